Context: an optimization exercise on an open-source flow, tuned for small area, a short achievable clock period and few clock cycles. The choices shown serve that exercise and are no tape-out recipe.
RTL that was checked went through simulation tests only; none was proved equivalent to the original.
Runs are listed by start time; runs that overlapped did not see each other's results, and the first one shown may already differ from the original design.
Not every run is shown, and edits may drop behaviour that the tests do not exercise.
The RTL of runs 3 and 4 was laid out without a check of its function.
Power and IR drop assume default switching activity.

$ cat flow/design.v
module msdenc (
    input  wire        clk,
    input  wire        rst,
    input  wire        host_valid,
    output wire        host_ready,
    input  wire        host_write,
    input  wire        host_arr,
    input  wire [2:0]  host_id,
    input  wire [7:0]  host_idx,
    input  wire [63:0] host_wdata,
    output reg         rd_valid,
    output reg  [63:0] rd_data
);
    localparam [7:0] OP_ENCBITS  = 8'h01;
    localparam [7:0] OP_ENCWIDE  = 8'h02;
    localparam [7:0] OP_ALNUM    = 8'h03;
    localparam [7:0] OP_ENCMSD   = 8'h10;
    localparam [7:0] OP_ENCERA   = 8'h11;
    localparam [7:0] OP_MAPDIAG  = 8'h20;
    localparam [7:0] OP_MAPCRASH = 8'h21;
    localparam [7:0] ST_OK      = 8'h00;
    localparam [7:0] ST_FAIL    = 8'h01;
    localparam [7:0] ST_ERR_CMD = 8'h02;
    localparam [7:0] ST_ERR_ARG = 8'h03;
    localparam [7:0] C_NONE     = 8'h00;
    localparam [7:0] C_VERSION  = 8'h01;
    localparam [7:0] C_VTYPE    = 8'h02;
    localparam [7:0] C_VIN      = 8'h03;
    localparam [7:0] C_LAT      = 8'h05;
    localparam [7:0] C_LON      = 8'h06;
    localparam [7:0] C_DIR      = 8'h07;
    localparam [7:0] C_N1_DLAT  = 8'h08;
    localparam [7:0] C_N1_DLON  = 8'h09;
    localparam [7:0] C_N2_DLAT  = 8'h0A;
    localparam [7:0] C_N2_DLON  = 8'h0B;
    localparam [7:0] C_LENGTH   = 8'h0C;
    localparam [7:0] C_BAD_LEN  = 8'h10;
    localparam [7:0] C_OFS_OVF  = 8'h11;
    localparam [7:0] C_BAD_OP   = 8'h20;
    localparam [7:0] C_RESERVED = 8'h21;
    localparam [2:0] S_IDLE = 3'd0;
    localparam [2:0] S_DEC  = 3'd1;
    localparam [2:0] S_STEP = 3'd2;
    localparam [2:0] S_EMIT = 3'd3;
    localparam [4:0] M_VER     = 5'd0;
    localparam [4:0] M_OPT     = 5'd1;
    localparam [4:0] M_OIDLEN  = 5'd2;
    localparam [4:0] M_OIDB    = 5'd3;
    localparam [4:0] M_DATALEN = 5'd4;
    localparam [4:0] M_DATAB   = 5'd5;
    localparam [4:0] M_MSGID   = 5'd6;
    localparam [4:0] M_CTRL    = 5'd7;
    localparam [4:0] M_VIN     = 5'd8;
    localparam [4:0] M_PROP    = 5'd9;
    localparam [4:0] M_TS      = 5'd10;
    localparam [4:0] M_LAT     = 5'd11;
    localparam [4:0] M_LON     = 5'd12;
    localparam [4:0] M_DIR     = 5'd13;
    localparam [4:0] M_N1P     = 5'd14;
    localparam [4:0] M_N1LAT   = 5'd15;
    localparam [4:0] M_N1LON   = 5'd16;
    localparam [4:0] M_N2P     = 5'd17;
    localparam [4:0] M_N2LAT   = 5'd18;
    localparam [4:0] M_N2LON   = 5'd19;
    localparam [4:0] M_PAXP    = 5'd20;
    localparam [4:0] M_PAX     = 5'd21;
    localparam [4:0] M_END     = 5'd22;
    reg [7:0]  status, cause, cause_index;
    reg [15:0] res_offset, res_bits;
    reg [7:0]  res_bytes, res_code;
    reg [15:0] r_wide;
    reg [63:0] r_mask;
    reg [7:0]  r_version;
    reg        r_opt;
    reg [7:0]  r_oid_len, r_data_len, r_msgid;
    reg        r_auto, r_test, r_trust;
    reg [7:0]  r_vtype;
    reg [5:0]  r_prop;
    reg [31:0] r_ts, r_lat, r_lon;
    reg [7:0]  r_dir;
    reg        r_n1p;
    reg [15:0] r_n1lat, r_n1lon;
    reg        r_n2p;
    reg [15:0] r_n2lat, r_n2lon;
    reg        r_paxp;
    reg [7:0]  r_pax;
    reg        r_severe, r_diagp, r_crashp;
    reg [20:0] r_diag_pres, r_diag_val;
    reg [5:0]  r_crash_pres, r_crash_val;
    reg [8*4-1:0]   src_f;
    reg [8*17-1:0]  vin_f;
    reg [8*255-1:0] oid_f;
    reg [8*255-1:0] dat_f;
    reg [0:1119]    bstream;
    reg [2:0]  state;
    reg [31:0] cmd_w;
    reg        msd_mode;       
    reg [4:0]  step;
    reg [7:0]  idx;            
    reg [15:0] cursor;
    reg [31:0] em_val;
    reg [5:0]  em_len;
    reg [16:0] end_offset;     
    wire accept = host_valid && host_ready;
    assign host_ready = (state == S_IDLE);
    wire [7:0]  w_op  = cmd_w[7:0];
    wire [7:0]  w_a   = cmd_w[15:8];
    wire [15:0] w_b   = cmd_w[31:16];
    reg  [7:0] al_char;
    reg  [5:0] al_code;
    reg        al_ok;
    always @* begin
        if (state == S_DEC) al_char = w_a;
        else                al_char = vin_f[8*idx +: 8];
    end
    always @* begin
        al_ok   = 1'b1;
        al_code = 6'd0;
        if (al_char >= 8'h30 && al_char <= 8'h39)      al_code = al_char[5:0] - 6'h30;       
        else if (al_char >= 8'h41 && al_char <= 8'h48) al_code = al_char[5:0] + 6'd9;    
        else if (al_char >= 8'h4A && al_char <= 8'h4E) al_code = al_char[5:0] + 6'd8;    
        else if (al_char == 8'h50)                     al_code = 6'd23;                       
        else if (al_char >= 8'h52 && al_char <= 8'h5A) al_code = al_char[5:0] + 6'd6;    
        else                                           al_ok   = 1'b0;
    end
    wire signed [31:0] lat_s = r_lat;
    wire signed [31:0] lon_s = r_lon;
    wire lat_ok = (r_lat == 32'h7FFFFFFF) ||
                  (lat_s >= -32'sd324000000 && lat_s <= 32'sd324000000);
    wire lon_ok = (r_lon == 32'h7FFFFFFF) ||
                  (lon_s >= -32'sd648000000 && lon_s <= 32'sd648000000);
    wire dir_ok = (r_dir <= 8'd179) || (r_dir == 8'd255);
    wire vt_ok  = (r_vtype >= 8'd1) && (r_vtype <= 8'd13);
    wire n1lat_ok = (r_n1lat[15:9] == {7{r_n1lat[9]}});
    wire n1lon_ok = (r_n1lon[15:9] == {7{r_n1lon[9]}});
    wire n2lat_ok = (r_n2lat[15:9] == {7{r_n2lat[9]}});
    wire n2lon_ok = (r_n2lon[15:9] == {7{r_n2lon[9]}});
    reg [31:0] bits_val;
    always @* begin
        case (w_a)
            8'd16:   bits_val = {16'd0, src_f[7:0], src_f[15:8]};
            8'd24:   bits_val = {8'd0, src_f[7:0], src_f[15:8], src_f[23:16]};
            8'd32:   bits_val = {src_f[7:0], src_f[15:8], src_f[23:16], src_f[31:24]};
            default: bits_val = {24'd0, src_f[7:0]};
        endcase
    end
    wire bits_len_ok = (w_a <= 8'd8) || (w_a == 8'd16) || (w_a == 8'd24) || (w_a == 8'd32);
    wire [16:0] arg_end = {1'b0, w_b} + {9'd0, w_a};
    reg [39:0] era_e;
    always @* begin
        era_e = 40'd0;
        era_e[39:32] = 8'd1;
        era_e[31] = r_diagp;
        era_e[30] = r_crashp;
        era_e[29] = r_severe;
        if (r_diagp) begin
            era_e[28:8] = {
                r_diag_pres[0]  & r_diag_val[0],  r_diag_pres[1]  & r_diag_val[1],
                r_diag_pres[2]  & r_diag_val[2],  r_diag_pres[3]  & r_diag_val[3],
                r_diag_pres[4]  & r_diag_val[4],  r_diag_pres[5]  & r_diag_val[5],
                r_diag_pres[6]  & r_diag_val[6],  r_diag_pres[7]  & r_diag_val[7],
                r_diag_pres[8]  & r_diag_val[8],  r_diag_pres[9]  & r_diag_val[9],
                r_diag_pres[10] & r_diag_val[10], r_diag_pres[11] & r_diag_val[11],
                r_diag_pres[12] & r_diag_val[12], r_diag_pres[13] & r_diag_val[13],
                r_diag_pres[14] & r_diag_val[14], r_diag_pres[15] & r_diag_val[15],
                r_diag_pres[16] & r_diag_val[16], r_diag_pres[17] & r_diag_val[17],
                r_diag_pres[18] & r_diag_val[18], r_diag_pres[19] & r_diag_val[19],
                r_diag_pres[20] & r_diag_val[20]};
            if (r_crashp)
                era_e[7:2] = {
                    r_crash_pres[0] & r_crash_val[0], r_crash_pres[1] & r_crash_val[1],
                    r_crash_pres[2] & r_crash_val[2], r_crash_pres[3] & r_crash_val[3],
                    r_crash_pres[4] & r_crash_val[4], r_crash_pres[5] & r_crash_val[5]};
        end else if (r_crashp) begin
            era_e[28:23] = {
                r_crash_pres[0] & r_crash_val[0], r_crash_pres[1] & r_crash_val[1],
                r_crash_pres[2] & r_crash_val[2], r_crash_pres[3] & r_crash_val[3],
                r_crash_pres[4] & r_crash_val[4], r_crash_pres[5] & r_crash_val[5]};
        end
    end
    wire [15:0] era_bits = 16'd11 + (r_diagp ? 16'd21 : 16'd0) + (r_crashp ? 16'd6 : 16'd0);
    reg        ld_fail;         
    reg [7:0]  ld_cause, ld_index;
    reg        ld_emit;         
    reg [31:0] ld_val;
    reg [5:0]  ld_len;
    reg        ld_next;         
    reg [4:0]  ld_step;         
    reg        ld_done;         
    always @* begin
        ld_fail  = 1'b0;
        ld_cause = C_NONE;
        ld_index = 8'd0;
        ld_emit  = 1'b0;
        ld_val   = 32'd0;
        ld_len   = 6'd0;
        ld_next  = 1'b1;
        ld_step  = step + 5'd1;
        ld_done  = 1'b0;
        case (step)
            M_VER: begin
                if (r_version != 8'd1) begin ld_fail = 1'b1; ld_cause = C_VERSION; end
                else begin ld_emit = 1'b1; ld_val = {24'd0, r_version}; ld_len = 6'd8; end
            end
            M_OPT: begin
                ld_emit = 1'b1; ld_val = {31'd0, r_opt}; ld_len = 6'd1;
                if (!r_opt) ld_step = M_MSGID;
            end
            M_OIDLEN: begin
                ld_emit = 1'b1; ld_val = {24'd0, r_oid_len}; ld_len = 6'd8;
            end
            M_OIDB: begin
                if (idx < r_oid_len) begin
                    ld_emit = 1'b1; ld_val = {24'd0, oid_f[8*idx +: 8]}; ld_len = 6'd8;
                    ld_next = 1'b0;
                end
            end
            M_DATALEN: begin
                ld_emit = 1'b1; ld_val = {24'd0, r_data_len}; ld_len = 6'd8;
            end
            M_DATAB: begin
                if (idx < r_data_len) begin
                    ld_emit = 1'b1; ld_val = {24'd0, dat_f[8*idx +: 8]}; ld_len = 6'd8;
                    ld_next = 1'b0;
                end
            end
            M_MSGID: begin
                ld_emit = 1'b1; ld_val = {24'd0, r_msgid}; ld_len = 6'd8;
            end
            M_CTRL: begin
                if (!vt_ok) begin ld_fail = 1'b1; ld_cause = C_VTYPE; end
                else begin
                    ld_emit = 1'b1;
                    ld_val  = {25'd0, r_auto, r_test, r_trust, r_vtype[3:0] - 4'd1};
                    ld_len  = 6'd7;
                end
            end
            M_VIN: begin
                if (!al_ok) begin ld_fail = 1'b1; ld_cause = C_VIN; ld_index = idx; end
                else begin
                    ld_emit = 1'b1; ld_val = {26'd0, al_code}; ld_len = 6'd6;
                    ld_next = (idx == 8'd16);
                end
            end
            M_PROP: begin
                ld_emit = 1'b1;
                if (r_prop[idx[2:0]]) begin ld_val = 32'd3; ld_len = 6'd2; end
                else                  begin ld_val = 32'd0; ld_len = 6'd1; end
                ld_next = (idx == 8'd5);
            end
            M_TS: begin
                ld_emit = 1'b1; ld_val = r_ts; ld_len = 6'd32;
            end
            M_LAT: begin
                if (!lat_ok) begin ld_fail = 1'b1; ld_cause = C_LAT; end
                else begin ld_emit = 1'b1; ld_val = {~r_lat[31], r_lat[30:0]}; ld_len = 6'd32; end
            end
            M_LON: begin
                if (!lon_ok) begin ld_fail = 1'b1; ld_cause = C_LON; end
                else begin ld_emit = 1'b1; ld_val = {~r_lon[31], r_lon[30:0]}; ld_len = 6'd32; end
            end
            M_DIR: begin
                if (!dir_ok) begin ld_fail = 1'b1; ld_cause = C_DIR; end
                else begin ld_emit = 1'b1; ld_val = {24'd0, r_dir}; ld_len = 6'd8; end
            end
            M_N1P: begin
                ld_emit = 1'b1; ld_val = {31'd0, r_n1p}; ld_len = 6'd1;
                if (!r_n1p) ld_step = M_N2P;
            end
            M_N1LAT: begin
                if (!n1lat_ok) begin ld_fail = 1'b1; ld_cause = C_N1_DLAT; end
                else begin ld_emit = 1'b1; ld_val = {22'd0, ~r_n1lat[9], r_n1lat[8:0]}; ld_len = 6'd10; end
            end
            M_N1LON: begin
                if (!n1lon_ok) begin ld_fail = 1'b1; ld_cause = C_N1_DLON; end
                else begin ld_emit = 1'b1; ld_val = {22'd0, ~r_n1lon[9], r_n1lon[8:0]}; ld_len = 6'd10; end
            end
            M_N2P: begin
                ld_emit = 1'b1; ld_val = {31'd0, r_n2p}; ld_len = 6'd1;
                if (!r_n2p) ld_step = M_PAXP;
            end
            M_N2LAT: begin
                if (!n2lat_ok) begin ld_fail = 1'b1; ld_cause = C_N2_DLAT; end
                else begin ld_emit = 1'b1; ld_val = {22'd0, ~r_n2lat[9], r_n2lat[8:0]}; ld_len = 6'd10; end
            end
            M_N2LON: begin
                if (!n2lon_ok) begin ld_fail = 1'b1; ld_cause = C_N2_DLON; end
                else begin ld_emit = 1'b1; ld_val = {22'd0, ~r_n2lon[9], r_n2lon[8:0]}; ld_len = 6'd10; end
            end
            M_PAXP: begin
                ld_emit = 1'b1; ld_val = {31'd0, r_paxp}; ld_len = 6'd1;
                if (!r_paxp) ld_step = M_END;
            end
            M_PAX: begin
                ld_emit = 1'b1; ld_val = {24'd0, r_pax}; ld_len = 6'd8;
            end
            default: begin
                ld_done = 1'b1;
                ld_next = 1'b0;
                if (cursor > 16'd1120) begin ld_fail = 1'b1; ld_cause = C_LENGTH; end
            end
        endcase
    end
    wire reg_wr = accept && host_write && !host_arr;
    wire arr_wr = accept && host_write &&  host_arr;
    wire emit_we = (state == S_EMIT) && (cursor < 16'd1120);
    wire emit_bit = em_val[em_len[4:0] - 5'd1];
    wire era_we  = (state == S_DEC) && (w_op == OP_ENCERA) && (w_a == 8'd0) && (w_b == 16'd0);
    integer i, b;
    always @(posedge clk) begin
        if (reg_wr) begin
            case (host_idx)
                8'h08: r_wide       <= host_wdata[15:0];
                8'h09: r_mask       <= host_wdata;
                8'h10: r_version    <= host_wdata[7:0];
                8'h11: r_opt        <= host_wdata[0];
                8'h12: r_oid_len    <= host_wdata[7:0];
                8'h13: r_data_len   <= host_wdata[7:0];
                8'h14: r_msgid      <= host_wdata[7:0];
                8'h15: r_auto       <= host_wdata[0];
                8'h16: r_test       <= host_wdata[0];
                8'h17: r_trust      <= host_wdata[0];
                8'h18: r_vtype      <= host_wdata[7:0];
                8'h19: r_prop       <= host_wdata[5:0];
                8'h1A: r_ts         <= host_wdata[31:0];
                8'h1B: r_lat        <= host_wdata[31:0];
                8'h1C: r_lon        <= host_wdata[31:0];
                8'h1D: r_dir        <= host_wdata[7:0];
                8'h1E: r_n1p        <= host_wdata[0];
                8'h1F: r_n1lat      <= host_wdata[15:0];
                8'h20: r_n1lon      <= host_wdata[15:0];
                8'h21: r_n2p        <= host_wdata[0];
                8'h22: r_n2lat      <= host_wdata[15:0];
                8'h23: r_n2lon      <= host_wdata[15:0];
                8'h24: r_paxp       <= host_wdata[0];
                8'h25: r_pax        <= host_wdata[7:0];
                8'h30: r_severe     <= host_wdata[0];
                8'h31: r_diagp      <= host_wdata[0];
                8'h32: r_diag_pres  <= host_wdata[20:0];
                8'h33: r_diag_val   <= host_wdata[20:0];
                8'h34: r_crashp     <= host_wdata[0];
                8'h35: r_crash_pres <= host_wdata[5:0];
                8'h36: r_crash_val  <= host_wdata[5:0];
                default: ;
            endcase
        end
        if (state == S_DEC && w_a == 8'd0 && w_b == 16'd0) begin
            if (w_op == OP_MAPDIAG) begin
                for (i = 0; i < 21; i = i + 1) begin
                    r_diag_pres[i] <= r_mask[2*i];
                    r_diag_val[i]  <= r_mask[2*i+1];
                end
                r_diagp <= 1'b1;
            end
            if (w_op == OP_MAPCRASH) begin
                for (i = 0; i < 6; i = i + 1) begin
                    r_crash_pres[i] <= r_mask[2*i];
                    r_crash_val[i]  <= r_mask[2*i+1];
                end
                r_crashp <= 1'b1;
            end
        end
    end
    always @(posedge clk) begin
        for (i = 0; i < 4; i = i + 1)
            if (arr_wr && host_id == 3'd0 && host_idx == i) src_f[8*i +: 8] <= host_wdata[7:0];
        for (i = 0; i < 17; i = i + 1)
            if (arr_wr && host_id == 3'd1 && host_idx == i) vin_f[8*i +: 8] <= host_wdata[7:0];
        for (i = 0; i < 255; i = i + 1)
            if (arr_wr && host_id == 3'd2 && host_idx == i) oid_f[8*i +: 8] <= host_wdata[7:0];
        for (i = 0; i < 255; i = i + 1) begin
            if (era_we && i < 5)
                dat_f[8*i +: 8] <= era_e[39-8*i -: 8];
            else if (arr_wr && host_id == 3'd3 && host_idx == i)
                dat_f[8*i +: 8] <= host_wdata[7:0];
        end
        for (i = 0; i < 140; i = i + 1) begin
            if (arr_wr && host_id == 3'd4 && host_idx == i)
                bstream[8*i +: 8] <= host_wdata[7:0];
            if (emit_we && cursor[15:3] == i)
                for (b = 0; b < 8; b = b + 1)
                    if (cursor[2:0] == b) bstream[8*i + b] <= emit_bit;
        end
    end
    always @(posedge clk) begin
        if (rst) begin
            state       <= S_IDLE;
            status      <= ST_OK;
            cause       <= C_NONE;
            cause_index <= 8'd0;
            res_offset  <= 16'd0;
            res_bits    <= 16'd0;
            res_bytes   <= 8'd0;
            res_code    <= 8'd0;
            cmd_w       <= 32'd0;
            msd_mode    <= 1'b0;
            step        <= 5'd0;
            idx         <= 8'd0;
            cursor      <= 16'd0;
            em_val      <= 32'd0;
            em_len      <= 6'd0;
            end_offset  <= 17'd0;
        end else begin
            case (state)
                S_IDLE: begin
                    if (reg_wr && host_idx == 8'h00) begin
                        cmd_w <= host_wdata[31:0];
                        state <= S_DEC;
                    end
                end
                S_DEC: begin
                    state       <= S_IDLE;
                    status      <= ST_OK;
                    cause       <= C_NONE;
                    cause_index <= 8'd0;
                    case (w_op)
                        OP_ENCBITS, OP_ENCWIDE: begin
                            if ((w_op == OP_ENCBITS) ? !bits_len_ok : (w_a > 8'd16)) begin
                                status <= ST_ERR_ARG; cause <= C_BAD_LEN;
                            end else if (arg_end > 17'h0FFFF) begin
                                status <= ST_ERR_ARG; cause <= C_OFS_OVF;
                            end else if (w_a == 8'd0) begin
                                res_offset <= w_b;
                            end else begin
                                cursor     <= w_b;
                                em_val     <= (w_op == OP_ENCBITS) ? bits_val : {16'd0, r_wide};
                                em_len     <= w_a[5:0];
                                end_offset <= arg_end;
                                msd_mode   <= 1'b0;
                                state      <= S_EMIT;
                            end
                        end
                        OP_ALNUM: begin
                            if (w_b != 16'd0) begin
                                status <= ST_ERR_CMD; cause <= C_RESERVED;
                            end else begin
                                res_code <= al_ok ? {2'b00, al_code} : 8'hFF;
                            end
                        end
                        OP_ENCMSD, OP_ENCERA, OP_MAPDIAG, OP_MAPCRASH: begin
                            if (w_a != 8'd0 || w_b != 16'd0) begin
                                status <= ST_ERR_CMD; cause <= C_RESERVED;
                            end else if (w_op == OP_ENCERA) begin
                                res_bits <= era_bits;
                            end else if (w_op == OP_ENCMSD) begin
                                cursor   <= 16'd0;
                                step     <= M_VER;
                                idx      <= 8'd0;
                                msd_mode <= 1'b1;
                                state    <= S_STEP;
                            end
                        end
                        default: begin
                            status <= ST_ERR_CMD; cause <= C_BAD_OP;
                        end
                    endcase
                end
                S_STEP: begin
                    if (ld_fail) begin
                        status      <= ST_FAIL;
                        cause       <= ld_cause;
                        cause_index <= ld_index;
                        res_bits    <= 16'd0;
                        res_bytes   <= 8'd0;
                        state       <= S_IDLE;
                    end else if (ld_done) begin
                        status      <= ST_OK;
                        cause       <= C_NONE;
                        cause_index <= 8'd0;
                        res_bits    <= cursor;
                        res_bytes   <= cursor[10:3];
                        state       <= S_IDLE;
                    end else begin
                        if (ld_emit) begin
                            em_val <= ld_val;
                            em_len <= ld_len;
                            state  <= S_EMIT;
                        end
                        if (ld_next) begin
                            step <= ld_step;
                            idx  <= 8'd0;
                        end else begin
                            idx  <= idx + 8'd1;
                        end
                    end
                end
                S_EMIT: begin
                    cursor <= cursor + 16'd1;
                    em_len <= em_len - 6'd1;
                    if (em_len == 6'd1) begin
                        if (msd_mode) begin
                            state <= S_STEP;
                        end else begin
                            res_offset <= end_offset[15:0];
                            state      <= S_IDLE;
                        end
                    end
                end
                default: state <= S_IDLE;
            endcase
        end
    end
    reg [63:0] rd_mux;
    always @* begin
        rd_mux = 64'd0;
        if (host_arr) begin
            case (host_id)
                3'd0: if (host_idx < 8'd4)   rd_mux[7:0] = src_f[8*host_idx +: 8];
                3'd1: if (host_idx < 8'd17)  rd_mux[7:0] = vin_f[8*host_idx +: 8];
                3'd2: if (host_idx < 8'd255) rd_mux[7:0] = oid_f[8*host_idx +: 8];
                3'd3: if (host_idx < 8'd255) rd_mux[7:0] = dat_f[8*host_idx +: 8];
                3'd4: if (host_idx < 8'd140) rd_mux[7:0] = bstream[8*host_idx +: 8];
                default: ;
            endcase
        end else begin
            case (host_idx)
                8'h01: rd_mux[7:0]  = status;
                8'h02: rd_mux[7:0]  = cause;
                8'h03: rd_mux[7:0]  = cause_index;
                8'h04: rd_mux[15:0] = res_offset;
                8'h05: rd_mux[15:0] = res_bits;
                8'h06: rd_mux[7:0]  = res_bytes;
                8'h07: rd_mux[7:0]  = res_code;
                8'h08: rd_mux[15:0] = r_wide;
                8'h09: rd_mux       = r_mask;
                8'h10: rd_mux[7:0]  = r_version;
                8'h11: rd_mux[0]    = r_opt;
                8'h12: rd_mux[7:0]  = r_oid_len;
                8'h13: rd_mux[7:0]  = r_data_len;
                8'h14: rd_mux[7:0]  = r_msgid;
                8'h15: rd_mux[0]    = r_auto;
                8'h16: rd_mux[0]    = r_test;
                8'h17: rd_mux[0]    = r_trust;
                8'h18: rd_mux[7:0]  = r_vtype;
                8'h19: rd_mux[5:0]  = r_prop;
                8'h1A: rd_mux[31:0] = r_ts;
                8'h1B: rd_mux[31:0] = r_lat;
                8'h1C: rd_mux[31:0] = r_lon;
                8'h1D: rd_mux[7:0]  = r_dir;
                8'h1E: rd_mux[0]    = r_n1p;
                8'h1F: rd_mux[15:0] = r_n1lat;
                8'h20: rd_mux[15:0] = r_n1lon;
                8'h21: rd_mux[0]    = r_n2p;
                8'h22: rd_mux[15:0] = r_n2lat;
                8'h23: rd_mux[15:0] = r_n2lon;
                8'h24: rd_mux[0]    = r_paxp;
                8'h25: rd_mux[7:0]  = r_pax;
                8'h30: rd_mux[0]    = r_severe;
                8'h31: rd_mux[0]    = r_diagp;
                8'h32: rd_mux[20:0] = r_diag_pres;
                8'h33: rd_mux[20:0] = r_diag_val;
                8'h34: rd_mux[0]    = r_crashp;
                8'h35: rd_mux[5:0]  = r_crash_pres;
                8'h36: rd_mux[5:0]  = r_crash_val;
                default: ;
            endcase
        end
    end
    always @(posedge clk) begin
        if (rst) begin
            rd_valid <= 1'b0;
            rd_data  <= 64'd0;
        end else begin
            rd_valid <= accept && !host_write;
            rd_data  <= (accept && !host_write) ? rd_mux : 64'd0;
        end
    end
endmodule
$ cat flow/run.sh
#!/bin/bash
# synth_recipe.tcl (not shown) runs the flow's synth.tcl, then flattens the netlist and writes it again
# the make line also repeats each setting of config.mk as NAME=value (left out here)
make -C /OpenROAD-flow-scripts/flow DESIGN_CONFIG=/design/flow/config.mk WORK_HOME=/design/flow/orfs CLKGATE_MAP_FILE= SYNTH_SCRIPT=/design/flow/synth_recipe.tcl finish
$ cat flow/config.mk
export PLATFORM = sky130hd
export DESIGN_NAME = msdenc
export DESIGN_NICKNAME = msdenc
export VERILOG_FILES = /design/flow/design.v
export SDC_FILE = /design/flow/constraint.sdc
export NUM_CORES = 8
export LEC_CHECK = 0
export CAP_MARGIN = 20
export CELL_PAD_IN_SITES_DETAIL_PLACEMENT = 1
export CELL_PAD_IN_SITES_GLOBAL_PLACEMENT = 2
export CORE_MARGIN = 2
export CORE_UTILIZATION = 25
export PLACE_DENSITY = 0.45
export SLEW_MARGIN = 20
$ cat flow/constraint.sdc
create_clock -name core_clock -period 10.0 [get_ports {clk}]
set_input_delay 2.0000 -clock core_clock [delete_from_list [all_inputs] [get_ports {clk}]]
set_output_delay 2.0000 -clock core_clock [all_outputs]
set_load 0.01 [all_outputs]
==> impl_metrics.env, run 1 <==
export IMPL_r2r_worst_path_cells=12
export IMPL_wl_met3_um=74030
export IMPL_yosys_top_cells_count="edfxtp_1, mux4_2, clkbuf_1"
export IMPL_drive_above_1_share_pct=27.18
export IMPL_top_layer="met5"
export IMPL_syn_avg_cell_area_um2=14.35
export IMPL_port_buffers=145
export IMPL_skew_ns=0.1083
export IMPL_synth_edf_count=4548
export IMPL_rows=395
export IMPL_critPathKind="primary input to flop"
export IMPL_worst_pin_slew_ns=1.405
export IMPL_cp_data_required_time_ns=11.03
export IMPL_synth_main_ff_cell="edfxtp_1"
export IMPL_clock_latency_ns=1.19
export IMPL_antenna_left=0
export IMPL_drc=0
export IMPL_regToRegStartpoint="idx[2]"
export IMPL_post_cts_resized=0
export IMPL_dr_pass1_iters=8
export IMPL_dpl_worst_slack_ns=1.902
export IMPL_chipHeight_um=1079
export IMPL_nFillCells=120900
export IMPL_vias_per_cell=5.583
export IMPL_routedWlPerCell_um=40.01
export IMPL_gr_total_overflow=0
export IMPL_rsz0062_at_grt="false"
export IMPL_num_nets_final=20380
export IMPL_p_total_uw=56960
export IMPL_clockBufferDepth=5
export IMPL_vias=202300
export IMPL_grt_pass1_wl_um=1945000
export IMPL_startpoint_type="primary input"
export IMPL_ctsHtreeMaxLevel=6
export IMPL_slew_headroom_pct=6.359
export IMPL_cts_hold_buf=0
export IMPL_ir_drop_uv=142.2
export IMPL_hold_depth=1
export IMPL_grtUsageTotal_pct=24.10
export IMPL_synth_seq_cells=5980
export IMPL_async_flop_share_pct=0
export IMPL_area_growth_syn_to_layout_pct=16.93
export IMPL_outcome="complete, no violations"
export IMPL_antenna_found_initial=180
export IMPL_ios=146
export IMPL_start_util_pct=25.04
export IMPL_min_period_ns=7.220
export IMPL_routed_wirelength_um=1450000
export IMPL_cp_max_fo=31
export IMPL_yosysSeqAreaShare_pct=57.16
export IMPL_holdWs_ns=0.4355
export IMPL_power_density_nw_per_um2=168.5
export IMPL_dp_cells=34760
export IMPL_fin_ws_ns=2.780
export IMPL_cts_tree="built"
export IMPL_synth_top_area_share_pct=47.25
export IMPL_core_area_um2=1155000
export IMPL_cap_viol_max_count=0
export IMPL_grt_max_degree=195
export IMPL_hold_viol_final=0
export IMPL_postCtsSetupBuffers=0
export IMPL_cp_startpoint="host_idx[2]"
export IMPL_r2r_setup_slack_ns=2.98
export IMPL_reg2reg_to="em_val[5]"
export IMPL_gp_congestion=0.8449
export IMPL_yosys_top_cells_area="edfxtp_1, mux4_2, dfxtp_1"
export IMPL_p_leak_uw=0.1064
export IMPL_grt_pass1_vias=206600
export IMPL_clock_sinks=5980
export IMPL_dp_hpwl_um=949500
export IMPL_ys_types=102
export IMPL_cts_buffers=754
export IMPL_wl_met1_um=642400
export IMPL_fin_crit_sh_pct=72.20
export IMPL_synthCells=20140
export IMPL_dieArea_um2=1165000
export IMPL_fmax_ghz=0.1385
export IMPL_cp_end_kind="flop"
export IMPL_tns_ns=0
export IMPL_yosysWarnings=251
export IMPL_die_w_um=1079
export IMPL_cts_root_buffer="clkbuf_16"
export IMPL_crit_arrival_ns=8.25
export IMPL_stdcell_count=36240
export IMPL_yosysMostFrequentCell="edfxtp_1"
export IMPL_min_path_type="flop to flop"
export IMPL_routed_wl_met2_um=681700
export IMPL_synth_cell_area_um2=289100
export IMPL_slew_viol_final=0
export IMPL_finalSetupViolations=0
export IMPL_endpoint="rd_data[3]"
export IMPL_yosysTopAreaCell="edfxtp_1"
export IMPL_drt_iter0_markers=21510
export IMPL_clkTransAtPathRegs_ns=0.06
power by group:
group | leakage [µW] | switching, µW | internal (µW)
clock | 0.0116 | 11800 | 15500
sequential | 0.0524 | 18.1 | 26700
combinational | 0.0424 | 2060 | 869
total | 0.106 | 13900 | 43000
stage by stage:
step,util [%],instance area (µm²)
2_1_floorplan,-,289100
3_3_place_gp,27.12,313100
3_5_place_dp,27.16,313600
4_1_cts,29.24,337500
5_1_grt,29.27,337900
6_report,29.28,338000
worst min path at each step:
stage | startpoint | endpoint | slack (ns)
2_1_floorplan | r_mask[42] | rd_data[42] | 0.42
3_3_place_gp | r_mask[42] | rd_data[42] | 0.42
3_5_place_dp | r_mask[47] | rd_data[47] | 0.43
4_1_cts | r_mask[47] | rd_data[47] | 0.44
5_1_grt | r_mask[47] | rd_data[47] | 0.46
6_report | r_mask[47] | rd_data[47] | 0.44
flip-flops by register name (all words and copies together) (netlist names), 21 cells and up:
register and cells:
em_val 32, r_lon 32, r_ts 32, cmd_w 32, rd_data 64, src_f 32
r_lat 32, oid_f 2040, dat_f 2040, r_diag_pres 21, bstream 1120, r_mask 64
vin_f 136, r_diag_val 21
worst max-delay path, stage by stage:
cell	delay (ns)
buf_8	0.33
inv_8	0.35
ha_1	0.53
and2_2	0.61
nand2_1	0.69
nand4_1	0.26
nor3_1	1.01
nand4_1	0.40
o21ai_0	0.52
nor2_1	0.21
a2111oi_0	0.87
a21oi_1	0.15
layer usage:
layer,track usage [%],up-vias
met5,0,-
met4,7.679,20
met3,2.930,1577
met2,39.44,6773
met1,33.31,111200
li1,-,82790
cell families (layout without fill, tap and decap cells):
kind of cell | count (synthesis) | after routing | synth area share, %
AOI/OAI and AO/OA | 4520 | 4520 | 10.30
muxes | 4101 | 4101 | 23.82
other | 0 | 113 | 0
buffers and inverters | 2048 | 2750 | 2.905
xor gates and xnor gates | 46 | 46 | 0.1394
adders and majority gates | 68 | 68 | 0.2969
DFF | 5980 | 5980 | 57.16
and+or+nand+nor | 3377 | 3377 | 5.378
placed cells by master, fill, tap and decap left out, types with 63 or more instances in the layout:
cell and instances:
a21oi_1 1269, nor2_2 146, nor2_1 857, o21ai_0 349, and3_1 224, o22ai_1 251, a31oi_1 1141, a222oi_1 85
buf_4 1044, diode_2 113, a221oi_1 603, clkbuf_16 767, a22oi_1 153, a211oi_1 74, mux2_2 894, o221ai_1 94
mux4_2 2133, clkbuf_1 208, mux2i_1 1070, nor2b_1 187, clkdlybuf4s50_1 128, nand2_1 924, buf_12 109, clkinv_2 109
nor3_1 282, edfxtp_1 4548, nand3_1 284, dfxtp_1 1424, a22o_1 63, nand4_1 63, clkinv_1 142
layout make-up:
type                       count  area [µm²]  area share [%]
sequential                  5980      165300           48.89
multi-input combinational  12110      117300           34.70
clock buffer                1016       20540           6.076
tap                        15280       19120           5.658
timing repair buffer        1315       11810           3.495
clock inverter               348        3388           1.002
inverter                      71       311.5         0.09217
antenna                      113       282.8         0.08366
Testbench counts, summed over its fixed seeds: cycles 50,065.
==> run 2, diff against run 1 <==
==> flow/design.v (replaced) <==
module msdenc (
    input  wire        clk,
    input  wire        rst,
    input  wire        host_valid,
    output wire        host_ready,
    input  wire        host_write,
    input  wire        host_arr,
    input  wire [2:0]  host_id,
    input  wire [7:0]  host_idx,
    input  wire [63:0] host_wdata,
    output reg         rd_valid,
    output reg  [63:0] rd_data
);
    localparam [7:0] OP_ENCBITS  = 8'h01;
    localparam [7:0] OP_ENCWIDE  = 8'h02;
    localparam [7:0] OP_ALNUM    = 8'h03;
    localparam [7:0] OP_ENCMSD   = 8'h10;
    localparam [7:0] OP_ENCERA   = 8'h11;
    localparam [7:0] OP_MAPDIAG  = 8'h20;
    localparam [7:0] OP_MAPCRASH = 8'h21;
    localparam [1:0] ST_OK      = 2'd0;
    localparam [1:0] ST_FAIL    = 2'd1;
    localparam [1:0] ST_ERR_CMD = 2'd2;
    localparam [1:0] ST_ERR_ARG = 2'd3;
    localparam [5:0] C_NONE     = 6'h00;
    localparam [5:0] C_VERSION  = 6'h01;
    localparam [5:0] C_VTYPE    = 6'h02;
    localparam [5:0] C_VIN      = 6'h03;
    localparam [5:0] C_LAT      = 6'h05;
    localparam [5:0] C_LON      = 6'h06;
    localparam [5:0] C_DIR      = 6'h07;
    localparam [5:0] C_N1_DLAT  = 6'h08;
    localparam [5:0] C_N1_DLON  = 6'h09;
    localparam [5:0] C_N2_DLAT  = 6'h0A;
    localparam [5:0] C_N2_DLON  = 6'h0B;
    localparam [5:0] C_LENGTH   = 6'h0C;
    localparam [5:0] C_BAD_LEN  = 6'h10;
    localparam [5:0] C_OFS_OVF  = 6'h11;
    localparam [5:0] C_BAD_OP   = 6'h20;
    localparam [5:0] C_RESERVED = 6'h21;
    localparam [3:0] PH_HDR   = 4'd0;
    localparam [3:0] PH_OID   = 4'd1;
    localparam [3:0] PH_DLEN  = 4'd2;
    localparam [3:0] PH_DATA  = 4'd3;
    localparam [3:0] PH_T1    = 4'd4;
    localparam [3:0] PH_T2    = 4'd5;
    localparam [3:0] PH_T2B   = 4'd6;
    localparam [3:0] PH_T3    = 4'd7;
    localparam [3:0] PH_T4    = 4'd8;
    localparam [3:0] PH_T5    = 4'd9;
    localparam [3:0] PH_PRE   = 4'd10;
    localparam [3:0] PH_VAL   = 4'd11;
    localparam [3:0] PH_BIT   = 4'd12;
    localparam [3:0] PH_FLUSH = 4'd13;
    localparam [3:0] PH_DONE  = 4'd14;
    reg [1:0]  status;
    reg [5:0]  cause;
    reg [4:0]  cause_index;
    reg [15:0] res_offset;
    reg [10:0] res_bits;
    reg [7:0]  res_bytes;
    reg        res_code_ff;      
    reg [5:0]  res_code;
    reg [15:0] r_wide;
    reg [63:0] r_mask;
    reg [7:0]  r_version;
    reg        r_opt;
    reg [7:0]  r_oid_len, r_data_len, r_msgid;
    reg        r_auto, r_test, r_trust;
    reg [7:0]  r_vtype;
    reg [5:0]  r_prop;
    reg [31:0] r_ts, r_lat, r_lon;
    reg [7:0]  r_dir;
    reg        r_n1p;
    reg [15:0] r_n1lat, r_n1lon;
    reg        r_n2p;
    reg [15:0] r_n2lat, r_n2lon;
    reg        r_paxp;
    reg [7:0]  r_pax;
    reg        r_severe, r_diagp, r_crashp;
    reg [20:0] r_diag_pres, r_diag_val;
    reg [5:0]  r_crash_pres, r_crash_val;
    reg [8*4-1:0]   src_f;
    reg [8*17-1:0]  vin_f;
    reg [8*255-1:0] oid_f;
    reg [8*255-1:0] dat_f;
    reg [8*140-1:0] buf_f;
    reg        busy;
    reg [3:0]  ph;
    reg [16:0] pos;         
    reg [4:0]  widx;        
    reg        ewide;       
    reg [5:0]  elen;        
    reg        p_valid;
    reg [63:0] p_data;      
    reg [6:0]  p_len;
    reg [16:0] p_pos;
    reg [7:0]  cbyte;       
    assign host_ready = !busy;
    wire accept = host_valid && !busy;
    wire reg_wr = accept &&  host_write && !host_arr;
    wire arr_wr = accept &&  host_write &&  host_arr;
    wire cmd_wr = reg_wr && (host_idx == 8'h00);
    function [6:0] alnum;     
        input [7:0] c;
        begin
            if (c >= 8'h30 && c <= 8'h39)      alnum = {1'b1, c[5:0] - 6'h30};
            else if (c >= 8'h41 && c <= 8'h48) alnum = {1'b1, c[5:0] + 6'd9};
            else if (c >= 8'h4A && c <= 8'h4E) alnum = {1'b1, c[5:0] + 6'd8};
            else if (c == 8'h50)               alnum = {1'b1, 6'd23};
            else if (c >= 8'h52 && c <= 8'h5A) alnum = {1'b1, c[5:0] + 6'd6};
            else                               alnum = 7'd0;
        end
    endfunction
    wire [6:0]   cmd_al = alnum(host_wdata[15:8]);
    wire [16:0]  vin_ok;
    wire [101:0] vin_codes;      
    genvar gi;
    generate
        for (gi = 0; gi < 17; gi = gi + 1) begin : g_vin
            wire [6:0] a = alnum(vin_f[8*gi +: 8]);
            assign vin_ok[gi] = a[6];
            assign vin_codes[101-6*gi -: 6] = a[5:0];
        end
    endgenerate
    reg [4:0] vin_bad;
    integer k;
    always @* begin
        vin_bad = 5'd0;
        for (k = 16; k >= 0; k = k - 1)
            if (!vin_ok[k]) vin_bad = k;
    end
    wire signed [31:0] lat_s = r_lat;
    wire signed [31:0] lon_s = r_lon;
    wire lat_ok = (r_lat == 32'h7FFFFFFF) ||
                  (lat_s >= -32'sd324000000 && lat_s <= 32'sd324000000);
    wire lon_ok = (r_lon == 32'h7FFFFFFF) ||
                  (lon_s >= -32'sd648000000 && lon_s <= 32'sd648000000);
    wire dir_ok = (r_dir <= 8'd179) || (r_dir == 8'd255);
    wire vt_ok  = (r_vtype >= 8'd1) && (r_vtype <= 8'd13);
    wire n1lat_ok = (r_n1lat[15:9] == {7{r_n1lat[9]}});
    wire n1lon_ok = (r_n1lon[15:9] == {7{r_n1lon[9]}});
    wire n2lat_ok = (r_n2lat[15:9] == {7{r_n2lat[9]}});
    wire n2lon_ok = (r_n2lon[15:9] == {7{r_n2lon[9]}});
    reg [11:0] pe;
    reg [3:0]  pe_n;
    always @* begin
        pe = 12'd0;
        pe_n = 4'd0;
        for (k = 0; k < 6; k = k + 1) begin
            if (r_prop[k]) begin
                pe[11 - pe_n] = 1'b1;
                pe[10 - pe_n] = 1'b1;
                pe_n = pe_n + 4'd2;
            end else begin
                pe_n = pe_n + 4'd1;
            end
        end
    end
    wire prop_all = &r_prop;
    wire [12:0] msd_len = 13'd239 + {9'd0, pe_n} - 13'd6
                        + (r_n1p ? 13'd20 : 13'd0) + (r_n2p ? 13'd20 : 13'd0)
                        + (r_paxp ? 13'd8 : 13'd0)
                        + (r_opt ? (13'd16 + {2'd0, r_oid_len, 3'd0} + {2'd0, r_data_len, 3'd0}) : 13'd0);
    reg       v_fail;
    reg [5:0] v_cause;
    reg [4:0] v_index;
    always @* begin
        v_fail = 1'b1;
        v_index = 5'd0;
        if (r_version != 8'd1)           v_cause = C_VERSION;
        else if (!vt_ok)                 v_cause = C_VTYPE;
        else if (!(&vin_ok)) begin       v_cause = C_VIN; v_index = vin_bad; end
        else if (!lat_ok)                v_cause = C_LAT;
        else if (!lon_ok)                v_cause = C_LON;
        else if (!dir_ok)                v_cause = C_DIR;
        else if (r_n1p && !n1lat_ok)     v_cause = C_N1_DLAT;
        else if (r_n1p && !n1lon_ok)     v_cause = C_N1_DLON;
        else if (r_n2p && !n2lat_ok)     v_cause = C_N2_DLAT;
        else if (r_n2p && !n2lon_ok)     v_cause = C_N2_DLON;
        else if (msd_len > 13'd1120)     v_cause = C_LENGTH;
        else begin                       v_cause = C_NONE; v_fail = 1'b0; end
    end
    wire [20:0] dflags = r_diag_pres & r_diag_val;
    wire [5:0]  cflags = r_crash_pres & r_crash_val;
    reg  [20:0] dflags_r;
    reg  [5:0]  cflags_r;
    always @* begin
        for (k = 0; k < 21; k = k + 1) dflags_r[20-k] = dflags[k];
        for (k = 0; k < 6; k = k + 1)  cflags_r[5-k]  = cflags[k];
    end
    reg [39:0] era_e;
    always @* begin
        era_e = 40'd0;
        era_e[39:32] = 8'd1;
        era_e[31] = r_diagp;
        era_e[30] = r_crashp;
        era_e[29] = r_severe;
        if (r_diagp) begin
            era_e[28:8] = dflags_r;
            if (r_crashp) era_e[7:2] = cflags_r;
        end else if (r_crashp) begin
            era_e[28:23] = cflags_r;
        end
    end
    wire [10:0] era_bits = 11'd11 + (r_diagp ? 11'd21 : 11'd0) + (r_crashp ? 11'd6 : 11'd0);
    wire [7:0]  w_op = host_wdata[7:0];
    wire [7:0]  w_a  = host_wdata[15:8];
    wire [15:0] w_b  = host_wdata[31:16];
    wire op_ok  = (w_op == OP_ENCBITS) || (w_op == OP_ENCWIDE) || (w_op == OP_ALNUM) ||
                  (w_op == OP_ENCMSD) || (w_op == OP_ENCERA) ||
                  (w_op == OP_MAPDIAG) || (w_op == OP_MAPCRASH);
    wire a_zero = (w_a == 8'd0);
    wire b_zero = (w_b == 16'd0);
    wire rsv_bad = (w_op == OP_ALNUM) ? !b_zero : (w_op[7:4] != 4'd0 && !(a_zero && b_zero));
    wire len_bad = (w_op == OP_ENCBITS) ?
                   !((w_a <= 8'd8) || (w_a == 8'd16) || (w_a == 8'd24) || (w_a == 8'd32)) :
                   (w_a > 8'd16);
    wire [16:0] arg_end = {1'b0, w_b} + {9'd0, w_a};
    wire cmd_good = cmd_wr && op_ok && !rsv_bad;
    wire emit_cmd = (w_op == OP_ENCBITS) || (w_op == OP_ENCWIDE);
    wire do_era   = cmd_good && (w_op == OP_ENCERA);
    wire do_diag  = cmd_good && (w_op == OP_MAPDIAG);
    wire do_crash = cmd_good && (w_op == OP_MAPCRASH);
    wire [7:0] bidx = busy ? pos[10:3] : host_idx;          
    wire [4:0] widx_m = busy ? widx : host_idx[7:3];         
    wire [8*256-1:0] buf_pad = {{(8*116){1'b0}}, buf_f};
    wire [7:0]  buf_rd = buf_pad[8*bidx +: 8];
    wire [8*256-1:0] oid_pad = {8'd0, oid_f};
    wire [8*256-1:0] dat_pad = {8'd0, dat_f};
    wire [63:0] oid_wl = oid_pad[64*widx_m +: 64];           
    wire [63:0] dat_wl = dat_pad[64*widx_m +: 64];
    reg  [63:0] oid_w, dat_w;                                
    always @* begin
        for (k = 0; k < 8; k = k + 1) begin
            oid_w[63-8*k -: 8] = oid_wl[8*k +: 8];
            dat_w[63-8*k -: 8] = dat_wl[8*k +: 8];
        end
    end
    wire [8:0] oid_rem = {1'b0, r_oid_len} - {1'b0, widx, 3'd0};
    wire [8:0] dat_rem = {1'b0, r_data_len} - {1'b0, widx, 3'd0};
    wire [15:0] val16 = ewide ? r_wide : {8'd0, src_f[7:0]};
    reg        s_push;
    reg [63:0] s_data;
    reg [6:0]  s_len;
    reg [16:0] s_pos;
    always @* begin
        s_push = busy;
        s_data = 64'd0;
        s_len  = 7'd0;
        s_pos  = pos;
        case (ph)
            PH_HDR: begin
                s_data = {8'h01, r_opt, r_oid_len, 47'd0};
                s_len  = r_opt ? 7'd17 : 7'd9;
            end
            PH_OID: begin
                s_data = oid_w;
                s_len  = (oid_rem >= 9'd8) ? 7'd64 : {oid_rem[3:0], 3'd0};
            end
            PH_DLEN: begin
                s_data = {r_data_len, 56'd0};
                s_len  = 7'd8;
            end
            PH_DATA: begin
                s_data = dat_w;
                s_len  = (dat_rem >= 9'd8) ? 7'd64 : {dat_rem[3:0], 3'd0};
            end
            PH_T1: begin
                s_data = {r_msgid, r_auto, r_test, r_trust, r_vtype[3:0] - 4'd1,
                          vin_codes[101:54], vin_codes[53]};
                s_len  = 7'd64;
            end
            PH_T2: begin
                s_data = {vin_codes[52:0], pe[11:1]};
                s_len  = prop_all ? 7'd64 : 7'd53 + {3'd0, pe_n};
            end
            PH_T2B: begin
                s_data = {1'b1, 63'd0};
                s_len  = 7'd1;
            end
            PH_T3: begin
                s_data = {r_ts, ~r_lat[31], r_lat[30:0]};
                s_len  = 7'd64;
            end
            PH_T4: begin
                s_data = {~r_lon[31], r_lon[30:0], r_dir, r_n1p,
                          ~r_n1lat[9], r_n1lat[8:0], ~r_n1lon[9], r_n1lon[8:0], 3'd0};
                s_len  = r_n1p ? 7'd61 : 7'd41;
            end
            PH_T5: begin
                if (r_n2p)
                    s_data = {1'b1, ~r_n2lat[9], r_n2lat[8:0], ~r_n2lon[9], r_n2lon[8:0],
                              r_paxp, r_pax, 34'd0};
                else
                    s_data = {1'b0, r_paxp, r_pax, 54'd0};
                s_len  = 7'd2 + (r_n2p ? 7'd20 : 7'd0) + (r_paxp ? 7'd8 : 7'd0);
            end
            PH_PRE: begin
                s_data = {buf_rd, 56'd0};
                s_len  = {4'd0, pos[2:0]};
                s_pos  = {pos[16:3], 3'd0};
            end
            PH_VAL: begin
                s_data = {src_f[7:0], src_f[15:8], src_f[23:16], src_f[31:24], 32'd0};
                s_len  = {1'b0, elen};
            end
            PH_BIT: begin
                s_data = {val16[widx[3:0]], 63'd0};
                s_len  = 7'd1;
            end
            PH_FLUSH: begin
                s_data = {buf_rd << pos[2:0], 56'd0};
                s_len  = 7'd8 - {4'd0, pos[2:0]};
            end
            default: begin
                s_push = 1'b0;
            end
        endcase
    end
    wire [16:0] pos_nx = (ph == PH_PRE) ? pos : pos + {10'd0, s_len};
    always @(posedge clk) begin
        if (rst) begin
            busy    <= 1'b0;
            ph      <= PH_DONE;
            p_valid <= 1'b0;
        end else begin
            p_valid <= s_push;
            if (busy) begin
                pos <= pos_nx;
                case (ph)
                    PH_HDR:  ph <= r_opt ? ((r_oid_len != 8'd0) ? PH_OID : PH_DLEN) : PH_T1;
                    PH_OID: begin
                        if (oid_rem <= 9'd8) begin ph <= PH_DLEN; widx <= 5'd0; end
                        else widx <= widx + 5'd1;
                    end
                    PH_DLEN: ph <= (r_data_len != 8'd0) ? PH_DATA : PH_T1;
                    PH_DATA: begin
                        if (dat_rem <= 9'd8) ph <= PH_T1;
                        else widx <= widx + 5'd1;
                    end
                    PH_T1:   ph <= PH_T2;
                    PH_T2:   ph <= prop_all ? PH_T2B : PH_T3;
                    PH_T2B:  ph <= PH_T3;
                    PH_T3:   ph <= PH_T4;
                    PH_T4:   ph <= PH_T5;
                    PH_T5:   ph <= (pos_nx[2:0] != 3'd0) ? PH_FLUSH : PH_DONE;
                    PH_PRE:  ph <= (!ewide && (elen[5] || elen[4])) ? PH_VAL : PH_BIT;
                    PH_VAL:  ph <= (pos_nx[2:0] != 3'd0) ? PH_FLUSH : PH_DONE;
                    PH_BIT: begin
                        widx <= widx - 5'd1;
                        if (widx == 5'd0) ph <= (pos_nx[2:0] != 3'd0) ? PH_FLUSH : PH_DONE;
                    end
                    PH_FLUSH: ph <= PH_DONE;
                    default: begin
                        busy <= 1'b0;
                    end
                endcase
            end else if (cmd_good && w_op == OP_ENCMSD && !v_fail) begin
                busy <= 1'b1;
                ph   <= PH_HDR;
                pos  <= 17'd0;
                widx <= 5'd0;
            end else if (cmd_good && emit_cmd && !len_bad && !arg_end[16] && !a_zero) begin
                busy  <= 1'b1;
                ph    <= PH_PRE;
                pos   <= {1'b0, w_b};
                widx  <= w_a[4:0] - 5'd1;
                elen  <= w_a[5:0];
                ewide <= (w_op == OP_ENCWIDE);
            end
        end
    end
    always @(posedge clk) begin
        p_data <= s_data;
        p_len  <= s_len;
        p_pos  <= s_pos;
    end
    wire [2:0]  wb  = p_pos[2:0];
    wire [2:0]  wfl = p_pos[5:3];
    wire [10:0] ww0 = p_pos[16:6];
    wire [7:0]  c_sh = cbyte >> (4'd8 - {1'b0, wb});
    reg  [63:0] pre;
    always @* begin
        pre = p_data;
        for (k = 0; k < 8; k = k + 1)
            if (k < wb) pre[k] = c_sh[k];
    end
    wire [63:0] r1 = wb[0]  ? {pre[0],     pre[63:1]}  : pre;
    wire [63:0] r2 = wb[1]  ? {r1[1:0],    r1[63:2]}   : r1;
    wire [63:0] r3 = wb[2]  ? {r2[3:0],    r2[63:4]}   : r2;
    wire [63:0] r4 = wfl[0] ? {r3[7:0],    r3[63:8]}   : r3;
    wire [63:0] r5 = wfl[1] ? {r4[15:0],   r4[63:16]}  : r4;
    wire [63:0] rot = wfl[2] ? {r5[31:0],  r5[63:32]}  : r5;
    wire [7:0] we_end = {1'b0, wb} + p_len;       
    wire [3:0] nb = we_end[6:3];                  
    reg  [7:0] lane_lo, lane_hi;                   
    reg  [2:0] rel;
    always @* begin
        for (k = 0; k < 8; k = k + 1) begin
            rel = k[2:0] - wfl;
            lane_lo[k] = p_valid && ({1'b0, rel} < nb) && (k[2:0] >= wfl);
            lane_hi[k] = p_valid && ({1'b0, rel} < nb) && (k[2:0] <  wfl);
        end
    end
    wire [2:0] cl = wfl + nb[2:0];
    wire [7:0] c_next = we_end[6] ? (p_data[7:0] << (4'd8 - {1'b0, wb})) : rot[63-8*cl -: 8];
    always @(posedge clk)
        if (p_valid) cbyte <= c_next;
    reg [17:0] wsel;
    always @* begin
        for (k = 0; k < 18; k = k + 1) wsel[k] = (ww0 == k);
    end
    wire [17:0] wsel_up = {wsel[16:0], 1'b0};      
    always @(posedge clk) begin
        if (reg_wr) begin
            case (host_idx)
                8'h08: r_wide     <= host_wdata[15:0];
                8'h09: r_mask     <= host_wdata;
                8'h10: r_version  <= host_wdata[7:0];
                8'h11: r_opt      <= host_wdata[0];
                8'h12: r_oid_len  <= host_wdata[7:0];
                8'h13: r_data_len <= host_wdata[7:0];
                8'h14: r_msgid    <= host_wdata[7:0];
                8'h15: r_auto     <= host_wdata[0];
                8'h16: r_test     <= host_wdata[0];
                8'h17: r_trust    <= host_wdata[0];
                8'h18: r_vtype    <= host_wdata[7:0];
                8'h19: r_prop     <= host_wdata[5:0];
                8'h1A: r_ts       <= host_wdata[31:0];
                8'h1B: r_lat      <= host_wdata[31:0];
                8'h1C: r_lon      <= host_wdata[31:0];
                8'h1D: r_dir      <= host_wdata[7:0];
                8'h1E: r_n1p      <= host_wdata[0];
                8'h1F: r_n1lat    <= host_wdata[15:0];
                8'h20: r_n1lon    <= host_wdata[15:0];
                8'h21: r_n2p      <= host_wdata[0];
                8'h22: r_n2lat    <= host_wdata[15:0];
                8'h23: r_n2lon    <= host_wdata[15:0];
                8'h24: r_paxp     <= host_wdata[0];
                8'h25: r_pax      <= host_wdata[7:0];
                8'h30: r_severe   <= host_wdata[0];
                default: ;
            endcase
        end
        if (do_diag) begin
            for (k = 0; k < 21; k = k + 1) begin
                r_diag_pres[k] <= r_mask[2*k];
                r_diag_val[k]  <= r_mask[2*k+1];
            end
        end else if (reg_wr && host_idx == 8'h32) r_diag_pres <= host_wdata[20:0];
        else if (reg_wr && host_idx == 8'h33) r_diag_val <= host_wdata[20:0];
        if (do_diag) r_diagp <= 1'b1;
        else if (reg_wr && host_idx == 8'h31) r_diagp <= host_wdata[0];
        if (do_crash) begin
            for (k = 0; k < 6; k = k + 1) begin
                r_crash_pres[k] <= r_mask[2*k];
                r_crash_val[k]  <= r_mask[2*k+1];
            end
        end else if (reg_wr && host_idx == 8'h35) r_crash_pres <= host_wdata[5:0];
        else if (reg_wr && host_idx == 8'h36) r_crash_val <= host_wdata[5:0];
        if (do_crash) r_crashp <= 1'b1;
        else if (reg_wr && host_idx == 8'h34) r_crashp <= host_wdata[0];
    end
    wire [7:0] wd8 = host_wdata[7:0];
    always @(posedge clk) begin
        for (k = 0; k < 4; k = k + 1)
            if (arr_wr && host_id == 3'd0 && host_idx == k) src_f[8*k +: 8] <= wd8;
        for (k = 0; k < 17; k = k + 1)
            if (arr_wr && host_id == 3'd1 && host_idx == k) vin_f[8*k +: 8] <= wd8;
        for (k = 0; k < 255; k = k + 1)
            if (arr_wr && host_id == 3'd2 && host_idx == k) oid_f[8*k +: 8] <= wd8;
        for (k = 0; k < 255; k = k + 1) begin
            if (do_era && k < 5)
                dat_f[8*k +: 8] <= era_e[39-8*k -: 8];
            else if (arr_wr && host_id == 3'd3 && host_idx == k)
                dat_f[8*k +: 8] <= wd8;
        end
        for (k = 0; k < 140; k = k + 1) begin
            if (p_valid) begin
                if ((lane_lo[k%8] && wsel[k/8]) || (lane_hi[k%8] && wsel_up[k/8]))
                    buf_f[8*k +: 8] <= rot[63-8*(k%8) -: 8];
            end else if (arr_wr && host_id == 3'd4 && host_idx == k)
                buf_f[8*k +: 8] <= wd8;
        end
    end
    always @(posedge clk) begin
        if (rst) begin
            status      <= ST_OK;
            cause       <= C_NONE;
            cause_index <= 5'd0;
            res_offset  <= 16'd0;
            res_bits    <= 11'd0;
            res_bytes   <= 8'd0;
            res_code    <= 6'd0;
            res_code_ff <= 1'b0;
        end else if (cmd_wr) begin
            status      <= ST_OK;
            cause       <= C_NONE;
            cause_index <= 5'd0;
            if (!op_ok) begin
                status <= ST_ERR_CMD; cause <= C_BAD_OP;
            end else if (rsv_bad) begin
                status <= ST_ERR_CMD; cause <= C_RESERVED;
            end else begin
                case (w_op)
                    OP_ENCBITS, OP_ENCWIDE: begin
                        if (len_bad) begin
                            status <= ST_ERR_ARG; cause <= C_BAD_LEN;
                        end else if (arg_end[16]) begin
                            status <= ST_ERR_ARG; cause <= C_OFS_OVF;
                        end else begin
                            res_offset <= arg_end[15:0];
                        end
                    end
                    OP_ALNUM: begin
                        res_code    <= cmd_al[5:0];
                        res_code_ff <= !cmd_al[6];
                    end
                    OP_ENCMSD: begin
                        if (v_fail) begin
                            status      <= ST_FAIL;
                            cause       <= v_cause;
                            cause_index <= v_index;
                            res_bits    <= 11'd0;
                            res_bytes   <= 8'd0;
                        end else begin
                            res_bits    <= msd_len[10:0];
                            res_bytes   <= msd_len[10:3];
                        end
                    end
                    OP_ENCERA: res_bits <= era_bits;
                    default: ;
                endcase
            end
        end
    end
    wire [8*32-1:0] vin_pad = {{(8*15){1'b0}}, vin_f};
    wire [7:0] vin_rd = vin_pad[8*host_idx[4:0] +: 8];
    wire [7:0] src_rd = src_f[8*host_idx[1:0] +: 8];
    wire [7:0] oid_rd = oid_w[63-8*host_idx[2:0] -: 8];
    wire [7:0] dat_rd = dat_w[63-8*host_idx[2:0] -: 8];
    reg [7:0] arr_mux;
    always @* begin
        arr_mux = 8'd0;
        case (host_id)
            3'd0: if (host_idx[7:2] == 6'd0)  arr_mux = src_rd;
            3'd1: if (host_idx[7:5] == 3'd0)  arr_mux = vin_rd;
            3'd2: arr_mux = oid_rd;
            3'd3: arr_mux = dat_rd;
            3'd4: arr_mux = buf_rd;
            default: ;
        endcase
    end
    reg [63:0] reg_mux;
    always @* begin
        reg_mux = 64'd0;
        case (host_idx)
            8'h01: reg_mux[1:0]  = status;
            8'h02: reg_mux[5:0]  = cause;
            8'h03: reg_mux[4:0]  = cause_index;
            8'h04: reg_mux[15:0] = res_offset;
            8'h05: reg_mux[10:0] = res_bits;
            8'h06: reg_mux[7:0]  = res_bytes;
            8'h07: reg_mux[7:0]  = {res_code_ff, res_code_ff, res_code | {6{res_code_ff}}};
            8'h08: reg_mux[15:0] = r_wide;
            8'h09: reg_mux       = r_mask;
            8'h10: reg_mux[7:0]  = r_version;
            8'h11: reg_mux[0]    = r_opt;
            8'h12: reg_mux[7:0]  = r_oid_len;
            8'h13: reg_mux[7:0]  = r_data_len;
            8'h14: reg_mux[7:0]  = r_msgid;
            8'h15: reg_mux[0]    = r_auto;
            8'h16: reg_mux[0]    = r_test;
            8'h17: reg_mux[0]    = r_trust;
            8'h18: reg_mux[7:0]  = r_vtype;
            8'h19: reg_mux[5:0]  = r_prop;
            8'h1A: reg_mux[31:0] = r_ts;
            8'h1B: reg_mux[31:0] = r_lat;
            8'h1C: reg_mux[31:0] = r_lon;
            8'h1D: reg_mux[7:0]  = r_dir;
            8'h1E: reg_mux[0]    = r_n1p;
            8'h1F: reg_mux[15:0] = r_n1lat;
            8'h20: reg_mux[15:0] = r_n1lon;
            8'h21: reg_mux[0]    = r_n2p;
            8'h22: reg_mux[15:0] = r_n2lat;
            8'h23: reg_mux[15:0] = r_n2lon;
            8'h24: reg_mux[0]    = r_paxp;
            8'h25: reg_mux[7:0]  = r_pax;
            8'h30: reg_mux[0]    = r_severe;
            8'h31: reg_mux[0]    = r_diagp;
            8'h32: reg_mux[20:0] = r_diag_pres;
            8'h33: reg_mux[20:0] = r_diag_val;
            8'h34: reg_mux[0]    = r_crashp;
            8'h35: reg_mux[5:0]  = r_crash_pres;
            8'h36: reg_mux[5:0]  = r_crash_val;
            default: ;
        endcase
    end
    always @(posedge clk) begin
        if (rst) rd_valid <= 1'b0;
        else     rd_valid <= accept && !host_write;
        rd_data <= host_arr ? {56'd0, arr_mux} : reg_mux;
    end
endmodule
--- a/flow/config.mk
+++ b/flow/config.mk
@@ -10,5 +10,5 @@
 export CELL_PAD_IN_SITES_GLOBAL_PLACEMENT = 2
 export CORE_MARGIN = 2
-export CORE_UTILIZATION = 25
-export PLACE_DENSITY = 0.45
+export CORE_UTILIZATION = 45
+export PLACE_DENSITY = 0.6
 export SLEW_MARGIN = 20
==> impl_metrics.env, run 2 <==
export IMPL_vias=194200
export IMPL_ys_types=101
export IMPL_min_period_ns=9.395
export IMPL_cp_startpoint="r_prop[0]"
export IMPL_dr_pass1_iters=10
export IMPL_yosysMostFrequentCell="edfxtp_1"
export IMPL_outcome="complete, no violations"
export IMPL_crit_arrival_ns=10.26
export IMPL_nFillCells=56520
export IMPL_wl_met3_um=151500
export IMPL_clock_latency_ns=1.19
export IMPL_worst_pin_slew_ns=1.438
export IMPL_clockBufferDepth=4
export IMPL_port_buffers=145
export IMPL_tns_ns=0
export IMPL_critPathKind="flop to flop"
export IMPL_async_flop_share_pct=0
export IMPL_skew_ns=0.09688
export IMPL_drt_iter0_markers=30370
export IMPL_dpl_worst_slack_ns=0.4940
export IMPL_ff_latch_area_um2=177500
export IMPL_antenna_found_initial=186
export IMPL_hold_depth=0
export IMPL_fin_crit_sh_pct=93.95
export IMPL_ir_drop_uv=195.8
export IMPL_hold_start="pos[16]"
export IMPL_cp_slowest_cell="xor2_2"
export IMPL_clock_sinks=5985
export IMPL_final_cell_mix="edfxtp_1, nand2_1, nor2_1"
export IMPL_yosys_top_cells_count="edfxtp_1, nand2_1, nor2_1"
export IMPL_cts_buffers=651
export IMPL_yosysTopAreaCell="edfxtp_1"
export IMPL_critPathMaxStageDelay_ns=0.55
export IMPL_ctsHtreeMaxLevel=6
export IMPL_rows=280
export IMPL_grt_pass1_wl_um=1655000
export IMPL_final_area_um2=298800
export IMPL_holdWs_ns=0.4310
export IMPL_synth_edf_count=5759
export IMPL_top_layer="met5"
export IMPL_antenna_left=0
export IMPL_largestRegisters="dat_f x2040, oid_f x2040, buf_f x1120"
export IMPL_routed_wl_met2_um=529000
export IMPL_drive_above_1_share_pct=13.77
export IMPL_startpoint_type="flop"
export IMPL_p_leak_uw=0.09739
export IMPL_crit_cells=32
export IMPL_num_nets_final=20010
export IMPL_critical_path_top_delay_family="adder cells"
export IMPL_postCtsSetupBuffers=0
export IMPL_routed_wirelength_um=1237000
export IMPL_slew_headroom_pct=3.257
export IMPL_power_density_nw_per_um2=183.8
export IMPL_start_util_pct=45.21
export IMPL_cap_viol_max_count=0
export IMPL_gp_congestion=1.089
export IMPL_ios=146
export IMPL_synth_seq_cells=5985
export IMPL_final_common_cell="edfxtp_1"
export IMPL_multi_input_area_um2=80900
export IMPL_clkTransAtPathRegs_ns=0.06
export IMPL_cp_max_fo=22
export IMPL_core_area_um2=581900
export IMPL_synth_main_ff_cell="edfxtp_1"
export IMPL_yosysWarnings=251
export IMPL_cts_tree="built"
export IMPL_min_path_type="flop to flop"
export IMPL_grt_pass1_vias=186000
export IMPL_routedWlPerCell_um=44.32
export IMPL_grtUsageTotal_pct=40.87
export IMPL_dp_hpwl_um=837100
export IMPL_cp_end_kind="flop"
export IMPL_yosysSeqAreaShare_pct=67.46
export IMPL_grt_max_degree=138
export IMPL_cp_num_buf_inv=6
export IMPL_cts_root_buffer="clkbuf_16"
export IMPL_dieArea_um2=590700
export IMPL_wl_met1_um=476100
export IMPL_synthCells=19230
export IMPL_drc=0
export IMPL_rsz0062_at_grt="false"
export IMPL_regToRegStartpoint="r_prop[0]"
export IMPL_gr_total_overflow=0
export IMPL_hold_viol_final=0
export IMPL_yosys_top_cells_area="edfxtp_1, mux4_2, nand2_1"
export IMPL_fin_ws_ns=0.6045
export IMPL_vias_per_cell=6.958
export IMPL_cp_data_required_time_ns=10.86
export IMPL_fmax_ghz=0.1064
export IMPL_placed_area_um2=277600
export IMPL_synth_top_area_share_pct=65.74
export IMPL_synth_cell_area_um2=263100
export IMPL_area_growth_syn_to_layout_pct=13.58
export IMPL_die_w_um=768.6
export IMPL_chipHeight_um=768.6
export IMPL_finalSetupViolations=0
export IMPL_slew_viol_final=0
export IMPL_syn_avg_cell_area_um2=13.68
export IMPL_r2r_worst_path_cells=32
## run 2: cell count changes in the layout (fill, tap and decap cells not counted), sizes merged, moves of 783 or more
cell	delta
a31oi	-914
edfxtp	+1211
mux4	-1651
nand2	+1111
mux2	-783
dfxtp	-1206
## run 2: power breakdown
group | leakage, µW | internal, µW | switching (µW)
Combinational | 0.0338 | 820 | 2800
Clock | 0.0100 | 13200 | 10600
Sequential | 0.0536 | 27500 | 9.85
## run 2: timing repair
| item | 4_1_cts | 5_1_grt |
|---|---|---|
| endpoints found under the hold margin | 0 | 0 |
| hold buffers | 0 | 0 |
| resized for setup | 0 | 1 |
| endpoints found under the setup margin | 0 | 19 |
## run 2: worst paths after layout
check        slack, ns        end
max               0.60    pos[14]
max reg2reg       0.60    pos[14]
min               0.43  p_pos[16]
min reg2reg       0.43  p_pos[16]
## run 2: area by class of cell
cell class,instances,share of cell area (%)
clock inverter,362,1.213
inverter,321,0.4041
tap,7755,3.247
multi-input combinational,11580,27.07
antenna,112,0.09380
sequential,5985,59.40
timing repair buffer,979,2.864
clock buffer,819,5.708
## run 2: metal layers
metal,up-vias,track usage (%)
met1,101800,54.82
met3,2750,13.17
met2,13070,59.30
met5,-,0.08929
li1,76430,-
met4,106,21.74
## run 2: per-stage QoR
step | power [µW] | utilization (%) | std cells
2_1_floorplan | 29370 | - | 19240
3_3_place_gp | 31430 | 47.66 | 26590
3_5_place_dp | 31470 | 47.71 | 26610
4_1_cts | 54860 | 51.26 | 27790
5_1_grt | 55890 | 51.31 | 27810
6_report | 54920 | 51.35 | 27910
## run 2: cells by family after synthesis
kind of cell    count (synthesis)  synth area share, %
other cells                     2             0.002855
flops                        5985                67.46
xor+xnor                      138               0.4594
buf+inv                      1676                2.535
fa+ha+maj                     411                1.992
simple gates                 5253                8.902
mux                           948                5.958
compound gates               4819                12.69
## run 2: worst reg2reg max path, delay by kind of cell (launching register included)
| kind | cells | cell delay, ns |
|---|---|---|
| compound gates | 9 | 2.27 |
| xor+xnor | 3 | 1.06 |
| fa+ha+maj | 8 | 2.85 |
| buf+inv | 6 | 1.04 |
| flops | 1 | 0.44 |
| simple gates | 6 | 1.50 |
Testbench counts for the RTL of run 2, summed over its fixed seeds: cycles 17,742.
==> run 3, diff against run 2 <==
--- a/flow/design.v
+++ b/flow/design.v
@@ -93,4 +93,5 @@
     reg [5:0]  elen;        
     reg        p_valid;
+    reg        msd_pend;    
     reg [63:0] p_data;      
     reg [6:0]  p_len;
@@ -144,23 +145,98 @@
     wire n2lon_ok = (r_n2lon[15:9] == {7{r_n2lon[9]}});
     reg [11:0] pe;
-    reg [3:0]  pe_n;
     always @* begin
-        pe = 12'd0;
-        pe_n = 4'd0;
-        for (k = 0; k < 6; k = k + 1) begin
-            if (r_prop[k]) begin
-                pe[11 - pe_n] = 1'b1;
-                pe[10 - pe_n] = 1'b1;
-                pe_n = pe_n + 4'd2;
-            end else begin
-                pe_n = pe_n + 4'd1;
-            end
-        end
+        case (r_prop)
+            6'd0: pe = 12'h000;
+            6'd1: pe = 12'hc00;
+            6'd2: pe = 12'h600;
+            6'd3: pe = 12'hf00;
+            6'd4: pe = 12'h300;
+            6'd5: pe = 12'hd80;
+            6'd6: pe = 12'h780;
+            6'd7: pe = 12'hfc0;
+            6'd8: pe = 12'h180;
+            6'd9: pe = 12'hcc0;
+            6'd10: pe = 12'h6c0;
+            6'd11: pe = 12'hf60;
+            6'd12: pe = 12'h3c0;
+            6'd13: pe = 12'hde0;
+            6'd14: pe = 12'h7e0;
+            6'd15: pe = 12'hff0;
+            6'd16: pe = 12'h0c0;
+            6'd17: pe = 12'hc60;
+            6'd18: pe = 12'h660;
+            6'd19: pe = 12'hf30;
+            6'd20: pe = 12'h360;
+            6'd21: pe = 12'hdb0;
+            6'd22: pe = 12'h7b0;
+            6'd23: pe = 12'hfd8;
+            6'd24: pe = 12'h1e0;
+            6'd25: pe = 12'hcf0;
+            6'd26: pe = 12'h6f0;
+            6'd27: pe = 12'hf78;
+            6'd28: pe = 12'h3f0;
+            6'd29: pe = 12'hdf8;
+            6'd30: pe = 12'h7f8;
+            6'd31: pe = 12'hffc;
+            6'd32: pe = 12'h060;
+            6'd33: pe = 12'hc30;
+            6'd34: pe = 12'h630;
+            6'd35: pe = 12'hf18;
+            6'd36: pe = 12'h330;
+            6'd37: pe = 12'hd98;
+            6'd38: pe = 12'h798;
+            6'd39: pe = 12'hfcc;
+            6'd40: pe = 12'h1b0;
+            6'd41: pe = 12'hcd8;
+            6'd42: pe = 12'h6d8;
+            6'd43: pe = 12'hf6c;
+            6'd44: pe = 12'h3d8;
+            6'd45: pe = 12'hdec;
+            6'd46: pe = 12'h7ec;
+            6'd47: pe = 12'hff6;
+            6'd48: pe = 12'h0f0;
+            6'd49: pe = 12'hc78;
+            6'd50: pe = 12'h678;
+            6'd51: pe = 12'hf3c;
+            6'd52: pe = 12'h378;
+            6'd53: pe = 12'hdbc;
+            6'd54: pe = 12'h7bc;
+            6'd55: pe = 12'hfde;
+            6'd56: pe = 12'h1f8;
+            6'd57: pe = 12'hcfc;
+            6'd58: pe = 12'h6fc;
+            6'd59: pe = 12'hf7e;
+            6'd60: pe = 12'h3fc;
+            6'd61: pe = 12'hdfe;
+            6'd62: pe = 12'h7fe;
+            6'd63: pe = 12'hfff;
+            default: pe = 12'h000;
+        endcase
     end
+    wire [2:0] pc = {2'd0, r_prop[0]} + {2'd0, r_prop[1]} + {2'd0, r_prop[2]} +
+                    {2'd0, r_prop[3]} + {2'd0, r_prop[4]} + {2'd0, r_prop[5]};
     wire prop_all = &r_prop;
-    wire [12:0] msd_len = 13'd239 + {9'd0, pe_n} - 13'd6
+    wire [12:0] msd_len = 13'd239 + {10'd0, pc}
                         + (r_n1p ? 13'd20 : 13'd0) + (r_n2p ? 13'd20 : 13'd0)
                         + (r_paxp ? 13'd8 : 13'd0)
                         + (r_opt ? (13'd16 + {2'd0, r_oid_len, 3'd0} + {2'd0, r_data_len, 3'd0}) : 13'd0);
+    reg        vr_ver_bad, vr_vt_bad, vr_vin_bad, vr_lat_bad, vr_lon_bad, vr_dir_bad;
+    reg        vr_n1lat_bad, vr_n1lon_bad, vr_n2lat_bad, vr_n2lon_bad;
+    reg [4:0]  vr_vin_idx;
+    reg [12:0] vr_len;
+    always @(posedge clk) begin
+        vr_ver_bad   <= (r_version != 8'd1);
+        vr_vt_bad    <= !vt_ok;
+        vr_vin_bad   <= !(&vin_ok);
+        vr_vin_idx   <= vin_bad;
+        vr_lat_bad   <= !lat_ok;
+        vr_lon_bad   <= !lon_ok;
+        vr_dir_bad   <= !dir_ok;
+        vr_n1lat_bad <= r_n1p && !n1lat_ok;
+        vr_n1lon_bad <= r_n1p && !n1lon_ok;
+        vr_n2lat_bad <= r_n2p && !n2lat_ok;
+        vr_n2lon_bad <= r_n2p && !n2lon_ok;
+        vr_len       <= msd_len;
+    end
     reg       v_fail;
     reg [5:0] v_cause;
@@ -169,15 +245,15 @@
         v_fail = 1'b1;
         v_index = 5'd0;
-        if (r_version != 8'd1)           v_cause = C_VERSION;
-        else if (!vt_ok)                 v_cause = C_VTYPE;
-        else if (!(&vin_ok)) begin       v_cause = C_VIN; v_index = vin_bad; end
-        else if (!lat_ok)                v_cause = C_LAT;
-        else if (!lon_ok)                v_cause = C_LON;
-        else if (!dir_ok)                v_cause = C_DIR;
-        else if (r_n1p && !n1lat_ok)     v_cause = C_N1_DLAT;
-        else if (r_n1p && !n1lon_ok)     v_cause = C_N1_DLON;
-        else if (r_n2p && !n2lat_ok)     v_cause = C_N2_DLAT;
-        else if (r_n2p && !n2lon_ok)     v_cause = C_N2_DLON;
-        else if (msd_len > 13'd1120)     v_cause = C_LENGTH;
+        if (vr_ver_bad)                  v_cause = C_VERSION;
+        else if (vr_vt_bad)              v_cause = C_VTYPE;
+        else if (vr_vin_bad) begin       v_cause = C_VIN; v_index = vr_vin_idx; end
+        else if (vr_lat_bad)             v_cause = C_LAT;
+        else if (vr_lon_bad)             v_cause = C_LON;
+        else if (vr_dir_bad)             v_cause = C_DIR;
+        else if (vr_n1lat_bad)           v_cause = C_N1_DLAT;
+        else if (vr_n1lon_bad)           v_cause = C_N1_DLON;
+        else if (vr_n2lat_bad)           v_cause = C_N2_DLAT;
+        else if (vr_n2lon_bad)           v_cause = C_N2_DLON;
+        else if (vr_len > 13'd1120)      v_cause = C_LENGTH;
         else begin                       v_cause = C_NONE; v_fail = 1'b0; end
     end
@@ -274,5 +350,5 @@
             PH_T2: begin
                 s_data = {vin_codes[52:0], pe[11:1]};
-                s_len  = prop_all ? 7'd64 : 7'd53 + {3'd0, pe_n};
+                s_len  = prop_all ? 7'd64 : 7'd59 + {4'd0, pc};
             end
             PH_T2B: begin
@@ -325,6 +401,8 @@
             ph      <= PH_DONE;
             p_valid <= 1'b0;
+            msd_pend <= 1'b0;
         end else begin
             p_valid <= s_push;
+            msd_pend <= cmd_good && (w_op == OP_ENCMSD);
             if (busy) begin
                 pos <= pos_nx;
@@ -357,5 +435,5 @@
                     end
                 endcase
-            end else if (cmd_good && w_op == OP_ENCMSD && !v_fail) begin
+            end else if (cmd_good && w_op == OP_ENCMSD) begin
                 busy <= 1'b1;
                 ph   <= PH_HDR;
@@ -495,4 +573,15 @@
             res_code    <= 6'd0;
             res_code_ff <= 1'b0;
+        end else if (msd_pend) begin
+            if (v_fail) begin
+                status      <= ST_FAIL;
+                cause       <= v_cause;
+                cause_index <= v_index;
+                res_bits    <= 11'd0;
+                res_bytes   <= 8'd0;
+            end else begin
+                res_bits    <= vr_len[10:0];
+                res_bytes   <= vr_len[10:3];
+            end
         end else if (cmd_wr) begin
             status      <= ST_OK;
@@ -518,16 +607,4 @@
                         res_code_ff <= !cmd_al[6];
                     end
-                    OP_ENCMSD: begin
-                        if (v_fail) begin
-                            status      <= ST_FAIL;
-                            cause       <= v_cause;
-                            cause_index <= v_index;
-                            res_bits    <= 11'd0;
-                            res_bytes   <= 8'd0;
-                        end else begin
-                            res_bits    <= msd_len[10:0];
-                            res_bytes   <= msd_len[10:3];
-                        end
-                    end
                     OP_ENCERA: res_bits <= era_bits;
                     default: ;
==> impl_metrics.env, run 3 <==
export IMPL_largestRegisters="dat_f x2040, oid_f x2040, buf_f x1120"
export IMPL_critPathMaxStageDelay_ns=0.77
export IMPL_chipHeight_um=768.7
export IMPL_outcome="complete, no violations"
export IMPL_drt_iter0_markers=30510
export IMPL_wl_met1_um=485600
export IMPL_gp_congestion=1.054
export IMPL_ir_drop_uv=229.5
export IMPL_p_total_uw=55400
export IMPL_async_flop_share_pct=0
export IMPL_ctsHtreeMaxLevel=6
export IMPL_ios=146
export IMPL_core_area_um2=581900
export IMPL_drc=0
export IMPL_antenna_left=0
export IMPL_rsz0062_at_grt="false"
export IMPL_fmax_ghz=0.1409
export IMPL_synth_seq_cells=6025
export IMPL_postCtsSetupBuffers=0
export IMPL_worst_pin_slew_ns=1.335
export IMPL_synthCells=18090
export IMPL_reg2reg_to="rd_data[2]"
export IMPL_synth_top_area_share_pct=65.72
export IMPL_cap_viol_max_count=0
export IMPL_cp_data_required_time_ns=11.09
export IMPL_vias_per_cell=6.964
export IMPL_cts_tree="built"
export IMPL_vias=186800
export IMPL_routed_wl_met2_um=512500
export IMPL_nFillCells=55630
export IMPL_grt_pass1_vias=179200
export IMPL_stdcell_count=26830
export IMPL_area_growth_syn_to_layout_pct=13.42
export IMPL_dpl_worst_slack_ns=2.461
export IMPL_r2r_worst_path_cells=13
export IMPL_endpoint="rd_data[2]"
export IMPL_dieArea_um2=590900
export IMPL_ys_types=100
export IMPL_grtUsageTotal_pct=40.67
export IMPL_dp_cells=25530
export IMPL_num_nets_final=18920
export IMPL_tns_ns=0
export IMPL_start_util_pct=45.22
export IMPL_cp_startpoint="busy"
export IMPL_clock_latency_ns=1.20
export IMPL_finalSetupViolations=0
export IMPL_path_common_cell="buf_4"
export IMPL_hold_viol_final=0
export IMPL_die_w_um=768.7
export IMPL_slew_headroom_pct=10.49
export IMPL_synth_edf_count=5759
export IMPL_antenna_found_initial=182
export IMPL_grt_max_degree=174
export IMPL_synth_cell_area_um2=263100
export IMPL_p_leak_uw=0.09712
export IMPL_crit_path_cell_trace="buf_12 -> and3b_2 -> buf_4 -> or2_4 -> buf_4 -> a222oi_1 -> a21o_1 -> mux4_2 -> mux2i_1 -> a221oi_1 -> o21ai_0 -> a22o_1 -> a31o_1"
export IMPL_final_cell_mix="edfxtp_1, nand2_1, nor2_1"
export IMPL_cp_slowest_cell="dfxtp_4"
export IMPL_fin_ws_ns=2.904
export IMPL_wl_met3_um=151100
export IMPL_post_cts_resized=0
export IMPL_multi_input_area_um2=79640
export IMPL_gr_total_overflow=0
export IMPL_routed_wirelength_um=1229000
export IMPL_clkTransAtPathRegs_ns=0.06
export IMPL_cts_buffers=655
export IMPL_regToRegStartpoint="busy"
export IMPL_drive_above_1_share_pct=16.41
export IMPL_crit_arrival_ns=8.19
export IMPL_yosysMostFrequentCell="edfxtp_1"
export IMPL_r2r_setup_slack_ns=2.90
export IMPL_cts_hold_buf=0
export IMPL_hold_start="pos[16]"
export IMPL_top_layer="met5"
export IMPL_clockBufferDepth=4
export IMPL_port_buffers=145
export IMPL_startpoint_type="flop"
export IMPL_syn_avg_cell_area_um2=14.55
export IMPL_grt_pass1_wl_um=1636000
export IMPL_cp_max_fo=46
export IMPL_cts_root_buffer="clkbuf_16"
export IMPL_ff_latch_area_um2=178300
export IMPL_dp_hpwl_um=841900
export IMPL_rows=280
export IMPL_routedWlPerCell_um=45.79
export IMPL_critPathKind="flop to flop"
export IMPL_yosysSeqAreaShare_pct=67.74
export IMPL_clock_sinks=6025
export IMPL_yosysWarnings=251
export IMPL_skew_ns=0.09695
export IMPL_min_period_ns=7.096
export IMPL_cp_end_kind="flop"
export IMPL_slew_viol_final=0
export IMPL_yosys_top_cells_area="edfxtp_1, mux4_2, nand2_1"
export IMPL_yosysTopAreaCell="edfxtp_1"
export IMPL_final_common_cell="edfxtp_1"
export IMPL_min_path_type="flop to flop"
export IMPL_fin_crit_sh_pct=70.96
export IMPL_post_route_util_pct=51.29
export IMPL_synth_main_ff_cell="edfxtp_1"
export IMPL_power_density_nw_per_um2=185.6
export IMPL_dr_pass1_iters=9
export IMPL_yosys_top_cells_count="edfxtp_1, nand2_1, nor2_1"
==> run 3: cell count changes in the layout (fill, tap and decap cells not counted), moves of 92 or more <==
cell,before,now
o21ai_0,749,657
o22ai_1,268,147
a22oi_1,726,379
a21oi_1,800,676
mux4_2,482,734
nor3_1,239,131
a222oi_1,117,259
a211oi_1,209,108
nand3_1,774,619
nor2_1,1316,1080
==> run 3: power breakdown <==
group          switching, µW  total [µW]  internal (µW)
clock                  10800       24300          13400
sequential              12.6       27600          27600
combinational           2650        3510            866
==> run 3: kinds of logic after synthesis <==
family,Yosys count,share of synthesized area (%)
multiplexers,1373,8.833
buffers and inverters,1566,2.708
XOR/XNOR,113,0.3761
AO/OA/AOI/OAI,3981,10.68
AND/OR/NAND/NOR,4638,7.755
flip-flops,6025,67.74
adder cells (fa/ha/maj),392,1.901
==> run 3: worst min-delay path by stage <==
stage,slack [ns],to,cells past startpoint
finish,0.40,p_pos[16],0
global route,0.43,p_pos[16],0
CTS,0.41,p_pos[16],0
detailed placement,0.40,p_pos[16],0
global placement,0.37,p_pos[16],0
floorplan,0.35,p_pos[7],0
==> run 3: routing by layer <==
metal  up-vias  track usage, %
met2     12710           57.10
met3      2427           12.40
met5         -               0
met4        54           21.98
met1     99020           56.64
li1      72630               -
==> run 3: worst max-delay path, delay by kind of cell (launching register included) <==
family,cells,cell delay [ns]
compound gates,6,1.96
buf+inv,3,1.72
flops,1,0.77
mux,2,1.27
simple gates,2,0.94
==> run 3: per-stage QoR <==
stage | hold slack [ns] | area (µm²)
final | 0.4020 | 298500
after global routing | 0.4251 | 298300
after CTS | 0.4059 | 298100
after detailed placement | 0.3988 | 277000
after global placement | 0.3685 | 276300
after floorplan | 0.3462 | 263100
==> run 3: area by class of cell <==
class | instances | area share [%]
multi-input cells | 10500 | 26.69
well taps | 7755 | 3.251
clock buffers | 832 | 5.813
clock inverters | 368 | 1.244
inverters | 289 | 0.3639
repair buffers | 976 | 2.833
diodes | 88 | 0.07378
flip-flops and latches | 6025 | 59.74
==> run 4, diff against run 3 <==
--- a/flow/design.v
+++ b/flow/design.v
@@ -98,6 +98,7 @@
     reg [16:0] p_pos;
     reg [7:0]  cbyte;       
-    assign host_ready = !busy;
-    wire accept = host_valid && !busy;
+    reg        ready_q;     
+    assign host_ready = ready_q;
+    wire accept = host_valid && ready_q;
     wire reg_wr = accept &&  host_write && !host_arr;
     wire arr_wr = accept &&  host_write &&  host_arr;
@@ -106,10 +107,10 @@
         input [7:0] c;
         begin
-            if (c >= 8'h30 && c <= 8'h39)      alnum = {1'b1, c[5:0] - 6'h30};
-            else if (c >= 8'h41 && c <= 8'h48) alnum = {1'b1, c[5:0] + 6'd9};
-            else if (c >= 8'h4A && c <= 8'h4E) alnum = {1'b1, c[5:0] + 6'd8};
-            else if (c == 8'h50)               alnum = {1'b1, 6'd23};
-            else if (c >= 8'h52 && c <= 8'h5A) alnum = {1'b1, c[5:0] + 6'd6};
-            else                               alnum = 7'd0;
+            alnum[6] = (c >= 8'h30 && c <= 8'h39) || (c >= 8'h41 && c <= 8'h48) ||
+                       (c >= 8'h4A && c <= 8'h4E) || (c == 8'h50) ||
+                       (c >= 8'h52 && c <= 8'h5A);
+            if (!c[6])      alnum[5:0] = {2'b00, c[3:0]};
+            else if (!c[4]) alnum[5:0] = {2'b00, c[3:0]} + ((c[3] && (c[2] || c[1])) ? 6'd8 : 6'd9);
+            else            alnum[5:0] = {1'b0, c[4:0]} + ((c[3:0] == 4'd0) ? 6'd7 : 6'd6);
         end
     endfunction
@@ -301,15 +302,18 @@
     wire [7:0] bidx = busy ? pos[10:3] : host_idx;          
     wire [4:0] widx_m = busy ? widx : host_idx[7:3];         
-    wire [8*256-1:0] buf_pad = {{(8*116){1'b0}}, buf_f};
-    wire [7:0]  buf_rd = buf_pad[8*bidx +: 8];
-    wire [8*256-1:0] oid_pad = {8'd0, oid_f};
-    wire [8*256-1:0] dat_pad = {8'd0, dat_f};
-    wire [63:0] oid_wl = oid_pad[64*widx_m +: 64];           
-    wire [63:0] dat_wl = dat_pad[64*widx_m +: 64];
+    wire [15:0] bsel_h = 16'd1 << bidx[7:4];
+    wire [15:0] bsel_l = 16'd1 << bidx[3:0];
+    wire [31:0] wsel_oh = 32'd1 << widx_m;
+    reg  [7:0]  buf_rd;
     reg  [63:0] oid_w, dat_w;                                
     always @* begin
-        for (k = 0; k < 8; k = k + 1) begin
-            oid_w[63-8*k -: 8] = oid_wl[8*k +: 8];
-            dat_w[63-8*k -: 8] = dat_wl[8*k +: 8];
+        buf_rd = 8'd0;
+        for (k = 0; k < 140; k = k + 1)
+            buf_rd = buf_rd | (buf_f[8*k +: 8] & {8{bsel_h[k/16] & bsel_l[k%16]}});
+        oid_w = 64'd0;
+        dat_w = 64'd0;
+        for (k = 0; k < 255; k = k + 1) begin
+            oid_w[63-8*(k%8) -: 8] = oid_w[63-8*(k%8) -: 8] | (oid_f[8*k +: 8] & {8{wsel_oh[k/8]}});
+            dat_w[63-8*(k%8) -: 8] = dat_w[63-8*(k%8) -: 8] | (dat_f[8*k +: 8] & {8{wsel_oh[k/8]}});
         end
     end
@@ -399,4 +403,5 @@
         if (rst) begin
             busy    <= 1'b0;
+            ready_q <= 1'b1;
             ph      <= PH_DONE;
             p_valid <= 1'b0;
@@ -432,14 +437,17 @@
                     PH_FLUSH: ph <= PH_DONE;
                     default: begin
-                        busy <= 1'b0;
+                        busy    <= 1'b0;
+                        ready_q <= 1'b1;
                     end
                 endcase
             end else if (cmd_good && w_op == OP_ENCMSD) begin
-                busy <= 1'b1;
+                busy    <= 1'b1;
+                ready_q <= 1'b0;
                 ph   <= PH_HDR;
                 pos  <= 17'd0;
                 widx <= 5'd0;
             end else if (cmd_good && emit_cmd && !len_bad && !arg_end[16] && !a_zero) begin
-                busy  <= 1'b1;
+                busy    <= 1'b1;
+                ready_q <= 1'b0;
                 ph    <= PH_PRE;
                 pos   <= {1'b0, w_b};
@@ -483,5 +491,12 @@
     end
     wire [2:0] cl = wfl + nb[2:0];
-    wire [7:0] c_next = we_end[6] ? (p_data[7:0] << (4'd8 - {1'b0, wb})) : rot[63-8*cl -: 8];
+    wire [7:0] cl_oh = 8'd1 << cl;
+    reg  [7:0] c_lane;
+    always @* begin
+        c_lane = 8'd0;
+        for (k = 0; k < 8; k = k + 1)
+            c_lane = c_lane | (rot[63-8*k -: 8] & {8{cl_oh[k]}});
+    end
+    wire [7:0] c_next = we_end[6] ? (p_data[7:0] << (4'd8 - {1'b0, wb})) : c_lane;
     always @(posedge clk)
         if (p_valid) cbyte <= c_next;
@@ -613,9 +628,22 @@
         end
     end
-    wire [8*32-1:0] vin_pad = {{(8*15){1'b0}}, vin_f};
-    wire [7:0] vin_rd = vin_pad[8*host_idx[4:0] +: 8];
+    wire [31:0] vsel_oh = 32'd1 << host_idx[4:0];
+    reg  [7:0] vin_rd;
+    always @* begin
+        vin_rd = 8'd0;
+        for (k = 0; k < 17; k = k + 1)
+            vin_rd = vin_rd | (vin_f[8*k +: 8] & {8{vsel_oh[k]}});
+    end
     wire [7:0] src_rd = src_f[8*host_idx[1:0] +: 8];
-    wire [7:0] oid_rd = oid_w[63-8*host_idx[2:0] -: 8];
-    wire [7:0] dat_rd = dat_w[63-8*host_idx[2:0] -: 8];
+    wire [7:0] hsel_oh = 8'd1 << host_idx[2:0];
+    reg  [7:0] oid_rd, dat_rd;
+    always @* begin
+        oid_rd = 8'd0;
+        dat_rd = 8'd0;
+        for (k = 0; k < 8; k = k + 1) begin
+            oid_rd = oid_rd | (oid_w[63-8*k -: 8] & {8{hsel_oh[k]}});
+            dat_rd = dat_rd | (dat_w[63-8*k -: 8] & {8{hsel_oh[k]}});
+        end
+    end
     reg [7:0] arr_mux;
     always @* begin
==> impl_metrics.env, run 4 <==
export IMPL_drc=0
export IMPL_hold_viol_final=0
export IMPL_regToRegStartpoint="busy"
export IMPL_cts_tree="built"
export IMPL_start_util_pct=45.22
export IMPL_fmax_ghz=0.1237
export IMPL_p_total_uw=54590
export IMPL_worst_pin_slew_ns=1.435
export IMPL_critPathMaxStageDelay_ns=1.10
export IMPL_tns_ns=0
export IMPL_dp_hpwl_um=978000
export IMPL_drive_above_1_share_pct=15.12
export IMPL_synth_top_area_share_pct=69.67
export IMPL_finalSetupViolations=0
export IMPL_final_common_cell="edfxtp_1"
export IMPL_multi_input_area_um2=66590
export IMPL_r2r_worst_path_cells=12
export IMPL_port_buffers=145
export IMPL_clock_sinks=6026
export IMPL_postCtsSetupBuffers=0
export IMPL_antenna_found_initial=261
export IMPL_vias=201800
export IMPL_cts_buffers=639
export IMPL_rsz0062_at_grt="false"
export IMPL_startpoint_type="primary input"
export IMPL_ff_latch_area_um2=178300
export IMPL_cts_hold_buf=0
export IMPL_synth_edf_count=5759
export IMPL_final_cell_mix="edfxtp_1, a22oi_1, nand2_1"
export IMPL_r2r_setup_slack_ns=2.80
export IMPL_rows=272
export IMPL_post_cts_resized=0
export IMPL_outcome="complete, no violations"
export IMPL_hold_end="rd_data[63]"
export IMPL_slew_viol_final=0
export IMPL_fin_crit_sh_pct=80.81
export IMPL_p_leak_uw=0.09196
export IMPL_slew_headroom_pct=4.305
export IMPL_clock_latency_ns=1.19
export IMPL_nFillCells=52210
export IMPL_dieArea_um2=557600
export IMPL_cp_max_fo=77
export IMPL_num_nets_final=18100
export IMPL_syn_avg_cell_area_um2=14.42
export IMPL_path_common_cell="or3_1"
export IMPL_yosysWarnings=251
export IMPL_crit_arrival_ns=9.09
export IMPL_largestRegisters="dat_f x2040, oid_f x2040, buf_f x1120"
export IMPL_async_flop_share_pct=0
export IMPL_power_density_nw_per_um2=190.3
export IMPL_core_area_um2=548900
export IMPL_vias_per_cell=7.818
export IMPL_area_growth_syn_to_layout_pct=15.59
export IMPL_hold_start="r_mask[63]"
export IMPL_grtUsageTotal_pct=50.48
export IMPL_drt_iter0_markers=45090
export IMPL_cts_root_buffer="clkbuf_16"
export IMPL_ctsHtreeMaxLevel=6
export IMPL_ios=146
export IMPL_skew_ns=0.08786
export IMPL_die_w_um=746.7
export IMPL_clkTransAtPathRegs_ns=0.06
export IMPL_routed_wirelength_um=1452000
export IMPL_antenna_left=0
export IMPL_yosysMostFrequentCell="edfxtp_1"
export IMPL_min_path_type="flop to flop"
export IMPL_crit_path_cell_trace="clkdlybuf4s50_1 -> or3_1 -> a22oi_2 -> buf_12 -> and2_0 -> a221o_1 -> nor4_1 -> nand4_1 -> or3_1 -> a21oi_1 -> a31oi_1"
export IMPL_cp_end_kind="flop"
export IMPL_reg2reg_to="rd_data[5]"
export IMPL_gr_total_overflow=0
export IMPL_chipHeight_um=746.7
export IMPL_cap_viol_max_count=0
export IMPL_synth_seq_cells=6026
export IMPL_synth_cell_area_um2=248200
export IMPL_hold_depth=1
export IMPL_min_period_ns=8.081
export IMPL_clockBufferDepth=4
export IMPL_routedWlPerCell_um=56.25
export IMPL_grt_max_degree=210
export IMPL_yosysTopAreaCell="edfxtp_1"
export IMPL_dr_pass1_iters=10
export IMPL_ir_drop_uv=201.7
export IMPL_ys_types=98
export IMPL_yosys_top_cells_count="edfxtp_1, a22oi_1, nand2_1"
export IMPL_cp_slowest_cell="clkdlybuf4s50_1"
export IMPL_critPathKind="primary input to flop"
export IMPL_grt_pass1_vias=186300
export IMPL_synth_main_ff_cell="edfxtp_1"
export IMPL_cp_data_required_time_ns=11.01
export IMPL_synthCells=17210
export IMPL_grt_pass1_wl_um=1865000
export IMPL_gp_congestion=1.082
export IMPL_yosysSeqAreaShare_pct=71.82
export IMPL_yosys_top_cells_area="edfxtp_1, a22oi_1, dfxtp_1"
-- run 4: kinds of logic (layout without fill, tap and decap cells) --
group	count (synthesis)	count (layout)	synth area share [%]
buffers and inverters	1535	2628	2.506
other	0	246	0
muxes	330	330	1.870
adders and majority gates	230	230	1.199
and+or+nand+nor	4596	4596	9.077
DFF	6026	6026	71.82
xor gates and xnor gates	86	86	0.3035
AOI/OAI and AO/OA	4409	4409	13.22
-- run 4: metal layers --
| metal | track usage, % | vias to the layer above | routed length, µm |
|---|---|---|---|
| li1 | - | 71070 | - |
| met1 | 64.29 | 104200 | 503000 |
| met2 | 68.15 | 21600 | 580900 |
| met3 | 22.60 | 4767 | 241300 |
| met4 | 35.47 | 130 | 125500 |
| met5 | 1.260 | - | 1337 |
-- run 4: cell type report --
cell class | count | share of cell area (%)
Antenna cell | 246 | 0.2146
Clock buffer | 808 | 5.916
Clock inverter | 353 | 1.242
Inverter | 253 | 0.3310
Multi-Input combinational cell | 9651 | 23.21
Sequential cell | 6026 | 62.15
Tap cell | 7261 | 3.166
Timing Repair Buffer | 1214 | 3.774
-- run 4: worst max-delay path, delay by kind of cell --
kind / cells / cell delay (ns)
buffers and inverters: 2 / 1.36
AO/OA/AOI/OAI: 4 / 1.67
AND/OR/NAND/NOR: 5 / 3.81
-- run 4: metrics by stage --
stage	worst slack [ns]	hold WS, ns	util [%]	instance area, µm²	cells
floorplan	1.348	0.3427	-	248200	17210
global route	2.437	0.4634	52.20	286500	25660
global placement	1.552	0.4254	48.16	264400	24350
CTS	2.624	0.4462	52.08	285900	25550
detailed placement	1.440	0.4313	48.34	265300	24390
finish	1.919	0.4412	52.27	286900	25810
-- run 4: worst max-delay path by stage --
stage	startpoint	endpoint	slack [ns]	depth (start not counted)
after floorplan	host_idx[5]	r_mask[0]	1.35	6
after global placement	host_idx[6]	widx[2]	1.55	13
after detailed placement	host_idx[6]	widx[2]	1.44	13
after CTS	host_idx[6]	widx[2]	2.62	13
after global routing	host_idx[6]	widx[4]	2.44	13
final	host_idx[6]	rd_data[6]	1.92	11
-- run 4: report_power, final --
group	total, µW	internal [µW]	switching (µW)
combinational	2850	481	2370
clock	24100	13300	10800
sequential	27600	27600	13.0
total	54600	41400	13200
==> run 5, diff against run 4 <==
--- a/flow/design.v
+++ b/flow/design.v
@@ -96,9 +96,10 @@
     reg [63:0] p_data;      
     reg [6:0]  p_len;
+    reg [3:0]  p_nb;        
     reg [16:0] p_pos;
     reg [7:0]  cbyte;       
     reg        ready_q;     
     assign host_ready = ready_q;
-    wire accept = host_valid && ready_q;
+    wire accept = host_valid && !busy;
     wire reg_wr = accept &&  host_write && !host_arr;
     wire arr_wr = accept &&  host_write &&  host_arr;
@@ -399,4 +400,5 @@
         endcase
     end
+    wire [6:0]  s_e = {4'd0, s_pos[2:0]} + s_len;
     wire [16:0] pos_nx = (ph == PH_PRE) ? pos : pos + {10'd0, s_len};
     always @(posedge clk) begin
@@ -462,14 +464,24 @@
         p_len  <= s_len;
         p_pos  <= s_pos;
+        p_nb   <= s_e[6:3];
     end
     wire [2:0]  wb  = p_pos[2:0];
     wire [2:0]  wfl = p_pos[5:3];
     wire [10:0] ww0 = p_pos[16:6];
-    wire [7:0]  c_sh = cbyte >> (4'd8 - {1'b0, wb});
     reg  [63:0] pre;
+    reg  [7:0]  c_wrap;    
     always @* begin
         pre = p_data;
-        for (k = 0; k < 8; k = k + 1)
-            if (k < wb) pre[k] = c_sh[k];
+        c_wrap = 8'd0;
+        case (wb)
+            3'd1: begin pre[0:0] = cbyte[7:7]; c_wrap[7:7] = p_data[0:0]; end
+            3'd2: begin pre[1:0] = cbyte[7:6]; c_wrap[7:6] = p_data[1:0]; end
+            3'd3: begin pre[2:0] = cbyte[7:5]; c_wrap[7:5] = p_data[2:0]; end
+            3'd4: begin pre[3:0] = cbyte[7:4]; c_wrap[7:4] = p_data[3:0]; end
+            3'd5: begin pre[4:0] = cbyte[7:3]; c_wrap[7:3] = p_data[4:0]; end
+            3'd6: begin pre[5:0] = cbyte[7:2]; c_wrap[7:2] = p_data[5:0]; end
+            3'd7: begin pre[6:0] = cbyte[7:1]; c_wrap[7:1] = p_data[6:0]; end
+            default: ;
+        endcase
     end
     wire [63:0] r1 = wb[0]  ? {pre[0],     pre[63:1]}  : pre;
@@ -479,6 +491,5 @@
     wire [63:0] r5 = wfl[1] ? {r4[15:0],   r4[63:16]}  : r4;
     wire [63:0] rot = wfl[2] ? {r5[31:0],  r5[63:32]}  : r5;
-    wire [7:0] we_end = {1'b0, wb} + p_len;       
-    wire [3:0] nb = we_end[6:3];                  
+    wire [3:0] nb = p_nb;                         
     reg  [7:0] lane_lo, lane_hi;                   
     reg  [2:0] rel;
@@ -498,5 +509,5 @@
             c_lane = c_lane | (rot[63-8*k -: 8] & {8{cl_oh[k]}});
     end
-    wire [7:0] c_next = we_end[6] ? (p_data[7:0] << (4'd8 - {1'b0, wb})) : c_lane;
+    wire [7:0] c_next = nb[3] ? c_wrap : c_lane;
     always @(posedge clk)
         if (p_valid) cbyte <= c_next;
--- a/flow/config.mk
+++ b/flow/config.mk
@@ -11,4 +11,6 @@
 export CORE_MARGIN = 2
 export CORE_UTILIZATION = 45
+export CTS_BUF_LIST = sky130_fd_sc_hd__clkbuf_8
 export PLACE_DENSITY = 0.6
+export SETUP_SLACK_MARGIN = 5
 export SLEW_MARGIN = 20
==> impl_metrics.env, run 5 <==
export IMPL_reg2reg_to="rd_data[1]"
export IMPL_cp_slowest_cell="a2111oi_0"
export IMPL_cp_max_fo=9
export IMPL_fin_ws_ns=4.630
export IMPL_synth_seq_cells=6022
export IMPL_syn_avg_cell_area_um2=14.64
export IMPL_cp_end_kind="flop"
export IMPL_port_buffers=145
export IMPL_critPathKind="primary input to flop"
export IMPL_synth_edf_count=5758
export IMPL_final_common_cell="edfxtp_1"
export IMPL_rsz0062_at_grt="true"
export IMPL_slew_viol_final=0
export IMPL_synth_cell_area_um2=246800
export IMPL_gp_congestion=1.116
export IMPL_min_period_ns=5.370
export IMPL_outcome="complete, no violations"
export IMPL_dieArea_um2=554300
export IMPL_yosys_top_cells_count="edfxtp_1, a22oi_1, nand2_1"
export IMPL_holdWs_ns=0.4402
export IMPL_regToRegStartpoint="pos[7]"
export IMPL_area_growth_syn_to_layout_pct=16.12
export IMPL_dr_pass1_iters=11
export IMPL_hold_start="pos[16]"
export IMPL_dp_hpwl_um=931100
export IMPL_antenna_left=0
export IMPL_skew_ns=0.1675
export IMPL_yosysSeqAreaShare_pct=72.21
export IMPL_rows=271
export IMPL_hold_end="p_pos[16]"
export IMPL_ys_types=119
export IMPL_clockBufferDepth=5
export IMPL_ctsHtreeMaxLevel=7
export IMPL_cp_data_required_time_ns=11.17
export IMPL_vias=198900
export IMPL_cts_buffers=1098
export IMPL_yosysTopAreaCell="edfxtp_1"
export IMPL_num_nets_final=18510
export IMPL_grt_max_degree=174
export IMPL_dpl_worst_slack_ns=1.873
export IMPL_clock_sinks=6022
export IMPL_yosysMostFrequentCell="edfxtp_1"
export IMPL_drc=0
export IMPL_cts_root_buffer="clkbuf_8"
export IMPL_finalSetupViolations=0
export IMPL_start_util_pct=45.23
export IMPL_tns_ns=0
export IMPL_hold_viol_final=0
export IMPL_routed_wirelength_um=1400000
export IMPL_grtUsageTotal_pct=49.38
export IMPL_fmax_ghz=0.1862
export IMPL_min_path_type="flop to flop"
export IMPL_crit_path_cell_trace="buf_2 -> or3b_4 -> buf_4 -> a22oi_1 -> buf_4 -> and2_1 -> buf_4 -> a22o_1 -> a2111oi_0 -> nand4_1 -> nor4_4 -> buf_12 -> o221ai_1 -> a21oi_1 -> o221ai_1"
export IMPL_fin_crit_sh_pct=53.70
export IMPL_final_cell_mix="edfxtp_1, a22oi_1, nand2_1"
export IMPL_largestRegisters="dat_f x2040, oid_f x2040, buf_f x1120"
export IMPL_async_flop_share_pct=0
export IMPL_p_leak_uw=0.09460
export IMPL_die_w_um=744.5
export IMPL_routedWlPerCell_um=53.14
export IMPL_nFillCells=52360
export IMPL_cts_hold_buf=0
export IMPL_grt_pass1_wl_um=1802000
export IMPL_synthCells=16860
export IMPL_synth_top_area_share_pct=70.07
export IMPL_grt_pass1_vias=186300
export IMPL_path_common_cell="buf_4"
export IMPL_p_total_uw=51850
export IMPL_chipHeight_um=744.5
export IMPL_critPathMaxStageDelay_ns=0.98
export IMPL_r2r_worst_path_cells=13
export IMPL_worst_pin_slew_ns=1.485
export IMPL_vias_per_cell=7.549
export IMPL_yosys_top_cells_area="edfxtp_1, a22oi_1, dfxtp_1"
export IMPL_ir_drop_uv=158.1
export IMPL_power_density_nw_per_um2=180.9
export IMPL_startpoint_type="primary input"
export IMPL_core_area_um2=545600
export IMPL_cap_viol_max_count=0
export IMPL_drt_iter0_markers=41330
export IMPL_clock_latency_ns=1.45
export IMPL_r2r_setup_slack_ns=4.66
export IMPL_clkTransAtPathRegs_ns=0.06
export IMPL_cp_num_buf_inv=5
export IMPL_drive_above_1_share_pct=18.55
export IMPL_gr_total_overflow=0
export IMPL_critical_path_top_delay_family="compound AO/OA/AOI/OAI gates"
export IMPL_ios=146
export IMPL_synth_main_ff_cell="edfxtp_1"
export IMPL_slew_headroom_pct=0.9994
export IMPL_cts_tree="built"
export IMPL_hold_depth=0
export IMPL_crit_arrival_ns=6.54
export IMPL_antenna_found_initial=202
export IMPL_yosysWarnings=251
-- run 5: cell types whose count changed in the layout (fill, tap and decap cells not counted), moves of 43 or more --
cell	previous run	this run
clkbuf_8	19	1143
clkbuf_16	647	3
inv_1	242	585
buf_4	952	1100
clkbuf_1	143	0
a21oi_1	407	284
nand3_1	968	854
clkinv_1	129	221
a22o_1	323	375
o22ai_1	132	81
a221oi_1	284	241
-- run 5: timing repair --
item	CTS	global route
gates cloned	3	6
endpoints found under the setup margin	419	286
pin swaps	68	82
setup buffers	93	58
gates resized for setup	227	178
-- run 5: through the flow --
step | cells | utilization [%] | instance area (µm²)
after global placement | 24110 | 48.11 | 262500
after detailed placement | 24140 | 48.26 | 263300
after global routing | 26160 | 52.44 | 286100
after floorplan | 16860 | - | 246900
final | 26350 | 52.52 | 286600
after CTS | 26050 | 52.09 | 284200
-- run 5: cell families after synthesis --
| kind of cell | after synthesis | share of synthesized area, % |
|---|---|---|
| fa+ha+maj | 249 | 1.302 |
| flops | 6022 | 72.21 |
| simple gates | 4518 | 9.007 |
| mux | 281 | 1.550 |
| compound gates | 4261 | 13.12 |
| buf+inv | 1454 | 2.558 |
| xor+xnor | 72 | 0.2555 |
-- run 5: area by class of cell --
| class | count | area (µm²) | area share [%] |
|---|---|---|---|
| antenna | 218 | 545.5 | 0.1904 |
| clock buffer | 1142 | 15720 | 5.485 |
| clock inverter | 675 | 3045 | 1.063 |
| inverter | 251 | 949.7 | 0.3314 |
| multi-input combinational | 9383 | 66030 | 23.04 |
| sequential | 6022 | 178200 | 62.19 |
| tap | 7234 | 9051 | 3.159 |
| timing repair buffer | 1427 | 13000 | 4.536 |
-- run 5: metal layers --
layer	global-route usage (%)	up-vias	wire [µm]	part of all wire, %
li1	-	71250	-	-
met3	21.68	5259	217500	16
met1	60.68	102000	479700	34
met5	0.6059	-	1293	0.092
met4	39.18	78	135000	9.6
met2	67.48	20320	566900	40
-- run 5: worst max path at each step --
stage	startpoint	endpoint	slack, ns	depth (start not counted)
detailed placement	host_idx[4]	p_data[3]	1.87	12
global route	r_prop[0]	pos[15]	4.64	23
global placement	host_idx[4]	rd_data[2]	1.58	11
finish	host_idx[2]	rd_data[1]	4.63	15
CTS	r_prop[3]	ph[1]	4.84	22
floorplan	host_idx[3]	r_mask[0]	5.01	8
-- run 5: power breakdown --
group	switching, µW	leakage (µW)	internal (µW)
clock	10600	0.0109	10800
combinational	2270	0.0298	558
sequential	9.19	0.0539	27600
total	12900	0.0946	39000
Testbench counts for the RTL of run 5, summed over its fixed seeds: cycles 17,742.
==> run 6, diff against run 5 <==
--- a/flow/design.v
+++ b/flow/design.v
@@ -100,6 +100,8 @@
     reg [7:0]  cbyte;       
     reg        ready_q;     
-    assign host_ready = ready_q;
-    wire accept = host_valid && !busy;
+    reg        rdok_q;      
+    wire       early = rdok_q && !host_write && !host_arr;
+    assign host_ready = ready_q || early;
+    wire accept = host_valid && (!busy || early);
     wire reg_wr = accept &&  host_write && !host_arr;
     wire arr_wr = accept &&  host_write &&  host_arr;
@@ -406,4 +408,5 @@
             busy    <= 1'b0;
             ready_q <= 1'b1;
+            rdok_q  <= 1'b0;
             ph      <= PH_DONE;
             p_valid <= 1'b0;
@@ -412,4 +415,5 @@
             p_valid <= s_push;
             msd_pend <= cmd_good && (w_op == OP_ENCMSD);
+            if (msd_pend) rdok_q <= 1'b1;
             if (busy) begin
                 pos <= pos_nx;
@@ -441,4 +445,5 @@
                         busy    <= 1'b0;
                         ready_q <= 1'b1;
+                        rdok_q  <= 1'b0;
                     end
                 endcase
@@ -451,4 +456,5 @@
             end else if (cmd_good && emit_cmd && !len_bad && !arg_end[16] && !a_zero) begin
                 busy    <= 1'b1;
+                rdok_q  <= 1'b1;
                 ready_q <= 1'b0;
                 ph    <= PH_PRE;
==> impl_metrics.env, run 6 <==
export IMPL_yosysSeqAreaShare_pct=71.77
export IMPL_yosys_area_share_simple_pct=8.826
export IMPL_synth_seq_cells=6023
export IMPL_grt_max_degree=165
export IMPL_outcome="complete, no violations"
export IMPL_cp_startpoint="pos[6]"
export IMPL_slew_headroom_pct=5.956
export IMPL_cts_tree="built"
export IMPL_cp_slowest_cell="o211ai_1"
export IMPL_p_leak_uw=0.09442
export IMPL_grt_pass1_vias=188600
export IMPL_power_frac_seq_pct=53.1
export IMPL_synthMuxAreaShare_pct=1.725
export IMPL_crit_arrival_ns=6.82
export IMPL_cts_root_buffer="clkbuf_8"
export IMPL_cp_num_buf_inv=2
export IMPL_cts_buffers=961
export IMPL_ys_types=101
export IMPL_cp_max_fo=11
export IMPL_dr_pass1_iters=12
export IMPL_gp_congestion=1.091
export IMPL_dieArea_um2=557700
export IMPL_wl_met3_um=234400
export IMPL_critPathMaxStageDelay_ns=0.65
export IMPL_r2r_worst_path_cells=12
export IMPL_core_area_um2=549300
export IMPL_cp_data_required_time_ns=11.24
export IMPL_synth_edf_count=5758
export IMPL_synth_top_area_share_pct=69.64
export IMPL_synth_comb_area_leader="compound AO/OA/AOI/OAI gates"
export IMPL_fin_crit_sh_pct=55.84
export IMPL_p_comb_share_pct=6.0
export IMPL_reg2reg_to="p_data[59]"
export IMPL_rsz0062_at_grt="true"
export IMPL_net_switching_power_uw=13450
export IMPL_grt_pass1_wl_um=1850000
export IMPL_startpoint_type="flop"
export IMPL_finalSetupViolations=0
export IMPL_vias_per_cell=7.686
export IMPL_internal_power_uw=38520
export IMPL_drc=0
export IMPL_crit_path_cell_trace="buf_4 -> or3b_2 -> nand2_1 -> o211ai_1 -> nand4_1 -> nor4_2 -> nand4_1 -> nor4_2 -> buf_4 -> and3_1 -> a211oi_2 -> a221o_1"
export IMPL_ctsHtreeMaxLevel=6
export IMPL_rows=272
export IMPL_routedWlPerCell_um=54.50
export IMPL_grtUsageTotal_pct=49.97
export IMPL_top_layer="met5"
export IMPL_p_sw_share_pct=25.88
export IMPL_regToRegStartpoint="pos[6]"
export IMPL_yosysMostFrequentCell="edfxtp_1"
export IMPL_largestRegisters="dat_f x2040, oid_f x2040, buf_f x1120"
export IMPL_final_common_cell="edfxtp_1"
export IMPL_vias=205500
export IMPL_die_w_um=746.8
export IMPL_syn_avg_cell_area_um2=14.43
export IMPL_yosysTopAreaCell="edfxtp_1"
export IMPL_cap_viol_max_count=0
export IMPL_async_flop_share_pct=0
export IMPL_multi_input_area_um2=68440
export IMPL_cts_hold_buf=0
export IMPL_min_path_type="flop to flop"
export IMPL_gr_total_overflow=0
export IMPL_synth_compound_area_share_pct=13.50
export IMPL_hold_viol_final=0
export IMPL_slew_viol_final=0
export IMPL_routed_wl_met2_um=583600
export IMPL_post_route_util_pct=52.82
export IMPL_p_clk_share_pct=40.9
export IMPL_ff_latch_area_um2=178200
export IMPL_area_growth_syn_to_layout_pct=16.86
export IMPL_fmax_ghz=0.1791
export IMPL_skew_ns=0.2037
export IMPL_synthAdderAreaFrac_pct=1.288
export IMPL_clock_latency_ns=1.50
export IMPL_start_util_pct=45.20
export IMPL_r2r_setup_slack_ns=4.42
export IMPL_power_density_nw_per_um2=179.1
export IMPL_wl_met1_um=494800
export IMPL_chipHeight_um=746.8
export IMPL_num_nets_final=18740
export IMPL_cp_end_kind="flop"
export IMPL_antenna_found_initial=257
export IMPL_crit_cells=12
export IMPL_yosys_top_cells_area="edfxtp_1, a22oi_1, dfxtp_1"
export IMPL_yosysWarnings=251
export IMPL_ir_drop_uv=160.5
export IMPL_final_cell_mix="edfxtp_1, a22oi_1, buf_4"
export IMPL_drive_above_1_share_pct=18.97
export IMPL_yosys_top_cells_count="edfxtp_1, a22oi_1, nand2_1"
export IMPL_dp_hpwl_um=960000
export IMPL_critical_path_top_delay_family="simple AND/OR/NAND/NOR gates"
export IMPL_synthCells=17200
export IMPL_synth_xor_area_share_pct=0.2787
export IMPL_drt_iter0_markers=43150
export IMPL_synth_main_ff_cell="edfxtp_1"
export IMPL_endpoint="p_data[59]"
export IMPL_clkTransAtPathRegs_ns=0.06
export IMPL_clock_sinks=6023
export IMPL_port_buffers=145
export IMPL_tns_ns=0
export IMPL_min_period_ns=5.584
export IMPL_worst_pin_slew_ns=1.411
export IMPL_antenna_left=0
export IMPL_synth_cell_area_um2=248300
export IMPL_critPathKind="flop to flop"
export IMPL_nFillCells=52860
export IMPL_routed_wirelength_um=1457000
export IMPL_ios=146
export IMPL_clockBufferDepth=4
run 6: changes by cell type in the layout (fill, tap and decap cells not counted), sizes merged, moves of 33 or more:
cell | previous run | this run
nand2 | 1226 | 1092
a21oi | 300 | 399
nor2 | 974 | 1041
mux2i | 153 | 188
a22oi | 1618 | 1582
o221ai | 212 | 329
buf | 1289 | 1358
nor3 | 182 | 215
nor4 | 189 | 143
a32oi | 102 | 64
a22o | 376 | 263
clkinv | 299 | 426
clkbuf | 1150 | 1015
and2 | 56 | 106
run 6: metal layers:
metal  vias up  track usage, %
li1      72570               -
met1    104700           62.32
met2     22420           68.05
met3      5699           21.59
met4        94           38.53
met5         -          0.1115
run 6: worst min-delay path by stage:
stage / from / end / slack (ns) / depth (start not counted)
2_1_floorplan: pos[10] / p_pos[10] / 0.35 / 0
6_report: r_mask[50] / rd_data[50] / 0.44 / 1
4_1_cts: r_mask[47] / rd_data[47] / 0.44 / 1
3_5_place_dp: r_mask[63] / rd_data[63] / 0.43 / 1
3_3_place_gp: r_mask[59] / rd_data[59] / 0.42 / 1
5_1_grt: r_mask[53] / rd_data[53] / 0.46 / 1
run 6: kinds of logic after synthesis:
group,count (synthesis)
flops,6023
buf+inv,1587
compound gates,4460
mux,314
simple gates,4490
fa+ha+maj,248
xor+xnor,79
run 6: through the flow:
stage / hold WS [ns] / cell area (µm²) / power (µW) / instances / setup WS [ns]
2_1_floorplan: 0.3462 / 248400 / 28870 / 17200 / 5.004
3_3_place_gp: 0.4219 / 263900 / 30660 / 24310 / 1.709
3_5_place_dp: 0.4305 / 264600 / 30730 / 24330 / 1.955
4_1_cts: 0.4426 / 286100 / 51360 / 26280 / 4.806
5_1_grt: 0.4647 / 289600 / 52550 / 26530 / 4.780
6_report: 0.4427 / 290100 / 51970 / 26740 / 4.416
run 6: power by group through the flow:
stage	Clock, µW	Combinational, µW	Sequential (µW)
finish	21300	3100	27600
global route	22000	2930	27600
CTS	21000	2720	27600
detailed placement	0	2570	28200
global placement	0	2510	28200
floorplan	0	719	28100
run 6: area by class of cell:
cell class,count,share of cell area (%)
clock inverters,794,1.693
flip-flops and latches,6023,61.43
diodes,248,0.2139
well taps,7261,3.131
multi-input cells,9606,23.59
inverters,306,0.4032
repair buffers,1511,4.846
clock buffers,990,4.696
run 6: timing repair:
item,CTS,global route
endpoints found under the setup margin,753,774
pin swaps,97,98
setup buffers,157,162
hold endpoints to repair,0,0
gates cloned,17,24
resized for setup,326,260
Testbench counts for the RTL of run 6, summed over its fixed seeds: cycles 17,486.
==> run 7, diff against run 6 <==
--- a/flow/config.mk
+++ b/flow/config.mk
@@ -11,5 +11,7 @@
 export CORE_MARGIN = 2
 export CORE_UTILIZATION = 45
-export CTS_BUF_LIST = sky130_fd_sc_hd__clkbuf_8
+export CTS_BUF_LIST = sky130_fd_sc_hd__clkbuf_16
+export CTS_CLUSTER_DIAMETER = 60
+export CTS_CLUSTER_SIZE = 30
 export PLACE_DENSITY = 0.6
 export SETUP_SLACK_MARGIN = 5
==> impl_metrics.env, run 7 <==
export IMPL_antenna_left=1
export IMPL_grt_pass1_vias=185200
export IMPL_ys_types=101
export IMPL_vias_per_cell=7.829
export IMPL_hold_start="r_mask[63]"
export IMPL_grt_pass1_wl_um=1856000
export IMPL_yosys_top_cells_count="edfxtp_1, a22oi_1, nand2_1"
export IMPL_multi_input_area_um2=68910
export IMPL_synth_top_area_share_pct=69.64
export IMPL_drc=0
export IMPL_r2r_worst_path_cells=15
export IMPL_crit_arrival_ns=6.63
export IMPL_clkTransAtPathRegs_ns=0.07
export IMPL_synthCells=17200
export IMPL_critPathKind="primary input to flop"
export IMPL_grtUsageTotal_pct=50.35
export IMPL_slew_headroom_pct=5.155
export IMPL_cts_buffers=475
export IMPL_min_period_ns=5.725
export IMPL_net_switching_power_uw=13610
export IMPL_nFillCells=52050
export IMPL_cp_max_fo=22
export IMPL_start_util_pct=45.20
export IMPL_clockBufferDepth=4
export IMPL_async_flop_share_pct=0
export IMPL_cp_end_kind="flop"
export IMPL_area_growth_syn_to_layout_pct=16.98
export IMPL_synth_edf_count=5758
export IMPL_rows=272
export IMPL_rsz0062_at_grt="true"
export IMPL_slew_viol_final=0
export IMPL_gp_congestion=1.091
export IMPL_synth_cell_area_um2=248300
export IMPL_cts_hold_buf=0
export IMPL_ir_drop_uv=294.9
export IMPL_failed_checks="antenna violations"
export IMPL_ctsHtreeMaxLevel=5
export IMPL_synth_seq_cells=6023
export IMPL_die_w_um=746.8
export IMPL_cp_slowest_cell="nor4_1"
export IMPL_dp_hpwl_um=960000
export IMPL_p_leak_uw=0.09284
export IMPL_routedWlPerCell_um=56.35
export IMPL_yosysWarnings=251
export IMPL_port_buffers=145
export IMPL_critPathMaxStageDelay_ns=1.19
export IMPL_num_nets_final=18290
export IMPL_tns_ns=0
export IMPL_min_path_type="flop to flop"
export IMPL_cts_tree="built"
export IMPL_p_comb_share_pct=6.1
export IMPL_drt_iter0_markers=43350
export IMPL_stdcell_count=25890
export IMPL_r2r_setup_slack_ns=4.43
export IMPL_startpoint_type="primary input"
export IMPL_ff_latch_area_um2=178200
export IMPL_routed_wirelength_um=1459000
export IMPL_dieArea_um2=557700
export IMPL_drive_above_1_share_pct=18.37
export IMPL_largestRegisters="dat_f x2040, oid_f x2040, buf_f x1120"
export IMPL_endpoint="rd_data[4]"
export IMPL_vias=202700
export IMPL_synth_main_ff_cell="edfxtp_1"
export IMPL_worst_pin_slew_ns=1.408
export IMPL_internal_power_uw=38490
export IMPL_power_density_nw_per_um2=179.4
export IMPL_final_cell_mix="edfxtp_1, a22oi_1, buf_4"
export IMPL_clock_sinks=6023
export IMPL_crit_path_cell_trace="buf_16 -> nand3b_1 -> buf_6 -> buf_4 -> buf_4 -> a22oi_2 -> buf_4 -> buf_4 -> nand3_1 -> nand4_1 -> nor4_1 -> nand4_1 -> nor3b_2 -> buf_4 -> nor3_1 -> a211oi_1 -> o221ai_1"
export IMPL_final_common_cell="edfxtp_1"
export IMPL_regToRegStartpoint="busy"
export IMPL_power_frac_seq_pct=52.9
export IMPL_yosysMostFrequentCell="edfxtp_1"
export IMPL_hold_viol_final=0
export IMPL_p_clk_share_pct=40.9
export IMPL_cts_root_buffer="clkbuf_16"
export IMPL_cp_data_required_time_ns=10.91
export IMPL_fin_crit_sh_pct=57.25
export IMPL_p_sw_share_pct=26.12
export IMPL_grt_max_degree=165
export IMPL_dp_cells=24330
export IMPL_dr_pass1_iters=10
export IMPL_reg2reg_to="rd_data[4]"
export IMPL_clock_latency_ns=1.16
export IMPL_skew_ns=0.1407
export IMPL_yosys_top_cells_area="edfxtp_1, a22oi_1, dfxtp_1"
export IMPL_finalSetupViolations=0
export IMPL_chipHeight_um=746.8
export IMPL_core_area_um2=549300
export IMPL_ios=146
export IMPL_yosysSeqAreaShare_pct=71.77
export IMPL_cap_viol_max_count=0
export IMPL_outcome="complete, but fails checks"
export IMPL_fmax_ghz=0.1747
export IMPL_cp_startpoint="host_idx[3]"
export IMPL_syn_avg_cell_area_um2=14.43
export IMPL_path_common_cell="buf_4"
export IMPL_antenna_found_initial=262
export IMPL_yosysTopAreaCell="edfxtp_1"
export IMPL_gr_total_overflow=0
run 7: final cells by class:
cell class	count	area share, %
flip-flops and latches	6023	61.36
clock buffers	480	4.135
multi-input cells	9610	23.73
repair buffers	1546	5.204
inverters	306	0.4023
diodes	240	0.2068
clock inverters	422	1.835
well taps	7261	3.128
run 7: worst min path at each step:
| stage | endpoint | slack, ns | cells past startpoint |
|---|---|---|---|
| finish | rd_data[63] | 0.45 | 1 |
| global route | rd_data[60] | 0.46 | 1 |
| CTS | rd_data[47] | 0.44 | 1 |
| detailed placement | rd_data[63] | 0.43 | 1 |
| global placement | rd_data[59] | 0.42 | 1 |
| floorplan | p_pos[10] | 0.35 | 0 |
run 7: cell families (layout without fill, tap and decap cells):
kind of cell	after synthesis	in the layout	synth area share, %
other	0	240	0
muxes	314	315	1.725
and+or+nand+nor	4490	4494	8.826
xor gates and xnor gates	79	79	0.2787
buffers and inverters	1587	2754	2.611
AOI/OAI and AO/OA	4460	4474	13.50
adders and majority gates	248	248	1.288
DFF	6023	6023	71.77
run 7: timing repair:
item / CTS / global route
setup buffers: 233 / 108
endpoints found under the setup margin: 1752 / 595
gates cloned: 36 / 17
resized for setup: 528 / 216
pin swaps: 158 / 122
run 7: layer usage:
layer | track usage, % | wire length [µm]
met5 | 0.2401 | 2409
met2 | 68.34 | 583300
met1 | 62.42 | 493200
met3 | 22.57 | 235900
met4 | 38.82 | 143800
run 7: worst max-delay path, delay by kind of cell:
kind / cells / cell delay, ns
AND/OR/NAND/NOR: 7 / 2.55
buffers and inverters: 7 / 1.25
AO/OA/AOI/OAI: 3 / 0.68
run 7: stage by stage:
stage | hold slack (ns) | area, µm² | total power (µW) | utilization [%] | worst slack [ns]
floorplan | 0.3462 | 248400 | 28870 | - | 5.004
global placement | 0.4219 | 263900 | 30660 | 48.05 | 1.709
detailed placement | 0.4305 | 264600 | 30730 | 48.17 | 1.955
CTS | 0.4448 | 287000 | 51530 | 52.26 | 4.900
global route | 0.4601 | 289900 | 52510 | 52.79 | 4.621
finish | 0.4478 | 290500 | 52100 | 52.88 | 4.275
run 7: power groups by stage:
stage               clock network, µW  registers [µW]  logic, µW
floorplan                           0           28100        719
global placement                    0           28200       2510
detailed placement                  0           28200       2570
CTS                             21100           27600       2830
global route                    21900           27600       3030
finish                          21300           27600       3200
==> run 8, diff against run 7 <==
--- a/flow/config.mk
+++ b/flow/config.mk
@@ -10,9 +10,9 @@
 export CELL_PAD_IN_SITES_GLOBAL_PLACEMENT = 2
 export CORE_MARGIN = 2
-export CORE_UTILIZATION = 45
+export CORE_UTILIZATION = 38
 export CTS_BUF_LIST = sky130_fd_sc_hd__clkbuf_16
 export CTS_CLUSTER_DIAMETER = 60
 export CTS_CLUSTER_SIZE = 30
-export PLACE_DENSITY = 0.6
+export PLACE_DENSITY = 0.5
 export SETUP_SLACK_MARGIN = 5
 export SLEW_MARGIN = 20
==> impl_metrics.env, run 8 <==
export IMPL_synth_edf_count=5758
export IMPL_rsz0062_at_grt="true"
export IMPL_dpl_worst_slack_ns=2.125
export IMPL_dp_hpwl_um=1001000
export IMPL_post_route_util_pct=45.27
export IMPL_grt_max_degree=214
export IMPL_startpoint_type="primary input"
export IMPL_ir_drop_uv=230.6
export IMPL_ctsHtreeMaxLevel=6
export IMPL_crit_arrival_ns=6.30
export IMPL_internal_power_uw=40330
export IMPL_core_area_um2=650300
export IMPL_chipHeight_um=812.3
export IMPL_dr_pass1_iters=8
export IMPL_crit_path_cell_trace="buf_16 -> buf_12 -> buf_4 -> buf_4 -> nor3_4 -> buf_8 -> o22a_4 -> buf_8 -> a222oi_1 -> nand4_1 -> nand4b_1 -> or3_4 -> buf_12 -> a21oi_4 -> o221a_2 -> o21ai_1"
export IMPL_dieArea_um2=659900
export IMPL_final_area_um2=294400
export IMPL_finalSetupViolations=0
export IMPL_outcome="complete, no violations"
export IMPL_hold_start="pos[16]"
export IMPL_vias=195400
export IMPL_cts_tree="built"
export IMPL_fin_ws_ns=4.663
export IMPL_ios=146
export IMPL_critPathMaxStageDelay_ns=1.01
export IMPL_cp_max_fo=25
export IMPL_area_growth_syn_to_layout_pct=18.57
export IMPL_critPathKind="primary input to flop"
export IMPL_gp_congestion=1.055
export IMPL_vias_per_cell=7.132
export IMPL_worst_pin_slew_ns=1.412
export IMPL_largestRegisters="dat_f x2040, oid_f x2040, buf_f x1120"
export IMPL_num_nets_final=18460
export IMPL_yosysSeqAreaShare_pct=71.77
export IMPL_synthCells=17200
export IMPL_synth_top_area_share_pct=69.64
export IMPL_clockBufferDepth=4
export IMPL_synth_main_ff_cell="edfxtp_1"
export IMPL_ys_types=101
export IMPL_synth_seq_cells=6023
export IMPL_grt_pass1_vias=177600
export IMPL_r2r_worst_path_cells=16
export IMPL_skew_ns=0.1118
export IMPL_start_util_pct=38.18
export IMPL_routedWlPerCell_um=54.91
export IMPL_final_cell_mix="edfxtp_1, a22oi_1, buf_4"
export IMPL_critical_path_top_delay_family="compound AO/OA/AOI/OAI gates"
export IMPL_p_sw_share_pct=25.40
export IMPL_yosysMostFrequentCell="edfxtp_1"
export IMPL_p_comb_share_pct=5.9
export IMPL_async_flop_share_pct=0
export IMPL_cp_data_required_time_ns=10.97
export IMPL_port_buffers=145
export IMPL_yosys_top_cells_area="edfxtp_1, a22oi_1, dfxtp_1"
export IMPL_power_frac_seq_pct=51.0
export IMPL_hold_depth=0
export IMPL_r2r_setup_slack_ns=4.76
export IMPL_clock_sinks=6023
export IMPL_cts_buffers=548
export IMPL_cts_root_buffer="clkbuf_16"
export IMPL_net_switching_power_uw=13730
export IMPL_final_common_cell="edfxtp_1"
export IMPL_reg2reg_to="rd_data[2]"
export IMPL_fmax_ghz=0.1874
export IMPL_rows=296
export IMPL_drc=0
export IMPL_hold_viol_final=0
export IMPL_slew_headroom_pct=5.860
export IMPL_antenna_left=0
export IMPL_hold_end="p_pos[16]"
export IMPL_antenna_found_initial=257
export IMPL_placed_area_um2=267500
export IMPL_power_density_nw_per_um2=183.6
export IMPL_yosys_top_cells_count="edfxtp_1, a22oi_1, nand2_1"
export IMPL_clkTransAtPathRegs_ns=0.06
export IMPL_drt_iter0_markers=38380
export IMPL_die_w_um=812.3
export IMPL_tns_ns=0
export IMPL_min_period_ns=5.337
export IMPL_grt_pass1_wl_um=1893000
export IMPL_gr_total_overflow=0
export IMPL_cap_viol_max_count=0
export IMPL_synth_cell_area_um2=248300
export IMPL_p_clk_share_pct=43.1
export IMPL_syn_avg_cell_area_um2=14.43
export IMPL_min_path_type="flop to flop"
export IMPL_fin_crit_sh_pct=53.37
export IMPL_yosysTopAreaCell="edfxtp_1"
export IMPL_p_leak_uw=0.09409
export IMPL_clock_latency_ns=1.20
export IMPL_regToRegStartpoint="busy"
export IMPL_routed_wirelength_um=1504000
export IMPL_cp_end_kind="flop"
export IMPL_grtUsageTotal_pct=43.80
export IMPL_slew_viol_final=0
export IMPL_yosysWarnings=251
export IMPL_cp_slowest_cell="a222oi_1"
export IMPL_drive_above_1_share_pct=19.41
export IMPL_cp_num_buf_inv=7
run 8: changes by cell type in the layout (fill, tap and decap cells not counted), moves of 17 or more:
cell / before / now
buf_4: 1127 / 1238
clkbuf_16: 491 / 584
diode_2: 240 / 168
clkinv_8: 81 / 33
clkinvlp_4: 35 / 65
bufinv_16: 30 / 50
clkinv_1: 14 / 33
clkinv_2: 22 / 39
nand2_1: 1048 / 1031
run 8: repair_timing:
| item | in CTS | in global routing |
|---|---|---|
| gates resized for setup | 484 | 293 |
| gates cloned | 25 | 24 |
| pin swaps | 119 | 111 |
| setup buffers | 193 | 133 |
| endpoints found under the setup margin | 1766 | 757 |
| hold buffers | 0 | 0 |
run 8: metrics by stage:
step / hold WS [ns] / std cells / total power (µW)
finish: 0.4266 / 27390 / 54060
global route: 0.4302 / 27250 / 54720
CTS: 0.4229 / 27060 / 53720
detailed placement: 0.4134 / 25830 / 30840
global placement: 0.4122 / 25810 / 30830
floorplan: 0.3462 / 17200 / 28870
run 8: power groups by stage:
stage | sequential [µW] | combinational [µW] | clock [µW]
after floorplan | 28100 | 719 | 0
after global placement | 28200 | 2670 | 0
after detailed placement | 28200 | 2690 | 0
after global routing | 27600 | 3070 | 24100
final | 27600 | 3200 | 23300
after CTS | 27600 | 2890 | 23200
run 8: routing by layer:
metal,global-route usage (%),share of wire (%)
met2,60.98,41
met5,0.02173,0.065
met3,14.95,13
met1,58.04,38
met4,28.54,8.1
run 8: cell type report:
type	instances	area [µm²]
Fill cell	63710	355900
Inverter	306	1179
Multi-Input combinational cell	9609	68980
Clock buffer	567	14190
Antenna cell	168	420.4
Clock inverter	439	5015
Tap cell	8642	10810
Sequential cell	6023	178200
Timing Repair Buffer	1640	15580
run 8: worst max path at each step:
| stage | depth (start not counted) | slack (ns) | end | startpoint |
|---|---|---|---|---|
| finish | 16 | 4.66 | p_data[61] | host_idx[5] |
| global route | 21 | 4.74 | pos[12] | r_prop[3] |
| CTS | 13 | 4.75 | rd_data[2] | host_idx[4] |
| detailed placement | 12 | 2.13 | rd_data[2] | host_idx[6] |
| global placement | 13 | 2.02 | rd_data[4] | host_idx[4] |
| floorplan | 8 | 5.00 | r_mask[0] | host_idx[3] |
run 8: cell families after synthesis:
| family | Yosys count | synth area share [%] |
|---|---|---|
| adder cells (fa/ha/maj) | 248 | 1.288 |
| AND/OR/NAND/NOR | 4490 | 8.826 |
| buffers and inverters | 1587 | 2.611 |
| flip-flops | 6023 | 71.77 |
| AO/OA/AOI/OAI | 4460 | 13.50 |
| XOR/XNOR | 79 | 0.2787 |
| multiplexers | 314 | 1.725 |
==> run 9, diff against run 8 <==
--- a/flow/config.mk
+++ b/flow/config.mk
@@ -10,9 +10,9 @@
 export CELL_PAD_IN_SITES_GLOBAL_PLACEMENT = 2
 export CORE_MARGIN = 2
-export CORE_UTILIZATION = 38
+export CORE_UTILIZATION = 35
 export CTS_BUF_LIST = sky130_fd_sc_hd__clkbuf_16
 export CTS_CLUSTER_DIAMETER = 60
 export CTS_CLUSTER_SIZE = 30
-export PLACE_DENSITY = 0.5
+export PLACE_DENSITY = 0.45
 export SETUP_SLACK_MARGIN = 5
 export SLEW_MARGIN = 20
==> impl_metrics.env, run 9 <==
export IMPL_outcome="complete, no violations"
export IMPL_cap_viol_max_count=0
export IMPL_num_nets_final=18490
export IMPL_die_w_um=846.3
export IMPL_p_total_uw=54660
export IMPL_drt_iter0_markers=34730
export IMPL_grt_pass1_vias=177700
export IMPL_cts_buffers=576
export IMPL_critPathKind="primary input to flop"
export IMPL_clock_latency_ns=1.18
export IMPL_yosysTopAreaCell="edfxtp_1"
export IMPL_final_area_um2=296300
export IMPL_synthAdderAreaFrac_pct=1.288
export IMPL_cp_end_kind="flop"
export IMPL_fmax_ghz=0.1833
export IMPL_synthCells=17200
export IMPL_clock_sinks=6023
export IMPL_yosys_top_cells_count="edfxtp_1, a22oi_1, nand2_1"
export IMPL_crit_arrival_ns=6.46
export IMPL_synth_cell_area_um2=248300
export IMPL_drive_above_1_share_pct=19.53
export IMPL_slew_viol_final=0
export IMPL_antenna_left=0
export IMPL_antenna_found_initial=264
export IMPL_cp_data_required_time_ns=11.00
export IMPL_synth_compound_area_share_pct=13.50
export IMPL_yosysWarnings=251
export IMPL_ios=146
export IMPL_min_period_ns=5.457
export IMPL_routed_wirelength_um=1524000
export IMPL_cts_hold_buf=0
export IMPL_yosys_top_cells_area="edfxtp_1, a22oi_1, dfxtp_1"
export IMPL_synth_edf_count=5758
export IMPL_grtUsageTotal_pct=41.04
export IMPL_cp_max_fo=27
export IMPL_synth_comb_area_leader="compound AO/OA/AOI/OAI gates"
export IMPL_ir_drop_uv=227.1
export IMPL_yosysSeqAreaShare_pct=71.77
export IMPL_tns_ns=0
export IMPL_cts_root_buffer="clkbuf_16"
export IMPL_synth_main_ff_cell="edfxtp_1"
export IMPL_clkTransAtPathRegs_ns=0.06
export IMPL_vias_per_cell=6.826
export IMPL_p_leak_uw=0.09459
export IMPL_skew_ns=0.08924
export IMPL_finalSetupViolations=0
export IMPL_dp_hpwl_um=1028000
export IMPL_gr_total_overflow=0
export IMPL_min_path_type="flop to flop"
export IMPL_port_buffers=145
export IMPL_grt_max_degree=154
export IMPL_yosys_area_share_simple_pct=8.826
export IMPL_hold_viol_final=0
export IMPL_largestRegisters="dat_f x2040, oid_f x2040, buf_f x1120"
export IMPL_rows=309
export IMPL_synth_top_area_share_pct=69.64
export IMPL_dr_pass1_iters=6
export IMPL_gp_congestion=1.046
export IMPL_synth_xor_area_share_pct=0.2787
export IMPL_final_common_cell="edfxtp_1"
export IMPL_start_util_pct=35.09
export IMPL_final_cell_mix="edfxtp_1, a22oi_1, buf_4"
export IMPL_yosysMostFrequentCell="edfxtp_1"
export IMPL_clockBufferDepth=4
export IMPL_vias=191900
export IMPL_hold_depth=0
export IMPL_synth_seq_cells=6023
export IMPL_r2r_worst_path_cells=13
export IMPL_cts_tree="built"
export IMPL_startpoint_type="primary input"
export IMPL_syn_avg_cell_area_um2=14.43
export IMPL_ys_types=101
export IMPL_core_area_um2=707500
export IMPL_power_density_nw_per_um2=184.5
export IMPL_synthMuxAreaShare_pct=1.725
export IMPL_async_flop_share_pct=0
export IMPL_routedWlPerCell_um=54.19
export IMPL_rsz0062_at_grt="true"
export IMPL_ctsHtreeMaxLevel=6
export IMPL_area_growth_syn_to_layout_pct=19.34
export IMPL_placed_area_um2=269100
export IMPL_drc=0
export IMPL_grt_pass1_wl_um=1928000
export IMPL_fin_crit_sh_pct=54.57
export IMPL_chipHeight_um=846.3
export IMPL_dieArea_um2=716200
export IMPL_slew_headroom_pct=10.32
export IMPL_worst_pin_slew_ns=1.335
run 9: cell counts after synthesis:
Identical to the previous run, type by type.
run 9: per-layer routing:
layer  track usage (%)  wire length [µm]
met5                 0               731
met4             23.87            108500
met2             58.35            632800
met1             55.54            605000
met3             12.33            176700
run 9: kinds of logic (layout without fill, tap and decap cells):
logic type               after synthesis  count (layout)
flip-flops                          6023            6023
AND/OR/NAND/NOR                     4490            4495
AO/OA/AOI/OAI                       4460            4470
buffers and inverters               1587            3020
multiplexers                         314             315
adder cells (fa/ha/maj)              248             248
XOR/XNOR                              79              79
other                                  0             138
run 9: area by class of cell:
class | count | area (µm²)
inverter | 306 | 1174
tap | 9330 | 11670
clock buffer | 595 | 14890
fill | 70060 | 411200
clock inverter | 466 | 5060
sequential | 6023 | 178200
multi-input combinational | 9607 | 69190
antenna | 138 | 345.3
timing repair buffer | 1653 | 15760
run 9: repair_timing:
item | CTS | global route
gates resized for setup | 514 | 185
setup endpoints to repair | 2380 | 321
pin swaps | 143 | 82
setup buffers | 264 | 54
gates cloned | 35 | 5
run 9: final timing paths:
path	to	slack, ns	start
worst min-delay path	p_pos[14]	0.43	pos[14]
worst max register to register	p_data[63]	4.58	pos[6]
worst max-delay path	p_data[63]	4.54	host_idx[5]
worst min register to register	p_pos[14]	0.43	pos[14]
run 9: power by group:
part,leakage [µW],internal [µW],switching [µW]
clock network,0.00975,12400,11400
logic,0.0310,679,2540
registers,0.0539,27600,10.5
total,0.0946,40700,14000
run 9: through the flow:
| stage | std cells | setup WS [ns] | hold slack, ns | util (%) |
|---|---|---|---|---|
| after floorplan | 17200 | 5.004 | 0.3462 | - |
| after global routing | 28020 | 4.686 | 0.4425 | 41.85 |
| after global placement | 26520 | 0.7099 | 0.3943 | 37.94 |
| final | 28120 | 4.543 | 0.4321 | 41.88 |
| after CTS | 27910 | 4.858 | 0.4155 | 41.62 |
| after detailed placement | 26550 | 1.853 | 0.4036 | 38.04 |
run 9: critical path, cell delays in order:
cell      delay [ns]
buf_16          0.17
or3b_2          0.44
a22oi_2         0.21
buf_4           0.33
buf_4           0.32
nand3_1         0.11
nand4_1         0.12
nor3_1          0.91
nand4_1         0.40
nor4_4          0.41
buf_12          0.19
buf_4           0.15
a22o_1          0.13
a211oi_1        0.06
a221o_1         0.33
==> run 10, diff against run 9 <==
--- a/flow/design.v
+++ b/flow/design.v
@@ -229,4 +229,5 @@
     reg [4:0]  vr_vin_idx;
     reg [12:0] vr_len;
+    reg [6:0]  vr_t2len;    
     always @(posedge clk) begin
         vr_ver_bad   <= (r_version != 8'd1);
@@ -242,4 +243,5 @@
         vr_n2lon_bad <= r_n2p && !n2lon_ok;
         vr_len       <= msd_len;
+        vr_t2len     <= prop_all ? 7'd64 : 7'd59 + {4'd0, pc};
     end
     reg       v_fail;
@@ -357,5 +359,5 @@
             PH_T2: begin
                 s_data = {vin_codes[52:0], pe[11:1]};
-                s_len  = prop_all ? 7'd64 : 7'd59 + {4'd0, pc};
+                s_len  = vr_t2len;
             end
             PH_T2B: begin
--- a/flow/config.mk
+++ b/flow/config.mk
@@ -10,9 +10,9 @@
 export CELL_PAD_IN_SITES_GLOBAL_PLACEMENT = 2
 export CORE_MARGIN = 2
-export CORE_UTILIZATION = 35
+export CORE_UTILIZATION = 38
 export CTS_BUF_LIST = sky130_fd_sc_hd__clkbuf_16
 export CTS_CLUSTER_DIAMETER = 60
 export CTS_CLUSTER_SIZE = 30
-export PLACE_DENSITY = 0.45
+export PLACE_DENSITY = 0.5
 export SETUP_SLACK_MARGIN = 5
 export SLEW_MARGIN = 20
==> impl_metrics.env, run 10 <==
export IMPL_slew_headroom_pct=7.217
export IMPL_routed_wirelength_um=1574000
export IMPL_antenna_left=0
export IMPL_rows=295
export IMPL_ys_types=102
export IMPL_cp_end_kind="flop"
export IMPL_grt_max_degree=158
export IMPL_hold_depth=0
export IMPL_syn_avg_cell_area_um2=14.71
export IMPL_cts_tree="built"
export IMPL_power_density_nw_per_um2=183.4
export IMPL_cts_root_buffer="clkbuf_16"
export IMPL_drive_above_1_share_pct=20.29
export IMPL_synth_cell_area_um2=245900
export IMPL_final_common_cell="edfxtp_1"
export IMPL_ir_drop_uv=201.5
export IMPL_stdcell_count=27190
export IMPL_min_period_ns=5.632
export IMPL_dp_cells=25600
export IMPL_nFillCells=62950
export IMPL_synth_edf_count=5758
export IMPL_path_common_cell="buf_12"
export IMPL_num_nets_final=18260
export IMPL_fin_crit_sh_pct=56.32
export IMPL_routedWlPerCell_um=57.88
export IMPL_dpl_worst_slack_ns=1.096
export IMPL_vias_per_cell=7.358
export IMPL_largestRegisters="dat_f x2040, oid_f x2040, buf_f x1120"
export IMPL_grt_pass1_vias=182500
export IMPL_dp_hpwl_um=1064000
export IMPL_ios=146
export IMPL_synth_seq_cells=6029
export IMPL_post_route_util_pct=45.49
export IMPL_outcome="complete, no violations"
export IMPL_startpoint_type="primary input"
export IMPL_cp_max_fo=17
export IMPL_yosysMostFrequentCell="edfxtp_1"
export IMPL_start_util_pct=38.12
export IMPL_antenna_found_initial=283
export IMPL_synthCells=16720
export IMPL_drc=0
export IMPL_synth_main_ff_cell="edfxtp_1"
export IMPL_yosysSeqAreaShare_pct=72.51
export IMPL_tns_ns=0
export IMPL_cp_slowest_cell="a222oi_1"
export IMPL_critPathKind="primary input to flop"
export IMPL_crit_arrival_ns=6.61
export IMPL_hold_end="p_pos[16]"
export IMPL_drt_iter0_markers=39800
export IMPL_clkTransAtPathRegs_ns=0.07
export IMPL_ctsHtreeMaxLevel=6
export IMPL_yosysTopAreaCell="edfxtp_1"
export IMPL_rsz0062_at_grt="true"
export IMPL_final_cell_mix="edfxtp_1, buf_4, a22oi_1"
export IMPL_critPathMaxStageDelay_ns=1.00
export IMPL_gr_total_overflow=0
export IMPL_fmax_ghz=0.1775
export IMPL_finalSetupViolations=0
export IMPL_dieArea_um2=653600
export IMPL_p_leak_uw=0.09508
export IMPL_clockBufferDepth=4
export IMPL_area_growth_syn_to_layout_pct=19.34
export IMPL_worst_pin_slew_ns=1.377
export IMPL_synth_top_area_share_pct=70.31
export IMPL_grtUsageTotal_pct=46.18
export IMPL_cts_buffers=543
export IMPL_yosys_top_cells_count="edfxtp_1, a22oi_1, nand2_1"
export IMPL_fin_ws_ns=4.368
export IMPL_vias=200000
export IMPL_skew_ns=0.1028
export IMPL_chipHeight_um=808.5
export IMPL_min_path_type="flop to flop"
export IMPL_cp_data_required_time_ns=10.98
export IMPL_gp_congestion=1.078
export IMPL_p_total_uw=53820
export IMPL_regToRegStartpoint="busy"
export IMPL_dr_pass1_iters=10
export IMPL_port_buffers=145
export IMPL_core_area_um2=645200
export IMPL_clock_sinks=6029
export IMPL_grt_pass1_wl_um=1974000
export IMPL_r2r_worst_path_cells=14
export IMPL_hold_viol_final=0
export IMPL_r2r_setup_slack_ns=4.50
export IMPL_yosys_top_cells_area="edfxtp_1, a22oi_1, dfxtp_1"
export IMPL_clock_latency_ns=1.21
export IMPL_reg2reg_to="rd_data[5]"
export IMPL_hold_start="pos[16]"
export IMPL_cts_hold_buf=0
export IMPL_die_w_um=808.5
export IMPL_async_flop_share_pct=0
export IMPL_yosysWarnings=251
export IMPL_slew_viol_final=0
export IMPL_crit_path_cell_trace="buf_8 -> buf_16 -> nand3b_1 -> buf_12 -> nand2_8 -> buf_12 -> nand2_8 -> buf_12 -> o21ai_0 -> a221oi_1 -> nand4_1 -> or3_1 -> nor2_1 -> nor2_1 -> a222oi_1 -> o221ai_1"
export IMPL_cap_viol_max_count=0
## run 10: changes by cell type after synthesis, moves of 46 or more
cell / previous run / this run
a221oi_1: 252 / 555
o221ai_1: 329 / 127
a22o_1: 263 / 464
a21oi_1: 399 / 445
clkbuf_1: 794 / 681
nand3_1: 896 / 753
inv_1: 302 / 219
o2111ai_1: 88 / 26
a22oi_1: 1576 / 1313
a32oi_1: 64 / 170
o22ai_1: 113 / 160
nand4_1: 469 / 384
## run 10: where the power goes
group	total, µW	switching (µW)	internal (µW)	leakage (µW)
Sequential	27600	13.5	27600	0.0540
Clock	22900	11200	11700	0.00916
Combinational	3340	2640	705	0.0320
## run 10: routing by layer
layer | wire [µm] | vias to the layer above | global-route usage (%)
met5 | 1684 | - | 0.5771
met3 | 224700 | 4794 | 17.97
met1 | 566600 | 105300 | 58.51
li1 | - | 70740 | -
met2 | 638700 | 19100 | 64.00
met4 | 141900 | 119 | 33.68
## run 10: worst max-delay path by stage
stage,from,end,slack (ns)
final,host_idx[4],rd_data[5],4.37
after global routing,host_idx[0],rd_data[5],4.66
after detailed placement,host_idx[5],rd_data[1],1.10
after CTS,host_idx[7],rd_data[1],4.80
after global placement,host_idx[5],rd_data[1],0.99
after floorplan,host_wdata[13],pos[10],4.91
## run 10: kinds of logic after synthesis
family          Yosys count  share of synthesized area [%]
fa+ha+maj               249                          1.307
simple gates           4158                          8.114
buf+inv                1418                          2.392
flops                  6029                          72.51
mux                     292                          1.622
xor+xnor                 72                         0.2564
compound gates         4501                          13.80
## run 10: critical path: cells and delay by family
family                 cells  cell delay [ns]
AO/OA/AOI/OAI              4             1.79
AND/OR/NAND/NOR            7             1.62
buffers and inverters      5             1.10
## run 10: final cells by class
type | count | area [µm²] | share of cell area, %
Sequential cell | 6029 | 178400 | 60.77
Multi-Input combinational cell | 9283 | 66680 | 22.72
Timing Repair Buffer | 1844 | 17600 | 5.998
Clock buffer | 550 | 13760 | 4.689
Tap cell | 8613 | 10780 | 3.672
Clock inverter | 439 | 4936 | 1.682
Inverter | 226 | 883.3 | 0.3010
Antenna cell | 201 | 503.0 | 0.1714
## run 10: through the flow
step / hold slack (ns) / cell area, µm²
after floorplan: 0.3427 / 246100
after global placement: 0.3862 / 266100
after detailed placement: 0.3981 / 267100
after CTS: 0.4125 / 289900
after global routing: 0.4262 / 293000
final: 0.4230 / 293500
## run 10: what timing repair did
item                                   in CTS  in global routing
setup endpoints to repair                2028                578
setup buffers                             194                165
resized for setup                         501                310
pin swaps                                  94                134
gates cloned                               20                 13
endpoints found under the hold margin       0                  0
Testbench counts for the RTL of run 10, summed over its fixed seeds: cycles 17,486.
==> run 11, diff against run 10 <==
--- a/flow/design.v
+++ b/flow/design.v
@@ -229,5 +229,4 @@
     reg [4:0]  vr_vin_idx;
     reg [12:0] vr_len;
-    reg [6:0]  vr_t2len;    
     always @(posedge clk) begin
         vr_ver_bad   <= (r_version != 8'd1);
@@ -243,5 +242,4 @@
         vr_n2lon_bad <= r_n2p && !n2lon_ok;
         vr_len       <= msd_len;
-        vr_t2len     <= prop_all ? 7'd64 : 7'd59 + {4'd0, pc};
     end
     reg       v_fail;
@@ -359,5 +357,5 @@
             PH_T2: begin
                 s_data = {vin_codes[52:0], pe[11:1]};
-                s_len  = vr_t2len;
+                s_len  = prop_all ? 7'd64 : 7'd59 + {4'd0, pc};
             end
             PH_T2B: begin
--- a/flow/config.mk
+++ b/flow/config.mk
@@ -11,7 +11,5 @@
 export CORE_MARGIN = 2
 export CORE_UTILIZATION = 38
-export CTS_BUF_LIST = sky130_fd_sc_hd__clkbuf_16
-export CTS_CLUSTER_DIAMETER = 60
-export CTS_CLUSTER_SIZE = 30
+export CTS_BUF_LIST = sky130_fd_sc_hd__clkbuf_8
 export PLACE_DENSITY = 0.5
 export SETUP_SLACK_MARGIN = 5
==> impl_metrics.env, run 11 <==
export IMPL_outcome="complete, no violations"
export IMPL_routed_wirelength_um=1494000
export IMPL_finalSetupViolations=0
export IMPL_yosysMostFrequentCell="edfxtp_1"
export IMPL_start_util_pct=38.18
export IMPL_grtUsageTotal_pct=44.06
export IMPL_dr_pass1_iters=12
export IMPL_min_period_ns=5.512
export IMPL_cp_startpoint="host_idx[2]"
export IMPL_wl_met1_um=565300
export IMPL_routed_wl_met2_um=610300
export IMPL_rsz0062_at_grt="true"
export IMPL_yosysTopAreaCell="edfxtp_1"
export IMPL_slew_viol_final=0
export IMPL_clock_latency_ns=1.44
export IMPL_async_flop_share_pct=0
export IMPL_chipHeight_um=812.3
export IMPL_largestRegisters="dat_f x2040, oid_f x2040, buf_f x1120"
export IMPL_drt_iter0_markers=38520
export IMPL_synth_compound_area_share_pct=13.50
export IMPL_syn_avg_cell_area_um2=14.43
export IMPL_regToRegStartpoint="busy"
export IMPL_grt_pass1_vias=182100
export IMPL_skew_ns=0.1017
export IMPL_worst_pin_slew_ns=1.349
export IMPL_synth_edf_count=5758
export IMPL_grt_max_degree=214
export IMPL_cp_max_fo=25
export IMPL_synth_top_area_share_pct=69.64
export IMPL_num_nets_final=18910
export IMPL_synthMuxAreaShare_pct=1.725
export IMPL_min_path_type="flop to flop"
export IMPL_drc=0
export IMPL_core_area_um2=650300
export IMPL_top_layer="met5"
export IMPL_die_w_um=812.3
export IMPL_synth_comb_area_leader="compound AO/OA/AOI/OAI gates"
export IMPL_tns_ns=0
export IMPL_vias=197700
export IMPL_drive_above_1_share_pct=19.12
export IMPL_dpl_worst_slack_ns=2.125
export IMPL_startpoint_type="primary input"
export IMPL_synthAdderAreaFrac_pct=1.288
export IMPL_routedWlPerCell_um=53.12
export IMPL_synthCells=17200
export IMPL_grt_pass1_wl_um=1898000
export IMPL_slew_headroom_pct=10.08
export IMPL_vias_per_cell=7.030
export IMPL_area_growth_syn_to_layout_pct=17.58
export IMPL_yosys_area_share_simple_pct=8.826
export IMPL_yosys_top_cells_count="edfxtp_1, a22oi_1, nand2_1"
export IMPL_synth_xor_area_share_pct=0.2787
export IMPL_fin_crit_sh_pct=55.12
export IMPL_cp_data_required_time_ns=11.23
export IMPL_gp_congestion=1.055
export IMPL_cp_end_kind="flop"
export IMPL_ys_types=101
export IMPL_cap_viol_max_count=0
export IMPL_yosysWarnings=251
export IMPL_rows=296
export IMPL_dp_cells=25830
export IMPL_power_density_nw_per_um2=181.0
export IMPL_ctsHtreeMaxLevel=7
export IMPL_final_cell_mix="edfxtp_1, a22oi_1, clkbuf_8"
export IMPL_critPathKind="primary input to flop"
export IMPL_clkTransAtPathRegs_ns=0.06
export IMPL_final_common_cell="edfxtp_1"
export IMPL_clockBufferDepth=5
export IMPL_clock_sinks=6023
export IMPL_port_buffers=145
export IMPL_cts_root_buffer="clkbuf_8"
export IMPL_ios=146
export IMPL_cts_tree="built"
export IMPL_gr_total_overflow=0
export IMPL_cts_buffers=1139
export IMPL_crit_arrival_ns=6.75
export IMPL_hold_start="r_mask[42]"
export IMPL_fmax_ghz=0.1814
export IMPL_yosysSeqAreaShare_pct=71.77
export IMPL_yosys_top_cells_area="edfxtp_1, a22oi_1, dfxtp_1"
export IMPL_holdWs_ns=0.4310
export IMPL_hold_viol_final=0
export IMPL_stdcell_count=28130
export IMPL_synth_cell_area_um2=248300
export IMPL_fin_ws_ns=4.488
export IMPL_antenna_found_initial=265
export IMPL_synth_main_ff_cell="edfxtp_1"
export IMPL_ir_drop_uv=144.0
export IMPL_antenna_left=0
export IMPL_p_leak_uw=0.09487
export IMPL_wl_met3_um=196300
export IMPL_dieArea_um2=659900
export IMPL_synth_seq_cells=6023
export IMPL_dp_hpwl_um=1001000
## run 11: changes by cell type in the layout (fill, tap and decap cells not counted), sizes merged, moves of 201 or more
| cell | delta |
|---|---|
| a22oi | +255 |
| o221ai | +201 |
| inv | +289 |
| a221oi | -315 |
| buf | -327 |
| a22o | -201 |
| clkbuf | +618 |
## run 11: what timing repair did
action	4_1_cts	5_1_grt
pin swaps	84	72
gates resized for setup	353	182
setup endpoints to repair	1319	468
hold buffers	0	0
setup buffers	155	59
cloned	15	6
## run 11: kinds of logic after synthesis
group	count (synthesis)
muxes	314
AOI/OAI and AO/OA	4460
adders and majority gates	248
buffers and inverters	1587
DFF	6023
and+or+nand+nor	4490
xor gates and xnor gates	79
## run 11: path summary, 6_finish.rpt
kind	cells after the start	to	slack, ns
setup / recovery	14	rd_data[6]	4.49
hold / removal	1	rd_data[42]	0.43
setup reg to reg	14	rd_data[6]	4.55
hold reg to reg	1	rd_data[42]	0.43
## run 11: power by group
group	switching [µW]	internal [µW]	total (µW)
sequential	13.4	27600	27600
clock	11000	11100	22100
combinational	2470	607	3070
## run 11: per-layer routing
layer / GRT usage [%] / up-vias
met5: 0.4781 / -
met4: 30.45 / 66
met3: 15.22 / 4032
met2: 60.79 / 16990
met1: 58.02 / 103900
li1: - / 72760
## run 11: cell type report
cell class	instances	area [µm²]
fill	64670	358400
multi-input combinational	9608	68420
sequential	6023	178200
clock buffer	1175	16170
clock inverter	702	3169
tap	8642	10810
timing repair buffer	1502	13540
antenna	168	420.4
inverter	306	1175
## run 11: metrics by stage
stage          instance area, µm²  power, µW  utilization, %
2_1_floorplan              248400      28870               -
3_3_place_gp               267000      30830           41.05
3_5_place_dp               267500      30840           41.13
4_1_cts                    289900      52640           44.58
5_1_grt                    291600      53720           44.83
6_report                   291900      52840           44.89
## run 11: worst max-delay path, cell delays in order
cell      delay [ns]
buf_6           0.16
buf_12          0.23
nor3b_1         0.21
o22a_4          0.42
buf_4           0.36
nand3_1         0.18
nand4_1         0.15
nor4_4          0.43
nand4_1         0.76
nor4_4          0.91
buf_4           0.27
nor2_1          0.06
a221oi_1        0.31
o211ai_1        0.13
Testbench counts for the RTL of run 11, summed over its fixed seeds: cycles 17,486.

## separate check: timing with driven ports
The results above use ideal ports. As a check the final layouts listed here were re-extracted and re-timed, cells and wires unchanged.
Step 1 sets driving cells, clkbuf_16 on the clock port and buf_2 on the other inputs (assumed; they add their load-dependent delay and slew).
Step 2, shift: input delay + t, output delay - t, t = (earliest + latest rising clock arrival at the registers) / 2. This alone moves slack from input paths to output paths.
Three values: ideal, step 1, step 2; two values: the first two.
run | t, ns | setup slack, ns | worst register clock-pin slew, ns
run 1 | 1.304 | 2.780 / 2.880 / 1.576 | 0.07 / 0.07
run 2 | 1.274 | 0.605 / 0.605 / 0.605 | 0.08 / 0.08
run 3 | 1.281 | 2.904 / 2.904 / 1.946 | 0.08 / 0.08
run 4 | 1.304 | 1.919 / 2.035 / 0.732 | 0.07 / 0.07
run 5 | 1.513 | 4.630 / 4.548 / 3.036 | 0.08 / 0.08
run 6 | 1.530 | 4.416 / 4.176 / 2.646 | 0.09 / 0.09
run 7 | 1.226 | 4.275 / 4.068 / 2.842 | 0.11 / 0.11
run 8 | 1.291 | 4.663 / 4.636 / 3.345 | 0.09 / 0.09
run 9 | 1.284 | 4.543 / 4.336 / 3.052 | 0.10 / 0.10
run 10 | 1.333 | 4.368 / 4.499 / 3.165 | 0.10 / 0.10
run 11 | 1.541 | 4.488 / 4.456 / 2.916 | 0.08 / 0.08
The setup slack of run 6, which loses most, moves by -0.240 ns with the drivers and by -1.770 ns with both steps.
